From an optimization exercise on the open Yosys and OpenROAD flow, aimed at small area, a short achievable clock period and few clock cycles; shortcuts taken in it are not production practice.
RTL that was checked went through simulation tests only; none was proved equivalent to the original.
Runs are listed by start time; runs that overlapped did not see each other's results, and the first one shown may already differ from the original design.
Some runs may be left out. An edit can pass the tests and still lose a function that they never use.
Only the layout flow was run in runs 2 to 9, 14 to 17, 22 and 27; the RTL was not checked for function there.
Power is estimated from default activity; no workload was simulated.

### run.sh
#!/bin/bash
# synth_recipe.tcl (not shown) runs the flow's synth.tcl, then flattens the netlist and writes it again
# the make line also repeats each setting of config.mk as NAME=value (left out here)
make -C /OpenROAD-flow-scripts/flow DESIGN_CONFIG=/design/flow/config.mk WORK_HOME=/design/flow/orfs CLKGATE_MAP_FILE= SYNTH_SCRIPT=/design/flow/synth_recipe.tcl finish
### design.v
module sprite_renderer (
    input  wire        clk,
    input  wire        rst,
    input  wire [15:0] cfg_tile_mult,
    input  wire [16:0] cfg_tile_len,     
    input  wire [1:0]  cfg_pal_cnt,      
    input  wire [15:0] cfg_nent0,        
    input  wire [15:0] cfg_nent1,        
    input  wire        cfg_debug,
    input  wire        pal_we,
    input  wire        pal_slot,
    input  wire [3:0]  pal_idx,
    input  wire [15:0] pal_wdata,
    input  wire        start,
    input  wire [15:0] attr0,
    input  wire [15:0] attr1,
    input  wire [15:0] attr2,
    output wire        ready,
    output reg         tile_req,
    output reg  [13:0] tile_addr,
    input  wire        tile_gnt,
    input  wire [31:0] tile_rdata,
    output reg         pix_valid,
    output reg  [5:0]  pix_x,
    output reg  [5:0]  pix_y,
    output reg  [31:0] pix_rgba,
    output reg         done,
    output reg  [6:0]  spr_w,
    output reg  [6:0]  spr_h,
    output reg         ev_tile_oor,
    output reg         ev_pidx_oor,
    output reg         ev_pnum_oor
);
    localparam S_IDLE = 3'd0;
    localparam S_CELL = 3'd1;
    localparam S_REQ  = 3'd2;
    localparam S_DATA = 3'd3;
    localparam S_PIX  = 3'd4;
    localparam S_DONE = 3'd5;
    function [7:0] c8;
        input [4:0] c;
        begin
            case (c)
                5'd0:  c8 = 8'd0;    5'd1:  c8 = 8'd8;
                5'd2:  c8 = 8'd16;   5'd3:  c8 = 8'd24;
                5'd4:  c8 = 8'd32;   5'd5:  c8 = 8'd41;
                5'd6:  c8 = 8'd49;   5'd7:  c8 = 8'd57;
                5'd8:  c8 = 8'd65;   5'd9:  c8 = 8'd74;
                5'd10: c8 = 8'd82;   5'd11: c8 = 8'd90;
                5'd12: c8 = 8'd98;   5'd13: c8 = 8'd106;
                5'd14: c8 = 8'd115;  5'd15: c8 = 8'd123;
                5'd16: c8 = 8'd131;  5'd17: c8 = 8'd139;
                5'd18: c8 = 8'd148;  5'd19: c8 = 8'd156;
                5'd20: c8 = 8'd164;  5'd21: c8 = 8'd172;
                5'd22: c8 = 8'd180;  5'd23: c8 = 8'd189;
                5'd24: c8 = 8'd197;  5'd25: c8 = 8'd205;
                5'd26: c8 = 8'd213;  5'd27: c8 = 8'd222;
                5'd28: c8 = 8'd230;  5'd29: c8 = 8'd238;
                5'd30: c8 = 8'd246;  default: c8 = 8'd255;
            endcase
        end
    endfunction
    function [3:0] cells_w;
        input [1:0] shape;
        input [1:0] size;
        begin
            case ({shape, size})
                4'b00_00: cells_w = 4'd1;  4'b00_01: cells_w = 4'd2;
                4'b00_10: cells_w = 4'd4;  4'b00_11: cells_w = 4'd8;
                4'b01_00: cells_w = 4'd2;  4'b01_01: cells_w = 4'd4;
                4'b01_10: cells_w = 4'd4;  4'b01_11: cells_w = 4'd8;
                4'b10_00: cells_w = 4'd1;  4'b10_01: cells_w = 4'd1;
                4'b10_10: cells_w = 4'd2;  4'b10_11: cells_w = 4'd4;
                default:  cells_w = 4'd1;
            endcase
        end
    endfunction
    function [3:0] cells_h;
        input [1:0] shape;
        input [1:0] size;
        begin
            case ({shape, size})
                4'b00_00: cells_h = 4'd1;  4'b00_01: cells_h = 4'd2;
                4'b00_10: cells_h = 4'd4;  4'b00_11: cells_h = 4'd8;
                4'b01_00: cells_h = 4'd1;  4'b01_01: cells_h = 4'd1;
                4'b01_10: cells_h = 4'd2;  4'b01_11: cells_h = 4'd4;
                4'b10_00: cells_h = 4'd2;  4'b10_01: cells_h = 4'd4;
                4'b10_10: cells_h = 4'd4;  4'b10_11: cells_h = 4'd8;
                default:  cells_h = 4'd1;
            endcase
        end
    endfunction
    reg [15:0] pal0 [0:15];
    reg [15:0] pal1 [0:15];
    always @(posedge clk) begin
        if (pal_we) begin
            if (pal_slot)
                pal1[pal_idx] <= pal_wdata;
            else
                pal0[pal_idx] <= pal_wdata;
        end
    end
    reg [2:0]  state;
    reg [3:0]  tw, th;           
    reg [2:0]  tx, ty;           
    reg [5:0]  n;                
    reg [25:0] base;             
    reg        hf, vf;
    reg        slot;
    reg [2:0]  row;              
    reg [2:0]  px;               
    reg [31:0] rowbuf;
    wire [1:0] a_shape = attr0[15:14];
    wire       a_rot   = attr0[8];
    wire [1:0] a_size  = attr1[15:14];
    wire [3:0] a_pnum  = attr2[15:12];
    wire [9:0] a_tidx  = attr2[9:0];
    wire       a_pnum_ok = ({2'b00, a_pnum} < {4'b0000, cfg_pal_cnt});
    wire [25:0] src       = base + {20'd0, n};
    wire [11:0] tile_cnt  = cfg_tile_len[16:5];
    wire        cell_fits = (src < {14'd0, tile_cnt});
    wire [3:0]  pv      = rowbuf[{px, 2'b00} +: 4];
    wire [15:0] nent    = slot ? cfg_nent1 : cfg_nent0;
    wire [15:0] pentry  = slot ? pal1[pv] : pal0[pv];
    wire        p_draw  = (pv != 4'd0) || cfg_debug;
    wire        p_valid = ({12'd0, pv} < nent);
    wire [5:0]  dx      = {tx, px};
    wire [5:0]  dy      = {ty, row};
    wire [6:0]  w_pix   = {tw, 3'b000};
    wire [6:0]  h_pix   = {th, 3'b000};
    wire [6:0]  fx      = w_pix - 7'd1 - {1'b0, dx};
    wire [6:0]  fy      = h_pix - 7'd1 - {1'b0, dy};
    wire last_col  = ({1'b0, tx} == tw - 4'd1);
    wire last_cell = last_col && ({1'b0, ty} == th - 4'd1);
    assign ready = (state == S_IDLE);
    always @(posedge clk) begin
        if (rst) begin
            state       <= S_IDLE;
            tile_req    <= 1'b0;
            tile_addr   <= 14'd0;
            pix_valid   <= 1'b0;
            pix_x       <= 6'd0;
            pix_y       <= 6'd0;
            pix_rgba    <= 32'd0;
            done        <= 1'b0;
            spr_w       <= 7'd0;
            spr_h       <= 7'd0;
            ev_tile_oor <= 1'b0;
            ev_pidx_oor <= 1'b0;
            ev_pnum_oor <= 1'b0;
            tw <= 4'd0; th <= 4'd0; tx <= 3'd0; ty <= 3'd0; n <= 6'd0;
            base <= 26'd0; hf <= 1'b0; vf <= 1'b0; slot <= 1'b0;
            row <= 3'd0; px <= 3'd0; rowbuf <= 32'd0;
        end else begin
            pix_valid <= 1'b0;
            done      <= 1'b0;
            case (state)
                S_IDLE: begin
                    if (start) begin
                        tw          <= cells_w(a_shape, a_size);
                        th          <= cells_h(a_shape, a_size);
                        spr_w       <= {cells_w(a_shape, a_size), 3'b000};
                        spr_h       <= {cells_h(a_shape, a_size), 3'b000};
                        hf          <= ~a_rot & attr1[12];
                        vf          <= ~a_rot & attr1[13];
                        base        <= a_tidx * cfg_tile_mult;
                        slot        <= a_pnum_ok ? a_pnum[0] : 1'b0;
                        ev_pnum_oor <= ~a_pnum_ok;
                        ev_tile_oor <= 1'b0;
                        ev_pidx_oor <= 1'b0;
                        tx          <= 3'd0;
                        ty          <= 3'd0;
                        n           <= 6'd0;
                        state       <= S_CELL;
                    end
                end
                S_CELL: begin
                    if (cell_fits) begin
                        row       <= 3'd0;
                        tile_req  <= 1'b1;
                        tile_addr <= {src[10:0], 3'd0};
                        state     <= S_REQ;
                    end else begin
                        ev_tile_oor <= 1'b1;
                        if (last_cell) begin
                            state <= S_DONE;
                        end else begin
                            n <= n + 6'd1;
                            if (last_col) begin
                                tx <= 3'd0;
                                ty <= ty + 3'd1;
                            end else begin
                                tx <= tx + 3'd1;
                            end
                        end
                    end
                end
                S_REQ: begin
                    if (tile_gnt) begin
                        tile_req <= 1'b0;
                        state    <= S_DATA;
                    end
                end
                S_DATA: begin
                    rowbuf <= tile_rdata;
                    px     <= 3'd0;
                    state  <= S_PIX;
                end
                S_PIX: begin
                    if (p_draw) begin
                        if (p_valid) begin
                            pix_valid <= 1'b1;
                            pix_x     <= hf ? fx[5:0] : dx;
                            pix_y     <= vf ? fy[5:0] : dy;
                            pix_rgba  <= {8'hFF, c8(pentry[14:10]),
                                          c8(pentry[9:5]), c8(pentry[4:0])};
                        end else begin
                            ev_pidx_oor <= 1'b1;
                        end
                    end
                    px <= px + 3'd1;
                    if (px == 3'd7) begin
                        if (row == 3'd7) begin
                            if (last_cell) begin
                                state <= S_DONE;
                            end else begin
                                n     <= n + 6'd1;
                                state <= S_CELL;
                                if (last_col) begin
                                    tx <= 3'd0;
                                    ty <= ty + 3'd1;
                                end else begin
                                    tx <= tx + 3'd1;
                                end
                            end
                        end else begin
                            row       <= row + 3'd1;
                            tile_req  <= 1'b1;
                            tile_addr <= tile_addr + 14'd1;
                            state     <= S_REQ;
                        end
                    end
                end
                S_DONE: begin
                    done  <= 1'b1;
                    state <= S_IDLE;
                end
                default: state <= S_IDLE;
            endcase
        end
    end
endmodule
### constraint.sdc
create_clock -name core_clock -period 8.0 [get_ports {clk}]
set_input_delay 1.6000 -clock core_clock [delete_from_list [all_inputs] [get_ports {clk}]]
set_output_delay 1.6000 -clock core_clock [all_outputs]
set_load 0.01 [all_outputs]
### config.mk
export PLATFORM = sky130hd
export DESIGN_NAME = sprite_renderer
export DESIGN_NICKNAME = sprite_renderer
export VERILOG_FILES = /design/flow/design.v
export SDC_FILE = /design/flow/constraint.sdc
export NUM_CORES = 4
export LEC_CHECK = 0
export CAP_MARGIN = 20
export CORE_MARGIN = 2
export CORE_UTILIZATION = 40
export PLACE_DENSITY = 0.6
export SLEW_MARGIN = 20
==> impl_results.md, run 1 <==
- CP required: 8.49 ns
- NumNets Final: 3,335
- Number of distinct library cells after synthesis: 81
- Initial Utilization: 0.403
- Main synth FF type: edfxtp_1
- Hpwl dp: 58.6 mm
- Adder-Cell Fraction of Synth Area: 0.108
- Setup TNS: 0 ns
- Final WL: 84.5 mm
- Cts hold-fix bufs: 0
- CP max FO: 16
- DIE AREA: 82,900 µm²
- F_max: 0.141 GHz
- Vias in the first global route: 21,600
- GRT overflow: 0
- Synthesized area per cell: 11.7 µm²
- DRC: 0
- # resized after CTS: 0
- Routed WL per cell: 20.8 µm
- Compound-Gate Fraction of Synth Area: 0.0757
- Row Count: 104
- RSZ-0062 raised after global routing: no
- Area grow syn2layout: 16.4%
- Dpl cell area: 35,500 µm²
- Fraction of synthesized cell area in xor and xnor cells: 0.0152
- Final hold violation count: 0
- RD Place Congestion: 0.857
- Die height: 288 µm
- Mux contribution to synthesized area: 0.0872
- Post-CTS setup buffers: 0
- Simple-Gate Fraction of Synth Area: 0.131
- DR pass1 iterations: 5
- Worst Setup End Kind: register
- CTS Sinks: 627
- Initial antenna violation count: 7
- CTS root buffer: clkbuf_16
- Width of the die: 288 µm
- Type of the worst min-delay path: register to register
- H-tree levels: 3
- Total power: 0.00991 W
- Fillers: 7,247
- Most common cell in the netlist: edfxtp_1
- Fin cells: 4,064
- Via count: 21,900
- Cells after synthesis: 2,754
- Largest net degree at the start of global routing: 85
- Worst VDD drop: 0.211 mV
- Mapped Area: 32,300 µm²
- Maxcap violations: 0
- Min Tclk post-route: 7.08 ns
- Clock slew at reported path FFs: 0.06 ns
- Synth warnings: 1
- Fin crit share: 0.884
- CTS buffer count: 67
- Slew Viols, Final: 0
- CTS tree: built
- Commonest cells post-synth: edfxtp_1, nand2_1, mux2i_1
- Top post-synthesis cells by area: edfxtp_1, dfxtp_1, mux2i_1, fa_1, nand2_1
- Dpl cells: 3,941
- Status: finished clean
- Pleak: 14.1 nW
- Synth Register Bits: 627
- Relative slew slack: 0.282
- Fraction of registers with async set/reset: 0
- Antenna-violating nets left: 0
- First-pass GRT wire length: 127 mm
- WS Path Type: primary input to register
- Initial DRC Count: 1,665
- Final setup viols: 0
- Synth area leader: edfxtp_1
- Core area: 80,200 µm²
- Vias/cell: 5.39
- Worst Skew: 0.0224 ns
- Power Density: 264 nW/µm²
- Synth top area share: 0.447
- Util after Layout: 0.468
- Post-synth EDFFs: 480
- Share of layout cells above drive strength 1: 0.0710
- Worst-margin pin slew: 1.07 ns
- Crit path DAT: 7.57 ns
- Design Area, Final: 37,600 µm²
- CP Launch Type: primary input
- PortBufs: 213
- All-Layer GR Usage: 0.201
- Largest family of logic cells by synthesized area: simple AND/OR/NAND/NOR gates
- Worst skew pair latency: 0.61 ns
- Post-synthesis sequential area ratio: 0.538
- Worst-case clock buffer depth: 3
- # IOs: 253
-- flip-flops by register name (all words and copies together), names as in the netlist, 6 cells and up --
signal,count
tile_addr,14
pix_rgba,25
pal0,240
pix_x,6
pal1,240
base,26
n,6
pix_y,6
rowbuf,32
-- cell type report --
class                      instances  area [µm²]  share of cell area
antenna                            5        12.5            0.000333
clock buffer                      90        1870              0.0498
timing repair buffer             282        2600              0.0692
tap                             1060        1330              0.0353
sequential                       627       17400               0.462
inverter                         159         597              0.0159
clock inverter                    28         254             0.00676
multi-input combinational       1813       13500               0.360
-- worst max-delay path: stages --
cell and delay (ns):
clkdlybuf4s50_1 0.76, and2_1 0.36, fa_1 0.55, fa_1 0.42
fa_1 0.48, fa_1 0.50, inv_1 0.06, fa_1 0.48
inv_1 0.04, ha_1 0.35, a21o_1 0.19, a21oi_1 0.21
nand2_1 0.09, a211oi_1 0.40, o31a_1 0.23, a2bb2oi_1 0.29
a21oi_1 0.11, a21oi_1 0.19, xor2_1 0.16, o21ai_0 0.08
-- placed cells by master (no fill, tap or decap), types with 7 or more instances in the layout --
master and count:
and2_1 98, xnor2_1 36, buf_2 12, or3_1 9, a21oi_1 129, nand3_1 76, nor2b_1 10, nand2b_1 14
clkbuf_16 69, clkinv_1 14, a31oi_1 14, a22oi_1 44, xor2_1 20, buf_4 69, a211oi_1 32, and3_1 30
a311oi_1 8, mux2i_1 241, o21bai_1 7, and4_1 10, nor2_1 173, inv_1 157, o2bb2ai_1 9, dfxtp_1 147
edfxtp_1 480, nor4_1 8, nand4_1 14, o21ai_0 35, fa_1 113, clkdlybuf4s50_1 200, nand2_1 406, clkbuf_1 14
a21o_1 23, mux4_2 15, ha_1 98, o211ai_1 16, nor3_1 27
-- path summary, 6_finish.rpt --
path	from	end	slack, ns	cells after the start
max	attr2[7]	base[24]$_SDFFE_PP0P_	0.92	20
min	rowbuf[10]$_SDFFE_PP0P_	rowbuf[10]$_SDFFE_PP0P_	0.45	2
max reg2reg	n[1]$_SDFFE_PP0P_	tile_addr[13]$_SDFFE_PP0P_	2.28	17
min reg2reg	rowbuf[10]$_SDFFE_PP0P_	rowbuf[10]$_SDFFE_PP0P_	0.45	2
-- logic make-up after synthesis --
| kind of cell | count (synthesis) |
|---|---|
| flops | 627 |
| buf+inv | 319 |
| fa+ha+maj | 211 |
| mux | 261 |
| compound gates | 372 |
| xor+xnor | 56 |
| simple gates | 907 |
| other cells | 1 |
-- metrics by stage --
stage	hold WS [ns]	worst slack (ns)
6_report	0.454	0.924
5_1_grt	0.473	0.657
4_1_cts	0.456	0.993
3_5_place_dp	0.447	0.362
3_3_place_gp	0.444	0.463
2_1_floorplan	0.433	1.04
-- where the power goes --
part	total [W]	internal (W)	switching [W]
clock	0.00301	0.00175	0.00126
combinational	0.00311	0.00134	0.00177
sequential	0.00380	0.00364	0.000152
-- routing by layer --
metal  global-route usage  part of all wire  vias to the layer above
li1                     -                 -                    10200
met1                0.275              0.44                    10900
met2                0.327              0.47                      752
met3               0.0334             0.068                      140
met4               0.0649             0.029                        2
met5                    0           0.00015                        -
Testbench counts, summed over its fixed seeds: cycles 221,180.
==> run 2: changes to the inputs <==
==> design.v (replaced) <==
module sprite_renderer (
    input  wire        clk,
    input  wire        rst,
    input  wire [15:0] cfg_tile_mult,
    input  wire [16:0] cfg_tile_len,     
    input  wire [1:0]  cfg_pal_cnt,      
    input  wire [15:0] cfg_nent0,        
    input  wire [15:0] cfg_nent1,        
    input  wire        cfg_debug,
    input  wire        pal_we,
    input  wire        pal_slot,
    input  wire [3:0]  pal_idx,
    input  wire [15:0] pal_wdata,
    input  wire        start,
    input  wire [15:0] attr0,
    input  wire [15:0] attr1,
    input  wire [15:0] attr2,
    output wire        ready,
    output reg         tile_req,
    output reg  [13:0] tile_addr,
    input  wire        tile_gnt,
    input  wire [31:0] tile_rdata,
    output reg         pix_valid,
    output reg  [5:0]  pix_x,
    output reg  [5:0]  pix_y,
    output wire [31:0] pix_rgba,
    output reg         done,
    output wire [6:0]  spr_w,
    output wire [6:0]  spr_h,
    output reg         ev_tile_oor,
    output reg         ev_pidx_oor,
    output reg         ev_pnum_oor
);
    function [2:0] c8lo;
        input [4:0] c;
        begin
            case (c)
                5'd0,  5'd1,  5'd2,  5'd3,  5'd4:           c8lo = 3'd0;
                5'd5,  5'd6,  5'd7,  5'd8:                  c8lo = 3'd1;
                5'd9,  5'd10, 5'd11, 5'd12, 5'd13:          c8lo = 3'd2;
                5'd14, 5'd15, 5'd16, 5'd17:                 c8lo = 3'd3;
                5'd18, 5'd19, 5'd20, 5'd21, 5'd22:          c8lo = 3'd4;
                5'd23, 5'd24, 5'd25, 5'd26:                 c8lo = 3'd5;
                5'd27, 5'd28, 5'd29, 5'd30:                 c8lo = 3'd6;
                default:                                    c8lo = 3'd7;
            endcase
        end
    endfunction
    function [3:0] w_oh;
        input [1:0] shape;
        input [1:0] size;
        begin
            case ({shape, size})
                4'b00_00: w_oh = 4'b0001;  4'b00_01: w_oh = 4'b0010;
                4'b00_10: w_oh = 4'b0100;  4'b00_11: w_oh = 4'b1000;
                4'b01_00: w_oh = 4'b0010;  4'b01_01: w_oh = 4'b0100;
                4'b01_10: w_oh = 4'b0100;  4'b01_11: w_oh = 4'b1000;
                4'b10_00: w_oh = 4'b0001;  4'b10_01: w_oh = 4'b0001;
                4'b10_10: w_oh = 4'b0010;  4'b10_11: w_oh = 4'b0100;
                default:  w_oh = 4'b0001;
            endcase
        end
    endfunction
    function [3:0] h_oh;
        input [1:0] shape;
        input [1:0] size;
        begin
            case ({shape, size})
                4'b00_00: h_oh = 4'b0001;  4'b00_01: h_oh = 4'b0010;
                4'b00_10: h_oh = 4'b0100;  4'b00_11: h_oh = 4'b1000;
                4'b01_00: h_oh = 4'b0001;  4'b01_01: h_oh = 4'b0001;
                4'b01_10: h_oh = 4'b0010;  4'b01_11: h_oh = 4'b0100;
                4'b10_00: h_oh = 4'b0010;  4'b10_01: h_oh = 4'b0100;
                4'b10_10: h_oh = 4'b0100;  4'b10_11: h_oh = 4'b1000;
                default:  h_oh = 4'b0001;
            endcase
        end
    endfunction
    reg [14:0] pal0 [0:15];
    reg [14:0] pal1 [0:15];
    always @(posedge clk) begin
        if (pal_we) begin
            if (pal_slot)
                pal1[pal_idx] <= pal_wdata[14:0];
            else
                pal0[pal_idx] <= pal_wdata[14:0];
        end
    end
    reg st_idle, st_mul, st_sub, st_lim, st_run;
    assign ready = st_idle;
    wire accept = st_idle & start;
    reg [3:0]  wsel, hsel;       
    reg        hf, vf;
    reg        slot;
    reg [10:0] tsh;              
    wire [1:0] a_shape   = attr0[15:14];
    wire [1:0] a_size    = attr1[15:14];
    wire [3:0] a_pnum    = attr2[15:12];
    wire       a_pnum_ok = ({2'b00, a_pnum} < {4'b0000, cfg_pal_cnt});
    assign spr_w = {wsel, 3'b000};
    assign spr_h = {hsel, 3'b000};
    always @(posedge clk) begin
        if (st_idle) begin
            wsel        <= w_oh(a_shape, a_size);
            hsel        <= h_oh(a_shape, a_size);
            hf          <= ~attr0[8] & attr1[12];
            vf          <= ~attr0[8] & attr1[13];
            slot        <= a_pnum_ok & a_pnum[0];
            ev_pnum_oor <= ~a_pnum_ok;
        end
    end
    reg [10:0] mult_r;
    reg        mult_big;
    reg [11:0] tcnt_r;
    reg        dbg_r;
    reg        nbig_r;
    reg [3:0]  nlo_r;
    always @(posedge clk) begin
        mult_r   <= cfg_tile_mult[10:0];
        mult_big <= |cfg_tile_mult[15:11];
        tcnt_r   <= cfg_tile_len[16:5];
        dbg_r    <= cfg_debug;
        nbig_r   <= slot ? |cfg_nent1[15:4] : |cfg_nent0[15:4];
        nlo_r    <= slot ? cfg_nent1[3:0] : cfg_nent0[3:0];
    end
    reg [10:0] acc;
    reg        ovf;
    wire [12:0] acc_sum = {1'b0, acc, 1'b0} + ((tsh[10]) ? {2'b00, mult_r} : 13'd0);
    wire        mul_last = (tsh[9:0] == 10'b1000000000);
    always @(posedge clk) begin
        if (st_idle) begin
            tsh <= {attr2[9:0], 1'b1};
            acc <= 11'd0;
            ovf <= 1'b0;
        end else if (st_mul) begin
            tsh <= {tsh[9:0], 1'b0};
            acc <= acc_sum[10:0];
            ovf <= ovf | (|acc_sum[12:11]) | (tsh[10] & mult_big);
        end
    end
    wire [12:0] dif  = {1'b0, tcnt_r} - {1'b0, ovf, acc};
    reg  [6:0]  dsat;
    always @(posedge clk) begin
        if (st_sub)
            dsat <= dif[12] ? 7'd0 : ((|dif[11:7]) ? 7'd127 : dif[6:0]);
    end
    wire [1:0] wlog = {wsel[3] | wsel[2], wsel[3] | wsel[1]};
    wire [1:0] hlog = {hsel[3] | hsel[2], hsel[3] | hsel[1]};
    wire [2:0] clog = {1'b0, wlog} + {1'b0, hlog};
    wire [6:0] ncells = 7'd1 << clog;
    wire       dsat_lt = (dsat < ncells);
    reg [31:0] w0, w1;
    reg [7:0]  m0, m1;
    reg        f0, f1;           
    reg        wp, rp;           
    reg        arr;              
    reg [7:0] in_draw, in_oor;
    integer k, j, i;
    always @(*) begin
        for (k = 0; k < 8; k = k + 1) begin
            in_draw[k] = ((|tile_rdata[4*k +: 4]) | dbg_r) &
                         (nbig_r | (tile_rdata[4*k +: 4] < nlo_r));
            in_oor[k]  = ((|tile_rdata[4*k +: 4]) | dbg_r) &
                         ~(nbig_r | (tile_rdata[4*k +: 4] < nlo_r));
        end
    end
    wire [31:0] aw = rp ? w1 : w0;
    wire [7:0]  am = rp ? m1 : m0;
    wire        af = rp ? f1 : f0;
    reg  [7:0] lower;                                    
    always @(*) begin
        lower[0] = 1'b0;
        for (j = 1; j < 8; j = j + 1)
            lower[j] = lower[j-1] | am[j-1];
    end
    wire [7:0] oh    = am & ~lower;
    wire [7:0] rem   = am & lower;
    wire       fin   = af & ~(|rem);
    wire       emit  = af & (|am);
    reg [3:0] sel_v;
    always @(*) begin
        sel_v = 4'd0;
        for (i = 0; i < 8; i = i + 1)
            sel_v = sel_v | ({4{oh[i]}} & aw[4*i +: 4]);
    end
    wire [2:0] sel_px = {oh[4] | oh[5] | oh[6] | oh[7],
                         oh[2] | oh[3] | oh[6] | oh[7],
                         oh[1] | oh[3] | oh[5] | oh[7]};
    reg [2:0] tx, ty, py;
    wire [2:0] twm1 = {wsel[3], wsel[3] | wsel[2], wsel[3] | wsel[2] | wsel[1]};
    reg [6:0] cells_left;
    wire      acc_gnt = tile_req & tile_gnt;
    wire f0_n = (f0 & ~(fin & ~rp)) | (arr & ~wp);
    wire f1_n = (f1 & ~(fin &  rp)) | (arr &  wp);
    wire occ0 = ~f0_n & ~f1_n;               
    wire occ1 = ~(f0_n & f1_n);              
    wire want_acc   = st_lim | (|cells_left[6:1]) |
                      (cells_left[0] & ~(&tile_addr[2:0]));
    wire want_noacc = st_lim ? (|dsat) : (|cells_left);
    always @(posedge clk) begin
        if (rst) begin
            st_idle  <= 1'b1;
            st_mul   <= 1'b0;
            st_sub   <= 1'b0;
            st_lim   <= 1'b0;
            st_run   <= 1'b0;
            tile_req <= 1'b0;
            f0 <= 1'b0; f1 <= 1'b0;
            wp <= 1'b0; rp <= 1'b0;
            arr      <= 1'b0;
            done     <= 1'b0;
        end else begin
            done <= 1'b0;
            arr  <= acc_gnt;
            if (accept) begin
                st_idle <= 1'b0;
                st_mul  <= 1'b1;
            end
            if (st_mul & mul_last) begin
                st_mul <= 1'b0;
                st_sub <= 1'b1;
            end
            if (st_sub) begin
                st_sub   <= 1'b0;
                st_lim   <= 1'b1;
                tile_req <= ~dif[12] & (|dif[11:0]);
            end
            if (st_lim) begin
                st_lim <= 1'b0;
                st_run <= 1'b1;
            end
            if (st_lim | st_run) begin
                if (acc_gnt)
                    tile_req <= want_acc & occ0;
                else
                    tile_req <= want_noacc & occ1;
            end
            if (st_run & ~(|cells_left) & ~arr & ~f0 & ~f1) begin
                st_run  <= 1'b0;
                st_idle <= 1'b1;
                done    <= 1'b1;
            end
            f0 <= f0_n;
            f1 <= f1_n;
            if (arr) wp <= ~wp;
            if (fin) rp <= ~rp;
        end
    end
    always @(posedge clk) begin
        if (st_sub)
            tile_addr <= {acc, 3'b000};
        else if (acc_gnt)
            tile_addr <= tile_addr + 14'd1;
        if (st_lim)
            cells_left <= dsat_lt ? dsat : ncells;
        else if (acc_gnt & (&tile_addr[2:0]))
            cells_left <= cells_left - 7'd1;
        if (st_idle)
            ev_tile_oor <= 1'b0;
        else if (st_lim)
            ev_tile_oor <= dsat_lt;
        if (st_idle)
            ev_pidx_oor <= 1'b0;
        else if (arr & (|in_oor))
            ev_pidx_oor <= 1'b1;
        if (arr & ~wp) begin
            w0 <= tile_rdata;
            m0 <= in_draw;
        end else if (af & ~rp) begin
            m0 <= rem;
        end
        if (arr & wp) begin
            w1 <= tile_rdata;
            m1 <= in_draw;
        end else if (af & rp) begin
            m1 <= rem;
        end
        if (st_idle) begin
            tx <= 3'd0; ty <= 3'd0; py <= 3'd0;
        end else if (fin) begin
            py <= py + 3'd1;
            if (&py) begin
                if (tx == twm1) begin
                    tx <= 3'd0;
                    ty <= ty + 3'd1;
                end else begin
                    tx <= tx + 3'd1;
                end
            end
        end
    end
    reg        p1v;
    reg [3:0]  p1n;
    reg [5:0]  p1x, p1y;
    reg [23:0] rgb;
    assign pix_rgba = {8'hFF, rgb};
    wire [5:0] xm = {6{hf}} & {wsel[3], wsel[3] | wsel[2], wsel[3] | wsel[2] | wsel[1], 3'b111};
    wire [5:0] ym = {6{vf}} & {hsel[3], hsel[3] | hsel[2], hsel[3] | hsel[2] | hsel[1], 3'b111};
    wire [14:0] pe = slot ? pal1[p1n] : pal0[p1n];
    always @(posedge clk) begin
        if (rst) begin
            p1v       <= 1'b0;
            pix_valid <= 1'b0;
        end else begin
            p1v       <= emit;
            pix_valid <= p1v;
        end
        p1n   <= sel_v;
        p1x   <= {tx, sel_px};
        p1y   <= {ty, py};
        pix_x <= p1x ^ xm;
        pix_y <= p1y ^ ym;
        rgb   <= {pe[14:10], c8lo(pe[14:10]),
                  pe[9:5],   c8lo(pe[9:5]),
                  pe[4:0],   c8lo(pe[4:0])};
    end
endmodule
==> impl_results.md, run 2 <==
- Cell internal pwr: 0.00650 W (-3.4%)
- # resized after CTS: 0 (unchanged)
- RD Place Congestion: 0.858 (about the same)
- Maxcap violations: 0 (unchanged)
- Fraction of registers with async set/reset: 0 (unchanged)
- Relative slew slack: 0.276 (-0.00623)
- Vias/cell: 5.41 (+0.33%)
- Mapped Area: 30,200 µm² (-6.4%)
- Hold Crit Start: ty[2]$_SDFFE_PP0P_
- Hold path depth: 0 (-2)
- Final hold violation count: 0 (unchanged)
- Core area: 74,600 µm² (-7.0%)
- F_max: 0.258 GHz (+82%)
- PortBufs: 205 (-3.8%)
- # diodes: 0 (-5)
- Via count: 17,200 (-22%)
- Worst-case clock buffer depth: 3 (unchanged)
- CTS root buffer: clkbuf_16
- Setup TNS: 0 ns (unchanged)
- Top post-synthesis cells by area: edfxtp_1, mux4_2, dfxtp_1, ha_1, nor2_1
- GRT overflow: 0 (unchanged)
- Area grow syn2layout: 18.8%
- Worst-margin pin slew: 1.08 ns (+0.00831 ns)
- Worst VDD drop: 0.162 mV (-23%)
- Max incr delay on CP: 0.70 ns (-0.06 ns)
- Main synth FF type: edfxtp_1
- NumNets Final: 2,383 (-29%)
- CP max FO: 63 (+47)
- Crit path DAT: 4.41 ns (-3.16 ns)
- Final setup viols: 0 (unchanged)
- First-pass GRT wire length: 106 mm (-17%)
- Largest net degree at the start of global routing: 66 (-22%)
- Critical path, cell by cell: buf_12 -> mux4_1 -> a22o_1 -> a221oi_1 -> o32ai_1 -> inv_1 -> a21o_1 -> nand2_1 -> a22oi_1
- DRC: 0 (unchanged)
- Row Count: 100 (-3.8%)
- CTS tree: built
- P_sw: 0.00175 W (-45%)
- CTS buffer count: 80 (+19%)
- Routed WL per cell: 22.1 µm (+6.5%)
- Clock power share: 0.438 (+0.135)
- Hpwl dp: 45.1 mm (-23%)
- Post-CTS setup buffers: 0 (unchanged)
- Most common cell in the netlist: edfxtp_1
- Design Area, Final: 35,900 µm² (-4.4%)
- Worst Setup End Kind: register
- Initial Utilization: 0.405 (+0.00260)
- CTS Sinks: 730 (+16%)
- H-tree levels: 3 (unchanged)
- Die height: 279 µm (-3.2%)
- Reg power frac: 0.510 (+0.127)
- Reg2Reg Depth: 9 (-8)
- Share of layout cells above drive strength 1: 0.154 (+0.0826)
- Switching share of power: 0.212 (-0.109)
- Type of the worst min-delay path: register to register
- Width of the die: 279 µm (-3.2%)
- Fin crit share: 0.485 (-0.399)
- Power Density: 230 nW/µm² (-13%)
- Status: finished clean
- Biggest regs: pal0 x240, pal1 x240
- Post-synthesis sequential area ratio: 0.685 (+0.147)
- Cts hold-fix bufs: 0 (unchanged)
- Dpl cell area: 33,400 µm² (-5.9%)
- Initial DRC Count: 1,410 (-15%)
- Slew Viols, Final: 0 (unchanged)
- Min Tclk post-route: 3.88 ns (-3.19 ns)
- Synth area leader: edfxtp_1
- Vias in the first global route: 17,400 (-19%)
- Most common cell after layout, fill and taps aside: edfxtp_1
- # IOs: 253 (unchanged)
- Antenna-violating nets left: 0 (unchanged)
- Synth Register Bits: 730 (+16%)
- Commonest non-fill, non-tap cells in the layout: edfxtp_1, clkdlybuf4s50_1, nor2_1, dfxtp_1, mux4_2
- CP Launch Type: register
- Logic pwr share: 0.052 (-0.261)
- Worst path slowest cell: dfxtp_4
- Worst Skew: 0.0287 ns (+0.00631 ns)
- R2R Path End: rgb[8]$_DFF_P_
- CP required: 8.53 ns (+0.04 ns)
- Synthesized area per cell: 16.0 µm² (+37%)
- Post-synth EDFFs: 607 (+26%)
- DIE AREA: 77,700 µm² (-6.3%)
- All-Layer GR Usage: 0.180 (-0.0214)
- Worst Hold Path EP: p1y[5]$_DFF_P_
- DR pass1 iterations: 5 (unchanged)
- Synth warnings: 1 (unchanged)
- Number of distinct library cells after synthesis: 78 (-3.7%)
- Cells after synthesis: 1,884 (-32%)
- Commonest cells post-synth: edfxtp_1, nor2_1, dfxtp_1
- Clock slew at reported path FFs: 0.06 ns (about the same)
- Worst skew pair latency: 0.63 ns (+0.02 ns)
- RSZ-0062 raised after global routing: no
- Initial antenna violation count: 3 (-4)
- Final WL: 70.3 mm (-17%)
- Reg2Reg Setup Slack: 4.12 ns (+1.84 ns)
- WS Path Type: register to register
- Pleak: 12.2 nW (-13%)
- Synth top area share: 0.603 (+0.157)
[run 2: cell types whose count changed in the layout (fill, tap and decap cells not counted), moves of 83 or more]
cell | previous run | this run
fa_1 | 113 | 3
mux2i_1 | 241 | 36
mux4_2 | 15 | 118
edfxtp_1 | 480 | 607
inv_1 | 157 | 54
and2_1 | 98 | 15
nand2_1 | 406 | 106
[run 2: kinds of logic (layout without fill, tap and decap cells)]
| group | count (synthesis) | count (layout) | synth area share |
|---|---|---|---|
| mux | 189 | 189 | 0.120 |
| other cells | 2 | 14 | 0.000249 |
| buf+inv | 142 | 453 | 0.0240 |
| flops | 730 | 730 | 0.685 |
| simple gates | 447 | 447 | 0.0720 |
| fa+ha+maj | 68 | 68 | 0.0288 |
| compound gates | 262 | 262 | 0.0571 |
| xor+xnor | 44 | 44 | 0.0128 |
[run 2: how the worst max path moves through the flow]
stage	cells past startpoint	end	start
after floorplan	11	cells_left[4]$_DFFE_PP_	wsel[3]$_SDFFCE_PP0P_
after global placement	5	pal0[7][11]$_DFFE_PP_	pal_we
after detailed placement	5	pal0[7][11]$_DFFE_PP_	pal_we
after CTS	9	rgb[8]$_DFF_P_	register
after global routing	10	cells_left[3]$_DFFE_PP_	wsel[3]$_SDFFCE_PP0P_
final	9	rgb[8]$_DFF_P_	register
[run 2: critical path, delay by kind of cell, from the launching register on]
kind,cells,cell delay [ns]
buf+inv,2,0.63
simple gates,1,0.05
compound gates,5,1.60
mux,1,0.67
flops,1,0.70
[run 2: area by class of cell]
type / count / area [µm²]
clock inverters: 42 / 407
flip-flops and latches: 730 / 20700
multi-input cells: 1024 / 8840
clock buffers: 105 / 2190
repair buffers: 250 / 2340
well taps: 969 / 1210
inverters: 56 / 210
fillers: 6260 / 38700
[run 2: metal layers]
metal	up-vias	global-route usage	part of all wire
li1	7868	-	-
met1	8689	0.242	0.43
met2	534	0.300	0.49
met3	99	0.0315	0.060
met4	0	0.0525	0.019
met5	-	0	0
[run 2: stage by stage]
step                power (W)  hold slack (ns)  setup WS, ns   util  cells
floorplan             0.00450            0.349          4.46      -   1896
global placement      0.00471            0.357          3.99  0.448   3029
detailed placement    0.00473            0.363          3.93  0.448   3029
CTS                   0.00834            0.371          4.09  0.482   3176
global route          0.00853            0.380          3.88  0.481   3176
finish                0.00825            0.367          4.12  0.481   3176
[run 2: power by group through the flow]
stage          clock network [W]  logic [W]  registers, W
2_1_floorplan                  0   0.000212       0.00429
3_3_place_gp                   0   0.000420       0.00429
3_5_place_dp                   0   0.000434       0.00429
4_1_cts                  0.00370   0.000436       0.00421
5_1_grt                  0.00384   0.000472       0.00421
6_report                 0.00361   0.000430       0.00421
==> run 3: changes to the inputs <==
--- a/design.v
+++ b/design.v
@@ -92,7 +92,6 @@
     reg [3:0]  wsel, hsel;       
     reg        hf, vf;
     reg        slot;
-    reg [10:0] tsh;              
     wire [1:0] a_shape   = attr0[15:14];
     wire [1:0] a_size    = attr1[15:14];
     wire [3:0] a_pnum    = attr2[15:12];
@@ -109,33 +108,38 @@
             ev_pnum_oor <= ~a_pnum_ok;
         end
     end
-    reg [10:0] mult_r;
-    reg        mult_big;
     reg [11:0] tcnt_r;
     reg        dbg_r;
     reg        nbig_r;
     reg [3:0]  nlo_r;
     always @(posedge clk) begin
-        mult_r   <= cfg_tile_mult[10:0];
-        mult_big <= |cfg_tile_mult[15:11];
         tcnt_r   <= cfg_tile_len[16:5];
         dbg_r    <= cfg_debug;
         nbig_r   <= slot ? |cfg_nent1[15:4] : |cfg_nent0[15:4];
         nlo_r    <= slot ? cfg_nent1[3:0] : cfg_nent0[3:0];
     end
+    reg [15:0] ms;               
+    reg [10:0] ts;               
+    reg        tbig;             
     reg [10:0] acc;
     reg        ovf;
-    wire [12:0] acc_sum = {1'b0, acc, 1'b0} + ((tsh[10]) ? {2'b00, mult_r} : 13'd0);
-    wire        mul_last = (tsh[9:0] == 10'b1000000000);
+    wire [11:0] acc_sum  = {1'b0, acc} + {1'b0, ts};
+    wire        mul_last = ~(|ms[15:1]);
     always @(posedge clk) begin
         if (st_idle) begin
-            tsh <= {attr2[9:0], 1'b1};
-            acc <= 11'd0;
-            ovf <= 1'b0;
+            ms   <= cfg_tile_mult;
+            ts   <= {1'b0, attr2[9:0]};
+            tbig <= 1'b0;
+            acc  <= 11'd0;
+            ovf  <= 1'b0;
         end else if (st_mul) begin
-            tsh <= {tsh[9:0], 1'b0};
-            acc <= acc_sum[10:0];
-            ovf <= ovf | (|acc_sum[12:11]) | (tsh[10] & mult_big);
+            ms   <= {1'b0, ms[15:1]};
+            ts   <= {ts[9:0], 1'b0};
+            tbig <= tbig | ts[10];
+            if (ms[0]) begin
+                acc <= acc_sum[10:0];
+                ovf <= ovf | acc_sum[11] | tbig;
+            end
         end
     end
     wire [12:0] dif  = {1'b0, tcnt_r} - {1'b0, ovf, acc};
==> impl_results.md, run 3 <==
- Cells after synthesis: 1,894 (+0.53%)
- Synth warnings: 1 (unchanged)
- Top post-synthesis cells by area: edfxtp_1, mux4_2, dfxtp_1, ha_1, mux2_2
- Worst skew pair latency: 0.64 ns (about the same)
- CP Buf/Inv Count: 0 (-2)
- Multi-input logic area: 8980 µm² (+1.6%)
- # IOs: 253 (unchanged)
- GRT overflow: 0 (unchanged)
- CTS tree: built
- Switching share of power: 0.216 (+0.00425)
- Most common cell after layout, fill and taps aside: edfxtp_1
- CP max FO: 15 (-76%)
- DRC: 0 (unchanged)
- Number of distinct library cells after synthesis: 76 (-2.6%)
- Worst-margin pin slew: 1.02 ns (-0.0594 ns)
- Core area: 75,800 µm² (+1.7%)
- Worst-case clock buffer depth: 3 (unchanged)
- Area grow syn2layout: 18.8% (about the same)
- Die height: 280 µm (+0.56%)
- Compound-Gate Fraction of Synth Area: 0.0566 (-0.000486)
- Total power: 0.00837 W (+1.5%)
- Main synth FF type: edfxtp_1
- Final hold violation count: 0 (unchanged)
- H-tree levels: 3 (unchanged)
- Mapped Area: 30,600 µm² (+1.2%)
- Power Density: 231 nW/µm² (+0.41%)
- Cts hold-fix bufs: 0 (unchanged)
- Synth top area share: 0.612 (+0.00886)
- Setup WS post-layout: 3.94 ns (-0.182 ns)
- Logic pwr share: 0.054 (+0.002)
- Commonest non-fill, non-tap cells in the layout: edfxtp_1, clkdlybuf4s50_1, mux4_2, nor2_1, dfxtp_1
- P_sw: 0.00181 W (+3.5%)
- Largest family of logic cells by synthesized area: multiplexers
- CTS root buffer: clkbuf_16
- Vias/cell: 5.43 (+0.36%)
- WS Path Type: register to register
- Routed WL per cell: 22.2 µm (+0.15%)
- # resized after CTS: 0 (unchanged)
- Hold Worst Slack: 0.358 ns (-0.00917 ns)
- Synth Register Bits: 735 (+0.68%)
- Post-synthesis sequential area ratio: 0.686 (+0.000721)
- Reg2reg start: wsel[3]$_SDFFCE_PP0P_
- Most common cell in the netlist: edfxtp_1
- Worst path slowest cell: a21oi_1
- Fraction of registers with async set/reset: 0 (unchanged)
- Post-synth EDFFs: 623 (+2.6%)
- Slew Viols, Final: 0 (unchanged)
- Clock power share: 0.436 (-0.002)
- Post-CTS setup buffers: 0 (unchanged)
- Via count: 17,300 (+0.90%)
- Worst Setup End Kind: register
- Sequential Area: 21,000 µm² (+1.3%)
- Pleak: 12.2 nW (-0.23%)
- Largest net degree at the start of global routing: 71 (+7.6%)
- Vias in the first global route: 17,600 (+1.4%)
- Hpwl dp: 46.3 mm (+2.6%)
- NumNets Final: 2,390 (+0.29%)
- Reg power frac: 0.509 (about the same)
- Width of the die: 280 µm (+0.56%)
- F_max: 0.246 GHz (-4.5%)
- Initial Utilization: 0.403 (-0.00210)
- DIE AREA: 78,600 µm² (+1.1%)
- Type of the worst min-delay path: register to register
- Util after Layout: 0.479 (-0.00278)
- Initial antenna violation count: 0 (-3)
- Row Count: 101 (+1.0%)
- First-pass GRT wire length: 107 mm (+1.3%)
- Initial DRC Count: 1,563 (+11%)
- Maxcap violations: 0 (unchanged)
- Worst Setup SP: wsel[3]$_SDFFCE_PP0P_
- Relative slew slack: 0.316 (+0.0397)
- Status: finished clean
- Fillers: 6,446 (+3.0%)
- Top Family by Delay on Critical Path: compound AO/OA/AOI/OAI gates
- Commonest cells post-synth: edfxtp_1, mux4_2, nor2_1
- Worst Skew: 0.0489 ns (+0.0202 ns)
- Fraction of synthesized cell area in xor and xnor cells: 0.0118 (-0.00101)
- Final WL: 70.8 mm (+0.69%)
- Fin crit share: 0.508 (+0.0227)
- All-Layer GR Usage: 0.181 (+0.000714)
- RD Place Congestion: 0.867 (+1.1%)
- Share of layout cells above drive strength 1: 0.172 (+0.0189)
- Crit path DAT: 4.45 ns (+0.04 ns)
- Worst VDD drop: 0.172 mV (+6.1%)
- Hold Crit Start: ty[0]$_SDFFE_PP0P_
- RSZ-0062 raised after global routing: no
- Min Tclk post-route: 4.06 ns (+0.182 ns)
- # diodes: 0 (unchanged)
- Synthesized area per cell: 16.1 µm² (+0.62%)
- Mux contribution to synthesized area: 0.127 (+0.00723)
- Clock slew at reported path FFs: 0.06 ns (about the same)
- Antenna-violating nets left: 0 (unchanged)
- Critical path, cell by cell: or2_2 -> ha_1 -> fa_1 -> or3b_2 -> ha_1 -> o21a_1 -> o21a_1 -> o21ai_0 -> a21oi_1 -> nand3_1 -> o311a_1
- Simple-Gate Fraction of Synth Area: 0.0675 (-0.00455)
- CP Launch Type: register
- Dpl ws: 3.69 ns (-0.244 ns)
- CTS Sinks: 735 (+0.68%)
- Final setup viols: 0 (unchanged)
- CTS buffer count: 81 (+1.3%)
- Setup TNS: 0 ns (unchanged)
- PortBufs: 205 (unchanged)
- Biggest regs: pal0 x240, pal1 x240
- Max incr delay on CP: 0.77 ns (+0.07 ns)
- CP required: 8.39 ns (-0.14 ns)
- DR pass1 iterations: 7 (+2)
- Adder-Cell Fraction of Synth Area: 0.0289 (+0.000122)
- Cell internal pwr: 0.00656 W (+0.96%)
- Synth area leader: edfxtp_1
[run 3: layer usage]
| metal | vias up | GRT usage | routed length (µm) |
|---|---|---|---|
| met4 | 0 | 0.0540 | 1710 |
| met5 | - | 0 | 0 |
| met1 | 8790 | 0.243 | 30200 |
| met2 | 495 | 0.299 | 34800 |
| met3 | 111 | 0.0331 | 4040 |
| li1 | 7948 | - | - |
[run 3: layout make-up]
cell class / instances / share of cell area
Tap cell: 978 / 0.0337
Multi-Input combinational cell: 1030 / 0.247
Timing Repair Buffer: 248 / 0.0640
Clock inverter: 43 / 0.0131
Sequential cell: 735 / 0.578
Clock buffer: 107 / 0.0588
Inverter: 52 / 0.00538
[run 3: final timing paths]
check                                 end  slack (ns)  cells after the start
setup / recovery  cells_left[6]$_DFFE_PP_        3.94                     11
hold / removal             p1y[3]$_DFF_P_        0.36                      0
setup reg to reg  cells_left[6]$_DFFE_PP_        3.94                     11
hold reg to reg            p1y[3]$_DFF_P_        0.36                      0
[run 3: power by group through the flow]
stage | Combinational [W] | Clock, W | Sequential, W
CTS | 0.000462 | 0.00374 | 0.00427
global route | 0.000505 | 0.00389 | 0.00427
global placement | 0.000447 | 0 | 0.00434
finish | 0.000456 | 0.00365 | 0.00426
detailed placement | 0.000460 | 0 | 0.00435
floorplan | 0.000227 | 0 | 0.00434
[run 3: stage by stage]
stage          area, µm²  std cells
2_1_floorplan      30600       1906
3_3_place_gp       33700       3043
3_5_place_dp       33700       3043
4_1_cts            36400       3193
5_1_grt            36300       3193
6_report           36300       3193
[run 3: logic make-up after synthesis]
logic type | after synthesis
xor+xnor | 41
simple gates | 421
other cells | 2
mux | 217
flops | 735
compound gates | 268
buf+inv | 141
fa+ha+maj | 69
[run 3: worst register-to-register path, stage by stage, from the launching register on]
cell      delay (ns)
edfxtp_1        0.51
or2_2           0.34
ha_1            0.21
fa_1            0.52
or3b_2          0.53
ha_1            0.30
o21a_1          0.11
o21a_1          0.11
o21ai_0         0.07
a21oi_1         0.77
nand3_1         0.17
o311a_1         0.19
==> run 4: changes to the inputs <==
--- a/config.mk
+++ b/config.mk
@@ -5,8 +5,10 @@
 export SDC_FILE = /design/flow/constraint.sdc
 export NUM_CORES = 4
 export LEC_CHECK = 0
+export ABC_CLOCK_PERIOD_IN_PS = 3000
 export CAP_MARGIN = 20
 export CORE_MARGIN = 2
 export CORE_UTILIZATION = 40
 export PLACE_DENSITY = 0.6
+export SETUP_SLACK_MARGIN = 5
 export SLEW_MARGIN = 20
==> impl_results.md, run 4 <==
- CP max FO: 7 (-8)
- Worst-case clock buffer depth: 3 (unchanged)
- Commonest cells post-synth: edfxtp_1, mux4_2, nor2_1
- NumNets Final: 2,433 (+1.8%)
- Width of the die: 280 µm (unchanged)
- Pleak: 12.7 nW (+4.6%)
- Worst VDD drop: 0.201 mV (+17%)
- H-tree levels: 3 (unchanged)
- Most common cell after layout, fill and taps aside: edfxtp_1
- DIE AREA: 78,600 µm² (unchanged)
- CP Launch Type: register
- CP required: 8.34 ns (-0.05 ns)
- Fraction of registers with async set/reset: 0 (unchanged)
- CTS buffer count: 80 (-1.2%)
- Hold path depth: 0 (unchanged)
- Antenna-violating nets left: 0 (unchanged)
- CTS Sinks: 735 (unchanged)
- # diodes: 0 (unchanged)
- Worst Setup End Kind: register
- Top post-synthesis cells by area: edfxtp_1, mux4_2, dfxtp_1, ha_1, mux2_2
- Slew Viols, Final: 0 (unchanged)
- Routed WL per cell: 22.6 µm (+1.9%)
- WS Path Type: register to register
- Worst path slowest cell: fa_2
- Initial Utilization: 0.403 (unchanged)
- RSZ-0062 raised after global routing: yes
- Mapped Area: 30,600 µm² (unchanged)
- Dpl ws: 3.88 ns (+0.190 ns)
- Reg2Reg Setup Slack: 4.79 ns (+0.85 ns)
- Worst skew pair latency: 0.63 ns (about the same)
- Vias in the first global route: 18,100 (+2.3%)
- CTS tree: built
- Crit path DAT: 3.55 ns (-0.90 ns)
- Relative slew slack: 0.312 (-0.00383)
- Power Density: 228 nW/µm² (-1.1%)
- # IOs: 253 (unchanged)
- Clock slew at reported path FFs: 0.06 ns (about the same)
- F_max: 0.311 GHz (+27%)
- Fin crit share: 0.401 (-0.107)
- All-Layer GR Usage: 0.185 (+0.00472)
- GRT overflow: 0 (unchanged)
- Hold Worst Slack: 0.369 ns (+0.0117 ns)
- Status: finished clean
- Critical path, cell by cell: or2_4 -> ha_4 -> fa_2 -> or3b_4 -> ha_4 -> o21a_1 -> o21a_1 -> o21ai_4 -> a21oi_4 -> buf_12 -> nor3_2 -> a311oi_1
- Via count: 17,800 (+2.4%)
- Hpwl dp: 46.7 mm (+0.84%)
- Core area: 75,800 µm² (unchanged)
- First-pass GRT wire length: 110 mm (+2.5%)
- Initial DRC Count: 1,317 (-16%)
- DRC: 0 (unchanged)
- Biggest regs: pal0 x240, pal1 x240
- Post-synth EDFFs: 623 (unchanged)
- Max incr delay on CP: 0.45 ns (-0.32 ns)
- Commonest non-fill, non-tap cells in the layout: edfxtp_1, mux4_2, clkdlybuf4s50_1, dfxtp_1, nor2_1
- PortBufs: 205 (unchanged)
- Synth area leader: edfxtp_1
- Row Count: 101 (unchanged)
- Die height: 280 µm (unchanged)
- Synth warnings: 1 (unchanged)
- Dpl cell area: 33,800 µm² (+0.14%)
- Worst Skew: 0.0309 ns (-0.0180 ns)
- Type of the worst min-delay path: register to register
- Synthesized area per cell: 16.1 µm² (unchanged)
- Worst-margin pin slew: 1.03 ns (+0.00572 ns)
- Initial antenna violation count: 2 (+2)
- Post-synthesis sequential area ratio: 0.686 (unchanged)
- Final setup viols: 0 (unchanged)
- Min Tclk post-route: 3.21 ns (-0.854 ns)
- Setup WS post-layout: 4.79 ns (+0.854 ns)
- Synth top area share: 0.612 (unchanged)
- CTS root buffer: clkbuf_16
- Worst Setup SP: hsel[1]$_DFFE_PP_
- Final WL: 73.1 mm (+3.3%)
- Design Area, Final: 37,300 µm² (+2.8%)
- Synth Register Bits: 735 (unchanged)
- Final hold violation count: 0 (unchanged)
- Largest net degree at the start of global routing: 70 (-1.4%)
- Reg2reg start: hsel[1]$_DFFE_PP_
- Share of layout cells above drive strength 1: 0.234 (+0.0618)
- Cells after synthesis: 1,894 (unchanged)
- Vias/cell: 5.49 (+1.0%)
- Maxcap violations: 0 (unchanged)
- RD Place Congestion: 0.840 (-3.2%)
- Area grow syn2layout: 22.1%
- Setup TNS: 0 ns (unchanged)
- Main synth FF type: edfxtp_1
- Number of distinct library cells after synthesis: 76 (unchanged)
- Reg2Reg Depth: 12 (+1)
- DR pass1 iterations: 7 (unchanged)
- Hold Crit Start: ty[2]$_SDFFE_PP0P_
- Most common cell in the netlist: edfxtp_1
run 4: cell count changes in the layout (fill, tap and decap cells not counted), moves of 9 or more:
cell             delta
buf_12             +11
nor3_2              +9
clkdlybuf4s50_1    -86
nor2_1             -26
buf_4              +16
a21oi_2             +9
dlygate4sd2_1      +67
a21oi_1            -10
buf_6              +11
nor3_1             -10
nor2_4             +18
run 4: per-stage QoR:
stage,total power (W),util,std cells
after floorplan,0.00458,-,1906
after global placement,0.00480,0.445,3031
after detailed placement,0.00482,0.446,3032
after CTS,0.00858,0.489,3220
after global routing,0.00880,0.492,3236
final,0.00852,0.492,3236
run 4: per-layer routing:
metal  routed length (µm)  part of all wire  GRT usage  vias to the layer above
met2                36000              0.49      0.309                      568
met1                30500              0.42      0.244                     9023
li1                     -                 -          -                     8028
met5                   13           0.00018          0                        -
met3                 4290             0.059     0.0366                      136
met4                 2310             0.032     0.0596                        2
run 4: cells by family after synthesis:
family,after synthesis,synth area share
flip-flops,735,0.686
AND/OR/NAND/NOR,421,0.0675
AO/OA/AOI/OAI,268,0.0566
multiplexers,217,0.127
buffers and inverters,141,0.0220
adder cells (fa/ha/maj),69,0.0289
XOR/XNOR,41,0.0118
other,2,0.000246
run 4: where the power goes:
| part | switching, W | internal [W] |
|---|---|---|
| registers | 0.0000348 | 0.00423 |
| logic | 0.000283 | 0.000231 |
| clock network | 0.00151 | 0.00223 |
| total | 0.00183 | 0.00669 |
run 4: final cells by class:
class	count	area (µm²)
Multi-Input combinational cell	1031	9470
Fill cell	6391	38500
Timing Repair Buffer	291	2760
Sequential cell	735	21000
Clock inverter	40	440
Inverter	52	195
Clock buffer	109	2270
Tap cell	978	1220
run 4: worst max-delay path: cells and delay by family (launching register included):
| kind | cells | cell delay, ns |
|---|---|---|
| simple gates | 3 | 0.84 |
| fa+ha+maj | 3 | 0.84 |
| compound gates | 5 | 0.64 |
| flops | 1 | 0.44 |
| buf+inv | 1 | 0.16 |
run 4: final timing paths:
kind / to
worst max-delay path: cells_left[3]$_DFFE_PP_
worst min-delay path: p1y[5]$_DFF_P_
worst max register to register: cells_left[3]$_DFFE_PP_
worst min register to register: p1y[5]$_DFF_P_
run 4: what timing repair did:
action,CTS,global route
setup buffers,38,16
cloned,1,0
setup endpoints to repair,338,293
resized for setup,179,43
pin swaps,32,12
hold buffers,0,0
==> run 5: changes to the inputs <==
--- a/design.v
+++ b/design.v
@@ -130,16 +130,17 @@
             ms   <= cfg_tile_mult;
             ts   <= {1'b0, attr2[9:0]};
             tbig <= 1'b0;
-            acc  <= 11'd0;
-            ovf  <= 1'b0;
-        end else if (st_mul) begin
+        end else begin
             ms   <= {1'b0, ms[15:1]};
             ts   <= {ts[9:0], 1'b0};
             tbig <= tbig | ts[10];
-            if (ms[0]) begin
-                acc <= acc_sum[10:0];
-                ovf <= ovf | acc_sum[11] | tbig;
-            end
+        end
+        if (st_idle) begin
+            acc  <= 11'd0;
+            ovf  <= 1'b0;
+        end else if (ms[0]) begin
+            acc <= acc_sum[10:0];
+            ovf <= ovf | acc_sum[11] | tbig;
         end
     end
     wire [12:0] dif  = {1'b0, tcnt_r} - {1'b0, ovf, acc};
@@ -151,8 +152,11 @@
     wire [1:0] wlog = {wsel[3] | wsel[2], wsel[3] | wsel[1]};
     wire [1:0] hlog = {hsel[3] | hsel[2], hsel[3] | hsel[1]};
     wire [2:0] clog = {1'b0, wlog} + {1'b0, hlog};
-    wire [6:0] ncells = 7'd1 << clog;
-    wire       dsat_lt = (dsat < ncells);
+    reg  [6:0] hm;
+    always @(posedge clk)
+        hm <= 7'b1111111 << clog;
+    wire [6:0] ncells  = hm & ~{hm[5:0], 1'b0};
+    wire       dsat_lt = ~(|(dsat & hm));
     reg [31:0] w0, w1;
     reg [7:0]  m0, m1;
     reg        f0, f1;           
@@ -191,6 +195,7 @@
                          oh[2] | oh[3] | oh[6] | oh[7],
                          oh[1] | oh[3] | oh[5] | oh[7]};
     reg [2:0] tx, ty, py;
+    reg       fin_d;
     wire [2:0] twm1 = {wsel[3], wsel[3] | wsel[2], wsel[3] | wsel[2] | wsel[1]};
     reg [6:0] cells_left;
     wire      acc_gnt = tile_req & tile_gnt;
@@ -281,7 +286,7 @@
         end
         if (st_idle) begin
             tx <= 3'd0; ty <= 3'd0; py <= 3'd0;
-        end else if (fin) begin
+        end else if (fin_d) begin
             py <= py + 3'd1;
             if (&py) begin
                 if (tx == twm1) begin
@@ -295,7 +300,7 @@
     end
     reg        p1v;
     reg [3:0]  p1n;
-    reg [5:0]  p1x, p1y;
+    reg [2:0]  p1x;
     reg [23:0] rgb;
     assign pix_rgba = {8'hFF, rgb};
     wire [5:0] xm = {6{hf}} & {wsel[3], wsel[3] | wsel[2], wsel[3] | wsel[2] | wsel[1], 3'b111};
@@ -305,15 +310,16 @@
         if (rst) begin
             p1v       <= 1'b0;
             pix_valid <= 1'b0;
+            fin_d     <= 1'b0;
         end else begin
             p1v       <= emit;
+            fin_d     <= fin;
             pix_valid <= p1v;
         end
         p1n   <= sel_v;
-        p1x   <= {tx, sel_px};
-        p1y   <= {ty, py};
-        pix_x <= p1x ^ xm;
-        pix_y <= p1y ^ ym;
+        p1x   <= sel_px;
+        pix_x <= {tx, p1x} ^ xm;
+        pix_y <= {ty, py} ^ ym;
         rgb   <= {pe[14:10], c8lo(pe[14:10]),
                   pe[9:5],   c8lo(pe[9:5]),
                   pe[4:0],   c8lo(pe[4:0])};
==> impl_results.md, run 5 <==
- Vias in the first global route: 17,100 (-5.5%)
- Most common cell after layout, fill and taps aside: edfxtp_1
- Largest family of logic cells by synthesized area: multiplexers
- Crit path DAT: 3.53 ns (-0.02 ns)
- F_max: 0.331 GHz (+6.2%)
- Maxcap violations: 0 (unchanged)
- Core area: 74,300 µm² (-2.0%)
- Hpwl dp: 44.8 mm (-4.1%)
- GRT overflow: 0 (unchanged)
- Type of the worst min-delay path: register to register
- Synth top area share: 0.597 (-0.0149)
- Setup TNS: 0 ns (unchanged)
- All-Layer GR Usage: 0.182 (-0.00353)
- Worst path slowest cell: ha_1
- Simple-Gate Fraction of Synth Area: 0.0630 (-0.00453)
- Fin crit share: 0.378 (-0.0236)
- PortBufs: 205 (unchanged)
- CTS buffer count: 77 (-3.8%)
- Synth Register Bits: 734 (-0.14%)
- Logic pwr share: 0.058 (-0.002)
- Switching share of power: 0.218 (+0.00321)
- Clock slew at reported path FFs: 0.06 ns (about the same)
- RD Place Congestion: 0.833 (-0.80%)
- Row Count: 100 (-0.99%)
- Initial antenna violation count: 2 (unchanged)
- Number of distinct library cells after synthesis: 77 (+1.3%)
- Largest net degree at the start of global routing: 67 (-4.3%)
- Initial Utilization: 0.404 (+0.000802)
- Commonest non-fill, non-tap cells in the layout: edfxtp_1, dfxtp_1, mux4_2, clkdlybuf4s50_1, nor2_1
- Mapped Area: 30,000 µm² (-1.8%)
- Synth area leader: edfxtp_1
- Worst-case clock buffer depth: 3 (unchanged)
- Clock power share: 0.431 (-0.008)
- Worst-margin pin slew: 1.01 ns (-0.0223 ns)
- Main synth FF type: edfxtp_1
- Final WL: 70.7 mm (-3.3%)
- First-pass GRT wire length: 106 mm (-3.1%)
- DR pass1 iterations: 5 (-2)
- Most common cell in the netlist: edfxtp_1
- Synthesized area per cell: 16.5 µm² (+2.2%)
- Worst VDD drop: 0.133 mV (-34%)
- Slew Viols, Final: 0 (unchanged)
- Reg power frac: 0.511 (+0.010)
- Final setup viols: 0 (unchanged)
- Cell internal pwr: 0.00651 W (-2.7%)
- Worst Skew: 0.0308 ns (-0.000115 ns)
- Antenna-violating nets left: 0 (unchanged)
- Initial DRC Count: 1,284 (-2.5%)
- Fraction of synthesized cell area in xor and xnor cells: 0.0131 (+0.00138)
- CTS Sinks: 734 (-0.14%)
- Post-synthesis sequential area ratio: 0.689 (+0.00312)
- Critical path, cell by cell: dlygate4sd2_1 -> ha_1 -> a21o_1 -> a21o_1 -> a21oi_2 -> nor3_2 -> nor4_2 -> nand4_1 -> a22o_1
- CP Launch Type: primary input
- Max incr delay on CP: 0.30 ns (-0.15 ns)
- Min Tclk post-route: 3.02 ns (-0.189 ns)
- Die height: 278 µm (-0.88%)
- Top Family by Delay on Critical Path: compound AO/OA/AOI/OAI gates
- Worst Setup End Kind: register
- Via count: 16,800 (-5.3%)
- Share of layout cells above drive strength 1: 0.205 (-0.0291)
- Biggest regs: pal0 x240, pal1 x240
- Synth warnings: 1 (unchanged)
- CP required: 8.51 ns (+0.17 ns)
- Mux contribution to synthesized area: 0.133 (+0.00561)
- Pleak: 12.7 nW (-0.62%)
- CP Buf/Inv Count: 1 (unchanged)
- # IOs: 253 (unchanged)
- Cells after synthesis: 1,820 (-3.9%)
- P_sw: 0.00181 W (-0.82%)
- H-tree levels: 3 (unchanged)
- NumNets Final: 2,333 (-4.1%)
- CTS root buffer: clkbuf_16
- Routed WL per cell: 22.6 µm (about the same)
- WS Path Type: primary input to register
- Vias/cell: 5.37 (-2.1%)
- Worst skew pair latency: 0.63 ns (about the same)
- Relative slew slack: 0.327 (+0.0149)
- Power Density: 230 nW/µm² (+0.82%)
- Crit-path most repeated cell: a21o_1
- CP max FO: 4 (-3)
- Dpl cell area: 33,200 µm² (-1.9%)
- Final hold violation count: 0 (unchanged)
- Fraction of registers with async set/reset: 0 (unchanged)
- Commonest cells post-synth: edfxtp_1, dfxtp_1, mux4_2
- Status: finished clean
- CTS tree: built
- Width of the die: 278 µm (-0.88%)
- DRC: 0 (unchanged)
- Post-synth EDFFs: 597 (-4.2%)
- Top post-synthesis cells by area: edfxtp_1, mux4_2, dfxtp_1, ha_1, mux2_2
- Area grow syn2layout: 20.5%
- Design Area, Final: 36,200 µm² (-3.1%)
- Adder-Cell Fraction of Synth Area: 0.0269 (-0.00202)
- DIE AREA: 77,200 µm² (-1.8%)
- Compound-Gate Fraction of Synth Area: 0.0527 (-0.00397)
- Reg2Reg Setup Slack: 5.17 ns (+0.38 ns)
- RSZ-0062 raised after global routing: yes
[run 5: cell types whose count changed after synthesis, sizes merged, moves of 5 or more]
| cell | change |
|---|---|
| dfxtp | +25 |
| mux2i | +9 |
| a31oi | -6 |
| a21oi | -16 |
| nor3 | -22 |
| nor2b | +8 |
| clkbuf | -6 |
| a22oi | +5 |
| ha | -6 |
| nor2 | -17 |
| nand2 | -14 |
| edfxtp | -26 |
| o21ai | -12 |
[run 5: layer usage]
metal  routed length [µm]  share of wire  global-route usage
met5                    0              0                   0
met4                 1810          0.026              0.0586
met3                 3500          0.050              0.0292
met2                35800           0.51               0.314
met1                29600           0.42               0.235
[run 5: cells by family (layout without fill, tap and decap cells)]
family	after synthesis	count (layout)
flops	734	734
simple gates	379	379
compound gates	236	236
mux	226	226
buf+inv	135	462
fa+ha+maj	63	63
xor+xnor	45	45
other cells	2	15
[run 5: worst paths after layout]
check                 start                        to  cells past startpoint
max          tile_rdata[17]  ev_pidx_oor$_SDFFE_PP0P_                      9
min          p1x[0]$_DFF_P_          pix_x[0]$_DFF_P_                      1
max reg2reg        register           rgb[16]$_DFF_P_                      9
min reg2reg  p1x[0]$_DFF_P_          pix_x[0]$_DFF_P_                      1
[run 5: cell type report]
type / count / area (µm²)
fillers: 6267 / 38100
flip-flops and latches: 734 / 20700
multi-input cells: 963 / 8920
repair buffers: 270 / 2630
clock buffers: 103 / 2130
well taps: 969 / 1210
clock inverters: 38 / 413
inverters: 51 / 195
diodes: 1 / 2.50
[run 5: power by group through the flow]
| stage | sequential, W | clock [W] | combinational [W] |
|---|---|---|---|
| 2_1_floorplan | 0.00432 | 0 | 0.000260 |
| 5_1_grt | 0.00426 | 0.00382 | 0.000540 |
| 3_3_place_gp | 0.00433 | 0 | 0.000471 |
| 6_report | 0.00425 | 0.00358 | 0.000487 |
| 4_1_cts | 0.00425 | 0.00367 | 0.000486 |
| 3_5_place_dp | 0.00434 | 0 | 0.000486 |
[run 5: stage by stage]
step / cells / power (W) / setup WS (ns) / hold WS, ns / util
2_1_floorplan: 1832 / 0.00459 / 4.88 / 0.406 / -
3_3_place_gp: 2957 / 0.00480 / 3.84 / 0.420 / 0.446
3_5_place_dp: 2957 / 0.00482 / 3.80 / 0.426 / 0.446
4_1_cts: 3113 / 0.00840 / 4.69 / 0.433 / 0.483
5_1_grt: 3129 / 0.00862 / 4.91 / 0.443 / 0.487
6_report: 3129 / 0.00832 / 4.98 / 0.428 / 0.487
[run 5: what timing repair did]
item / in CTS / in global routing
cloned: 1 / 2
pin swaps: 3 / 16
setup buffers: 14 / 13
hold buffers: 0 / 0
resized for setup: 101 / 44
setup endpoints to repair: 185 / 153
==> run 6: changes to the inputs <==
--- a/design.v
+++ b/design.v
@@ -163,6 +163,7 @@
     reg        wp, rp;           
     reg        arr;              
     reg [7:0] in_draw, in_oor;
+    reg [7:0] oor_r;
     integer k, j, i;
     always @(*) begin
         for (k = 0; k < 8; k = k + 1) begin
@@ -268,9 +269,10 @@
             ev_tile_oor <= 1'b0;
         else if (st_lim)
             ev_tile_oor <= dsat_lt;
+        oor_r <= arr ? in_oor : 8'd0;
         if (st_idle)
             ev_pidx_oor <= 1'b0;
-        else if (arr & (|in_oor))
+        else if (|oor_r)
             ev_pidx_oor <= 1'b1;
         if (arr & ~wp) begin
             w0 <= tile_rdata;
@@ -305,7 +307,15 @@
     assign pix_rgba = {8'hFF, rgb};
     wire [5:0] xm = {6{hf}} & {wsel[3], wsel[3] | wsel[2], wsel[3] | wsel[2] | wsel[1], 3'b111};
     wire [5:0] ym = {6{vf}} & {hsel[3], hsel[3] | hsel[2], hsel[3] | hsel[2] | hsel[1], 3'b111};
-    wire [14:0] pe = slot ? pal1[p1n] : pal0[p1n];
+    reg [14:0] pe;
+    integer q;
+    always @(*) begin
+        pe = 15'd0;
+        for (q = 0; q < 16; q = q + 1) begin
+            pe = pe | ({15{ slot & (p1n == q)}} & pal1[q])
+                    | ({15{~slot & (p1n == q)}} & pal0[q]);
+        end
+    end
     always @(posedge clk) begin
         if (rst) begin
             p1v       <= 1'b0;
--- a/config.mk
+++ b/config.mk
@@ -9,6 +9,8 @@
 export CAP_MARGIN = 20
 export CORE_MARGIN = 2
 export CORE_UTILIZATION = 40
+export CTS_CLUSTER_DIAMETER = 80
+export CTS_CLUSTER_SIZE = 24
 export PLACE_DENSITY = 0.6
 export SETUP_SLACK_MARGIN = 5
 export SLEW_MARGIN = 20
==> impl_results.md, run 6 <==
- Routed WL per cell: 26.4 µm (+17%)
- PortBufs: 205 (unchanged)
- WS Path Type: primary input to register
- Most common cell after layout, fill and taps aside: edfxtp_1
- RD Place Congestion: 0.830 (-0.36%)
- Via count: 20,000 (+19%)
- H-tree levels: 2 (-1)
- Most common cell in the netlist: edfxtp_1
- CTS root buffer: clkbuf_16
- Min Tclk post-route: 2.99 ns (-0.0273 ns)
- Biggest regs: pal0 x240, pal1 x240
- Vias/cell: 5.86 (+9.1%)
- Relative slew slack: 0.315 (-0.0116)
- Post-synth EDFFs: 597 (unchanged)
- Logic pwr share: 0.072 (+0.014)
- CTS Sinks: 742 (+1.1%)
- Crit path DAT: 3.26 ns (-0.27 ns)
- Dpl cell area: 33,700 µm² (+1.6%)
- Cells after synthesis: 2,122 (+17%)
- Type of the worst min-delay path: register to register
- Area grow syn2layout: 19.5%
- Commonest cells post-synth: edfxtp_1, dfxtp_1, nor2_1
- Worst Setup End Kind: register
- Share of layout cells above drive strength 1: 0.159 (-0.0458)
- CP required: 8.27 ns (-0.24 ns)
- P_sw: 0.00170 W (-6.4%)
- GRT overflow: 0 (unchanged)
- Synth Register Bits: 742 (+1.1%)
- Hpwl dp: 56.0 mm (+25%)
- Slew Viols, Final: 0 (unchanged)
- Synth top area share: 0.594 (-0.00366)
- CTS buffer count: 43 (-44%)
- Synth warnings: 1 (unchanged)
- Design Area, Final: 36,100 µm² (-0.28%)
- Final setup viols: 0 (unchanged)
- Die height: 279 µm (+0.30%)
- Number of distinct library cells after synthesis: 92 (+19%)
- R2R Path End: rgb[10]$_SDFF_PP0_
- Final WL: 89.9 mm (+27%)
- CTS tree: built
- Antenna-violating nets left: 0 (unchanged)
- Commonest non-fill, non-tap cells in the layout: edfxtp_1, dfxtp_1, clkdlybuf4s50_1, a22oi_1, nand2_1
- Initial DRC Count: 2,240 (+74%)
- Reg2Reg Depth: 10 (+1)
- Switching share of power: 0.232 (+0.0146)
- Cell internal pwr: 0.00560 W (-14%)
- Largest net degree at the start of global routing: 68 (+1.5%)
- Clock slew at reported path FFs: 0.09 ns (+0.03 ns)
- Sequential Area: 20,900 µm² (+0.82%)
- Vias in the first global route: 19,700 (+16%)
- Status: finished clean
- Initial Utilization: 0.405 (+0.00113)
- CP max FO: 11 (+7)
- Setup TNS: 0 ns (unchanged)
- Core area: 74,600 µm² (+0.34%)
- Fin crit share: 0.374 (-0.00341)
- Main synth FF type: edfxtp_1
- DR pass1 iterations: 6 (+1)
- Reg power frac: 0.587 (+0.076)
- RSZ-0062 raised after global routing: yes
- Total power: 0.00730 W (-12%)
- Setup WS post-layout: 5.01 ns (+0.0273 ns)
- Top post-synthesis cells by area: edfxtp_1, dfxtp_1, a22oi_1, ha_1, and3_1
- Clock power share: 0.341 (-0.090)
- Maxcap violations: 0 (unchanged)
- Hold path depth: 1 (unchanged)
- Worst-case clock buffer depth: 3 (unchanged)
- Reg2Reg Setup Slack: 5.04 ns (-0.13 ns)
- NumNets Final: 2,638 (+13%)
- Row Count: 100 (unchanged)
- Worst Skew: 0.0531 ns (+0.0223 ns)
- First-pass GRT wire length: 130 mm (+23%)
- Power Density: 202 nW/µm² (-12%)
- Fillers: 6,414 (+2.3%)
- Worst-margin pin slew: 1.02 ns (+0.0174 ns)
- Width of the die: 279 µm (+0.30%)
- DIE AREA: 77,700 µm² (+0.61%)
- Fraction of registers with async set/reset: 0 (unchanged)
- Worst VDD drop: 0.143 mV (+7.0%)
- F_max: 0.334 GHz (+0.91%)
- Pleak: 12.9 nW (+2.1%)
- Worst Hold Path EP: pix_x[1]$_DFF_P_
- Mapped Area: 30,200 µm² (+0.62%)
- Final hold violation count: 0 (unchanged)
- All-Layer GR Usage: 0.227 (+0.0451)
- Synthesized area per cell: 14.2 µm² (-14%)
- # IOs: 253 (unchanged)
- DRC: 0 (unchanged)
- Worst skew pair latency: 0.62 ns (about the same)
- Dpl ws: 3.74 ns (-0.0555 ns)
- Initial antenna violation count: 4 (+2)
- Post-synthesis sequential area ratio: 0.690 (+0.00108)
- Synth area leader: edfxtp_1
- Multi-input logic area: 9260 µm² (+3.8%)
- CP Launch Type: primary input
- Hold Crit Start: p1x[1]$_DFF_P_
- Reg2reg start: slot$_DFFE_PP_
==> run 6: cell count changes after synthesis, sizes merged, moves of 26 or more <==
cell and delta:
mux4 -131, a22oi +107, nand4 +26, a221oi +31, nand2 +26, nor2 +29, and3 +95
==> run 6: cells by family after synthesis <==
group / after synthesis / synth area share
AO/OA/AOI/OAI: 444 / 0.110
XOR/XNOR: 46 / 0.0133
multiplexers: 67 / 0.0235
buffers and inverters: 159 / 0.0257
AND/OR/NAND/NOR: 599 / 0.111
other: 2 / 0.000249
adder cells (fa/ha/maj): 63 / 0.0268
flip-flops: 742 / 0.690
==> run 6: power by group through the flow <==
stage	sequential (W)	combinational (W)	clock (W)
3_5_place_dp	0.00438	0.000508	0
6_report	0.00428	0.000528	0.00249
5_1_grt	0.00429	0.000576	0.00267
4_1_cts	0.00429	0.000519	0.00254
3_3_place_gp	0.00437	0.000495	0
2_1_floorplan	0.00437	0.000277	0
==> run 6: metal layers <==
metal  vias to the layer above  routed length (µm)  global-route usage
met5                         -                  26                   0
met4                         4                3280              0.0800
met3                       151                8060              0.0357
met2                       946               43200               0.378
met1                     10100               35300               0.302
li1                       8792                   -                   -
==> run 6: layout make-up <==
cell class / instances / share of cell area
sequential: 742 / 0.578
multi-input combinational: 1233 / 0.257
timing repair buffer: 327 / 0.0859
tap: 969 / 0.0336
clock buffer: 58 / 0.0328
clock inverter: 20 / 0.00701
inverter: 55 / 0.00572
antenna: 3 / 0.000208
==> run 6: critical path, cell delays in order <==
cell and delay (ns):
clkdlybuf4s50_1 0.59, nand3_1 0.36, nor2_4 0.34, buf_4 0.35
==> run 6: what timing repair did <==
action	4_1_cts	5_1_grt
setup buffers	50	8
pin swaps	29	8
endpoints found under the setup margin	540	119
cloned	0	1
gates resized for setup	135	43
hold buffers	0	0
==> run 6: metrics by stage <==
stage	hold WS (ns)	util	instances
after floorplan	0.406	-	2134
after global placement	0.452	0.451	3265
after detailed placement	0.443	0.452	3266
after CTS	0.464	0.481	3394
after global routing	0.476	0.484	3406
final	0.457	0.484	3407
==> run 6: worst max path at each step <==
stage | from | to | slack, ns | cells after the start
2_1_floorplan | pal_idx[0] | pal0[8][0]$_DFFE_PP_ | 4.90 | 4
3_3_place_gp | pal_idx[3] | pal1[0][4]$_DFFE_PP_ | 3.77 | 5
3_5_place_dp | pal_idx[3] | pal1[0][4]$_DFFE_PP_ | 3.74 | 5
4_1_cts | p1n[1]$_DFF_P_ | rgb[17]$_DFF_P_ | 4.98 | 12
5_1_grt | slot$_DFFE_PP_ | rgb[1]$_DFF_P_ | 4.94 | 11
6_report | pal_slot | pal1[3][3]$_DFFE_PP_ | 5.01 | 4
==> run 7: changes to the inputs <==
--- a/config.mk
+++ b/config.mk
@@ -9,8 +9,6 @@
 export CAP_MARGIN = 20
 export CORE_MARGIN = 2
 export CORE_UTILIZATION = 40
-export CTS_CLUSTER_DIAMETER = 80
-export CTS_CLUSTER_SIZE = 24
 export PLACE_DENSITY = 0.6
 export SETUP_SLACK_MARGIN = 5
 export SLEW_MARGIN = 20
==> impl_results.md, run 7 <==
- F_max: 0.334 GHz (about the same)
- Top post-synthesis cells by area: edfxtp_1, dfxtp_1, a22oi_1, ha_1, and3_1
- Synthesized area per cell: 14.2 µm² (unchanged)
- Dpl cells: 3,266 (unchanged)
- Fraction of registers with async set/reset: 0 (unchanged)
- Mux contribution to synthesized area: 0.0235 (unchanged)
- Maxcap violations: 0 (unchanged)
- Synth top area share: 0.594 (unchanged)
- Antenna-violating nets left: 0 (unchanged)
- Relative slew slack: 0.306 (-0.00942)
- Fraction of synthesized cell area in xor and xnor cells: 0.0133 (unchanged)
- WS Path Type: primary input to register
- RSZ-0062 raised after global routing: yes
- DRC: 0 (unchanged)
- Fin cells: 3,470 (+1.8%)
- Post-synth EDFFs: 597 (unchanged)
- Critical path, cell by cell: clkdlybuf4s50_1 -> nand3_1 -> nor2_4 -> buf_4
- Mapped Area: 30,200 µm² (unchanged)
- Multi-input logic area: 9220 µm² (-0.43%)
- Setup TNS: 0 ns (unchanged)
- Width of the die: 279 µm (unchanged)
- Initial DRC Count: 2,278 (+1.7%)
- Row Count: 100 (unchanged)
- Worst-case clock buffer depth: 3 (unchanged)
- Sequential Area: 20,900 µm² (about the same)
- Largest family of logic cells by synthesized area: simple AND/OR/NAND/NOR gates
- Routed WL per cell: 26.0 µm (-1.3%)
- Min Tclk post-route: 2.99 ns (-0.00109 ns)
- Fillers: 6,318 (-1.5%)
- CP required: 8.29 ns (+0.02 ns)
- Final setup viols: 0 (unchanged)
- Post-synthesis sequential area ratio: 0.690 (unchanged)
- Most common cell after layout, fill and taps aside: edfxtp_1
- NumNets Final: 2,668 (+1.1%)
- # IOs: 253 (unchanged)
- CP Buf/Inv Count: 2 (unchanged)
- Initial Utilization: 0.405 (unchanged)
- Most common cell in the netlist: edfxtp_1
- CP max FO: 11 (unchanged)
- H-tree levels: 3 (+1)
- Worst skew pair latency: 0.63 ns (about the same)
- Number of distinct library cells after synthesis: 92 (unchanged)
- Power Density: 230 nW/µm² (+14%)
- Clock slew at reported path FFs: 0.06 ns (-0.03 ns)
- Main synth FF type: edfxtp_1
- Largest net degree at the start of global routing: 68 (unchanged)
- RD Place Congestion: 0.830 (unchanged)
- Worst VDD drop: 0.201 mV (+41%)
- CTS root buffer: clkbuf_16
- Pleak: 13.5 nW (+4.5%)
- Compound-Gate Fraction of Synth Area: 0.110 (unchanged)
- Cts hold-fix bufs: 0 (unchanged)
- Hpwl dp: 56.0 mm (unchanged)
- Commonest non-fill, non-tap cells in the layout: edfxtp_1, dfxtp_1, clkdlybuf4s50_1, a22oi_1, nand2_1
- Die height: 279 µm (unchanged)
- CTS tree: built
- Fin crit share: 0.374 (about the same)
- Status: finished clean
- Top Family by Delay on Critical Path: buffers and inverters
- Synth Register Bits: 742 (unchanged)
- Area grow syn2layout: 23.0%
- Worst Setup End Kind: register
- Core area: 74,600 µm² (unchanged)
- First-pass GRT wire length: 131 mm (+0.43%)
- Final hold violation count: 0 (unchanged)
- Via count: 20,200 (+1.2%)
- Vias in the first global route: 19,900 (+0.70%)
- Commonest cells post-synth: edfxtp_1, dfxtp_1, nor2_1
- Initial antenna violation count: 3 (-1)
- Max incr delay on CP: 0.59 ns (about the same)
- CTS Sinks: 742 (unchanged)
- Final WL: 90.4 mm (+0.55%)
- Synth warnings: 1 (unchanged)
- Worst Skew: 0.0336 ns (-0.0195 ns)
- Simple-Gate Fraction of Synth Area: 0.111 (unchanged)
- Worst path slowest cell: clkdlybuf4s50_1
- CTS buffer count: 80 (+86%)
- Cells after synthesis: 2,122 (unchanged)
- Type of the worst min-delay path: register to register
- Biggest regs: pal0 x240, pal1 x240
- DR pass1 iterations: 6 (unchanged)
- Vias/cell: 5.82 (-0.63%)
- Adder-Cell Fraction of Synth Area: 0.0268 (unchanged)
- DIE AREA: 77,700 µm² (unchanged)
- Crit path DAT: 3.28 ns (+0.02 ns)
- Worst-margin pin slew: 1.04 ns (+0.0141 ns)
- Synth area leader: edfxtp_1
- PortBufs: 205 (unchanged)
- GRT overflow: 0 (unchanged)
- All-Layer GR Usage: 0.229 (+0.00183)
- CP Launch Type: primary input
- Slew Viols, Final: 0 (unchanged)
- Share of layout cells above drive strength 1: 0.172 (+0.0127)
## run 7: cell types whose count changed in the layout (fill, tap and decap cells not counted), moves of 5 or more
cell       delta
bufinv_16     +5
clkbuf_1      +7
clkbuf_16    +40
clkinv_1     +14
clkinv_2     +11
nor2_4        -5
## run 7: what timing repair did
item	CTS	global route
pin swaps	29	9
endpoints found under the setup margin	542	121
hold endpoints to repair	0	0
setup buffers	46	6
gates cloned	0	1
gates resized for setup	118	47
## run 7: worst paths after layout
kind,slack (ns),from,to,cells past startpoint
worst max-delay path,5.01,pal_slot,pal1[3][0]$_DFFE_PP_,4
worst max register to register,5.04,slot$_DFFE_PP_,rgb[10]$_SDFF_PP0_,9
worst min register to register,0.46,p1x[1]$_DFF_P_,pix_x[1]$_DFF_P_,1
worst min-delay path,0.46,p1x[1]$_DFF_P_,pix_x[1]$_DFF_P_,1
## run 7: cells by family (layout without fill, tap and decap cells)
group,Yosys count,in the layout
adder cells (fa/ha/maj),63,63
AND/OR/NAND/NOR,599,599
other,2,16
XOR/XNOR,46,46
multiplexers,67,67
AO/OA/AOI/OAI,444,444
flip-flops,742,742
buffers and inverters,159,524
## run 7: routing by layer
layer | track usage | up-vias | share of wire
met1 | 0.303 | 10100 | 0.40
met3 | 0.0408 | 173 | 0.091
met2 | 0.379 | 993 | 0.48
met4 | 0.0787 | 4 | 0.034
met5 | 0 | - | 0.00029
li1 | - | 8918 | -
## run 7: worst reg2reg max path, cell delays in order, from the launching register on
cell       delay (ns)
edfxtp_1         0.40
buf_12           0.17
or2_4            0.23
nor2_2           0.15
buf_4            0.23
a2111oi_1        0.53
nand4_1          0.29
nor4_4           0.43
inv_1            0.13
o31a_1           0.30
## run 7: final cells by class
cell class                 instances  area share
clock inverter                    40      0.0106
tap                              969      0.0326
multi-input combinational       1233       0.248
antenna                            2    0.000135
timing repair buffer             320      0.0807
inverter                          55     0.00556
sequential                       742       0.561
clock buffer                     109      0.0610
## run 7: metrics by stage
step	power, W	hold WS, ns	worst slack [ns]	cell area, µm²	util
floorplan	0.00464	0.406	4.90	30500	-
global placement	0.00487	0.452	3.77	33700	0.451
detailed placement	0.00489	0.443	3.74	33700	0.452
CTS	0.00859	0.460	5.00	36900	0.495
global route	0.00881	0.475	4.91	37200	0.498
finish	0.00854	0.456	5.01	37200	0.498
## run 7: report_power, final
group	leakage [nW]	switching (W)	internal (W)	total (W)
clock network	1.31	0.00154	0.00219	0.00373
registers	6.64	0.0000449	0.00425	0.00429
logic	5.57	0.000295	0.000229	0.000524
total	13.5	0.00188	0.00667	0.00854
==> run 8: changes to the inputs <==
--- a/config.mk
+++ b/config.mk
@@ -5,10 +5,12 @@
 export SDC_FILE = /design/flow/constraint.sdc
 export NUM_CORES = 4
 export LEC_CHECK = 0
-export ABC_CLOCK_PERIOD_IN_PS = 3000
+export ABC_AREA = 1
 export CAP_MARGIN = 20
 export CORE_MARGIN = 2
 export CORE_UTILIZATION = 40
+export CTS_CLUSTER_DIAMETER = 80
+export CTS_CLUSTER_SIZE = 24
 export PLACE_DENSITY = 0.6
 export SETUP_SLACK_MARGIN = 5
 export SLEW_MARGIN = 20
==> impl_results.md, run 8 <==
- Worst-case clock buffer depth: 3 (unchanged)
- Post-synth EDFFs: 597 (unchanged)
- Worst Skew: 0.0289 ns (-0.00470 ns)
- Min Tclk post-route: 2.96 ns (-0.0362 ns)
- Post-synthesis sequential area ratio: 0.676 (-0.0139)
- Number of distinct library cells after synthesis: 61 (-34%)
- Reg2Reg Depth: 14 (+5)
- Status: finished clean
- Slew Viols, Final: 0 (unchanged)
- Worst-margin pin slew: 1.03 ns (-0.0121 ns)
- Final WL: 90.7 mm (+0.37%)
- RSZ-0062 raised after global routing: yes
- Core area: 76,100 µm² (+2.0%)
- Vias in the first global route: 20,800 (+4.8%)
- GRT overflow: 0 (unchanged)
- RD Place Congestion: 0.896 (+7.9%)
- F_max: 0.338 GHz (+1.2%)
- Pleak: 13.9 nW (+3.0%)
- Clock slew at reported path FFs: 0.09 ns (+0.03 ns)
- Most common cell in the netlist: nand2_1
- Row Count: 101 (+1.0%)
- # diodes: 0 (-2)
- Top Family by Delay on Critical Path: buffers and inverters
- Worst path slowest cell: clkdlybuf4s50_1
- Commonest cells post-synth: nand2_1, edfxtp_1, inv_1
- Worst skew pair latency: 0.60 ns (-0.03 ns)
- Cells after synthesis: 2,725 (+28%)
- Main synth FF type: edfxtp_1
- Final hold violation count: 0 (unchanged)
- First-pass GRT wire length: 132 mm (+0.52%)
- Final setup viols: 0 (unchanged)
- Maxcap violations: 0 (unchanged)
- Die height: 282 µm (+1.0%)
- Synth Register Bits: 742 (unchanged)
- Util after Layout: 0.474 (-0.0240)
- Worst Setup End Kind: register
- Synthesized area per cell: 11.3 µm² (-21%)
- Crit path DAT: 3.25 ns (-0.03 ns)
- PortBufs: 205 (unchanged)
- Hpwl dp: 57.9 mm (+3.2%)
- CP required: 8.29 ns (about the same)
- Dpl cells: 3,948 (+21%)
- Initial Utilization: 0.405 (about the same)
- CP Launch Type: primary input
- Synth warnings: 1 (unchanged)
- Most common cell after layout, fill and taps aside: nand2_1
- CTS root buffer: clkbuf_16
- Width of the die: 282 µm (+1.0%)
- Vias/cell: 5.25 (-9.8%)
- Max incr delay on CP: 0.52 ns (-0.07 ns)
- NumNets Final: 3,243 (+22%)
- Area grow syn2layout: 17.1%
- WS Path Type: primary input to register
- # IOs: 253 (unchanged)
- Reg2reg start: slot$_DFFE_PP_
- Type of the worst min-delay path: register to register
- Initial DRC Count: 2,320 (+1.8%)
- Hold Worst Slack: 0.421 ns (-0.0352 ns)
- CTS Sinks: 742 (unchanged)
- DR pass1 iterations: 6 (unchanged)
- Hold Crit Start: p1v$_SDFF_PP0_
- Commonest non-fill, non-tap cells in the layout: nand2_1, edfxtp_1, inv_1, nor2_1, dfxtp_1
- Mapped Area: 30,800 µm² (+2.1%)
- Antenna-violating nets left: 0 (unchanged)
- Worst VDD drop: 0.161 mV (-20%)
- Relative slew slack: 0.314 (+0.00811)
- Sequential Area: 20,800 µm² (about the same)
- Fin cells: 4,065 (+17%)
- Via count: 21,300 (+5.6%)
- Reg2Reg Setup Slack: 5.11 ns (+0.07 ns)
- Synth area leader: edfxtp_1
- Power Density: 196 nW/µm² (-15%)
- Hold path depth: 2 (+1)
- Share of layout cells above drive strength 1: 0.0929 (-0.0792)
- Top post-synthesis cells by area: edfxtp_1, dfxtp_1, nand2_1, inv_1, nor2_1
- H-tree levels: 2 (-1)
- Worst Setup SP: pal_idx[1]
- Fin crit share: 0.370 (-0.00452)
- All-Layer GR Usage: 0.227 (-0.00186)
- Worst Hold Path EP: pix_valid$_SDFF_PP0_
- DIE AREA: 79,300 µm² (+2.0%)
- Multi-input logic area: 8660 µm² (-6.1%)
- Initial antenna violation count: 0 (-3)
- CTS tree: built
- Fraction of registers with async set/reset: 0 (unchanged)
- Total power: 0.00707 W (-17%)
- Setup TNS: 0 ns (unchanged)
- Critical path, cell by cell: clkdlybuf4s50_1 -> inv_1 -> nor2_1 -> nand2_1 -> nor2_4 -> buf_4
- Biggest regs: pal0 x240, pal1 x240
- Synth top area share: 0.582 (-0.0120)
- Largest net degree at the start of global routing: 53 (-22%)
- DRC: 0 (unchanged)
- Fillers: 6,867 (+8.7%)
- CP Buf/Inv Count: 3 (+1)
- R2R Path End: rgb[0]$_DFF_P_
- CP max FO: 8 (-3)
- Routed WL per cell: 22.3 µm (-14%)
- CTS buffer count: 40 (-50%)
run 8: cell count changes in the layout (fill, tap and decap cells not counted), moves of 35 or more:
cell and delta:
clkbuf_16 -45, nor2_1 +97, nand3_1 +35, a22oi_1 -99
inv_1 +221, and3_1 -96, nand2_1 +603, o21ai_0 +55
run 8: stage by stage:
step	setup WS (ns)	cell area (µm²)
floorplan	4.96	30900
CTS	4.86	35700
detailed placement	3.77	34200
global route	4.97	36100
global placement	3.89	34200
finish	5.04	36100
run 8: timing repair:
action | 4_1_cts | 5_1_grt
setup buffers | 13 | 30
pin swaps | 3 | 9
setup endpoints to repair | 188 | 88
cloned | 2 | 1
hold buffers | 0 | 0
resized for setup | 100 | 32
run 8: layout make-up:
cell class,instances,area share
Inverter,296,0.0316
Timing Repair Buffer,304,0.0810
Tap cell,1030,0.0357
Clock buffer,56,0.0303
Multi-Input combinational cell,1622,0.240
Timing Repair inverter,1,0.000139
Sequential cell,742,0.578
Clock inverter,14,0.00385
run 8: cells by family after synthesis:
group | after synthesis | share of synthesized area
flops | 742 | 0.676
simple gates | 1160 | 0.162
mux | 9 | 0.00304
fa+ha+maj | 62 | 0.0259
xor+xnor | 33 | 0.00938
buf+inv | 373 | 0.0506
other cells | 2 | 0.000244
compound gates | 344 | 0.0727
run 8: metal layers:
layer	track usage	wire length [µm]	up-vias
li1	-	-	9895
met1	0.305	37800	10400
met2	0.381	42800	862
met3	0.0351	7220	144
met4	0.0652	2850	0
met5	0	0	-
run 8: worst max-delay path by stage:
stage	to	slack, ns	cells past startpoint
floorplan	pal0[15][0]$_DFFE_PP_	4.96	4
global placement	pal0[10][9]$_DFFE_PP_	3.89	6
CTS	ready	4.86	2
detailed placement	pal0[10][9]$_DFFE_PP_	3.77	6
finish	pal0[2][6]$_DFFE_PP_	5.04	6
global route	dsat[4]$_SDFFCE_PN0P_	4.97	13
run 8: power by group:
part	leakage, nW	switching (W)	internal [W]
clock network	0.595	0.00128	0.000993
registers	6.61	0.0000372	0.00424
logic	6.71	0.000317	0.000203
total	13.9	0.00164	0.00544
run 8: tightest hold or removal path, delay by kind of cell, from the launching register on:
kind          cells  cell delay, ns
flops             1            0.31
buf+inv           1            0.04
simple gates      1            0.04
==> run 9: changes to the inputs <==
==> flow/run.sh (new file) <==
#!/bin/bash
# The standard layout (standard.sh: standard synthesis, floorplan, place,
# CTS, route), with two extra ORFS settings: the port buffers are buf_2 cells
# and repair_timing aims for a larger setup slack. Output goes to
# standard_flow.log in this folder (ORFS's own step logs are under orfs/logs).
set -euo pipefail
bash standard.sh \
  "BUFFER_PORTS_ARGS=-buffer_cell sky130_fd_sc_hd__buf_2" \
  SETUP_SLACK_MARGIN=5.3 \
  finish > standard_flow.log 2>&1
==> standard.sh (new file) <==
#!/bin/bash
# synth_recipe.tcl (not shown) runs the flow's synth.tcl, then flattens the netlist and writes it again
# the make line also repeats each setting of config.mk as NAME=value (left out here)
make -C /OpenROAD-flow-scripts/flow DESIGN_CONFIG=/design/flow/config.mk WORK_HOME=/design/flow/orfs CLKGATE_MAP_FILE= SYNTH_SCRIPT=/design/flow/synth_recipe.tcl "${@:-finish}"
--- a/config.mk
+++ b/config.mk
@@ -12,5 +12,4 @@
 export CTS_CLUSTER_DIAMETER = 80
 export CTS_CLUSTER_SIZE = 24
 export PLACE_DENSITY = 0.6
-export SETUP_SLACK_MARGIN = 5
 export SLEW_MARGIN = 20
removed: run.sh
==> impl_results.md, run 9 <==
- First-pass GRT wire length: 130 mm (-1.0%)
- Most common cell in the netlist: nand2_1
- Row Count: 101 (unchanged)
- Vias/cell: 5.26 (+0.20%)
- Worst skew pair latency: 0.61 ns (about the same)
- Multi-input logic area: 8850 µm² (+2.3%)
- Synth top area share: 0.582 (unchanged)
- Width of the die: 282 µm (unchanged)
- H-tree levels: 2 (unchanged)
- Stages on the worst setup path: 5 (-1)
- Worst Setup End Kind: register
- Most common cell after layout, fill and taps aside: nand2_1
- Number of distinct library cells after synthesis: 61 (unchanged)
- Fillers: 6,917 (+0.73%)
- CTS buffer count: 40 (unchanged)
- Worst VDD drop: 0.133 mV (-17%)
- Initial Utilization: 0.405 (unchanged)
- Fin crit share: 0.366 (-0.00393)
- Post-synth EDFFs: 597 (unchanged)
- Biggest regs: pal0 x240, pal1 x240
- Largest net degree at the start of global routing: 53 (unchanged)
- Type of the worst min-delay path: register to register
- Power Density: 197 nW/µm² (+0.54%)
- NumNets Final: 3,287 (+1.4%)
- RD Place Congestion: 0.852 (-4.9%)
- Routed WL per cell: 22.3 µm (about the same)
- Relative slew slack: 0.368 (+0.0540)
- # diodes: 0 (unchanged)
- Commonest non-fill, non-tap cells in the layout: nand2_1, edfxtp_1, inv_1, buf_2, nor2_1
- Max incr delay on CP: 0.82 ns (+0.30 ns)
- DR pass1 iterations: 8 (+2)
- # IOs: 253 (unchanged)
- Pleak: 14.1 nW (+1.4%)
- Worst-margin pin slew: 0.933 ns (-0.0925 ns)
- CTS Sinks: 742 (unchanged)
- Util after Layout: 0.471 (-0.00298)
- Initial antenna violation count: 1 (+1)
- Hpwl dp: 57.8 mm (-0.10%)
- Vias in the first global route: 20,600 (-1.3%)
- Min Tclk post-route: 2.93 ns (-0.0314 ns)
- Critical path, cell by cell: buf_2 -> inv_1 -> nand2_1 -> nor2_2 -> buf_4
- CTS root buffer: clkbuf_16
- Top post-synthesis cells by area: edfxtp_1, dfxtp_1, nand2_1, inv_1, nor2_1
- Cells after synthesis: 2,725 (unchanged)
- PortBufs: 205 (unchanged)
- Slew Viols, Final: 0 (unchanged)
- Synth Register Bits: 742 (unchanged)
- Final WL: 91.7 mm (+1.1%)
- Post-synthesis sequential area ratio: 0.676 (unchanged)
- Sequential Area: 20,900 µm² (+0.10%)
- CP max FO: 16 (+8)
- GRT overflow: 0 (unchanged)
- Area grow syn2layout: 16.3%
- Top Family by Delay on Critical Path: simple AND/OR/NAND/NOR gates
- Maxcap violations: 0 (unchanged)
- Synthesized area per cell: 11.3 µm² (unchanged)
- Hold path depth: 1 (-1)
- Share of layout cells above drive strength 1: 0.183 (+0.0905)
- Initial DRC Count: 2,246 (-3.2%)
- DIE AREA: 79,300 µm² (unchanged)
- Synth warnings: 1 (unchanged)
- CP Buf/Inv Count: 3 (unchanged)
- Worst Skew: 0.0235 ns (-0.00545 ns)
- Worst-case clock buffer depth: 3 (unchanged)
- All-Layer GR Usage: 0.225 (-0.00168)
- Clock slew at reported path FFs: 0.09 ns (about the same)
- Final hold violation count: 0 (unchanged)
- Commonest cells post-synth: nand2_1, edfxtp_1, inv_1
- Mapped Area: 30,800 µm² (unchanged)
- WS Path Type: primary input to register
- Setup TNS: 0 ns (unchanged)
- Die height: 282 µm (unchanged)
- CP Launch Type: primary input
- Status: finished clean
- Main synth FF type: edfxtp_1
- Fraction of registers with async set/reset: 0 (unchanged)
- CTS tree: built
- Worst path slowest cell: nor2_2
- Antenna-violating nets left: 0 (unchanged)
- Core area: 76,100 µm² (unchanged)
- Via count: 21,600 (+1.2%)
- Synth area leader: edfxtp_1
- Crit path DAT: 3.24 ns (about the same)
- CP required: 8.31 ns (+0.02 ns)
- DRC: 0 (unchanged)
- Final setup viols: 0 (unchanged)
- Reg2Reg Depth: 13 (-1)
- RSZ-0062 raised after global routing: yes
- F_max: 0.342 GHz (+1.1%)
## run 9: final timing paths
kind	from	end	slack (ns)
min	p1x[0]$_DFF_P_	pix_x[0]$_DFF_P_	0.43
max reg2reg	slot$_DFFE_PP_	rgb[8]$_DFF_P_	5.35
min reg2reg	p1x[0]$_DFF_P_	pix_x[0]$_DFF_P_	0.43
max	pal_slot	pal0[14][8]$_DFFE_PP_	5.07
## run 9: cell families after synthesis
logic type	count (synthesis)	synth area share
AO/OA/AOI/OAI	344	0.0727
AND/OR/NAND/NOR	1160	0.162
XOR/XNOR	33	0.00938
multiplexers	9	0.00304
flip-flops	742	0.676
buffers and inverters	373	0.0506
adder cells (fa/ha/maj)	62	0.0259
other	2	0.000244
## run 9: layout make-up
class | instances | area share
Inverter | 296 | 0.0324
Tap cell | 1030 | 0.0359
Clock buffer | 53 | 0.0299
Sequential cell | 742 | 0.582
Multi-Input combinational cell | 1622 | 0.247
Clock inverter | 13 | 0.00415
Timing Repair Buffer | 349 | 0.0689
## run 9: what timing repair did
action | in CTS | in global routing
gates cloned | 2 | 3
endpoints found under the setup margin | 141 | 157
setup buffers | 45 | 39
gates resized for setup | 90 | 66
pin swaps | 6 | 14
hold buffers | 0 | 0
## run 9: metal layers
metal / wire, µm / global-route usage / vias to the layer above
met5: 12 / 0 / -
met1: 37500 / 0.305 / 10600
met2: 44000 / 0.376 / 883
li1: - / - / 10000
met3: 7800 / 0.0382 / 133
met4: 2350 / 0.0589 / 2
## run 9: per-stage QoR
stage	total power (W)	cell area, µm²	worst slack, ns	hold slack (ns)	instances
after floorplan	0.00462	30900	4.96	0.388	2737
after global placement	0.00480	33200	4.22	0.414	3949
after detailed placement	0.00482	33200	4.35	0.419	3950
after CTS	0.00708	35300	5.14	0.432	4063
after global routing	0.00729	35900	5.05	0.437	4105
final	0.00707	35900	5.07	0.428	4105
## run 9: power by group
group	leakage (nW)	internal [W]	total [W]	switching [W]
clock	0.584	0.00101	0.00228	0.00127
combinational	6.92	0.000182	0.000507	0.000326
sequential	6.61	0.00424	0.00428	0.0000389
total	14.1	0.00543	0.00707	0.00163
==> run 10: changes to the inputs <==
--- a/design.v
+++ b/design.v
@@ -307,15 +307,7 @@
     assign pix_rgba = {8'hFF, rgb};
     wire [5:0] xm = {6{hf}} & {wsel[3], wsel[3] | wsel[2], wsel[3] | wsel[2] | wsel[1], 3'b111};
     wire [5:0] ym = {6{vf}} & {hsel[3], hsel[3] | hsel[2], hsel[3] | hsel[2] | hsel[1], 3'b111};
-    reg [14:0] pe;
-    integer q;
-    always @(*) begin
-        pe = 15'd0;
-        for (q = 0; q < 16; q = q + 1) begin
-            pe = pe | ({15{ slot & (p1n == q)}} & pal1[q])
-                    | ({15{~slot & (p1n == q)}} & pal0[q]);
-        end
-    end
+    wire [14:0] pe = slot ? pal1[p1n] : pal0[p1n];
     always @(posedge clk) begin
         if (rst) begin
             p1v       <= 1'b0;
==> run.sh (new file) <==
#!/bin/bash
# synth_recipe.tcl (not shown) runs the flow's synth.tcl, then flattens the netlist and writes it again
# the make line also repeats each setting of config.mk as NAME=value (left out here)
make -C /OpenROAD-flow-scripts/flow DESIGN_CONFIG=/design/flow/config.mk WORK_HOME=/design/flow/orfs CLKGATE_MAP_FILE= SYNTH_SCRIPT=/design/flow/synth_recipe.tcl finish
--- a/config.mk
+++ b/config.mk
@@ -12,4 +12,5 @@
 export CTS_CLUSTER_DIAMETER = 80
 export CTS_CLUSTER_SIZE = 24
 export PLACE_DENSITY = 0.6
+export SETUP_SLACK_MARGIN = 5
 export SLEW_MARGIN = 20
removed: flow/run.sh
removed: standard.sh
==> impl_results.md, run 10 <==
- Min Tclk post-route: 2.94 ns (+0.0100 ns)
- Fin crit share: 0.367 (+0.00125)
- Worst-margin pin slew: 1.05 ns (+0.118 ns)
- Reg2Reg Depth: 14 (+1)
- Die height: 283 µm (+0.44%)
- NumNets Final: 3,202 (-2.6%)
- Relative slew slack: 0.297 (-0.0711)
- Worst-case clock buffer depth: 3 (unchanged)
- GRT overflow: 0 (unchanged)
- Biggest regs: pal0 x240, pal1 x240
- Vias in the first global route: 20,800 (+1.4%)
- Power Density: 196 nW/µm² (-0.33%)
- Switching share of power: 0.229 (-0.00249)
- Main synth FF type: edfxtp_1
- Pleak: 13.0 nW (-8.1%)
- CP Launch Type: register
- Initial Utilization: 0.403 (-0.00241)
- Post-synth EDFFs: 597 (unchanged)
- Synth Register Bits: 742 (unchanged)
- Width of the die: 283 µm (+0.44%)
- Synth top area share: 0.577 (-0.00513)
- Via count: 21,600 (+0.13%)
- Met1 GRT Util: 0.264 (-0.0407)
- Synth warnings: 1 (unchanged)
- Logic pwr share: 0.068 (-0.004)
- All-Layer GR Usage: 0.200 (-0.0255)
- GR Util met3: 0.0290 (-0.00922)
- Status: finished clean
- Initial antenna violation count: 3 (+2)
- Final WL: 82.2 mm (-10%)
- Worst path slowest cell: edfxtp_1
- Commonest cells post-synth: edfxtp_1, nand2_1, nor2_1
- Hold path depth: 2 (+1)
- Max incr delay on CP: 0.42 ns (-0.40 ns)
- Clock slew at reported path FFs: 0.09 ns (about the same)
- Post-synthesis sequential area ratio: 0.670 (-0.00596)
- Row Count: 102 (+0.99%)
- CTS tree: built
- Synthesized area per cell: 11.1 µm² (-1.5%)
- Antenna-violating nets left: 0 (unchanged)
- Type of the worst min-delay path: register to register
- Critical path, cell by cell: dlygate4sd2_1
- Maxcap violations: 0 (unchanged)
- # IOs: 253 (unchanged)
- Clock power share: 0.319 (-0.003)
- Mapped Area: 31,100 µm² (+0.89%)
- Slew Viols, Final: 0 (unchanged)
- GR peak layer: met2
- CTS root buffer: clkbuf_16
- DR pass1 iterations: 7 (-1)
- Commonest non-fill, non-tap cells in the layout: edfxtp_1, nand2_1, nor2_1, o21ai_0, inv_1
- Most common cell after layout, fill and taps aside: edfxtp_1
- Area grow syn2layout: 14.4%
- CP Buf/Inv Count: 1 (-2)
- Dpl cell area: 34,100 µm² (+2.8%)
- F_max: 0.341 GHz (-0.34%)
- Most common cell in the netlist: edfxtp_1
- Synth area leader: edfxtp_1
- Largest net degree at the start of global routing: 159 (+200%)
- Design Area, Final: 35,600 µm² (-0.82%)
- Fraction of registers with async set/reset: 0 (unchanged)
- CP max FO: 3 (-13)
- Worst Skew: 0.0565 ns (+0.0330 ns)
- P_sw: 0.00160 W (-2.2%)
- CTS buffer count: 39 (-2.5%)
- Share of layout cells above drive strength 1: 0.0602 (-0.123)
- Top post-synthesis cells by area: edfxtp_1, dfxtp_1, o21ai_0, nand2_1, nor2_1
- CTS Sinks: 742 (unchanged)
- Hpwl dp: 49.6 mm (-14%)
- Cells after synthesis: 2,791 (+2.4%)
- Worst skew pair latency: 0.63 ns (+0.02 ns)
- Top Family by Delay on Critical Path: flip-flops
- DRC: 0 (unchanged)
- Routed WL per cell: 20.4 µm (-8.7%)
- WS Path Type: register to primary output
- Reg power frac: 0.613 (+0.007)
- Worst VDD drop: 0.146 mV (+9.8%)
- Met2 Use GR: 0.342 (-0.0336)
- First-pass GRT wire length: 121 mm (-7.0%)
- Worst Setup End Kind: primary output
- Crit path DAT: 1.34 ns (-1.90 ns)
- H-tree levels: 2 (unchanged)
- RSZ-0062 raised after global routing: yes
- Final setup viols: 0 (unchanged)
- Core area: 77,200 µm² (+1.5%)
- Vias/cell: 5.37 (+2.0%)
- Stages on the worst setup path: 1 (-4)
- RD Place Congestion: 0.874 (+2.6%)
- PortBufs: 205 (unchanged)
- Cell internal pwr: 0.00539 W (-0.83%)
- Number of distinct library cells after synthesis: 60 (-1.6%)
- DIE AREA: 80,000 µm² (+0.88%)
- CP required: 6.40 ns (-1.91 ns)
- Util after Layout: 0.461 (-0.0107)
- Setup TNS: 0 ns (unchanged)
- Initial DRC Count: 2,019 (-10%)
- Final hold violation count: 0 (unchanged)
[run 10: cell types whose count changed in the layout (fill, tap and decap cells not counted), sizes merged, moves of 42 or more]
| cell | previous run | this run |
|---|---|---|
| a22o | 43 | 1 |
| buf | 344 | 75 |
| clkdlybuf4s50 | 0 | 127 |
| dlygate4sd2 | 0 | 60 |
| inv | 293 | 205 |
| nand2 | 715 | 409 |
| nor2 | 220 | 383 |
| o21ai | 101 | 357 |
| o221ai | 4 | 93 |
[run 10: power by group through the flow]
stage               clock [W]  sequential [W]  combinational [W]
floorplan                   0         0.00437           0.000246
global placement            0         0.00437           0.000473
detailed placement          0         0.00438           0.000488
CTS                   0.00228         0.00429           0.000481
global route          0.00242         0.00429           0.000533
finish                0.00222         0.00428           0.000477
[run 10: area by class of cell]
class	count	area, µm²
diodes	1	2.50
clock buffers	49	1030
clock inverters	15	168
fillers	6954	41600
inverters	206	830
multi-input cells	1709	8860
flip-flops and latches	742	20800
well taps	1040	1300
repair buffers	268	2520
[run 10: worst reg2reg max path: cells and delay by family (launching register included)]
kind | cells | cell delay (ns)
AO/OA/AOI/OAI | 3 | 0.59
buffers and inverters | 3 | 0.85
flip-flops | 1 | 0.72
AND/OR/NAND/NOR | 8 | 0.64
[run 10: routing by layer]
layer	share of wire	wire [µm]	vias up
met3	0.070	5770	116
met5	0.000097	8	-
met1	0.42	34200	10500
met2	0.49	40200	782
li1	-	-	10200
met4	0.025	2020	2
[run 10: cell families (layout without fill, tap and decap cells)]
family / count (synthesis) / count (layout) / share of synthesized area
other: 2 / 15 / 0.000242
DFF: 742 / 742 / 0.670
AOI/OAI and AO/OA: 621 / 621 / 0.118
muxes: 3 / 3 / 0.00101
xor gates and xnor gates: 31 / 31 / 0.00873
adders and majority gates: 62 / 62 / 0.0257
buffers and inverters: 352 / 538 / 0.0478
and+or+nand+nor: 978 / 978 / 0.129
[run 10: path summary, 6_finish.rpt]
path                                              start  slack, ns                   end
worst max-delay path            tile_addr[10]$_DFFE_PP_       5.06         tile_addr[10]
worst min-delay path                     p1v$_SDFF_PP0_       0.42  pix_valid$_SDFF_PP0_
worst max register to register                 register       5.09       rgb[16]$_DFF_P_
worst min register to register           p1v$_SDFF_PP0_       0.42  pix_valid$_SDFF_PP0_
[run 10: per-stage QoR]
step                setup WS (ns)  hold WS (ns)  instances  total power, W
floorplan                    4.96         0.388       2803         0.00461
global route                 4.93         0.436       4030         0.00724
global placement             4.29         0.416       3947         0.00485
CTS                          5.00         0.428       4023         0.00704
detailed placement           4.21         0.415       3947         0.00486
finish                       5.06         0.422       4030         0.00699
[run 10: repair_timing]
action | 4_1_cts | 5_1_grt
hold buffers | 0 | 0
setup endpoints to repair | 124 | 30
gates cloned | 0 | 1
setup buffers | 12 | 5
resized for setup | 92 | 22
Testbench counts for the RTL of run 10, summed over its fixed seeds: cycles 102,538.
==> run 11: changes to the inputs <==
--- a/design.v
+++ b/design.v
@@ -76,17 +76,39 @@
             endcase
         end
     endfunction
+    function [6:0] n_cells;
+        input [1:0] shape;
+        input [1:0] size;
+        begin
+            case ({shape, size})
+                4'b00_00: n_cells = 7'd1;   4'b00_01: n_cells = 7'd4;
+                4'b00_10: n_cells = 7'd16;  4'b00_11: n_cells = 7'd64;
+                4'b01_00: n_cells = 7'd2;   4'b01_01: n_cells = 7'd4;
+                4'b01_10: n_cells = 7'd8;   4'b01_11: n_cells = 7'd32;
+                4'b10_00: n_cells = 7'd2;   4'b10_01: n_cells = 7'd4;
+                4'b10_10: n_cells = 7'd8;   4'b10_11: n_cells = 7'd32;
+                default:  n_cells = 7'd1;
+            endcase
+        end
+    endfunction
     reg [14:0] pal0 [0:15];
     reg [14:0] pal1 [0:15];
-    always @(posedge clk) begin
-        if (pal_we) begin
-            if (pal_slot)
-                pal1[pal_idx] <= pal_wdata[14:0];
+    reg        pw_we, pw_slot;
+    reg [3:0]  pw_idx;
+    reg [14:0] pw_data;
+    always @(posedge clk) begin
+        pw_we   <= pal_we;
+        pw_slot <= pal_slot;
+        pw_idx  <= pal_idx;
+        pw_data <= pal_wdata[14:0];
+        if (pw_we) begin
+            if (pw_slot)
+                pal1[pw_idx] <= pw_data;
             else
-                pal0[pal_idx] <= pal_wdata[14:0];
+                pal0[pw_idx] <= pw_data;
         end
     end
-    reg st_idle, st_mul, st_sub, st_lim, st_run;
+    reg st_idle, st_mul, st_chk, st_run;
     assign ready = st_idle;
     wire accept = st_idle & start;
     reg [3:0]  wsel, hsel;       
@@ -108,12 +130,10 @@
             ev_pnum_oor <= ~a_pnum_ok;
         end
     end
-    reg [11:0] tcnt_r;
     reg        dbg_r;
     reg        nbig_r;
     reg [3:0]  nlo_r;
     always @(posedge clk) begin
-        tcnt_r   <= cfg_tile_len[16:5];
         dbg_r    <= cfg_debug;
         nbig_r   <= slot ? |cfg_nent1[15:4] : |cfg_nent0[15:4];
         nlo_r    <= slot ? cfg_nent1[3:0] : cfg_nent0[3:0];
@@ -143,27 +163,18 @@
             ovf <= ovf | acc_sum[11] | tbig;
         end
     end
-    wire [12:0] dif  = {1'b0, tcnt_r} - {1'b0, ovf, acc};
-    reg  [6:0]  dsat;
-    always @(posedge clk) begin
-        if (st_sub)
-            dsat <= dif[12] ? 7'd0 : ((|dif[11:7]) ? 7'd127 : dif[6:0]);
-    end
-    wire [1:0] wlog = {wsel[3] | wsel[2], wsel[3] | wsel[1]};
-    wire [1:0] hlog = {hsel[3] | hsel[2], hsel[3] | hsel[1]};
-    wire [2:0] clog = {1'b0, wlog} + {1'b0, hlog};
-    reg  [6:0] hm;
+    wire [11:0] tcnt     = cfg_tile_len[16:5];
+    wire        fit0     = ({ovf, acc} < tcnt);
+    reg         fitnext;     
     always @(posedge clk)
-        hm <= 7'b1111111 << clog;
-    wire [6:0] ncells  = hm & ~{hm[5:0], 1'b0};
-    wire       dsat_lt = ~(|(dsat & hm));
+        fitnext <= (({1'b0, tile_addr[13:3]} + 12'd1) < tcnt);
     reg [31:0] w0, w1;
     reg [7:0]  m0, m1;
     reg        f0, f1;           
     reg        wp, rp;           
     reg        arr;              
     reg [7:0] in_draw, in_oor;
-    reg [7:0] oor_r;
+    reg [1:0] oor_r;
     integer k, j, i;
     always @(*) begin
         for (k = 0; k < 8; k = k + 1) begin
@@ -198,23 +209,24 @@
     reg [2:0] tx, ty, py;
     reg       fin_d;
     wire [2:0] twm1 = {wsel[3], wsel[3] | wsel[2], wsel[3] | wsel[2] | wsel[1]};
-    reg [6:0] cells_left;
+    reg [6:0] cells_left;        
+    reg       fetching;          
     wire      acc_gnt = tile_req & tile_gnt;
+    wire      cell_end  = &tile_addr[2:0];
+    wire      last_cell = (cells_left == 7'd1);
+    wire      last_word = cell_end & (last_cell | ~fitnext);
     wire f0_n = (f0 & ~(fin & ~rp)) | (arr & ~wp);
     wire f1_n = (f1 & ~(fin &  rp)) | (arr &  wp);
     wire occ0 = ~f0_n & ~f1_n;               
     wire occ1 = ~(f0_n & f1_n);              
-    wire want_acc   = st_lim | (|cells_left[6:1]) |
-                      (cells_left[0] & ~(&tile_addr[2:0]));
-    wire want_noacc = st_lim ? (|dsat) : (|cells_left);
     always @(posedge clk) begin
         if (rst) begin
             st_idle  <= 1'b1;
             st_mul   <= 1'b0;
-            st_sub   <= 1'b0;
-            st_lim   <= 1'b0;
+            st_chk   <= 1'b0;
             st_run   <= 1'b0;
             tile_req <= 1'b0;
+            fetching <= 1'b0;
             f0 <= 1'b0; f1 <= 1'b0;
             wp <= 1'b0; rp <= 1'b0;
             arr      <= 1'b0;
@@ -228,24 +240,24 @@
             end
             if (st_mul & mul_last) begin
                 st_mul <= 1'b0;
-                st_sub <= 1'b1;
-            end
-            if (st_sub) begin
-                st_sub   <= 1'b0;
-                st_lim   <= 1'b1;
-                tile_req <= ~dif[12] & (|dif[11:0]);
+                st_chk <= 1'b1;
             end
-            if (st_lim) begin
-                st_lim <= 1'b0;
-                st_run <= 1'b1;
+            if (st_chk) begin
+                st_chk   <= 1'b0;
+                st_run   <= 1'b1;
+                tile_req <= fit0;
+                fetching <= fit0;
+            end
+            if (st_run) begin
+                if (acc_gnt) begin
+                    tile_req <= ~last_word & occ0;
+                    if (last_word)
+                        fetching <= 1'b0;
+                end else begin
+                    tile_req <= fetching & occ1;
+                end
             end
-            if (st_lim | st_run) begin
-                if (acc_gnt)
-                    tile_req <= want_acc & occ0;
-                else
-                    tile_req <= want_noacc & occ1;
-            end
-            if (st_run & ~(|cells_left) & ~arr & ~f0 & ~f1) begin
+            if (st_run & ~fetching & ~arr & ~f0 & ~f1) begin
                 st_run  <= 1'b0;
                 st_idle <= 1'b1;
                 done    <= 1'b1;
@@ -257,19 +269,21 @@
         end
     end
     always @(posedge clk) begin
-        if (st_sub)
+        if (st_chk)
             tile_addr <= {acc, 3'b000};
         else if (acc_gnt)
             tile_addr <= tile_addr + 14'd1;
-        if (st_lim)
-            cells_left <= dsat_lt ? dsat : ncells;
-        else if (acc_gnt & (&tile_addr[2:0]))
+        if (st_idle)
+            cells_left <= n_cells(a_shape, a_size);
+        else if (acc_gnt & cell_end)
             cells_left <= cells_left - 7'd1;
         if (st_idle)
             ev_tile_oor <= 1'b0;
-        else if (st_lim)
-            ev_tile_oor <= dsat_lt;
-        oor_r <= arr ? in_oor : 8'd0;
+        else if (st_chk & ~fit0)
+            ev_tile_oor <= 1'b1;
+        else if (acc_gnt & cell_end & ~last_cell & ~fitnext)
+            ev_tile_oor <= 1'b1;
+        oor_r <= arr ? {|in_oor[7:4], |in_oor[3:0]} : 2'd0;
         if (st_idle)
             ev_pidx_oor <= 1'b0;
         else if (|oor_r)
==> impl_results.md, run 11 <==
- Clock slew at reported path FFs: 0.09 ns (about the same)
- CP max FO: 3 (unchanged)
- Area grow syn2layout: 15.6%
- DIE AREA: 78,600 µm² (-1.8%)
- Slew Viols, Final: 0 (unchanged)
- Biggest regs: pal0 x240, pal1 x240
- Power Density: 201 nW/µm² (+2.2%)
- Cell internal pwr: 0.00549 W (+1.9%)
- Total power: 0.00709 W (+1.5%)
- Switching share of power: 0.226 (-0.00314)
- Clock power share: 0.344 (+0.025)
- Worst Skew: 0.0249 ns (-0.0316 ns)
- Post-synth EDFFs: 590 (-1.2%)
- Min Tclk post-route: 2.95 ns (+0.0121 ns)
- First-pass GRT wire length: 122 mm (+0.49%)
- CP Launch Type: register
- Worst Setup End Kind: primary output
- CTS buffer count: 42 (+7.7%)
- Highest routed layer: met4
- Initial DRC Count: 1,951 (-3.4%)
- RSZ-0062 raised after global routing: yes
- DR WL met2: 39.9 mm (-0.78%)
- Number of distinct library cells after synthesis: 52 (-13%)
- RD Place Congestion: 0.893 (+2.2%)
- Cells after synthesis: 2,704 (-3.1%)
- Synth top area share: 0.580 (+0.00356)
- Met1 Wirelength: 34.1 mm (about the same)
- Pleak: 12.9 nW (-0.77%)
- Stages on the worst setup path: 1 (unchanged)
- Setup TNS: 0 ns (unchanged)
- CP required: 6.40 ns (about the same)
- Routed WL per cell: 20.9 µm (+2.4%)
- Synth Register Bits: 732 (-1.3%)
- P_sw: 0.00160 W (+0.13%)
- Reg2Reg Depth: 11 (-3)
- WS Path Type: register to primary output
- Initial Utilization: 0.403 (about the same)
- CTS tree: built
- WL met3: 5.38 mm (-6.9%)
- Synth warnings: 1 (unchanged)
- Final hold violation count: 0 (unchanged)
- Mapped Area: 30,500 µm² (-1.8%)
- Worst path slowest cell: edfxtp_1
- Antenna-violating nets left: 0 (unchanged)
- Maxcap violations: 0 (unchanged)
- Cts hold-fix bufs: 0 (unchanged)
- # diodes: 0 (-1)
- GRT overflow: 0 (unchanged)
- Fraction of registers with async set/reset: 0 (unchanged)
- Commonest cells post-synth: edfxtp_1, nand2_1, nor2_1
- Setup crit end: tile_addr[12]
- Fin crit share: 0.369 (+0.00151)
- Most common cell in the netlist: edfxtp_1
- Worst-margin pin slew: 1.08 ns (+0.0319 ns)
- Crit path DAT: 1.35 ns (about the same)
- Synthesized area per cell: 11.3 µm² (+1.4%)
- Largest net degree at the start of global routing: 100 (-37%)
- Worst Setup SP: tile_addr[12]$_DFFE_PP_
- NumNets Final: 3,130 (-2.2%)
- Post-synthesis sequential area ratio: 0.673 (+0.00328)
- # IOs: 253 (unchanged)
- Share of layout cells above drive strength 1: 0.0647 (+0.00453)
- Top post-synthesis cells by area: edfxtp_1, dfxtp_1, o21ai_0, nand2_1, nor2_1
- Type of the worst min-delay path: register to register
- Width of the die: 280 µm (-0.88%)
- Final WL: 81.4 mm (-1.0%)
- CTS Sinks: 732 (-1.3%)
- Vias/cell: 5.41 (+0.79%)
- Main synth FF type: edfxtp_1
- Core area: 75,800 µm² (-1.8%)
- Final setup viols: 0 (unchanged)
- Top Family by Delay on Critical Path: flip-flops
- CTS root buffer: clkbuf_16
- Status: finished clean
- DR pass1 iterations: 7 (unchanged)
- Hpwl dp: 49.6 mm (about the same)
- Row Count: 101 (-0.98%)
- Most common cell after layout, fill and taps aside: edfxtp_1
- H-tree levels: 2 (unchanged)
- Via count: 21,100 (-2.5%)
- R2R Path End: rgb[0]$_DFF_P_
- Commonest non-fill, non-tap cells in the layout: edfxtp_1, nand2_1, nor2_1, o21ai_0, inv_1
- Synth area leader: edfxtp_1
- Vias in the first global route: 20,700 (-0.51%)
- Die height: 280 µm (-0.88%)
- Relative slew slack: 0.277 (-0.0200)
- Reg power frac: 0.601 (-0.012)
- Max incr delay on CP: 0.47 ns (+0.05 ns)
- F_max: 0.339 GHz (-0.41%)
- PortBufs: 205 (unchanged)
- Worst skew pair latency: 0.61 ns (-0.02 ns)
- DRC: 0 (unchanged)
- Fillers: 6,734 (-3.2%)
- Worst VDD drop: 0.137 mV (-6.5%)
- All-Layer GR Usage: 0.201 (+0.00178)
- Worst-case clock buffer depth: 3 (unchanged)
- Hold Worst Slack: 0.416 ns (-0.00529 ns)
- Critical path, cell by cell: clkdlybuf4s15_1
- Initial antenna violation count: 1 (-2)
- CP Buf/Inv Count: 1 (unchanged)
- Reg2Reg Setup Slack: 5.05 ns (-0.04 ns)
- Logic pwr share: 0.055 (-0.013)
## run 11: power groups by stage
stage / clock [W] / combinational, W / sequential [W]
finish: 0.00244 / 0.000391 / 0.00426
global route: 0.00264 / 0.000436 / 0.00428
CTS: 0.00251 / 0.000388 / 0.00426
detailed placement: 0 / 0.000397 / 0.00435
global placement: 0 / 0.000386 / 0.00435
floorplan: 0 / 0.000198 / 0.00433
## run 11: metal layers
metal,GRT usage,vias to the layer above
li1,-,9940
met1,0.259,10300
met2,0.355,736
met3,0.0312,114
met4,0.0494,0
met5,0,-
## run 11: kinds of logic (layout without fill, tap and decap cells)
logic type,count (synthesis),in the layout,share of synthesized area
AO/OA/AOI/OAI,615,615,0.119
XOR/XNOR,28,28,0.00803
adder cells (fa/ha/maj),71,71,0.0293
buffers and inverters,335,538,0.0457
flip-flops,732,732,0.673
multiplexers,13,13,0.00442
other,2,14,0.000246
AND/OR/NAND/NOR,908,908,0.120
## run 11: timing repair
| item | in CTS | in global routing |
|---|---|---|
| resized for setup | 83 | 27 |
| pin swaps | 0 | 5 |
| cloned | 1 | 1 |
| endpoints found under the setup margin | 90 | 21 |
| setup buffers | 15 | 4 |
## run 11: cell type report
cell class                      instances  area [µm²]  share of cell area
Clock buffer                           63        1220              0.0347
Tap cell                              978        1220              0.0346
Sequential cell                       732       20600               0.583
Multi-Input combinational cell       1649        8710               0.247
Timing Repair Buffer                  273        2640              0.0749
Clock inverter                         15         204             0.00577
Inverter                              187         727              0.0206
## run 11: metrics by stage
stage / area, µm² / setup WS, ns / cells / utilization
floorplan: 30600 / 5.09 / 2716 / -
finish: 35300 / 5.05 / 3897 / 0.466
global placement: 33600 / 4.25 / 3798 / 0.443
global route: 35300 / 4.89 / 3897 / 0.466
detailed placement: 33600 / 4.31 / 3798 / 0.443
CTS: 35100 / 4.96 / 3892 / 0.464
## run 11: worst min path at each step
stage | start | end | slack (ns) | depth (start not counted)
floorplan | p1v$_SDFF_PP0_ | pix_valid$_SDFF_PP0_ | 0.39 | 2
global placement | p1v$_SDFF_PP0_ | pix_valid$_SDFF_PP0_ | 0.40 | 2
detailed placement | p1x[1]$_DFF_P_ | pix_x[1]$_DFF_P_ | 0.41 | 1
CTS | p1v$_SDFF_PP0_ | pix_valid$_SDFF_PP0_ | 0.42 | 2
global route | p1v$_SDFF_PP0_ | pix_valid$_SDFF_PP0_ | 0.44 | 2
finish | p1v$_SDFF_PP0_ | pix_valid$_SDFF_PP0_ | 0.42 | 2
Testbench counts for the RTL of run 11, summed over its fixed seeds: cycles 102,538.
==> run 12: changes to the inputs <==
==> flow/run.sh (new file) <==
#!/bin/bash
# The standard layout (standard.sh: standard synthesis, floorplan, place,
# CTS, route), with two extra ORFS settings: the port buffers are buf_2 cells
# and repair_timing aims for a larger setup slack. Output goes to
# standard_flow.log in this folder (ORFS's own step logs are under orfs/logs).
set -euo pipefail
bash standard.sh \
  "BUFFER_PORTS_ARGS=-buffer_cell sky130_fd_sc_hd__buf_2" \
  SETUP_SLACK_MARGIN=5.3 \
  finish > standard_flow.log 2>&1
==> standard.sh (new file) <==
#!/bin/bash
# synth_recipe.tcl (not shown) runs the flow's synth.tcl, then flattens the netlist and writes it again
# the make line also repeats each setting of config.mk as NAME=value (left out here)
make -C /OpenROAD-flow-scripts/flow DESIGN_CONFIG=/design/flow/config.mk WORK_HOME=/design/flow/orfs CLKGATE_MAP_FILE= SYNTH_SCRIPT=/design/flow/synth_recipe.tcl "${@:-finish}"
--- a/config.mk
+++ b/config.mk
@@ -8,9 +8,8 @@
 export ABC_AREA = 1
 export CAP_MARGIN = 20
 export CORE_MARGIN = 2
-export CORE_UTILIZATION = 40
+export CORE_UTILIZATION = 55
 export CTS_CLUSTER_DIAMETER = 80
 export CTS_CLUSTER_SIZE = 24
-export PLACE_DENSITY = 0.6
-export SETUP_SLACK_MARGIN = 5
+export PLACE_DENSITY = 0.7
 export SLEW_MARGIN = 20
removed: run.sh
==> impl_results.md, run 12 <==
- Share of layout cells above drive strength 1: 0.141 (+0.0763)
- Min Tclk post-route: 2.80 ns (-0.149 ns)
- Util after Layout: 0.625 (+0.159)
- GRT overflow: 0 (unchanged)
- Worst Setup End Kind: primary output
- Final hold violation count: 0 (unchanged)
- Synth warnings: 1 (unchanged)
- Worst VDD drop: 0.172 mV (+26%)
- Worst skew pair latency: 0.62 ns (about the same)
- All-Layer GR Usage: 0.262 (+0.0607)
- Crit path DAT: 1.20 ns (-0.15 ns)
- Hold Crit Start: p1x[0]$_DFF_P_
- Width of the die: 240 µm (-15%)
- Status: finished clean
- Max incr delay on CP: 0.44 ns (-0.03 ns)
- CTS tree: built
- Dpl cell area: 32,300 µm² (-3.8%)
- Post-synthesis sequential area ratio: 0.673 (unchanged)
- Relative slew slack: 0.237 (-0.0394)
- Antenna-violating nets left: 0 (unchanged)
- PortBufs: 205 (unchanged)
- DR pass1 iterations: 5 (-2)
- RD Place Congestion: 0.907 (+1.6%)
- CTS Sinks: 732 (unchanged)
- Stages on the worst setup path: 1 (unchanged)
- CTS buffer count: 38 (-9.5%)
- Critical path, cell by cell: buf_2
- Top post-synthesis cells by area: edfxtp_1, dfxtp_1, o21ai_0, nand2_1, nor2_1
- Pleak: 12.9 nW (about the same)
- Hold path depth: 1 (-1)
- Fillers: 4,220 (-37%)
- # IOs: 253 (unchanged)
- Reg2Reg Setup Slack: 5.44 ns (+0.39 ns)
- DIE AREA: 57,400 µm² (-27%)
- Slew Viols, Final: 0 (unchanged)
- Worst path slowest cell: edfxtp_1
- Main synth FF type: edfxtp_1
- Largest net degree at the start of global routing: 129 (+29%)
- Worst-margin pin slew: 1.14 ns (+0.0590 ns)
- NumNets Final: 3,150 (+0.64%)
- Fraction of registers with async set/reset: 0 (unchanged)
- Synth area leader: edfxtp_1
- H-tree levels: 2 (unchanged)
- RSZ-0062 raised after global routing: yes
- Die height: 240 µm (-15%)
- Final WL: 78.6 mm (-3.4%)
- Core area: 55,000 µm² (-27%)
- Maxcap violations: 0 (unchanged)
- Synth top area share: 0.580 (unchanged)
- Number of distinct library cells after synthesis: 52 (unchanged)
- Initial Utilization: 0.555 (+0.153)
- Via count: 21,400 (+1.5%)
- Worst-case clock buffer depth: 3 (unchanged)
- CP Buf/Inv Count: 1 (unchanged)
- Final setup viols: 0 (unchanged)
- Mapped Area: 30,500 µm² (unchanged)
- Post-synth EDFFs: 590 (unchanged)
- CTS root buffer: clkbuf_16
- Top Family by Delay on Critical Path: flip-flops
- Hpwl dp: 45.0 mm (-9.2%)
- Routed WL per cell: 21.3 µm (+2.2%)
- WS Path Type: register to primary output
- Worst Setup SP: tile_addr[11]$_DFFE_PP_
- DRC: 0 (unchanged)
- Cells after synthesis: 2,704 (unchanged)
- Synthesized area per cell: 11.3 µm² (unchanged)
- CP max FO: 2 (-1)
- Biggest regs: pal0 x240, pal1 x240
- CP Launch Type: register
- Initial DRC Count: 2,300 (+18%)
- Power Density: 197 nW/µm² (-1.8%)
- Worst Skew: 0.0352 ns (+0.0103 ns)
- Vias in the first global route: 20,100 (-3.1%)
- Area grow syn2layout: 12.5%
- Clock slew at reported path FFs: 0.09 ns (about the same)
- Commonest non-fill, non-tap cells in the layout: edfxtp_1, nand2_1, nor2_1, o21ai_0, buf_2
- Initial antenna violation count: 2 (+1)
- Commonest cells post-synth: edfxtp_1, nand2_1, nor2_1
- Hold Worst Slack: 0.422 ns (+0.00611 ns)
- Vias/cell: 5.80 (+7.3%)
- Most common cell after layout, fill and taps aside: edfxtp_1
- Design Area, Final: 34,300 µm² (-2.8%)
- Most common cell in the netlist: edfxtp_1
- Reg2Reg Depth: 13 (+2)
- First-pass GRT wire length: 115 mm (-5.7%)
- Cts hold-fix bufs: 0 (unchanged)
- CP required: 6.40 ns (about the same)
- Type of the worst min-delay path: register to register
- Row Count: 86 (-15%)
- Fin crit share: 0.350 (-0.0186)
- Setup TNS: 0 ns (unchanged)
- Synth Register Bits: 732 (unchanged)
- F_max: 0.357 GHz (+5.3%)
run 12: cell types whose count changed in the layout (fill, tap and decap cells not counted), sizes merged, moves of 3 or more:
cell,previous run,this run
clkdlybuf4s50,139,0
dlygate4sd2,57,0
buf,67,288
clkinv,7,10
diode,0,3
clkdlybuf4s15,8,0
run 12: cells by family (layout without fill, tap and decap cells):
family	count (synthesis)	count (layout)	share of synthesized area
mux	13	13	0.00442
xor+xnor	28	28	0.00803
fa+ha+maj	71	71	0.0293
other cells	2	17	0.000246
simple gates	908	908	0.120
flops	732	732	0.673
compound gates	615	615	0.119
buf+inv	335	554	0.0457
run 12: final timing paths:
check | to
hold / removal | pix_x[0]$_DFF_P_
hold reg to reg | pix_x[0]$_DFF_P_
setup reg to reg | rgb[1]$_DFF_P_
setup / recovery | tile_addr[11]
run 12: cell type report:
cell class              instances  area, µm²  area share
flip-flops and latches        732      20600       0.599
well taps                     748        936      0.0273
multi-input cells            1649       8760       0.255
clock buffers                  57       1040      0.0304
inverters                     187        766      0.0223
repair inverters                2       22.5    0.000656
clock inverters                13        110     0.00321
repair buffers                295       2110      0.0616
diodes                          3       7.51    0.000219
run 12: timing repair:
item,in CTS,in global routing
endpoints found under the hold margin,0,0
gates resized for setup,49,45
cloned,2,8
setup buffers,24,11
pin swaps,0,2
setup endpoints to repair,61,42
run 12: power breakdown:
| part | internal, W | switching (W) | total [W] |
|---|---|---|---|
| Combinational | 0.000133 | 0.000216 | 0.000349 |
| Sequential | 0.00419 | 0.0000730 | 0.00426 |
| Clock | 0.000938 | 0.00122 | 0.00216 |
run 12: routing by layer:
layer / vias up / share of wire / global-route usage
met5: - / 0 / 0
met4: 0 / 0.027 / 0.0822
met3: 130 / 0.079 / 0.0391
met2: 920 / 0.49 / 0.439
met1: 10400 / 0.41 / 0.354
li1: 9976 / - / -
run 12: through the flow:
stage	power (W)	setup slack, ns	instances
after floorplan	0.00453	5.20	2716
after global placement	0.00466	3.82	3568
after detailed placement	0.00468	3.69	3568
after CTS	0.00680	5.17	3664
after global routing	0.00699	5.17	3683
final	0.00677	5.20	3686
==> run 13: changes to the inputs <==
--- a/config.mk
+++ b/config.mk
@@ -8,8 +8,8 @@
 export ABC_AREA = 1
 export CAP_MARGIN = 20
 export CORE_MARGIN = 2
-export CORE_UTILIZATION = 55
+export CORE_UTILIZATION = 40
 export CTS_CLUSTER_DIAMETER = 80
 export CTS_CLUSTER_SIZE = 24
-export PLACE_DENSITY = 0.7
+export PLACE_DENSITY = 0.6
 export SLEW_MARGIN = 20
==> impl_results.md, run 13 <==
- Most common cell in the netlist: edfxtp_1
- Largest net degree at the start of global routing: 111 (-14%)
- Core area: 75,800 µm² (+38%)
- # IOs: 253 (unchanged)
- Vias/cell: 5.42 (-6.5%)
- Main synth FF type: edfxtp_1
- H-tree levels: 2 (unchanged)
- Hpwl dp: 48.3 mm (+7.2%)
- Cts hold-fix bufs: 0 (unchanged)
- Reg2Reg Depth: 12 (-1)
- CP Launch Type: register
- Via count: 21,300 (-0.65%)
- Worst Skew: 0.0315 ns (-0.00372 ns)
- Min Tclk post-route: 2.86 ns (+0.0652 ns)
- Antenna-violating nets left: 0 (unchanged)
- Routed WL per cell: 20.7 µm (-3.1%)
- Final WL: 81.0 mm (+3.0%)
- Cell internal pwr: 0.00541 W (+2.8%)
- Vias in the first global route: 20,800 (+3.3%)
- First-pass GRT wire length: 119 mm (+3.6%)
- Compound-Gate Fraction of Synth Area: 0.119 (unchanged)
- Reg2Reg Setup Slack: 5.41 ns (-0.03 ns)
- Max incr delay on CP: 0.48 ns (+0.04 ns)
- Mapped Area: 30,500 µm² (unchanged)
- Maxcap violations: 0 (unchanged)
- Relative slew slack: 0.286 (+0.0487)
- Initial Utilization: 0.403 (-0.153)
- Synth top area share: 0.580 (unchanged)
- Clock power share: 0.340 (+0.021)
- DR pass1 iterations: 6 (+1)
- Area grow syn2layout: 13.9%
- WS Path Type: register to primary output
- Mux contribution to synthesized area: 0.00442 (unchanged)
- CTS tree: built
- Initial DRC Count: 2,004 (-13%)
- Status: finished clean
- Power Density: 201 nW/µm² (+1.9%)
- Final setup viols: 0 (unchanged)
- Share of layout cells above drive strength 1: 0.151 (+0.0104)
- DIE AREA: 78,600 µm² (+37%)
- CP required: 6.40 ns (about the same)
- Slew Viols, Final: 0 (unchanged)
- Clock slew at reported path FFs: 0.09 ns (about the same)
- Cells after synthesis: 2,704 (unchanged)
- F_max: 0.349 GHz (-2.3%)
- Synth warnings: 1 (unchanged)
- Post-synthesis sequential area ratio: 0.673 (unchanged)
- Critical path, cell by cell: buf_2
- Synthesized area per cell: 11.3 µm² (unchanged)
- Simple-Gate Fraction of Synth Area: 0.120 (unchanged)
- GRT overflow: 0 (unchanged)
- Worst path slowest cell: edfxtp_1
- Switching share of power: 0.227 (+0.00332)
- P_sw: 0.00159 W (+4.8%)
- Width of the die: 280 µm (+17%)
- Setup TNS: 0 ns (unchanged)
- NumNets Final: 3,152 (+0.063%)
- Hold Crit Start: p1v$_SDFF_PP0_
- Dpl ws: 4.51 ns (+0.816 ns)
- RD Place Congestion: 0.865 (-4.7%)
- CTS buffer count: 42 (+11%)
- Die height: 280 µm (+17%)
- Synth area leader: edfxtp_1
- Worst-margin pin slew: 1.07 ns (-0.0729 ns)
- Logic pwr share: 0.050 (-0.002)
- Fraction of synthesized cell area in xor and xnor cells: 0.00803 (unchanged)
- CTS Sinks: 732 (unchanged)
- Worst Setup End Kind: primary output
- CP Buf/Inv Count: 1 (unchanged)
- Final hold violation count: 0 (unchanged)
- Initial antenna violation count: 3 (+1)
- Adder-Cell Fraction of Synth Area: 0.0293 (unchanged)
- R2R Path End: rgb[0]$_DFF_P_
- Reg power frac: 0.610 (-0.019)
- Most common cell after layout, fill and taps aside: edfxtp_1
- Biggest regs: pal0 x240, pal1 x240
- Worst VDD drop: 0.140 mV (-19%)
- Post-synth EDFFs: 590 (unchanged)
- Largest family of logic cells by synthesized area: simple AND/OR/NAND/NOR gates
- Worst-case clock buffer depth: 3 (unchanged)
- CTS root buffer: clkbuf_16
- Top Family by Delay on Critical Path: flip-flops
- CP max FO: 4 (+2)
- Synth Register Bits: 732 (unchanged)
- Crit path DAT: 1.26 ns (+0.06 ns)
- Setup WS post-layout: 5.14 ns (-0.0652 ns)
- Pleak: 12.9 nW (+0.37%)
- Commonest non-fill, non-tap cells in the layout: edfxtp_1, nand2_1, nor2_1, o21ai_0, buf_2
- Fraction of registers with async set/reset: 0 (unchanged)
- Fillers: 6,813 (+61%)
- DRC: 0 (unchanged)
- Commonest cells post-synth: edfxtp_1, nand2_1, nor2_1
- RSZ-0062 raised after global routing: yes
- Type of the worst min-delay path: register to register
- Number of distinct library cells after synthesis: 52 (unchanged)
- Top post-synthesis cells by area: edfxtp_1, dfxtp_1, o21ai_0, nand2_1, nor2_1
- Worst Hold Path EP: pix_valid$_SDFF_PP0_
- PortBufs: 205 (unchanged)
- Fin crit share: 0.358 (+0.00815)
- Worst skew pair latency: 0.61 ns (about the same)
- All-Layer GR Usage: 0.196 (-0.0660)
- Hold path depth: 2 (+1)
- Row Count: 101 (+17%)
[run 13: cell counts after synthesis]
Identical to the previous run, type by type.
[run 13: power by group through the flow]
stage	registers [W]	clock network (W)	logic, W
global placement	0.00434	0	0.000325
global route	0.00428	0.00256	0.000398
detailed placement	0.00435	0	0.000339
floorplan	0.00433	0	0.000200
finish	0.00426	0.00238	0.000353
CTS	0.00426	0.00245	0.000350
[run 13: worst max path at each step]
stage,depth (start not counted),start,end
3_3_place_gp,11,register,rgb[9]$_DFF_P_
2_1_floorplan,12,cfg_tile_len[6],tile_req$_SDFFE_PP0P_
3_5_place_dp,15,register,rgb[0]$_DFF_P_
6_report,1,tile_addr[8]$_DFFE_PP_,tile_addr[8]
5_1_grt,1,tile_addr[8]$_DFFE_PP_,tile_addr[8]
4_1_cts,1,tile_addr[8]$_DFFE_PP_,tile_addr[8]
[run 13: logic make-up (layout without fill, tap and decap cells)]
kind of cell | count (synthesis) | in the layout
flip-flops | 732 | 732
adder cells (fa/ha/maj) | 71 | 71
multiplexers | 13 | 13
XOR/XNOR | 28 | 28
AO/OA/AOI/OAI | 615 | 615
buffers and inverters | 335 | 558
AND/OR/NAND/NOR | 908 | 908
other | 2 | 15
[run 13: tightest hold or removal path, cell delays in order, from the launching register on]
cell and delay (ns):
dfxtp_1 0.31, inv_1 0.04, nor2_1 0.03
[run 13: metal layers]
| layer | GRT usage | share of wire | vias to the layer above |
|---|---|---|---|
| met5 | 0 | 0 | - |
| met4 | 0.0594 | 0.027 | 0 |
| met3 | 0.0231 | 0.062 | 114 |
| met2 | 0.340 | 0.49 | 774 |
| met1 | 0.258 | 0.42 | 10400 |
| li1 | - | - | 9985 |
[run 13: area by class of cell]
cell class	instances	area (µm²)	area share
well taps	978	1220	0.0352
clock inverters	17	199	0.00572
repair buffers	293	2070	0.0595
repair inverters	2	16.3	0.000468
inverters	187	757	0.0218
flip-flops and latches	732	20600	0.592
diodes	1	2.50	0.0000719
clock buffers	59	1180	0.0338
multi-input cells	1649	8740	0.251
[run 13: stage by stage]
| step | total power [W] | hold slack [ns] | area (µm²) | utilization | cells |
|---|---|---|---|---|---|
| 2_1_floorplan | 0.00453 | 0.388 | 30600 | - | 2716 |
| 3_3_place_gp | 0.00467 | 0.406 | 32600 | 0.430 | 3802 |
| 3_5_place_dp | 0.00469 | 0.403 | 32600 | 0.430 | 3802 |
| 4_1_cts | 0.00706 | 0.399 | 34400 | 0.454 | 3903 |
| 5_1_grt | 0.00724 | 0.424 | 34800 | 0.459 | 3918 |
| 6_report | 0.00699 | 0.396 | 34800 | 0.459 | 3918 |
[run 13: repair_timing]
action	4_1_cts	5_1_grt
setup buffers	24	8
setup endpoints to repair	69	54
resized for setup	56	46
gates cloned	1	6
pin swaps	0	2
==> run 14: changes to the inputs <==
--- a/design.v
+++ b/design.v
@@ -121,13 +121,13 @@
     assign spr_w = {wsel, 3'b000};
     assign spr_h = {hsel, 3'b000};
     always @(posedge clk) begin
+        wsel        <= ({4{st_idle}} & w_oh(a_shape, a_size)) | ({4{~st_idle}} & wsel);
+        hsel        <= ({4{st_idle}} & h_oh(a_shape, a_size)) | ({4{~st_idle}} & hsel);
+        ev_pnum_oor <= (st_idle & ~a_pnum_ok) | (~st_idle & ev_pnum_oor);
         if (st_idle) begin
-            wsel        <= w_oh(a_shape, a_size);
-            hsel        <= h_oh(a_shape, a_size);
             hf          <= ~attr0[8] & attr1[12];
             vf          <= ~attr0[8] & attr1[13];
             slot        <= a_pnum_ok & a_pnum[0];
-            ev_pnum_oor <= ~a_pnum_ok;
         end
     end
     reg        dbg_r;
@@ -271,8 +271,8 @@
     always @(posedge clk) begin
         if (st_chk)
             tile_addr <= {acc, 3'b000};
-        else if (acc_gnt)
-            tile_addr <= tile_addr + 14'd1;
+        else
+            tile_addr <= tile_addr + {13'd0, acc_gnt};
         if (st_idle)
             cells_left <= n_cells(a_shape, a_size);
         else if (acc_gnt & cell_end)
--- a/flow/run.sh
+++ b/flow/run.sh
@@ -6,5 +6,5 @@
 set -euo pipefail
 bash standard.sh \
   "BUFFER_PORTS_ARGS=-buffer_cell sky130_fd_sc_hd__buf_2" \
-  SETUP_SLACK_MARGIN=5.3 \
+  SETUP_SLACK_MARGIN=5.4 \
   finish > standard_flow.log 2>&1
--- a/config.mk
+++ b/config.mk
@@ -8,8 +8,8 @@
 export ABC_AREA = 1
 export CAP_MARGIN = 20
 export CORE_MARGIN = 2
-export CORE_UTILIZATION = 40
+export CORE_UTILIZATION = 60
 export CTS_CLUSTER_DIAMETER = 80
 export CTS_CLUSTER_SIZE = 24
-export PLACE_DENSITY = 0.6
+export PLACE_DENSITY = 0.75
 export SLEW_MARGIN = 20
==> impl_results.md, run 14 <==
- Status: finished clean
- Main synth FF type: edfxtp_1
- Final WL: 79.9 mm (-1.4%)
- Setup crit end: spr_h[6]
- Initial antenna violation count: 0 (-3)
- Dpl ws: 4.76 ns (+0.247 ns)
- R2R Path End: rgb[1]$_DFF_P_
- Reg2Reg Setup Slack: 5.49 ns (+0.08 ns)
- Worst-case clock buffer depth: 3 (unchanged)
- Top Family by Delay on Critical Path: flip-flops
- Power Density: 198 nW/µm² (-1.6%)
- Slew Viols, Final: 0 (unchanged)
- Initial Utilization: 0.609 (+0.206)
- NumNets Final: 3,146 (-0.19%)
- Largest net degree at the start of global routing: 125 (+13%)
- Synthesized area per cell: 11.2 µm² (-0.73%)
- DIE AREA: 52,800 µm² (-33%)
- First-pass GRT wire length: 118 mm (-1.0%)
- Maxcap violations: 0 (unchanged)
- CTS tree: built
- Most common cell in the netlist: edfxtp_1
- CTS buffer count: 37 (-12%)
- Setup WS post-layout: 5.23 ns (+0.0945 ns)
- Cts hold-fix bufs: 0 (unchanged)
- Relative slew slack: 0.260 (-0.0258)
- Initial DRC Count: 2,497 (+25%)
- CP max FO: 3 (-1)
- Worst path slowest cell: edfxtp_1
- All-Layer GR Usage: 0.292 (+0.0958)
- Routed WL per cell: 22.2 µm (+7.4%)
- Row Count: 82 (-19%)
- Hpwl dp: 45.6 mm (-5.7%)
- Post-synthesis sequential area ratio: 0.668 (-0.00484)
- Synth Register Bits: 732 (unchanged)
- Top post-synthesis cells by area: edfxtp_1, dfxtp_1, nand2_1, nor2_1, o21ai_0
- Antenna-violating nets left: 0 (unchanged)
- Synth top area share: 0.568 (-0.0119)
- Area grow syn2layout: 12.4%
- Biggest regs: pal0 x240, pal1 x240
- CTS root buffer: clkbuf_16
- Core area: 50,300 µm² (-34%)
- Hold Crit Start: p1x[2]$_DFF_P_
- Critical path, cell by cell: buf_2
- Worst skew pair latency: 0.60 ns (about the same)
- Worst VDD drop: 0.138 mV (-1.7%)
- Stages on the worst setup path: 1 (unchanged)
- Vias in the first global route: 21,100 (+1.8%)
- DR pass1 iterations: 5 (-1)
- Worst-margin pin slew: 1.11 ns (+0.0390 ns)
- GRT overflow: 0 (unchanged)
- Commonest non-fill, non-tap cells in the layout: edfxtp_1, nand2_1, nor2_1, o21ai_0, inv_1
- Synth area leader: edfxtp_1
- Worst Setup End Kind: primary output
- Pleak: 12.9 nW (-0.59%)
- Share of layout cells above drive strength 1: 0.167 (+0.0156)
- Commonest cells post-synth: edfxtp_1, nand2_1, nor2_1
- Setup TNS: 0 ns (unchanged)
- WS Path Type: register to primary output
- # diodes: 0 (-1)
- CP required: 6.40 ns (about the same)
- Vias/cell: 6.09 (+12%)
- Fraction of registers with async set/reset: 0 (unchanged)
- Fin crit share: 0.346 (-0.0118)
- Final hold violation count: 0 (unchanged)
- # IOs: 253 (unchanged)
- Mapped Area: 30,600 µm² (+0.18%)
- Synth warnings: 1 (unchanged)
- Type of the worst min-delay path: register to register
- RSZ-0062 raised after global routing: yes
- H-tree levels: 2 (unchanged)
- CTS Sinks: 732 (unchanged)
- PortBufs: 205 (unchanged)
- RD Place Congestion: 0.865 (about the same)
- Width of the die: 230 µm (-18%)
- Fillers: 3,580 (-47%)
- Post-synth EDFFs: 579 (-1.9%)
- Max incr delay on CP: 0.43 ns (-0.05 ns)
- Via count: 21,900 (+3.1%)
- Cells after synthesis: 2,729 (+0.92%)
- CP Buf/Inv Count: 1 (unchanged)
- Final setup viols: 0 (unchanged)
- CP Launch Type: register
- Crit path DAT: 1.17 ns (-0.09 ns)
- Worst Skew: 0.0345 ns (+0.00304 ns)
- Reg2Reg Depth: 14 (+2)
- Die height: 230 µm (-18%)
- F_max: 0.361 GHz (+3.4%)
- Number of distinct library cells after synthesis: 56 (+7.7%)
- Most common cell after layout, fill and taps aside: edfxtp_1
- DRC: 0 (unchanged)
- Min Tclk post-route: 2.77 ns (-0.0945 ns)
- Clock slew at reported path FFs: 0.09 ns (about the same)
run 14: changes by cell type in the layout (fill, tap and decap cells not counted), moves of 24 or more:
cell,delta
buf_2,-27
buf_4,-24
buf_6,+27
nand2_1,+25
o21ai_0,-106
o21ai_1,+102
run 14: kinds of logic after synthesis:
family	share of synthesized area
compound gates	0.118
fa+ha+maj	0.0293
flops	0.668
mux	0.00237
xor+xnor	0.00973
other cells	0.000245
buf+inv	0.0487
simple gates	0.123
run 14: where the power goes:
part / switching, W / total [W] / internal (W)
Sequential: 0.0000877 / 0.00427 / 0.00418
Combinational: 0.000234 / 0.000394 / 0.000160
Clock: 0.00117 / 0.00213 / 0.000958
Total: 0.00150 / 0.00680 / 0.00530
run 14: area by class of cell:
class                           count  area, µm²  share of cell area
Sequential cell                   732      20600               0.598
Multi-Input combinational cell   1670       8950               0.260
Timing Repair Buffer              270       2080              0.0605
Clock buffer                       59       1090              0.0318
Tap cell                          672        841              0.0245
Inverter                          187        781              0.0227
Clock inverter                      7       45.0             0.00131
Timing Repair inverter              3       27.5            0.000801
run 14: through the flow:
| step | util | cells | hold WS (ns) | total power, W | instance area [µm²] |
|---|---|---|---|---|---|
| 6_report | 0.684 | 3600 | 0.424 | 0.00680 | 34400 |
| 5_1_grt | 0.684 | 3600 | 0.449 | 0.00700 | 34400 |
| 3_5_place_dp | 0.640 | 3497 | 0.415 | 0.00471 | 32200 |
| 2_1_floorplan | - | 2741 | 0.388 | 0.00454 | 30800 |
| 3_3_place_gp | 0.640 | 3497 | 0.402 | 0.00468 | 32200 |
| 4_1_cts | 0.676 | 3587 | 0.428 | 0.00680 | 34000 |
run 14: what timing repair did:
item	4_1_cts	5_1_grt
setup endpoints to repair	108	87
resized for setup	126	50
pin swaps	0	5
setup buffers	22	6
cloned	2	7
run 14: worst min-delay path by stage:
stage                           endpoint  slack, ns  cells past startpoint
floorplan           pix_valid$_SDFF_PP0_       0.39                      2
CTS                     pix_x[1]$_DFF_P_       0.43                      1
detailed placement      pix_x[1]$_DFF_P_       0.42                      1
global route            pix_x[0]$_DFF_P_       0.45                      1
finish                  pix_x[2]$_DFF_P_       0.42                      1
global placement    pix_valid$_SDFF_PP0_       0.40                      2
run 14: routing by layer:
layer / share of wire / global-route usage
met1: 0.38 / 0.387
met2: 0.48 / 0.487
met5: 0 / 0
met4: 0.038 / 0.116
met3: 0.097 / 0.0443
==> run 15: changes to the inputs <==
--- a/design.v
+++ b/design.v
@@ -130,10 +130,12 @@
             slot        <= a_pnum_ok & a_pnum[0];
         end
     end
+    reg [11:0] tcnt;             
     reg        dbg_r;
     reg        nbig_r;
     reg [3:0]  nlo_r;
     always @(posedge clk) begin
+        tcnt     <= cfg_tile_len[16:5];
         dbg_r    <= cfg_debug;
         nbig_r   <= slot ? |cfg_nent1[15:4] : |cfg_nent0[15:4];
         nlo_r    <= slot ? cfg_nent1[3:0] : cfg_nent0[3:0];
@@ -163,7 +165,6 @@
             ovf <= ovf | acc_sum[11] | tbig;
         end
     end
-    wire [11:0] tcnt     = cfg_tile_len[16:5];
     wire        fit0     = ({ovf, acc} < tcnt);
     reg         fitnext;     
     always @(posedge clk)
--- a/config.mk
+++ b/config.mk
@@ -8,8 +8,8 @@
 export ABC_AREA = 1
 export CAP_MARGIN = 20
 export CORE_MARGIN = 2
-export CORE_UTILIZATION = 60
+export CORE_UTILIZATION = 55
 export CTS_CLUSTER_DIAMETER = 80
 export CTS_CLUSTER_SIZE = 24
-export PLACE_DENSITY = 0.75
+export PLACE_DENSITY = 0.7
 export SLEW_MARGIN = 20
==> impl_results.md, run 15 <==
- Largest net degree at the start of global routing: 95 (-24%)
- Vias/cell: 5.82 (-4.4%)
- Cells after synthesis: 2,722 (-0.26%)
- Worst Skew: 0.0241 ns (-0.0104 ns)
- Width of the die: 240 µm (+4.4%)
- DR pass1 iterations: 6 (+1)
- Cts hold-fix bufs: 0 (unchanged)
- Antenna-violating nets left: 0 (unchanged)
- Worst-case clock buffer depth: 3 (unchanged)
- Worst skew pair latency: 0.60 ns (about the same)
- Clock power share: 0.313 (about the same)
- RD Place Congestion: 0.876 (+1.2%)
- Pleak: 13.0 nW (+1.3%)
- Mux contribution to synthesized area: 0.00102 (-0.00135)
- Setup TNS: 0 ns (unchanged)
- Synth Register Bits: 744 (+1.6%)
- Reg2Reg Setup Slack: 5.50 ns (about the same)
- All-Layer GR Usage: 0.260 (-0.0316)
- CTS Sinks: 744 (+1.6%)
- DIE AREA: 57,600 µm² (+9.1%)
- GRT overflow: 0 (unchanged)
- P_sw: 0.00152 W (+1.4%)
- Setup WS post-layout: 5.22 ns (-0.0102 ns)
- CP required: 6.40 ns (about the same)
- PortBufs: 205 (unchanged)
- Most common cell after layout, fill and taps aside: edfxtp_1
- Clock slew at reported path FFs: 0.09 ns (about the same)
- Simple-Gate Fraction of Synth Area: 0.128 (+0.00440)
- Largest family of logic cells by synthesized area: simple AND/OR/NAND/NOR gates
- Initial antenna violation count: 0 (unchanged)
- NumNets Final: 3,162 (+0.51%)
- First-pass GRT wire length: 115 mm (-2.7%)
- Core area: 55,100 µm² (+9.6%)
- Logic pwr share: 0.058 (about the same)
- Adder-Cell Fraction of Synth Area: 0.0292 (-0.0000418)
- Top post-synthesis cells by area: edfxtp_1, dfxtp_1, nand2_1, o21ai_0, nor2_1
- Max incr delay on CP: 0.43 ns (about the same)
- Worst path slowest cell: edfxtp_1
- Maxcap violations: 0 (unchanged)
- Fraction of synthesized cell area in xor and xnor cells: 0.00943 (-0.000300)
- Final setup viols: 0 (unchanged)
- Worst-margin pin slew: 1.15 ns (+0.0394 ns)
- Synthesized area per cell: 11.3 µm² (+0.40%)
- Worst Setup End Kind: primary output
- Initial Utilization: 0.556 (-0.0524)
- Cell internal pwr: 0.00537 W (+1.2%)
- CTS tree: built
- Area grow syn2layout: 12.8%
- Fin crit share: 0.348 (+0.00128)
- Vias in the first global route: 20,600 (-2.3%)
- Compound-Gate Fraction of Synth Area: 0.113 (-0.00503)
- Type of the worst min-delay path: register to register
- Number of distinct library cells after synthesis: 53 (-5.4%)
- RSZ-0062 raised after global routing: yes
- WS Path Type: register to primary output
- Dpl ws: 4.22 ns (-0.533 ns)
- Commonest cells post-synth: edfxtp_1, nand2_1, nor2_1
- Hpwl dp: 44.1 mm (-3.2%)
- Commonest non-fill, non-tap cells in the layout: edfxtp_1, nand2_1, nor2_1, o21ai_0, buf_2
- Main synth FF type: edfxtp_1
- H-tree levels: 2 (unchanged)
- Routed WL per cell: 20.9 µm (-5.8%)
- Min Tclk post-route: 2.78 ns (+0.0102 ns)
- Relative slew slack: 0.234 (-0.0263)
- Hold Worst Slack: 0.430 ns (+0.00580 ns)
- Final WL: 77.2 mm (-3.3%)
- # IOs: 253 (unchanged)
- CP Buf/Inv Count: 1 (unchanged)
- Reg power frac: 0.629 (about the same)
- Fillers: 4,264 (+19%)
- CP Launch Type: register
- Row Count: 86 (+4.9%)
- Share of layout cells above drive strength 1: 0.148 (-0.0186)
- Biggest regs: pal0 x240, pal1 x240
- CP max FO: 2 (-1)
- Die height: 240 µm (+4.4%)
- Post-synth EDFFs: 579 (unchanged)
- Initial DRC Count: 2,241 (-10%)
- Status: finished clean
- F_max: 0.360 GHz (-0.37%)
- Fraction of registers with async set/reset: 0 (unchanged)
- Top Family by Delay on Critical Path: flip-flops
- Crit path DAT: 1.18 ns (about the same)
- Worst VDD drop: 0.202 mV (+47%)
- CTS root buffer: clkbuf_16
- Power Density: 199 nW/µm² (+0.77%)
- Most common cell in the netlist: edfxtp_1
- Critical path, cell by cell: buf_2
- Synth top area share: 0.567 (-0.000812)
- Slew Viols, Final: 0 (unchanged)
- Via count: 21,500 (-2.0%)
- CTS buffer count: 38 (+2.7%)
- Synth warnings: 1 (unchanged)
- Final hold violation count: 0 (unchanged)
- Post-synthesis sequential area ratio: 0.675 (+0.00689)
- Synth area leader: edfxtp_1
- Switching share of power: 0.220 (+0.000336)
- DRC: 0 (unchanged)
- Mapped Area: 30,600 µm² (+0.14%)
==> run 15: path summary, 6_finish.rpt <==
kind | startpoint | end | depth (start not counted)
setup / recovery | register | spr_h[4] | 1
hold / removal | p1x[2]$_DFF_P_ | pix_x[2]$_DFF_P_ | 1
setup reg to reg | register | rgb[17]$_DFF_P_ | 12
hold reg to reg | p1x[2]$_DFF_P_ | pix_x[2]$_DFF_P_ | 1
==> run 15: layer usage <==
| layer | vias to the layer above | global-route usage | share of wire |
|---|---|---|---|
| li1 | 9994 | - | - |
| met1 | 10500 | 0.337 | 0.40 |
| met2 | 871 | 0.451 | 0.49 |
| met3 | 143 | 0.0318 | 0.073 |
| met4 | 0 | 0.0977 | 0.033 |
| met5 | - | 0 | 0 |
==> run 15: kinds of logic (layout without fill, tap and decap cells) <==
group                      after synthesis  in the layout
other                                    2             15
DFF                                    744            744
xor gates and xnor gates                33             33
and+or+nand+nor                        965            966
adders and majority gates               71             71
AOI/OAI and AO/OA                      585            585
buffers and inverters                  319            528
muxes                                    3              3
==> run 15: cell type report <==
cell class / instances / area, µm² / area share
clock inverters: 9 / 63.8 / 0.00185
flip-flops and latches: 744 / 20800 / 0.601
well taps: 748 / 936 / 0.0271
clock buffers: 58 / 1080 / 0.0312
diodes: 1 / 2.50 / 0.0000724
repair buffers: 288 / 2220 / 0.0642
multi-input cells: 1672 / 8760 / 0.254
inverters: 173 / 707 / 0.0205
==> run 15: timing repair <==
action | 4_1_cts | 5_1_grt
setup buffers | 25 | 8
pin swaps | 1 | 0
gates cloned | 5 | 2
resized for setup | 111 | 33
endpoints found under the setup margin | 116 | 94
==> run 15: power groups by stage <==
stage	sequential (W)	combinational (W)	clock, W
6_report	0.00433	0.000401	0.00215
5_1_grt	0.00434	0.000450	0.00231
4_1_cts	0.00433	0.000390	0.00218
3_5_place_dp	0.00442	0.000355	0
3_3_place_gp	0.00441	0.000340	0
2_1_floorplan	0.00440	0.000212	0
==> run 15: through the flow <==
stage | total power (W) | std cells | utilization | cell area, µm²
6_report | 0.00688 | 3693 | 0.627 | 34600
5_1_grt | 0.00710 | 3692 | 0.627 | 34500
4_1_cts | 0.00690 | 3679 | 0.622 | 34300
3_5_place_dp | 0.00477 | 3582 | 0.588 | 32400
3_3_place_gp | 0.00475 | 3582 | 0.588 | 32400
2_1_floorplan | 0.00461 | 2734 | - | 30700
==> run 16: changes to the inputs <==
--- a/design.v
+++ b/design.v
@@ -118,17 +118,22 @@
     wire [1:0] a_size    = attr1[15:14];
     wire [3:0] a_pnum    = attr2[15:12];
     wire       a_pnum_ok = ({2'b00, a_pnum} < {4'b0000, cfg_pal_cnt});
-    assign spr_w = {wsel, 3'b000};
-    assign spr_h = {hsel, 3'b000};
+    reg [3:0] wsel_o, hsel_o;
+    reg       pnum_bad;
+    assign spr_w = {wsel_o, 3'b000};
+    assign spr_h = {hsel_o, 3'b000};
     always @(posedge clk) begin
-        wsel        <= ({4{st_idle}} & w_oh(a_shape, a_size)) | ({4{~st_idle}} & wsel);
-        hsel        <= ({4{st_idle}} & h_oh(a_shape, a_size)) | ({4{~st_idle}} & hsel);
-        ev_pnum_oor <= (st_idle & ~a_pnum_ok) | (~st_idle & ev_pnum_oor);
         if (st_idle) begin
+            wsel        <= w_oh(a_shape, a_size);
+            hsel        <= h_oh(a_shape, a_size);
             hf          <= ~attr0[8] & attr1[12];
             vf          <= ~attr0[8] & attr1[13];
             slot        <= a_pnum_ok & a_pnum[0];
+            pnum_bad    <= ~a_pnum_ok;
         end
+        wsel_o      <= wsel;
+        hsel_o      <= hsel;
+        ev_pnum_oor <= pnum_bad;
     end
     reg [11:0] tcnt;             
     reg        dbg_r;
==> impl_results.md, run 16 <==
- Vias in the first global route: 20,600 (-0.13%)
- Critical path, cell by cell: buf_6
- # IOs: 253 (unchanged)
- Mapped Area: 30,900 µm² (+0.78%)
- Commonest non-fill, non-tap cells in the layout: edfxtp_1, nand2_1, nor2_1, o21ai_0, buf_2
- CTS buffer count: 39 (+2.6%)
- Main synth FF type: edfxtp_1
- Row Count: 86 (unchanged)
- Crit path DAT: 1.08 ns (-0.10 ns)
- Synth warnings: 1 (unchanged)
- Cts hold-fix bufs: 0 (unchanged)
- GR peak layer: met2
- F_max: 0.374 GHz (+3.9%)
- CP Launch Type: register
- Most common cell after layout, fill and taps aside: edfxtp_1
- CP max FO: 2 (unchanged)
- Type of the worst min-delay path: register to register
- Synth top area share: 0.563 (-0.00439)
- Synth area leader: edfxtp_1
- Routed WL per cell: 21.9 µm (+4.8%)
- Commonest cells post-synth: edfxtp_1, nand2_1, nor2_1
- Fin crit share: 0.334 (-0.0132)
- Biggest regs: pal0 x240, pal1 x240
- PortBufs: 205 (unchanged)
- DIE AREA: 58,100 µm² (+0.77%)
- Cells after synthesis: 2,734 (+0.44%)
- Max incr delay on CP: 0.37 ns (-0.06 ns)
- Worst Setup End Kind: primary output
- NumNets Final: 3,179 (+0.54%)
- Maxcap violations: 0 (unchanged)
- Setup TNS: 0 ns (unchanged)
- Setup WS post-layout: 5.32 ns (+0.105 ns)
- DRC: 0 (unchanged)
- Top Family by Delay on Critical Path: flip-flops
- Via count: 21,900 (+1.9%)
- CP required: 6.40 ns (about the same)
- Pleak: 13.2 nW (+1.6%)
- Worst-margin pin slew: 0.860 ns (-0.288 ns)
- Worst-case clock buffer depth: 3 (unchanged)
- Worst Skew: 0.0243 ns (+0.000115 ns)
- H-tree levels: 2 (unchanged)
- Met2 Use GR: 0.446 (-0.00468)
- Width of the die: 241 µm (+0.38%)
- CP Buf/Inv Count: 1 (unchanged)
- CTS Sinks: 753 (+1.2%)
- Slew Viols, Final: 0 (unchanged)
- Synth Register Bits: 753 (+1.2%)
- Share of layout cells above drive strength 1: 0.157 (+0.00811)
- Min Tclk post-route: 2.68 ns (-0.105 ns)
- Initial Utilization: 0.558 (+0.00216)
- Synthesized area per cell: 11.3 µm² (+0.34%)
- RSZ-0062 raised after global routing: yes
- Hpwl dp: 46.4 mm (+5.3%)
- Top post-synthesis cells by area: edfxtp_1, dfxtp_1, nand2_1, o21ai_0, nor2_1
- Core area: 55,300 µm² (+0.39%)
- Number of distinct library cells after synthesis: 55 (+3.8%)
- WS Path Type: register to primary output
- Power Density: 200 nW/µm² (+0.62%)
- Largest net degree at the start of global routing: 73 (-23%)
- RD Place Congestion: 0.888 (+1.4%)
- Worst VDD drop: 0.200 mV (-0.82%)
- GR Util met3: 0.0388 (+0.00697)
- Antenna-violating nets left: 0 (unchanged)
- Post-synthesis sequential area ratio: 0.676 (about the same)
- Post-synth EDFFs: 579 (unchanged)
- Final setup viols: 0 (unchanged)
- First-pass GRT wire length: 117 mm (+1.6%)
- CTS root buffer: clkbuf_16
- Worst skew pair latency: 0.60 ns (about the same)
- Die height: 241 µm (+0.38%)
- Final hold violation count: 0 (unchanged)
- Most common cell in the netlist: edfxtp_1
- Worst path slowest cell: dfxtp_4
- Initial DRC Count: 2,744 (+22%)
- Fraction of registers with async set/reset: 0 (unchanged)
- Vias/cell: 5.90 (+1.4%)
- Status: finished clean
- DR pass1 iterations: 5 (-1)
- Initial antenna violation count: 0 (unchanged)
- GRT overflow: 0 (unchanged)
- Met1 GRT Util: 0.354 (+0.0175)
- Area grow syn2layout: 13.3%
- Relative slew slack: 0.426 (+0.192)
- Clock slew at reported path FFs: 0.09 ns (about the same)
- Hold Worst Slack: 0.351 ns (-0.0793 ns)
- CTS tree: built
- Dpl ws: 4.00 ns (-0.225 ns)
- All-Layer GR Usage: 0.266 (+0.00589)
- Final WL: 81.4 mm (+5.4%)
[run 16: cell count changes after synthesis, moves of 6 or more]
| cell | before | now |
|---|---|---|
| dfxtp_1 | 165 | 174 |
| nand3_1 | 109 | 101 |
| buf_2 | 48 | 42 |
| buf_4 | 21 | 27 |
| o211ai_1 | 18 | 12 |
| o21ai_1 | 24 | 30 |
| o21ai_2 | 3 | 9 |
[run 16: path summary, 6_finish.rpt]
check,from,endpoint,slack [ns],cells after the start
worst max register to register,register,rgb[9]$_DFF_P_,5.46,11
worst max-delay path,tile_addr[13]$_DFF_P_,tile_addr[13],5.32,1
worst min-delay path,pnum_bad$_DFFE_PP_,ev_pnum_oor$_DFF_P_,0.35,0
worst min register to register,pnum_bad$_DFFE_PP_,ev_pnum_oor$_DFF_P_,0.35,0
[run 16: per-stage QoR]
step | area (µm²) | instances | total power (W) | utilization
2_1_floorplan | 31000 | 2746 | 0.00466 | -
3_3_place_gp | 32600 | 3604 | 0.00481 | 0.590
3_5_place_dp | 32600 | 3604 | 0.00484 | 0.590
4_1_cts | 34600 | 3703 | 0.00705 | 0.626
5_1_grt | 35000 | 3712 | 0.00724 | 0.633
6_report | 35000 | 3713 | 0.00702 | 0.633
[run 16: where the power goes]
part | internal (W) | leakage (nW) | switching, W
registers | 0.00430 | 6.70 | 0.0000807
logic | 0.000160 | 5.94 | 0.000245
clock network | 0.00101 | 0.586 | 0.00123
total | 0.00546 | 13.2 | 0.00155
[run 16: cell families (layout without fill, tap and decap cells)]
kind of cell / count (synthesis) / in the layout / share of synthesized area
and+or+nand+nor: 962 / 962 / 0.126
adders and majority gates: 71 / 71 / 0.0290
DFF: 753 / 753 / 0.676
AOI/OAI and AO/OA: 582 / 582 / 0.111
muxes: 7 / 7 / 0.00235
buffers and inverters: 323 / 541 / 0.0450
other: 2 / 15 / 0.000243
xor gates and xnor gates: 34 / 34 / 0.00964
[run 16: cell type report]
| type | count | area, µm² |
|---|---|---|
| Clock inverter | 8 | 70.1 |
| Sequential cell | 753 | 21000 |
| Fill cell | 4221 | 20300 |
| Inverter | 176 | 736 |
| Multi-Input combinational cell | 1670 | 8800 |
| Timing Repair inverter | 2 | 13.8 |
| Timing Repair Buffer | 292 | 2320 |
| Tap cell | 748 | 936 |
| Clock buffer | 63 | 1140 |
| Antenna cell | 1 | 2.50 |
[run 16: repair_timing]
| item | CTS | global route |
|---|---|---|
| resized for setup | 136 | 48 |
| setup buffers | 23 | 2 |
| endpoints found under the setup margin | 136 | 77 |
| pin swaps | 0 | 2 |
| gates cloned | 5 | 7 |
[run 16: routing by layer]
| layer | wire length (µm) | share of wire | vias up |
|---|---|---|---|
| li1 | - | - | 10000 |
| met1 | 32300 | 0.40 | 10600 |
| met2 | 38900 | 0.48 | 1059 |
| met3 | 7430 | 0.091 | 165 |
| met4 | 2770 | 0.034 | 0 |
| met5 | 0 | 0 | - |
==> run 17: changes to the inputs <==
--- a/design.v
+++ b/design.v
@@ -108,9 +108,10 @@
                 pal0[pw_idx] <= pw_data;
         end
     end
-    reg st_idle, st_mul, st_chk, st_run;
+    reg st_idle, busy, st_mul, st_chk, st_run;
     assign ready = st_idle;
-    wire accept = st_idle & start;
+    wire idle = ~busy;
+    wire accept = idle & start;
     reg [3:0]  wsel, hsel;       
     reg        hf, vf;
     reg        slot;
@@ -123,7 +124,7 @@
     assign spr_w = {wsel_o, 3'b000};
     assign spr_h = {hsel_o, 3'b000};
     always @(posedge clk) begin
-        if (st_idle) begin
+        if (idle) begin
             wsel        <= w_oh(a_shape, a_size);
             hsel        <= h_oh(a_shape, a_size);
             hf          <= ~attr0[8] & attr1[12];
@@ -153,7 +154,7 @@
     wire [11:0] acc_sum  = {1'b0, acc} + {1'b0, ts};
     wire        mul_last = ~(|ms[15:1]);
     always @(posedge clk) begin
-        if (st_idle) begin
+        if (idle) begin
             ms   <= cfg_tile_mult;
             ts   <= {1'b0, attr2[9:0]};
             tbig <= 1'b0;
@@ -162,7 +163,7 @@
             ts   <= {ts[9:0], 1'b0};
             tbig <= tbig | ts[10];
         end
-        if (st_idle) begin
+        if (idle) begin
             acc  <= 11'd0;
             ovf  <= 1'b0;
         end else if (ms[0]) begin
@@ -228,6 +229,7 @@
     always @(posedge clk) begin
         if (rst) begin
             st_idle  <= 1'b1;
+            busy     <= 1'b0;
             st_mul   <= 1'b0;
             st_chk   <= 1'b0;
             st_run   <= 1'b0;
@@ -242,6 +244,7 @@
             arr  <= acc_gnt;
             if (accept) begin
                 st_idle <= 1'b0;
+                busy    <= 1'b1;
                 st_mul  <= 1'b1;
             end
             if (st_mul & mul_last) begin
@@ -266,6 +269,7 @@
             if (st_run & ~fetching & ~arr & ~f0 & ~f1) begin
                 st_run  <= 1'b0;
                 st_idle <= 1'b1;
+                busy    <= 1'b0;
                 done    <= 1'b1;
             end
             f0 <= f0_n;
@@ -279,18 +283,18 @@
             tile_addr <= {acc, 3'b000};
         else
             tile_addr <= tile_addr + {13'd0, acc_gnt};
-        if (st_idle)
+        if (idle)
             cells_left <= n_cells(a_shape, a_size);
         else if (acc_gnt & cell_end)
             cells_left <= cells_left - 7'd1;
-        if (st_idle)
+        if (idle)
             ev_tile_oor <= 1'b0;
         else if (st_chk & ~fit0)
             ev_tile_oor <= 1'b1;
         else if (acc_gnt & cell_end & ~last_cell & ~fitnext)
             ev_tile_oor <= 1'b1;
         oor_r <= arr ? {|in_oor[7:4], |in_oor[3:0]} : 2'd0;
-        if (st_idle)
+        if (idle)
             ev_pidx_oor <= 1'b0;
         else if (|oor_r)
             ev_pidx_oor <= 1'b1;
@@ -306,7 +310,7 @@
         end else if (af & rp) begin
             m1 <= rem;
         end
-        if (st_idle) begin
+        if (idle) begin
             tx <= 3'd0; ty <= 3'd0; py <= 3'd0;
         end else if (fin_d) begin
             py <= py + 3'd1;
==> impl_results.md, run 17 <==
- Status: finished clean
- Routed WL per cell: 21.6 µm (-1.6%)
- Area grow syn2layout: 13.1%
- Type of the worst min-delay path: register to register
- NumNets Final: 3,180 (+0.031%)
- Relative slew slack: 0.256 (-0.170)
- Stages on the worst setup path: 1 (unchanged)
- Biggest regs: pal0 x240, pal1 x240
- Clock slew at reported path FFs: 0.10 ns (about the same)
- Synth warnings: 1 (unchanged)
- Fin crit share: 0.336 (+0.00209)
- Dpl ws: 4.27 ns (+0.277 ns)
- F_max: 0.372 GHz (-0.62%)
- Synth area leader: edfxtp_1
- Reg2Reg Depth: 11 (unchanged)
- Hold Crit Start: pnum_bad$_DFFE_PN_
- Synth Register Bits: 754 (+0.13%)
- Initial antenna violation count: 0 (unchanged)
- Worst-case clock buffer depth: 3 (unchanged)
- Initial Utilization: 0.558 (about the same)
- DRC: 0 (unchanged)
- All-Layer GR Usage: 0.271 (+0.00530)
- Crit path DAT: 1.09 ns (about the same)
- Synth top area share: 0.563 (about the same)
- Vias/cell: 5.82 (-1.3%)
- Setup crit end: pix_rgba[15]
- R2R Path End: rgb[9]$_DFF_P_
- Reg2Reg Setup Slack: 5.50 ns (+0.04 ns)
- Post-synthesis sequential area ratio: 0.676 (about the same)
- Antenna-violating nets left: 0 (unchanged)
- GRT overflow: 0 (unchanged)
- Share of layout cells above drive strength 1: 0.153 (-0.00376)
- Number of distinct library cells after synthesis: 51 (-7.3%)
- Vias in the first global route: 21,000 (+2.0%)
- RD Place Congestion: 0.887 (about the same)
- Worst Setup SP: rgb[15]$_DFF_P_
- Hpwl dp: 46.7 mm (+0.56%)
- Met1 GRT Util: 0.357 (+0.00273)
- Post-synth EDFFs: 579 (unchanged)
- Worst Skew: 0.0333 ns (+0.00905 ns)
- CTS root buffer: clkbuf_16
- Worst skew pair latency: 0.62 ns (+0.02 ns)
- Worst Setup End Kind: primary output
- Commonest non-fill, non-tap cells in the layout: edfxtp_1, nor2_1, nand2_1, o21ai_0, inv_1
- GR peak layer: met2
- Via count: 21,600 (-1.3%)
- Top post-synthesis cells by area: edfxtp_1, dfxtp_1, o21ai_0, nand2_1, nor2_1
- Cts hold-fix bufs: 0 (unchanged)
- Synthesized area per cell: 11.3 µm² (about the same)
- Initial DRC Count: 2,473 (-9.9%)
- Final WL: 80.1 mm (-1.6%)
- Slew Viols, Final: 0 (unchanged)
- Power Density: 198 nW/µm² (-1.1%)
- # IOs: 253 (unchanged)
- DIE AREA: 58,100 µm² (about the same)
- CP Launch Type: register
- Worst path slowest cell: dfxtp_2
- Max incr delay on CP: 0.38 ns (about the same)
- Met2 Use GR: 0.469 (+0.0229)
- Most common cell after layout, fill and taps aside: edfxtp_1
- CTS tree: built
- CP max FO: 1 (-1)
- PortBufs: 205 (unchanged)
- # diodes: 0 (-1)
- Worst VDD drop: 0.164 mV (-18%)
- Core area: 55,300 µm² (unchanged)
- CP Buf/Inv Count: 1 (unchanged)
- RSZ-0062 raised after global routing: yes
- Fraction of registers with async set/reset: 0 (unchanged)
- DR pass1 iterations: 5 (unchanged)
- Min Tclk post-route: 2.69 ns (+0.0167 ns)
- Largest net degree at the start of global routing: 107 (+47%)
- H-tree levels: 2 (unchanged)
- Setup WS post-layout: 5.31 ns (-0.0167 ns)
- Pleak: 13.2 nW (-0.51%)
- Final hold violation count: 0 (unchanged)
- Top Family by Delay on Critical Path: flip-flops
- Row Count: 86 (unchanged)
- Width of the die: 241 µm (about the same)
- Most common cell in the netlist: edfxtp_1
- Maxcap violations: 0 (unchanged)
- Worst-margin pin slew: 1.11 ns (+0.254 ns)
- First-pass GRT wire length: 119 mm (+2.5%)
- GR Util met3: 0.0262 (-0.0126)
- WS Path Type: register to primary output
- Commonest cells post-synth: edfxtp_1, nand2_1, nor2_1
- Final setup viols: 0 (unchanged)
- CTS buffer count: 38 (-2.6%)
- Critical path, cell by cell: buf_6
- CTS Sinks: 754 (+0.13%)
- Main synth FF type: edfxtp_1
- Die height: 241 µm (about the same)
- Setup TNS: 0 ns (unchanged)
- CP required: 6.40 ns (about the same)
- Mapped Area: 30,900 µm² (about the same)
- Cells after synthesis: 2,733 (-0.037%)
[run 17: worst min-delay path by stage]
stage | end | slack (ns) | cells after the start
2_1_floorplan | ev_pnum_oor$_DFF_P_ | 0.32 | 0
3_3_place_gp | ev_pnum_oor$_DFF_P_ | 0.33 | 0
3_5_place_dp | ev_pnum_oor$_DFF_P_ | 0.33 | 0
4_1_cts | ev_pnum_oor$_DFF_P_ | 0.36 | 0
5_1_grt | ev_pnum_oor$_DFF_P_ | 0.37 | 0
6_report | ev_pnum_oor$_DFF_P_ | 0.36 | 0
[run 17: cells by family (layout without fill, tap and decap cells)]
family / after synthesis / in the layout / synth area share
other: 2 / 14 / 0.000243
multiplexers: 11 / 11 / 0.00369
XOR/XNOR: 35 / 35 / 0.00992
buffers and inverters: 328 / 548 / 0.0451
flip-flops: 754 / 754 / 0.676
AO/OA/AOI/OAI: 613 / 613 / 0.116
AND/OR/NAND/NOR: 919 / 919 / 0.120
adder cells (fa/ha/maj): 71 / 71 / 0.0290
[run 17: layout make-up]
type	instances	area, µm²
timing repair buffer	296	2400
multi-input combinational	1663	8730
fill	4328	20400
sequential	754	21000
tap	748	936
inverter	181	736
timing repair inverter	1	8.76
clock buffer	60	1040
clock inverter	10	85.1
[run 17: power by group]
part,leakage (nW),internal (W),switching (W),total [W]
clock,0.539,0.000925,0.00123,0.00215
combinational,5.91,0.000157,0.000233,0.000390
sequential,6.71,0.00430,0.0000836,0.00438
total,13.2,0.00538,0.00154,0.00693
[run 17: metrics by stage]
step,util,cells,hold slack (ns),total power [W],instance area (µm²)
detailed placement,0.590,3603,0.330,0.00483,32600
floorplan,-,2745,0.323,0.00466,31000
finish,0.632,3713,0.359,0.00693,34900
global route,0.632,3713,0.368,0.00715,34900
global placement,0.590,3603,0.328,0.00481,32600
CTS,0.626,3704,0.362,0.00695,34600
[run 17: repair_timing]
action | in CTS | in global routing
setup buffers | 27 | 5
gates resized for setup | 136 | 45
pin swaps | 0 | 1
cloned | 4 | 4
endpoints found under the setup margin | 100 | 77
[run 17: routing by layer]
metal | vias up | wire (µm) | part of all wire
li1 | 10000 | - | -
met1 | 10500 | 32200 | 0.40
met2 | 929 | 39700 | 0.49
met3 | 145 | 5730 | 0.071
met4 | 0 | 2560 | 0.032
met5 | - | 0 | 0
==> run 18: changes to the inputs <==
--- a/design.v
+++ b/design.v
@@ -149,8 +149,8 @@
     reg [15:0] ms;               
     reg [10:0] ts;               
     reg        tbig;             
-    reg [10:0] acc;
     reg        ovf;
+    wire [10:0] acc      = tile_addr[13:3];
     wire [11:0] acc_sum  = {1'b0, acc} + {1'b0, ts};
     wire        mul_last = ~(|ms[15:1]);
     always @(posedge clk) begin
@@ -163,13 +163,10 @@
             ts   <= {ts[9:0], 1'b0};
             tbig <= tbig | ts[10];
         end
-        if (idle) begin
-            acc  <= 11'd0;
-            ovf  <= 1'b0;
-        end else if (ms[0]) begin
-            acc <= acc_sum[10:0];
+        if (idle)
+            ovf <= 1'b0;
+        else if (ms[0])
             ovf <= ovf | acc_sum[11] | tbig;
-        end
     end
     wire        fit0     = ({ovf, acc} < tcnt);
     reg         fitnext;     
@@ -279,8 +276,10 @@
         end
     end
     always @(posedge clk) begin
-        if (st_chk)
-            tile_addr <= {acc, 3'b000};
+        if (idle)
+            tile_addr <= 14'd0;
+        else if (ms[0])
+            tile_addr <= {acc_sum[10:0], 3'b000};
         else
             tile_addr <= tile_addr + {13'd0, acc_gnt};
         if (idle)
--- a/config.mk
+++ b/config.mk
@@ -8,8 +8,8 @@
 export ABC_AREA = 1
 export CAP_MARGIN = 20
 export CORE_MARGIN = 2
-export CORE_UTILIZATION = 55
+export CORE_UTILIZATION = 65
 export CTS_CLUSTER_DIAMETER = 80
 export CTS_CLUSTER_SIZE = 24
-export PLACE_DENSITY = 0.7
+export PLACE_DENSITY = 0.8
 export SLEW_MARGIN = 20
==> impl_results.md, run 18 <==
- Status: finished clean
- CP required: 6.40 ns (about the same)
- Power Density: 199 nW/µm² (+0.55%)
- DIE AREA: 48,800 µm² (-16%)
- Commonest cells post-synth: edfxtp_1, nand2_1, nor2_1
- Met2 Use GR: 0.538 (+0.0689)
- Final hold violation count: 0 (unchanged)
- CTS root buffer: clkbuf_16
- Synth area leader: edfxtp_1
- Synth warnings: 1 (unchanged)
- Initial antenna violation count: 2 (+2)
- Worst Setup End Kind: primary output
- Worst path slowest cell: dfxtp_2
- Fraction of registers with async set/reset: 0 (unchanged)
- Met1 GRT Util: 0.401 (+0.0439)
- Row Count: 79 (-8.1%)
- Biggest regs: pal0 x240, pal1 x240
- Post-synth EDFFs: 579 (unchanged)
- Core area: 46,500 µm² (-16%)
- Die height: 221 µm (-8.4%)
- GR Util met3: 0.0488 (+0.0226)
- Vias in the first global route: 21,200 (+0.68%)
- Max incr delay on CP: 0.38 ns (about the same)
- Type of the worst min-delay path: register to register
- Maxcap violations: 0 (unchanged)
- Initial DRC Count: 3,134 (+27%)
- PortBufs: 205 (unchanged)
- Share of layout cells above drive strength 1: 0.156 (+0.00277)
- Clock slew at reported path FFs: 0.10 ns (about the same)
- GRT overflow: 0 (unchanged)
- Post-synthesis sequential area ratio: 0.677 (about the same)
- DR pass1 iterations: 6 (+1)
- Mapped Area: 30,600 µm² (-1.1%)
- Worst-case clock buffer depth: 3 (unchanged)
- Area grow syn2layout: 12.3%
- Setup TNS: 0 ns (unchanged)
- Top post-synthesis cells by area: edfxtp_1, dfxtp_1, o21ai_0, nand2_1, nor2_1
- RSZ-0062 raised after global routing: yes
- Width of the die: 221 µm (-8.4%)
- Design Area, Final: 34,300 µm² (-1.8%)
- CTS Sinks: 743 (-1.5%)
- Dpl ws: 3.96 ns (-0.312 ns)
- Largest net degree at the start of global routing: 83 (-22%)
- Number of distinct library cells after synthesis: 56 (+9.8%)
- Most common cell in the netlist: edfxtp_1
- All-Layer GR Usage: 0.314 (+0.0425)
- Setup WS post-layout: 5.30 ns (-0.0105 ns)
- Crit path DAT: 1.10 ns (about the same)
- Synth Register Bits: 743 (-1.5%)
- Cts hold-fix bufs: 0 (unchanged)
- Initial Utilization: 0.658 (+0.0991)
- CTS buffer count: 37 (-2.6%)
- Synth top area share: 0.569 (+0.00622)
- Commonest non-fill, non-tap cells in the layout: edfxtp_1, nand2_1, nor2_1, o21ai_0, buf_2
- Worst VDD drop: 0.240 mV (+47%)
- Min Tclk post-route: 2.70 ns (+0.0105 ns)
- NumNets Final: 3,109 (-2.2%)
- DRC: 0 (unchanged)
- Final WL: 80.1 mm (about the same)
- GR peak layer: met2
- Most common cell after layout, fill and taps aside: edfxtp_1
- Synthesized area per cell: 11.4 µm² (+1.2%)
- Final setup viols: 0 (unchanged)
- First-pass GRT wire length: 116 mm (-3.0%)
- Worst skew pair latency: 0.62 ns (about the same)
- CTS tree: built
- Dpl cell area: 32,000 µm² (-1.8%)
- Cells after synthesis: 2,670 (-2.3%)
- Fin crit share: 0.338 (+0.00132)
- CP Launch Type: register
- WS Path Type: register to primary output
- CP Buf/Inv Count: 1 (unchanged)
- Util after Layout: 0.738 (+0.107)
- CP max FO: 2 (+1)
- Routed WL per cell: 22.9 µm (+5.9%)
- RD Place Congestion: 0.911 (+2.6%)
- Slew Viols, Final: 0 (unchanged)
- Critical path, cell by cell: buf_6
- Hpwl dp: 45.6 mm (-2.3%)
- Main synth FF type: edfxtp_1
- # IOs: 253 (unchanged)
- Worst Skew: 0.0268 ns (-0.00649 ns)
- F_max: 0.370 GHz (-0.39%)
- Worst-margin pin slew: 1.17 ns (+0.0596 ns)
- Top Family by Delay on Critical Path: flip-flops
- Via count: 22,200 (+2.8%)
- H-tree levels: 2 (unchanged)
- Pleak: 12.9 nW (-2.4%)
- Relative slew slack: 0.217 (-0.0396)
- Vias/cell: 6.34 (+8.9%)
- Antenna-violating nets left: 0 (unchanged)
- Hold Worst Slack: 0.361 ns (+0.00160 ns)
-- run 18: changes by cell type in the layout (fill, tap and decap cells not counted), moves of 9 or more --
cell / change
o211ai_1: +9
nor2_1: -24
inv_1: -24
o221ai_1: +9
a21oi_1: -26
o21ai_0: -12
nand2_1: +11
nand3_1: +24
o21ai_1: -20
nor3_1: -12
-- run 18: worst register-to-register path: cells and delay by family (launching register included) --
| kind | cells | cell delay [ns] |
|---|---|---|
| flops | 1 | 0.36 |
| simple gates | 5 | 0.70 |
| buf+inv | 4 | 0.86 |
| compound gates | 2 | 0.58 |
-- run 18: path summary, 6_finish.rpt --
| check | from | endpoint | slack [ns] | cells past startpoint |
|---|---|---|---|---|
| max | ev_tile_oor$_SDFFE_PN0P_ | ev_tile_oor | 5.30 | 1 |
| min | pnum_bad$_DFFE_PN_ | ev_pnum_oor$_DFF_P_ | 0.36 | 0 |
| max reg2reg | register | rgb[1]$_DFF_P_ | 5.39 | 11 |
| min reg2reg | pnum_bad$_DFFE_PN_ | ev_pnum_oor$_DFF_P_ | 0.36 | 0 |
-- run 18: final cells by class --
cell class	instances	area, µm²
Clock inverter	5	66.3
Tap cell	607	759
Fill cell	2950	12200
Timing Repair Buffer	286	2240
Antenna cell	3	7.51
Timing Repair inverter	1	11.3
Inverter	157	638
Sequential cell	743	20800
Multi-Input combinational cell	1638	8750
Clock buffer	63	1050
-- run 18: cells by family after synthesis --
group	synth area share
AOI/OAI and AO/OA	0.112
xor gates and xnor gates	0.00917
adders and majority gates	0.0293
buffers and inverters	0.0428
DFF	0.677
muxes	0.00373
other	0.000246
and+or+nand+nor	0.126
-- run 18: metrics by stage --
step                      total power (W)  std cells
final                             0.00684       3503
after global placement            0.00473       3391
after CTS                         0.00681       3485
after global routing              0.00701       3502
after detailed placement          0.00475       3391
after floorplan                   0.00459       2682
-- run 18: where the power goes --
| group | total (W) | switching, W | internal, W |
|---|---|---|---|
| clock network | 0.00213 | 0.00120 | 0.000924 |
| logic | 0.000390 | 0.000234 | 0.000156 |
| registers | 0.00432 | 0.0000803 | 0.00424 |
-- run 18: per-layer routing --
layer  share of wire  wire (µm)
met2            0.50      39900
met3            0.10       8230
met4           0.041       3260
met1            0.36      28700
met5               0          0
-- run 18: timing repair --
action,in CTS,in global routing
cloned,2,6
endpoints found under the hold margin,0,0
pin swaps,0,4
setup endpoints to repair,99,81
resized for setup,108,57
setup buffers,24,8
Testbench counts for the RTL of run 18, summed over its fixed seeds: cycles 102,538.
==> run 19: changes to the inputs <==
--- a/config.mk
+++ b/config.mk
@@ -8,8 +8,8 @@
 export ABC_AREA = 1
 export CAP_MARGIN = 20
 export CORE_MARGIN = 2
-export CORE_UTILIZATION = 65
+export CORE_UTILIZATION = 55
 export CTS_CLUSTER_DIAMETER = 80
 export CTS_CLUSTER_SIZE = 24
-export PLACE_DENSITY = 0.8
+export PLACE_DENSITY = 0.7
 export SLEW_MARGIN = 20
==> impl_results.md, run 19 <==
- CTS root buffer: clkbuf_16
- Mapped Area: 30,600 µm² (unchanged)
- Final setup viols: 0 (unchanged)
- Worst Setup SP: tile_addr[2]$_SDFF_PP0_
- Met2 Use GR: 0.460 (-0.0783)
- Post-synth EDFFs: 579 (unchanged)
- DRC: 0 (unchanged)
- Cts hold-fix bufs: 0 (unchanged)
- WS Path Type: register to primary output
- Vias in the first global route: 20,600 (-2.9%)
- CTS tree: built
- CTS Sinks: 743 (unchanged)
- Worst path slowest cell: dfxtp_4
- RD Place Congestion: 0.857 (-5.9%)
- Antenna-violating nets left: 0 (unchanged)
- Design Area, Final: 34,500 µm² (+0.44%)
- All-Layer GR Usage: 0.269 (-0.0451)
- CP Launch Type: register
- Most common cell in the netlist: edfxtp_1
- First-pass GRT wire length: 117 mm (+1.1%)
- CP max FO: 2 (unchanged)
- Dpl cell area: 32,300 µm² (+0.68%)
- CP required: 6.40 ns (about the same)
- Fraction of registers with async set/reset: 0 (unchanged)
- Slew Viols, Final: 0 (unchanged)
- Routed WL per cell: 21.7 µm (-5.0%)
- PortBufs: 205 (unchanged)
- DIE AREA: 57,400 µm² (+18%)
- Setup TNS: 0 ns (unchanged)
- Vias/cell: 5.91 (-6.8%)
- Die height: 240 µm (+8.6%)
- Relative slew slack: 0.245 (+0.0279)
- Biggest regs: pal0 x240, pal1 x240
- Power Density: 201 nW/µm² (+0.73%)
- Synth top area share: 0.569 (unchanged)
- Synthesized area per cell: 11.4 µm² (unchanged)
- GRT overflow: 0 (unchanged)
- Met1 GRT Util: 0.354 (-0.0470)
- RSZ-0062 raised after global routing: yes
- Initial DRC Count: 2,486 (-21%)
- H-tree levels: 2 (unchanged)
- Synth area leader: edfxtp_1
- Post-synthesis sequential area ratio: 0.677 (unchanged)
- Worst-case clock buffer depth: 3 (unchanged)
- Type of the worst min-delay path: register to register
- Crit path DAT: 1.09 ns (about the same)
- Via count: 21,600 (-2.9%)
- Worst VDD drop: 0.204 mV (-15%)
- CP Buf/Inv Count: 1 (unchanged)
- CTS buffer count: 38 (+2.7%)
- Hold Worst Slack: 0.338 ns (-0.0225 ns)
- Initial Utilization: 0.556 (-0.102)
- Most common cell after layout, fill and taps aside: edfxtp_1
- Min Tclk post-route: 2.69 ns (-0.0146 ns)
- Main synth FF type: edfxtp_1
- Largest net degree at the start of global routing: 121 (+46%)
- Final WL: 79.2 mm (-1.1%)
- Clock slew at reported path FFs: 0.09 ns (about the same)
- Hold Crit Start: hsel[0]$_DFFE_PN_
- Hpwl dp: 44.1 mm (-3.3%)
- Commonest cells post-synth: edfxtp_1, nand2_1, nor2_1
- Max incr delay on CP: 0.37 ns (about the same)
- Share of layout cells above drive strength 1: 0.151 (-0.00417)
- Final hold violation count: 0 (unchanged)
- Synth Register Bits: 743 (unchanged)
- Status: finished clean
- Worst-margin pin slew: 1.13 ns (-0.0421 ns)
- NumNets Final: 3,115 (+0.19%)
- Core area: 55,000 µm² (+18%)
- Critical path, cell by cell: buf_6
- Top Family by Delay on Critical Path: flip-flops
- Synth warnings: 1 (unchanged)
- Setup WS post-layout: 5.31 ns (+0.0146 ns)
- Number of distinct library cells after synthesis: 56 (unchanged)
- Row Count: 86 (+8.9%)
- Commonest non-fill, non-tap cells in the layout: edfxtp_1, nand2_1, nor2_1, o21ai_0, buf_2
- Total power: 0.00692 W (+1.2%)
- Pleak: 12.9 nW (+0.41%)
- Width of the die: 240 µm (+8.6%)
- Area grow syn2layout: 12.8%
- Worst Skew: 0.0179 ns (-0.00890 ns)
- Worst Setup End Kind: primary output
- Cells after synthesis: 2,670 (unchanged)
- # IOs: 253 (unchanged)
- Maxcap violations: 0 (unchanged)
- GR Util met3: 0.0360 (-0.0128)
- # diodes: 0 (-3)
- Fin crit share: 0.336 (-0.00183)
- Dpl ws: 4.14 ns (+0.178 ns)
- F_max: 0.372 GHz (+0.54%)
- Initial antenna violation count: 0 (-2)
- Worst skew pair latency: 0.60 ns (-0.02 ns)
- Top post-synthesis cells by area: edfxtp_1, dfxtp_1, o21ai_0, nand2_1, nor2_1
- GR peak layer: met2
- DR pass1 iterations: 6 (unchanged)
run 19: cell counts after synthesis:
Identical to the previous run, type by type.
run 19: power by group:
group	switching, W	internal [W]
registers	0.0000726	0.00424
logic	0.000230	0.000152
clock network	0.00121	0.00101
total	0.00151	0.00541
run 19: cell type report:
| type | count | area [µm²] |
|---|---|---|
| tap | 748 | 936 |
| multi-input combinational | 1638 | 8730 |
| clock inverter | 7 | 91.3 |
| clock buffer | 63 | 1120 |
| sequential | 743 | 20800 |
| fill | 4231 | 20500 |
| timing repair buffer | 290 | 2150 |
| timing repair inverter | 2 | 20.0 |
| inverter | 157 | 634 |
run 19: cell families (layout without fill, tap and decap cells):
family,after synthesis,in the layout,share of synthesized area
multiplexers,11,11,0.00373
other,2,14,0.000246
AO/OA/AOI/OAI,566,566,0.112
adder cells (fa/ha/maj),71,71,0.0293
buffers and inverters,301,519,0.0428
XOR/XNOR,32,32,0.00917
flip-flops,743,743,0.677
AND/OR/NAND/NOR,944,944,0.126
run 19: final timing paths:
path,slack (ns),to,depth (start not counted)
worst min-delay path,0.34,hsel_o[0]$_DFF_P_,0
worst max-delay path,5.31,tile_addr[2],1
worst max register to register,5.53,rgb[0]$_DFF_P_,14
worst min register to register,0.34,hsel_o[0]$_DFF_P_,0
run 19: through the flow:
stage	utilization	std cells
final	0.627	3648
after floorplan	-	2682
after detailed placement	0.587	3537
after CTS	0.622	3638
after global routing	0.627	3648
after global placement	0.587	3537
run 19: repair_timing:
| item | 4_1_cts | 5_1_grt |
|---|---|---|
| setup endpoints to repair | 100 | 80 |
| endpoints found under the hold margin | 0 | 0 |
| resized for setup | 92 | 47 |
| cloned | 6 | 3 |
| setup buffers | 25 | 7 |
| pin swaps | 0 | 3 |
run 19: layer usage:
metal | part of all wire | vias to the layer above
met4 | 0.034 | 0
met2 | 0.49 | 1007
li1 | - | 9891
met5 | 0 | -
met3 | 0.084 | 161
met1 | 0.39 | 10500
==> run 20: changes to the inputs <==
--- a/flow/run.sh
+++ b/flow/run.sh
@@ -6,5 +6,5 @@
 set -euo pipefail
 bash standard.sh \
   "BUFFER_PORTS_ARGS=-buffer_cell sky130_fd_sc_hd__buf_2" \
-  SETUP_SLACK_MARGIN=5.4 \
+  SETUP_SLACK_MARGIN=5.35 \
   finish > standard_flow.log 2>&1
==> impl_results.md, run 20 <==
- First-pass GRT wire length: 116 mm (-1.0%)
- Synth Register Bits: 743 (unchanged)
- CTS Sinks: 743 (unchanged)
- Commonest non-fill, non-tap cells in the layout: edfxtp_1, nand2_1, nor2_1, o21ai_0, buf_2
- DIE AREA: 57,400 µm² (unchanged)
- Routed WL per cell: 21.7 µm (-0.19%)
- All-Layer GR Usage: 0.266 (-0.00325)
- Final WL: 78.7 mm (-0.69%)
- Top post-synthesis cells by area: edfxtp_1, dfxtp_1, o21ai_0, nand2_1, nor2_1
- Critical path, cell by cell: buf_6
- Post-synth EDFFs: 579 (unchanged)
- PortBufs: 205 (unchanged)
- Worst Skew: 0.0195 ns (+0.00160 ns)
- Final hold violation count: 0 (unchanged)
- Core area: 55,000 µm² (unchanged)
- Pleak: 12.8 nW (-0.77%)
- CTS root buffer: clkbuf_16
- Fillers: 4,272 (+0.97%)
- Min Tclk post-route: 2.70 ns (+0.0150 ns)
- Biggest regs: pal0 x240, pal1 x240
- Share of layout cells above drive strength 1: 0.159 (+0.00754)
- GRT overflow: 0 (unchanged)
- DR pass1 iterations: 5 (-1)
- Antenna-violating nets left: 0 (unchanged)
- Synth warnings: 1 (unchanged)
- Cells after synthesis: 2,670 (unchanged)
- Type of the worst min-delay path: register to register
- Mapped Area: 30,600 µm² (unchanged)
- Cts hold-fix bufs: 0 (unchanged)
- Maxcap violations: 0 (unchanged)
- NumNets Final: 3,098 (-0.55%)
- Worst-case clock buffer depth: 3 (unchanged)
- Vias/cell: 5.91 (about the same)
- Top Family by Delay on Critical Path: flip-flops
- # IOs: 253 (unchanged)
- Final setup viols: 0 (unchanged)
- # diodes: 0 (unchanged)
- CP max FO: 1 (-1)
- Fraction of registers with async set/reset: 0 (unchanged)
- Worst skew pair latency: 0.59 ns (about the same)
- Fin crit share: 0.338 (+0.00187)
- Largest net degree at the start of global routing: 92 (-24%)
- F_max: 0.370 GHz (-0.55%)
- Row Count: 86 (unchanged)
- CP Buf/Inv Count: 1 (unchanged)
- Commonest cells post-synth: edfxtp_1, nand2_1, nor2_1
- Status: finished clean
- RD Place Congestion: 0.868 (+1.3%)
- Number of distinct library cells after synthesis: 56 (unchanged)
- Slew Viols, Final: 0 (unchanged)
- CTS buffer count: 39 (+2.6%)
- Worst-margin pin slew: 1.17 ns (+0.0411 ns)
- Worst Setup End Kind: primary output
- Initial Utilization: 0.556 (unchanged)
- Synthesized area per cell: 11.4 µm² (unchanged)
- CP required: 6.40 ns (about the same)
- CP Launch Type: register
- Main synth FF type: edfxtp_1
- WS Path Type: register to primary output
- Fin cells: 3,630 (-0.49%)
- Hold Worst Slack: 0.350 ns (+0.0122 ns)
- Max incr delay on CP: 0.40 ns (+0.03 ns)
- H-tree levels: 2 (unchanged)
- Crit path DAT: 1.10 ns (about the same)
- DRC: 0 (unchanged)
- Relative slew slack: 0.217 (-0.0272)
- Initial antenna violation count: 1 (+1)
- Vias in the first global route: 20,500 (-0.45%)
- Via count: 21,400 (-0.49%)
- Hpwl dp: 45.0 mm (+1.9%)
- RSZ-0062 raised after global routing: yes
- Width of the die: 240 µm (unchanged)
- Die height: 240 µm (unchanged)
- Worst VDD drop: 0.168 mV (-18%)
- Synth top area share: 0.569 (unchanged)
- Post-synthesis sequential area ratio: 0.677 (unchanged)
- Most common cell in the netlist: edfxtp_1
- CTS tree: built
- Most common cell after layout, fill and taps aside: edfxtp_1
- Synth area leader: edfxtp_1
- Initial DRC Count: 2,183 (-12%)
- Power Density: 201 nW/µm² (-0.10%)
- Dpl cells: 3,514 (-0.65%)
- Worst path slowest cell: dfxtp_4
- Clock slew at reported path FFs: 0.10 ns (about the same)
- Setup TNS: 0 ns (unchanged)
- Area grow syn2layout: 12.8% (about the same)
[run 20: per-stage QoR]
step           total power, W  worst slack [ns]   util  area [µm²]
6_report              0.00691              5.30  0.627       34500
5_1_grt               0.00711              5.28  0.627       34500
3_3_place_gp          0.00473              4.26  0.584       32100
3_5_place_dp          0.00475              4.24  0.584       32100
4_1_cts               0.00692              5.28  0.619       34000
2_1_floorplan         0.00459              5.35      -       30600
[run 20: path summary, 6_finish.rpt]
path                             to  cells past startpoint  slack [ns]         startpoint
hold reg to reg   hsel_o[0]$_DFF_P_                      0        0.35  hsel[0]$_DFFE_PN_
setup reg to reg    rgb[16]$_DFF_P_                     13        5.38           register
hold / removal    hsel_o[0]$_DFF_P_                      0        0.35  hsel[0]$_DFFE_PN_
setup / recovery       pix_rgba[12]                      1        5.30    rgb[12]$_DFF_P_
[run 20: final cells by class]
cell class	count	area (µm²)	area share
Inverter	157	631	0.0183
Timing Repair Buffer	272	2110	0.0613
Tap cell	748	936	0.0272
Clock buffer	61	1090	0.0316
Clock inverter	9	91.3	0.00265
Multi-Input combinational cell	1638	8820	0.256
Sequential cell	743	20800	0.603
Timing Repair inverter	2	22.5	0.000653
[run 20: layer usage]
metal / GRT usage / part of all wire
met5: 0 / 0
met4: 0.0856 / 0.026
met3: 0.0333 / 0.076
met1: 0.347 / 0.40
met2: 0.462 / 0.50
[run 20: what timing repair did]
item                                    in CTS  in global routing
endpoints found under the setup margin      89                 72
setup buffers                               25                  8
resized for setup                          102                 58
cloned                                       3                  4
pin swaps                                    0                  2
[run 20: cells by family (layout without fill, tap and decap cells)]
family,Yosys count,count (layout),share of synthesized area
fa+ha+maj,71,71,0.0293
simple gates,944,944,0.126
buf+inv,301,501,0.0428
flops,743,743,0.677
mux,11,11,0.00373
compound gates,566,566,0.112
other cells,2,14,0.000246
xor+xnor,32,32,0.00917
[run 20: power breakdown]
group	internal (W)	total [W]	switching [W]
Combinational	0.000152	0.000386	0.000233
Sequential	0.00424	0.00432	0.0000770
Clock	0.000972	0.00221	0.00124
Total	0.00537	0.00691	0.00155
==> run 21: changes to the inputs <==
--- a/flow/run.sh
+++ b/flow/run.sh
@@ -6,5 +6,5 @@
 set -euo pipefail
 bash standard.sh \
   "BUFFER_PORTS_ARGS=-buffer_cell sky130_fd_sc_hd__buf_2" \
-  SETUP_SLACK_MARGIN=5.35 \
+  SETUP_SLACK_MARGIN=5.4 \
   finish > standard_flow.log 2>&1
--- a/config.mk
+++ b/config.mk
@@ -5,7 +5,7 @@
 export SDC_FILE = /design/flow/constraint.sdc
 export NUM_CORES = 4
 export LEC_CHECK = 0
-export ABC_AREA = 1
+export ABC_AREA = 0
 export CAP_MARGIN = 20
 export CORE_MARGIN = 2
 export CORE_UTILIZATION = 55
==> impl_results.md, run 21 <==
- GRT overflow: 0 (unchanged)
- Setup TNS: 0 ns (unchanged)
- Main synth FF type: edfxtp_1
- Fraction of registers with async set/reset: 0 (unchanged)
- Commonest cells post-synth: edfxtp_1, dfxtp_1, mux4_2
- CTS Sinks: 743 (unchanged)
- Mapped Area: 29,700 µm² (-2.7%)
- Vias in the first global route: 16,900 (-18%)
- Top post-synthesis cells by area: edfxtp_1, dfxtp_1, mux4_2, mux2i_1, ha_1
- H-tree levels: 2 (unchanged)
- CTS tree: built
- CTS root buffer: clkbuf_16
- CP Launch Type: register
- WS Path Type: register to register
- Critical path, cell by cell: buf_12 -> buf_16 -> buf_12 -> mux4_2 -> mux4_2 -> mux2i_4 -> inv_2 -> a21oi_2 -> nand2_1 -> a22o_1
- All-Layer GR Usage: 0.243 (-0.0223)
- Synthesized area per cell: 16.5 µm² (+44%)
- Share of layout cells above drive strength 1: 0.315 (+0.157)
- Post-synthesis sequential area ratio: 0.695 (+0.0185)
- RSZ-0062 raised after global routing: yes
- Final setup viols: 0 (unchanged)
- Worst Setup End Kind: register
- Cells after synthesis: 1,806 (-32%)
- Post-synth EDFFs: 579 (unchanged)
- Most common cell in the netlist: edfxtp_1
- CTS buffer count: 39 (unchanged)
- Worst skew pair latency: 0.59 ns (about the same)
- Worst path slowest cell: mux4_2
- CP max FO: 6 (+5)
- Area grow syn2layout: 16.3%
- # IOs: 253 (unchanged)
- DR pass1 iterations: 6 (+1)
- Multi-input logic area: 9090 µm² (+3.1%)
- Antenna-violating nets left: 0 (unchanged)
- Relative slew slack: 0.243 (+0.0254)
- First-pass GRT wire length: 102 mm (-12%)
- Cts hold-fix bufs: 0 (unchanged)
- Maxcap violations: 0 (unchanged)
- Status: finished clean
- Routed WL per cell: 24.2 µm (+12%)
- DIE AREA: 55,900 µm² (-2.6%)
- Fin cells: 2,806 (-23%)
- Synth Register Bits: 743 (unchanged)
- Worst-case clock buffer depth: 3 (unchanged)
- Synth area leader: edfxtp_1
- Power Density: 204 nW/µm² (+1.7%)
- Via count: 16,800 (-22%)
- Dpl cells: 2,673 (-24%)
- NumNets Final: 2,322 (-25%)
- Crit path DAT: 3.18 ns (+2.08 ns)
- Sequential Area: 20,800 µm² (about the same)
- Commonest non-fill, non-tap cells in the layout: edfxtp_1, buf_2, dfxtp_1, mux4_2, nor2_1
- Vias/cell: 6.00 (+1.5%)
- F_max: 0.371 GHz (+0.18%)
- Synth top area share: 0.585 (+0.0156)
- Initial antenna violation count: 3 (+2)
- Type of the worst min-delay path: register to register
- Final hold violation count: 0 (unchanged)
- Pleak: 12.3 nW (-3.8%)
- Fillers: 3,734 (-13%)
- PortBufs: 205 (unchanged)
- CP required: 8.48 ns (+2.08 ns)
- Worst-margin pin slew: 1.13 ns (-0.0385 ns)
- Core area: 53,600 µm² (-2.5%)
- RD Place Congestion: 0.826 (-4.9%)
- Most common cell after layout, fill and taps aside: edfxtp_1
- Largest net degree at the start of global routing: 42 (-54%)
- Synth warnings: 1 (unchanged)
- DRC: 0 (unchanged)
- Worst VDD drop: 0.234 mV (+39%)
- Width of the die: 237 µm (-1.3%)
- Min Tclk post-route: 2.70 ns (-0.00476 ns)
- Clock slew at reported path FFs: 0.09 ns (about the same)
- Initial DRC Count: 1,478 (-32%)
- Slew Viols, Final: 0 (unchanged)
- Die height: 237 µm (-1.3%)
- Biggest regs: pal0 x240, pal1 x240
- Row Count: 85 (-1.2%)
- Initial Utilization: 0.555 (-0.000828)
- Fin crit share: 0.337 (-0.000595)
- Number of distinct library cells after synthesis: 75 (+34%)
- Max incr delay on CP: 0.54 ns (+0.14 ns)
- Hpwl dp: 41.3 mm (-8.0%)
- Worst Skew: 0.0199 ns (+0.000356 ns)
- Final WL: 68.0 mm (-14%)
[run 21: cell count changes in the layout (fill, tap and decap cells not counted), moves of 29 or more]
cell | previous run | this run
a21oi_1 | 67 | 27
buf_4 | 37 | 77
inv_1 | 143 | 32
mux2_2 | 3 | 32
mux2i_1 | 8 | 83
mux4_2 | 0 | 111
nand2_1 | 387 | 80
nand3_1 | 119 | 21
nor2_1 | 331 | 99
nor2_2 | 30 | 1
o21ai_0 | 294 | 38
o221ai_1 | 95 | 4
[run 21: worst paths after layout]
check,startpoint,to,slack (ns),cells past startpoint
worst min register to register,wsel[0]$_DFFE_PN_,wsel_o[0]$_DFF_P_,0.35,0
worst max-delay path,register,rgb[9]$_DFF_P_,5.30,10
worst max register to register,register,rgb[9]$_DFF_P_,5.30,10
worst min-delay path,wsel[0]$_DFFE_PN_,wsel_o[0]$_DFF_P_,0.35,0
[run 21: repair_timing]
action | 4_1_cts | 5_1_grt
setup endpoints to repair | 97 | 85
gates cloned | 7 | 0
endpoints found under the hold margin | 0 | 0
gates resized for setup | 153 | 69
setup buffers | 36 | 16
pin swaps | 6 | 17
[run 21: metrics by stage]
step,worst slack [ns],instance area (µm²),utilization,power (W),hold slack (ns)
final,5.30,34600,0.645,0.00705,0.355
after global placement,4.28,31800,0.594,0.00477,0.329
after detailed placement,4.23,31800,0.594,0.00479,0.329
after floorplan,5.22,30000,-,0.00463,0.323
after global routing,5.23,34600,0.645,0.00729,0.364
after CTS,5.27,34200,0.638,0.00710,0.348
[run 21: cells by family after synthesis]
| family | count (synthesis) | synth area share |
|---|---|---|
| other cells | 2 | 0.000253 |
| fa+ha+maj | 74 | 0.0312 |
| simple gates | 335 | 0.0544 |
| compound gates | 243 | 0.0569 |
| buf+inv | 126 | 0.0204 |
| flops | 743 | 0.695 |
| xor+xnor | 48 | 0.0141 |
| mux | 235 | 0.128 |
[run 21: power breakdown]
group          switching (W)  internal (W)  total [W]
Sequential         0.0000802       0.00424    0.00432
Combinational       0.000229      0.000206   0.000436
Clock                0.00122       0.00108    0.00230
Total                0.00153       0.00553    0.00705
[run 21: area by class of cell]
class / instances / share of cell area
sequential: 743 / 0.601
multi-input combinational: 949 / 0.263
timing repair buffer: 307 / 0.0695
clock buffer: 61 / 0.0330
tap: 696 / 0.0252
clock inverter: 11 / 0.00441
inverter: 37 / 0.00409
antenna: 2 / 0.000145
[run 21: critical path: cells and delay by family (launching register included)]
family	cells	cell delay [ns]
mux	3	1.26
flops	1	0.49
buf+inv	4	0.47
compound gates	2	0.31
simple gates	1	0.06
[run 21: metal layers]
metal / vias to the layer above / global-route usage / share of wire
li1: 7572 / - / -
met1: 8644 / 0.315 / 0.40
met2: 501 / 0.427 / 0.52
met3: 107 / 0.0286 / 0.051
met4: 0 / 0.0859 / 0.030
met5: - / 0 / 0
==> run 22: changes to the inputs <==
--- a/design.v
+++ b/design.v
@@ -108,7 +108,7 @@
                 pal0[pw_idx] <= pw_data;
         end
     end
-    reg st_idle, busy, st_mul, st_chk, st_run;
+    reg st_idle, busy, st_mul, st_chk, st_chk2, st_run;
     assign ready = st_idle;
     wire idle = ~busy;
     wire accept = idle & start;
@@ -136,12 +136,10 @@
         hsel_o      <= hsel;
         ev_pnum_oor <= pnum_bad;
     end
-    reg [11:0] tcnt;             
     reg        dbg_r;
     reg        nbig_r;
     reg [3:0]  nlo_r;
     always @(posedge clk) begin
-        tcnt     <= cfg_tile_len[16:5];
         dbg_r    <= cfg_debug;
         nbig_r   <= slot ? |cfg_nent1[15:4] : |cfg_nent0[15:4];
         nlo_r    <= slot ? cfg_nent1[3:0] : cfg_nent0[3:0];
@@ -168,7 +166,10 @@
         else if (ms[0])
             ovf <= ovf | acc_sum[11] | tbig;
     end
-    wire        fit0     = ({ovf, acc} < tcnt);
+    wire [11:0] tcnt     = cfg_tile_len[16:5];
+    reg         fit0;
+    always @(posedge clk)
+        fit0 <= ({ovf, acc} < tcnt);
     reg         fitnext;     
     always @(posedge clk)
         fitnext <= (({1'b0, tile_addr[13:3]} + 12'd1) < tcnt);
@@ -229,6 +230,7 @@
             busy     <= 1'b0;
             st_mul   <= 1'b0;
             st_chk   <= 1'b0;
+            st_chk2  <= 1'b0;
             st_run   <= 1'b0;
             tile_req <= 1'b0;
             fetching <= 1'b0;
@@ -250,6 +252,10 @@
             end
             if (st_chk) begin
                 st_chk   <= 1'b0;
+                st_chk2  <= 1'b1;
+            end
+            if (st_chk2) begin
+                st_chk2  <= 1'b0;
                 st_run   <= 1'b1;
                 tile_req <= fit0;
                 fetching <= fit0;
@@ -288,7 +294,7 @@
             cells_left <= cells_left - 7'd1;
         if (idle)
             ev_tile_oor <= 1'b0;
-        else if (st_chk & ~fit0)
+        else if (st_chk2 & ~fit0)
             ev_tile_oor <= 1'b1;
         else if (acc_gnt & cell_end & ~last_cell & ~fitnext)
             ev_tile_oor <= 1'b1;
--- a/config.mk
+++ b/config.mk
@@ -5,11 +5,11 @@
 export SDC_FILE = /design/flow/constraint.sdc
 export NUM_CORES = 4
 export LEC_CHECK = 0
-export ABC_AREA = 0
+export ABC_AREA = 1
 export CAP_MARGIN = 20
 export CORE_MARGIN = 2
 export CORE_UTILIZATION = 55
-export CTS_CLUSTER_DIAMETER = 80
-export CTS_CLUSTER_SIZE = 24
+export CTS_CLUSTER_DIAMETER = 90
+export CTS_CLUSTER_SIZE = 30
 export PLACE_DENSITY = 0.7
 export SLEW_MARGIN = 20
==> impl_results.md, run 22 <==
- Status: finished clean
- CP required: 6.40 ns (-2.08 ns)
- Worst-case clock buffer depth: 3 (unchanged)
- Most common cell in the netlist: edfxtp_1
- Synth area leader: edfxtp_1
- Worst VDD drop: 0.190 mV (-19%)
- GRT overflow: 0 (unchanged)
- Post-synthesis sequential area ratio: 0.673 (-0.0220)
- Initial antenna violation count: 1 (-2)
- Final WL: 79.1 mm (+16%)
- DRC: 0 (unchanged)
- Min Tclk post-route: 2.71 ns (+0.0115 ns)
- RD Place Congestion: 0.857 (+3.8%)
- Worst-margin pin slew: 1.10 ns (-0.0307 ns)
- RSZ-0062 raised after global routing: yes
- Cells after synthesis: 2,688 (+49%)
- Die height: 239 µm (+1.1%)
- Core area: 54,900 µm² (+2.4%)
- H-tree levels: 1 (-1)
- # diodes: 0 (-2)
- Multi-input logic area: 8810 µm² (-3.0%)
- Via count: 21,600 (+29%)
- Worst skew pair latency: 0.63 ns (+0.04 ns)
- Dpl cell area: 32,100 µm² (+0.90%)
- Clock slew at reported path FFs: 0.11 ns (+0.02 ns)
- Biggest regs: pal0 x240, pal1 x240
- # IOs: 253 (unchanged)
- Vias/cell: 5.99 (about the same)
- Power Density: 190 nW/µm² (-6.8%)
- CTS Sinks: 733 (-1.3%)
- Type of the worst min-delay path: register to register
- Slew Viols, Final: 0 (unchanged)
- Routed WL per cell: 21.9 µm (-9.5%)
- Most common cell after layout, fill and taps aside: edfxtp_1
- CTS buffer count: 29 (-26%)
- Relative slew slack: 0.263 (+0.0205)
- Pleak: 12.8 nW (+3.7%)
- Commonest cells post-synth: edfxtp_1, nand2_1, nor2_1
- Max incr delay on CP: 0.37 ns (-0.17 ns)
- CTS root buffer: clkbuf_16
- PortBufs: 205 (unchanged)
- Number of distinct library cells after synthesis: 54 (-28%)
- WS Path Type: register to primary output
- Commonest non-fill, non-tap cells in the layout: edfxtp_1, nand2_1, nor2_1, o21ai_0, inv_1
- Main synth FF type: edfxtp_1
- CTS tree: built
- Synthesized area per cell: 11.3 µm² (-31%)
- Initial DRC Count: 2,530 (+71%)
- Fin crit share: 0.339 (+0.00143)
- Final hold violation count: 0 (unchanged)
- CP max FO: 3 (-3)
- Post-synth EDFFs: 579 (unchanged)
- DIE AREA: 57,200 µm² (+2.2%)
- Fillers: 4,252 (+14%)
- Width of the die: 239 µm (+1.1%)
- Row Count: 86 (+1.2%)
- Critical path, cell by cell: buf_6
- CP Buf/Inv Count: 1 (-3)
- Largest net degree at the start of global routing: 89 (+110%)
- Hpwl dp: 46.1 mm (+12%)
- Maxcap violations: 0 (unchanged)
- Worst Skew: 0.0243 ns (+0.00446 ns)
- Mapped Area: 30,400 µm² (+2.3%)
- Hold Worst Slack: 0.354 ns (-0.00130 ns)
- Initial Utilization: 0.554 (-0.000613)
- Share of layout cells above drive strength 1: 0.167 (-0.148)
- First-pass GRT wire length: 115 mm (+13%)
- Vias in the first global route: 20,300 (+20%)
- Worst path slowest cell: dfxtp_4
- Top Family by Delay on Critical Path: flip-flops
- NumNets Final: 3,128 (+35%)
- Crit path DAT: 1.11 ns (-2.07 ns)
- Fraction of registers with async set/reset: 0 (unchanged)
- Synth Register Bits: 733 (-1.3%)
- Sequential Area: 20,600 µm² (-0.93%)
- All-Layer GR Usage: 0.265 (+0.0215)
- F_max: 0.369 GHz (-0.42%)
- Setup TNS: 0 ns (unchanged)
- Top post-synthesis cells by area: edfxtp_1, dfxtp_1, o21ai_0, nand2_1, nor2_1
- Design Area, Final: 34,300 µm² (-0.94%)
- Area grow syn2layout: 12.6%
- Final setup viols: 0 (unchanged)
- CP Launch Type: register
- DR pass1 iterations: 8 (+2)
- Synth top area share: 0.572 (-0.0130)
- Worst Setup End Kind: primary output
- Synth warnings: 1 (unchanged)
- Antenna-violating nets left: 0 (unchanged)
[run 22: changes by cell type in the layout (fill, tap and decap cells not counted), sizes merged, moves of 84 or more]
| cell | before | now |
|---|---|---|
| inv | 38 | 186 |
| mux2i | 89 | 5 |
| mux4 | 111 | 0 |
| nand2 | 82 | 393 |
| nor2 | 103 | 381 |
| o21ai | 52 | 352 |
[run 22: metal layers]
layer	GRT usage	part of all wire	routed length (µm)	vias to the layer above
met1	0.353	0.39	30800	10500
met3	0.0296	0.084	6620	165
met5	0	0	0	-
met4	0.0848	0.036	2860	0
met2	0.457	0.49	38800	1066
li1	-	-	-	9865
[run 22: area by class of cell]
type	instances	area share
Clock buffer	47	0.0238
Clock inverter	6	0.00172
Inverter	185	0.0220
Multi-Input combinational cell	1639	0.257
Sequential cell	733	0.601
Tap cell	704	0.0257
Timing Repair Buffer	294	0.0684
Timing Repair inverter	1	0.000329
[run 22: kinds of logic (layout without fill, tap and decap cells)]
family,Yosys count,count (layout),share of synthesized area
xor+xnor,27,27,0.00778
buf+inv,328,533,0.0475
mux,8,8,0.00276
fa+ha+maj,71,71,0.0295
flops,733,733,0.673
compound gates,601,601,0.117
other cells,2,14,0.000247
simple gates,918,918,0.122
[run 22: timing repair]
action                                  in CTS  in global routing
cloned                                       3                  6
setup buffers                               26                  6
resized for setup                          150                 66
pin swaps                                    0                 11
hold buffers                                 0                  0
endpoints found under the setup margin     107                 86
[run 22: metrics by stage]
step / util / std cells / setup WS, ns / power (W)
floorplan: - / 2700 / 5.11 / 0.00454
global placement: 0.585 / 3515 / 4.26 / 0.00468
detailed placement: 0.585 / 3515 / 4.20 / 0.00470
CTS: 0.616 / 3597 / 5.26 / 0.00652
global route: 0.624 / 3609 / 5.25 / 0.00672
finish: 0.624 / 3609 / 5.29 / 0.00651
[run 22: path summary, 6_finish.rpt]
path,from,end,slack [ns],depth (start not counted)
hold reg to reg,wsel[0]$_DFFE_PN_,wsel_o[0]$_DFF_P_,0.35,0
setup / recovery,tile_addr[3]$_SDFF_PN0_,tile_addr[3],5.29,1
setup reg to reg,register,rgb[9]$_DFF_P_,5.48,13
hold / removal,wsel[0]$_DFFE_PN_,wsel_o[0]$_DFF_P_,0.35,0
[run 22: power by group]
group          internal [W]  total [W]  switching [W]  leakage, nW
logic              0.000160   0.000392       0.000232         5.82
clock network      0.000720    0.00185        0.00113        0.414
registers           0.00419    0.00427      0.0000806         6.54
total               0.00507    0.00651        0.00144         12.8
==> run 23: changes to the inputs <==
--- a/design.v
+++ b/design.v
@@ -108,7 +108,7 @@
                 pal0[pw_idx] <= pw_data;
         end
     end
-    reg st_idle, busy, st_mul, st_chk, st_chk2, st_run;
+    reg st_idle, busy, st_mul, st_chk, st_run;
     assign ready = st_idle;
     wire idle = ~busy;
     wire accept = idle & start;
@@ -136,10 +136,12 @@
         hsel_o      <= hsel;
         ev_pnum_oor <= pnum_bad;
     end
+    reg [11:0] tcnt;             
     reg        dbg_r;
     reg        nbig_r;
     reg [3:0]  nlo_r;
     always @(posedge clk) begin
+        tcnt     <= cfg_tile_len[16:5];
         dbg_r    <= cfg_debug;
         nbig_r   <= slot ? |cfg_nent1[15:4] : |cfg_nent0[15:4];
         nlo_r    <= slot ? cfg_nent1[3:0] : cfg_nent0[3:0];
@@ -166,10 +168,7 @@
         else if (ms[0])
             ovf <= ovf | acc_sum[11] | tbig;
     end
-    wire [11:0] tcnt     = cfg_tile_len[16:5];
-    reg         fit0;
-    always @(posedge clk)
-        fit0 <= ({ovf, acc} < tcnt);
+    wire        fit0     = ({ovf, acc} < tcnt);
     reg         fitnext;     
     always @(posedge clk)
         fitnext <= (({1'b0, tile_addr[13:3]} + 12'd1) < tcnt);
@@ -230,7 +229,6 @@
             busy     <= 1'b0;
             st_mul   <= 1'b0;
             st_chk   <= 1'b0;
-            st_chk2  <= 1'b0;
             st_run   <= 1'b0;
             tile_req <= 1'b0;
             fetching <= 1'b0;
@@ -252,10 +250,6 @@
             end
             if (st_chk) begin
                 st_chk   <= 1'b0;
-                st_chk2  <= 1'b1;
-            end
-            if (st_chk2) begin
-                st_chk2  <= 1'b0;
                 st_run   <= 1'b1;
                 tile_req <= fit0;
                 fetching <= fit0;
@@ -294,7 +288,7 @@
             cells_left <= cells_left - 7'd1;
         if (idle)
             ev_tile_oor <= 1'b0;
-        else if (st_chk2 & ~fit0)
+        else if (st_chk & ~fit0)
             ev_tile_oor <= 1'b1;
         else if (acc_gnt & cell_end & ~last_cell & ~fitnext)
             ev_tile_oor <= 1'b1;
--- a/config.mk
+++ b/config.mk
@@ -13,3 +13,4 @@
 export CTS_CLUSTER_SIZE = 30
 export PLACE_DENSITY = 0.7
 export SLEW_MARGIN = 20
+export TNS_END_PERCENT = 20
==> impl_results.md, run 23 <==
- Top Family by Delay on Critical Path: flip-flops
- Row Count: 86 (unchanged)
- Synthesized area per cell: 11.4 µm² (+1.1%)
- Worst skew pair latency: 0.64 ns (about the same)
- Max incr delay on CP: 0.40 ns (+0.03 ns)
- Final setup viols: 0 (unchanged)
- RD Place Congestion: 0.868 (+1.3%)
- Final hold violation count: 0 (unchanged)
- Main synth FF type: edfxtp_1
- GRT overflow: 0 (unchanged)
- DR pass1 iterations: 6 (-2)
- Vias in the first global route: 21,000 (+3.3%)
- Type of the worst min-delay path: register to register
- Die height: 240 µm (+0.22%)
- CTS root buffer: clkbuf_16
- CTS tree: built
- Initial DRC Count: 2,476 (-2.1%)
- Min Tclk post-route: 2.73 ns (+0.0241 ns)
- Worst path slowest cell: dfxtp_4
- Area grow syn2layout: 11.0%
- Clock slew at reported path FFs: 0.11 ns (about the same)
- CP Launch Type: register
- All-Layer GR Usage: 0.268 (+0.00334)
- Worst Setup End Kind: primary output
- Largest net degree at the start of global routing: 97 (+9.0%)
- F_max: 0.366 GHz (-0.88%)
- Antenna-violating nets left: 0 (unchanged)
- Setup TNS: 0 ns (unchanged)
- Hpwl dp: 45.6 mm (-1.1%)
- Status: finished clean
- CTS Sinks: 743 (+1.4%)
- RSZ-0062 raised after global routing: yes
- Biggest regs: pal0 x240, pal1 x240
- Worst Skew: 0.0203 ns (-0.00407 ns)
- Post-synth EDFFs: 579 (unchanged)
- First-pass GRT wire length: 117 mm (+1.9%)
- Core area: 55,000 µm² (+0.20%)
- Worst-margin pin slew: 1.14 ns (+0.0401 ns)
- CP max FO: 5 (+2)
- Cells after synthesis: 2,670 (-0.67%)
- Post-synthesis sequential area ratio: 0.677 (+0.00349)
- Mapped Area: 30,600 µm² (+0.46%)
- Worst VDD drop: 0.195 mV (+3.0%)
- Critical path, cell by cell: buf_6
- Number of distinct library cells after synthesis: 56 (+3.7%)
- DIE AREA: 57,400 µm² (+0.45%)
- Top post-synthesis cells by area: edfxtp_1, dfxtp_1, o21ai_0, nand2_1, nor2_1
- CTS buffer count: 30 (+3.4%)
- Commonest non-fill, non-tap cells in the layout: edfxtp_1, nand2_1, nor2_1, o21ai_0, buf_2
- Most common cell after layout, fill and taps aside: edfxtp_1
- WS Path Type: register to primary output
- Initial antenna violation count: 5 (+4)
- CP required: 6.40 ns (about the same)
- CP Buf/Inv Count: 1 (unchanged)
- Fraction of registers with async set/reset: 0 (unchanged)
- Relative slew slack: 0.237 (-0.0268)
- H-tree levels: 1 (unchanged)
- NumNets Final: 3,103 (-0.80%)
- Cts hold-fix bufs: 0 (unchanged)
- Routed WL per cell: 21.6 µm (-1.6%)
- Vias/cell: 5.88 (-1.9%)
- Util after Layout: 0.617 (-0.00766)
- DRC: 0 (unchanged)
- Synth Register Bits: 743 (+1.4%)
- Commonest cells post-synth: edfxtp_1, nand2_1, nor2_1
- Most common cell in the netlist: edfxtp_1
- Maxcap violations: 0 (unchanged)
- Synth warnings: 1 (unchanged)
- Synth top area share: 0.569 (-0.00260)
- Worst-case clock buffer depth: 3 (unchanged)
- Pleak: 12.7 nW (-0.75%)
- Width of the die: 240 µm (+0.22%)
- Synth area leader: edfxtp_1
- Via count: 21,400 (-1.2%)
- Share of layout cells above drive strength 1: 0.141 (-0.0261)
- PortBufs: 205 (unchanged)
- Power Density: 195 nW/µm² (+2.5%)
- # IOs: 253 (unchanged)
- Slew Viols, Final: 0 (unchanged)
- Fillers: 4,298 (+1.1%)
- Crit path DAT: 1.13 ns (+0.02 ns)
- Final WL: 78.4 mm (-0.91%)
- Initial Utilization: 0.556 (+0.00144)
- Fin crit share: 0.342 (+0.00301)
[run 23: per-layer routing]
layer  share of wire  GRT usage  up-vias
li1                -          -     9848
met1            0.40      0.353    10300
met2            0.48      0.451     1026
met3           0.086     0.0387      163
met4           0.038      0.107        2
met5         0.00018          0        -
[run 23: stage by stage]
stage	hold slack, ns	instances	power, W	instance area (µm²)	setup WS, ns
floorplan	0.323	2682	0.00459	30600	5.23
global placement	0.328	3542	0.00474	32200	3.95
detailed placement	0.328	3542	0.00476	32200	3.85
CTS	0.354	3621	0.00663	33700	5.23
global route	0.373	3632	0.00681	33900	5.23
finish	0.351	3634	0.00661	33900	5.27
[run 23: cell type report]
class | instances | area (µm²) | share of cell area
well taps | 748 | 936 | 0.0276
clock inverters | 8 | 77.6 | 0.00229
multi-input cells | 1638 | 8660 | 0.256
clock buffers | 48 | 840 | 0.0248
inverters | 157 | 629 | 0.0186
repair inverters | 1 | 11.3 | 0.000332
repair buffers | 287 | 1990 | 0.0587
diodes | 4 | 10.0 | 0.000295
flip-flops and latches | 743 | 20700 | 0.612
[run 23: path summary, 6_finish.rpt]
| path | end | slack (ns) | depth (start not counted) | start |
|---|---|---|---|---|
| max reg2reg | rgb[9]$_DFF_P_ | 5.44 | 10 | register |
| min reg2reg | wsel_o[0]$_DFF_P_ | 0.35 | 0 | wsel[0]$_DFFE_PN_ |
| min | wsel_o[0]$_DFF_P_ | 0.35 | 0 | wsel[0]$_DFFE_PN_ |
| max | tile_addr[5] | 5.27 | 1 | tile_addr[5]$_SDFF_PN0_ |
[run 23: what timing repair did]
action                     CTS  global route
pin swaps                    0             4
resized for setup           68            34
setup endpoints to repair  101            88
setup buffers               19             7
cloned                       4             2
[run 23: worst reg2reg max path, stage by stage, from the launching register on]
cell and delay (ns):
dfxtp_4 0.59, buf_12 0.38, o21ai_0 0.18, o22ai_1 0.22, nor2_1 0.09, o31ai_2 0.38, nand2_1 0.14, o21ai_2 0.16
nand2_1 0.11, o21ai_1 0.14, inv_1 0.05
[run 23: power breakdown]
part | switching (W) | total [W] | internal (W)
combinational | 0.000232 | 0.000375 | 0.000143
clock | 0.00117 | 0.00192 | 0.000752
sequential | 0.0000715 | 0.00431 | 0.00424
[run 23: kinds of logic after synthesis]
kind of cell	count (synthesis)	synth area share
XOR/XNOR	32	0.00917
AO/OA/AOI/OAI	566	0.112
adder cells (fa/ha/maj)	71	0.0293
buffers and inverters	301	0.0428
multiplexers	11	0.00373
other	2	0.000246
AND/OR/NAND/NOR	944	0.126
flip-flops	743	0.677
Testbench counts for the RTL of run 23, summed over its fixed seeds: cycles 102,538.
==> run 24: changes to the inputs <==
--- a/config.mk
+++ b/config.mk
@@ -13,4 +13,3 @@
 export CTS_CLUSTER_SIZE = 30
 export PLACE_DENSITY = 0.7
 export SLEW_MARGIN = 20
-export TNS_END_PERCENT = 20
==> impl_results.md, run 24 <==
- Cells after synthesis: 2,670 (unchanged)
- Min Tclk post-route: 2.68 ns (-0.0546 ns)
- CTS root buffer: clkbuf_16
- Number of distinct library cells after synthesis: 56 (unchanged)
- Share of layout cells above drive strength 1: 0.153 (+0.0120)
- Power Density: 198 nW/µm² (+1.4%)
- Hold Crit Start: hsel[0]$_DFFE_PN_
- H-tree levels: 2 (+1)
- Final hold violation count: 0 (unchanged)
- Most common cell in the netlist: edfxtp_1
- CTS buffer count: 34 (+13%)
- Area grow syn2layout: 12.3%
- Dpl cells: 3,537 (-0.14%)
- Post-synthesis sequential area ratio: 0.677 (unchanged)
- Crit path DAT: 1.08 ns (-0.05 ns)
- Top post-synthesis cells by area: edfxtp_1, dfxtp_1, o21ai_0, nand2_1, nor2_1
- Worst-margin pin slew: 1.14 ns (-0.00192 ns)
- # IOs: 253 (unchanged)
- Fin crit share: 0.335 (-0.00683)
- Most common cell after layout, fill and taps aside: edfxtp_1
- Pleak: 12.8 nW (+1.2%)
- Worst VDD drop: 0.262 mV (+34%)
- Post-synth EDFFs: 579 (unchanged)
- Switching share of power: 0.226 (+0.00341)
- Final WL: 78.6 mm (+0.30%)
- Main synth FF type: edfxtp_1
- Synth warnings: 1 (unchanged)
- CP max FO: 4 (-1)
- Row Count: 86 (unchanged)
- Die height: 240 µm (unchanged)
- Worst Skew: 0.0193 ns (-0.000936 ns)
- Commonest non-fill, non-tap cells in the layout: edfxtp_1, nand2_1, nor2_1, o21ai_0, buf_2
- Max incr delay on CP: 0.37 ns (-0.03 ns)
- Clock slew at reported path FFs: 0.11 ns (about the same)
- Clock power share: 0.308 (+0.017)
- P_sw: 0.00153 W (+4.2%)
- Reg power frac: 0.636 (-0.017)
- Fraction of registers with async set/reset: 0 (unchanged)
- # diodes: 0 (-4)
- Type of the worst min-delay path: register to register
- Setup TNS: 0 ns (unchanged)
- Vias/cell: 5.92 (+0.69%)
- Width of the die: 240 µm (unchanged)
- Logic pwr share: 0.056 (about the same)
- PortBufs: 205 (unchanged)
- CP Launch Type: register
- Top Family by Delay on Critical Path: flip-flops
- Core area: 55,000 µm² (unchanged)
- Initial antenna violation count: 1 (-4)
- CP Buf/Inv Count: 1 (unchanged)
- RD Place Congestion: 0.857 (-1.2%)
- Relative slew slack: 0.238 (+0.00129)
- Antenna-violating nets left: 0 (unchanged)
- DRC: 0 (unchanged)
- NumNets Final: 3,111 (+0.26%)
- Initial Utilization: 0.556 (unchanged)
- Status: finished clean
- Final setup viols: 0 (unchanged)
- WS Path Type: register to primary output
- CTS Sinks: 743 (unchanged)
- Fillers: 4,235 (-1.5%)
- Mapped Area: 30,600 µm² (unchanged)
- RSZ-0062 raised after global routing: yes
- Largest net degree at the start of global routing: 121 (+25%)
- Cell internal pwr: 0.00525 W (+2.2%)
- Worst skew pair latency: 0.59 ns (-0.05 ns)
- Hpwl dp: 44.1 mm (-3.4%)
- Routed WL per cell: 21.6 µm (+0.16%)
- Synth area leader: edfxtp_1
- Synth Register Bits: 743 (unchanged)
- Slew Viols, Final: 0 (unchanged)
- GRT overflow: 0 (unchanged)
- Critical path, cell by cell: buf_6
- Synth top area share: 0.569 (unchanged)
- Initial DRC Count: 2,373 (-4.2%)
- Cts hold-fix bufs: 0 (unchanged)
- Vias in the first global route: 20,500 (-2.4%)
- Worst-case clock buffer depth: 3 (unchanged)
- Synthesized area per cell: 11.4 µm² (unchanged)
- Fin cells: 3,639 (+0.14%)
- First-pass GRT wire length: 116 mm (-1.2%)
- DR pass1 iterations: 5 (-1)
- F_max: 0.373 GHz (+2.0%)
- CP required: 6.40 ns (about the same)
- Worst Setup End Kind: primary output
- Biggest regs: pal0 x240, pal1 x240
- Maxcap violations: 0 (unchanged)
- CTS tree: built
- All-Layer GR Usage: 0.266 (-0.00204)
- Commonest cells post-synth: edfxtp_1, nand2_1, nor2_1
- Worst path slowest cell: dfxtp_4
- DIE AREA: 57,400 µm² (unchanged)
- Reg2Reg Setup Slack: 5.53 ns (+0.09 ns)
- Worst Setup SP: tile_addr[4]$_SDFF_PN0_
- Via count: 21,500 (+0.83%)
==> run 24: cell counts after synthesis <==
Identical to the previous run, type by type.
==> run 24: per-stage QoR <==
stage,setup WS [ns],utilization,total power [W],area (µm²),hold WS [ns]
global placement,4.30,0.587,0.00473,32300,0.327
floorplan,5.40,-,0.00459,30600,0.323
CTS,5.30,0.619,0.00679,34000,0.347
global route,5.29,0.624,0.00699,34300,0.365
finish,5.32,0.624,0.00678,34300,0.345
detailed placement,4.14,0.587,0.00475,32300,0.328
==> run 24: final cells by class <==
class	count	area, µm²	area share
Sequential cell	743	20800	0.605
Multi-Input combinational cell	1638	8740	0.255
Timing Repair Buffer	290	2140	0.0622
Tap cell	748	936	0.0273
Clock buffer	44	910	0.0265
Inverter	157	632	0.0184
Clock inverter	17	171	0.00500
Timing Repair inverter	2	20.0	0.000583
==> run 24: per-layer routing <==
metal | up-vias | share of wire | global-route usage
met5 | - | 0 | 0
met4 | 0 | 0.028 | 0.0839
met3 | 153 | 0.086 | 0.0372
met2 | 1042 | 0.50 | 0.459
met1 | 10500 | 0.39 | 0.350
li1 | 9876 | - | -
==> run 24: final timing paths <==
path | endpoint | depth (start not counted)
max | tile_addr[4] | 1
max reg2reg | rgb[16]$_DFF_P_ | 13
min | hsel_o[0]$_DFF_P_ | 0
min reg2reg | hsel_o[0]$_DFF_P_ | 0
==> run 24: cells by family (layout without fill, tap and decap cells) <==
family | count (synthesis) | after routing | synth area share
adders and majority gates | 71 | 71 | 0.0293
xor gates and xnor gates | 32 | 32 | 0.00917
muxes | 11 | 11 | 0.00373
buffers and inverters | 301 | 510 | 0.0428
other | 2 | 14 | 0.000246
DFF | 743 | 743 | 0.677
and+or+nand+nor | 944 | 944 | 0.126
AOI/OAI and AO/OA | 566 | 566 | 0.112
==> run 24: what timing repair did <==
action	CTS	global route
hold endpoints to repair	0	0
setup buffers	26	6
gates cloned	5	4
pin swaps	1	4
resized for setup	93	41
setup endpoints to repair	101	80
==> run 24: power by group through the flow <==
stage | clock network, W | logic, W | registers (W)
2_1_floorplan | 0 | 0.000204 | 0.00439
3_3_place_gp | 0 | 0.000331 | 0.00440
3_5_place_dp | 0 | 0.000345 | 0.00441
4_1_cts | 0.00211 | 0.000372 | 0.00431
5_1_grt | 0.00224 | 0.000425 | 0.00432
6_report | 0.00209 | 0.000383 | 0.00431
==> run 25: changes to the inputs <==
--- a/flow/run.sh
+++ b/flow/run.sh
@@ -6,5 +6,5 @@
 set -euo pipefail
 bash standard.sh \
   "BUFFER_PORTS_ARGS=-buffer_cell sky130_fd_sc_hd__buf_2" \
-  SETUP_SLACK_MARGIN=5.4 \
+  SETUP_SLACK_MARGIN=5.45 \
   finish > standard_flow.log 2>&1
==> impl_results.md, run 25 <==
- Status: finished clean
- Area grow syn2layout: 13.2%
- Core area: 55,000 µm² (unchanged)
- Pleak: 12.8 nW (-0.17%)
- Highest routed layer: met5
- Logic pwr share: 0.059 (+0.003)
- Number of distinct library cells after synthesis: 56 (unchanged)
- Final WL: 79.5 mm (+1.1%)
- Via count: 21,400 (-0.71%)
- Die height: 240 µm (unchanged)
- First-pass GRT wire length: 115 mm (-0.65%)
- Fin crit share: 0.336 (+0.00113)
- Synthesized area per cell: 11.4 µm² (unchanged)
- WL met3: 6.31 mm (-6.9%)
- P_sw: 0.00153 W (about the same)
- # diodes: 0 (unchanged)
- Cell internal pwr: 0.00527 W (+0.32%)
- Commonest non-fill, non-tap cells in the layout: edfxtp_1, nand2_1, nor2_1, o21ai_0, buf_2
- Synth area leader: edfxtp_1
- F_max: 0.372 GHz (-0.34%)
- Biggest regs: pal0 x240, pal1 x240
- CTS Sinks: 743 (unchanged)
- Synth top area share: 0.569 (unchanged)
- Final hold violation count: 0 (unchanged)
- Met1 Wirelength: 31.3 mm (+2.3%)
- H-tree levels: 2 (unchanged)
- Worst Setup End Kind: primary output
- Critical path, cell by cell: buf_6
- Top post-synthesis cells by area: edfxtp_1, dfxtp_1, o21ai_0, nand2_1, nor2_1
- Reg power frac: 0.635 (about the same)
- Fraction of registers with async set/reset: 0 (unchanged)
- Clock power share: 0.307 (about the same)
- Slew Viols, Final: 0 (unchanged)
- Min Tclk post-route: 2.69 ns (+0.00905 ns)
- CTS tree: built
- DR pass1 iterations: 6 (+1)
- PortBufs: 205 (unchanged)
- # IOs: 253 (unchanged)
- DIE AREA: 57,400 µm² (unchanged)
- WS Path Type: register to primary output
- Synth warnings: 1 (unchanged)
- RD Place Congestion: 0.875 (+2.1%)
- Type of the worst min-delay path: register to register
- Synth Register Bits: 743 (unchanged)
- Share of layout cells above drive strength 1: 0.165 (+0.0118)
- CP Launch Type: register
- Setup TNS: 0 ns (unchanged)
- Initial DRC Count: 2,585 (+8.9%)
- Post-synth EDFFs: 579 (unchanged)
- Commonest cells post-synth: edfxtp_1, nand2_1, nor2_1
- Power Density: 197 nW/µm² (-0.58%)
- Worst Skew: 0.0334 ns (+0.0141 ns)
- CP max FO: 1 (-3)
- Switching share of power: 0.226 (-0.000591)
- Worst skew pair latency: 0.60 ns (about the same)
- Most common cell in the netlist: edfxtp_1
- Max incr delay on CP: 0.38 ns (about the same)
- CP Buf/Inv Count: 1 (unchanged)
- Post-synthesis sequential area ratio: 0.677 (unchanged)
- Antenna-violating nets left: 0 (unchanged)
- Initial Utilization: 0.556 (unchanged)
- Largest net degree at the start of global routing: 97 (-20%)
- Worst-margin pin slew: 1.19 ns (+0.0502 ns)
- GRT overflow: 0 (unchanged)
- Routed WL per cell: 21.9 µm (+1.4%)
- Main synth FF type: edfxtp_1
- Row Count: 86 (unchanged)
- Hpwl dp: 45.0 mm (+2.0%)
- All-Layer GR Usage: 0.266 (-0.000686)
- Final setup viols: 0 (unchanged)
- Cts hold-fix bufs: 0 (unchanged)
- Util after Layout: 0.629 (+0.00519)
- Clock slew at reported path FFs: 0.10 ns (about the same)
- Worst path slowest cell: dfxtp_2
- Width of the die: 240 µm (unchanged)
- CTS buffer count: 34 (unchanged)
- Hold Worst Slack: 0.353 ns (+0.00839 ns)
- Relative slew slack: 0.204 (-0.0343)
- Top Family by Delay on Critical Path: flip-flops
- Vias/cell: 5.90 (-0.38%)
- Initial antenna violation count: 1 (unchanged)
- DRC: 0 (unchanged)
- DR WL met2: 39.1 mm (about the same)
- Crit path DAT: 1.09 ns (about the same)
- Worst VDD drop: 0.248 mV (-5.4%)
- Maxcap violations: 0 (unchanged)
- RSZ-0062 raised after global routing: yes
- Fillers: 4,246 (+0.26%)
- Most common cell after layout, fill and taps aside: edfxtp_1
- CP required: 6.40 ns (about the same)
- Cells after synthesis: 2,670 (unchanged)
- Worst-case clock buffer depth: 3 (unchanged)
- NumNets Final: 3,100 (-0.35%)
- Vias in the first global route: 20,500 (+0.14%)
- CTS root buffer: clkbuf_16
- Mapped Area: 30,600 µm² (unchanged)
## run 25: layout make-up
cell class              count  area (µm²)  area share
flip-flops and latches    743       20800       0.601
multi-input cells        1638        8950       0.259
repair buffers            280        2220      0.0640
clock buffers              48         945      0.0273
well taps                 748         936      0.0271
inverters                 157         631      0.0182
clock inverters            12         124     0.00358
repair inverters            1        8.76    0.000253
## run 25: repair_timing
action	CTS	global route
setup endpoints to repair	102	273
pin swaps	1	9
setup buffers	30	13
gates cloned	4	5
gates resized for setup	115	58
## run 25: metrics by stage
stage,instance area (µm²),worst slack [ns],total power (W),std cells
after floorplan,30700,5.40,0.00459,2682
after global placement,32200,4.48,0.00474,3509
after detailed placement,32200,4.43,0.00476,3510
after CTS,34000,5.30,0.00679,3604
after global routing,34600,5.28,0.00700,3627
final,34600,5.31,0.00680,3627
## run 25: power by group through the flow
stage | clock (W) | sequential (W) | combinational [W]
after floorplan | 0 | 0.00439 | 0.000205
after global placement | 0 | 0.00440 | 0.000333
after detailed placement | 0 | 0.00441 | 0.000349
after CTS | 0.00210 | 0.00432 | 0.000378
after global routing | 0.00223 | 0.00433 | 0.000441
final | 0.00209 | 0.00432 | 0.000398
## run 25: cells by family (layout without fill, tap and decap cells)
family / after synthesis / in the layout / share of synthesized area
compound gates: 566 / 566 / 0.112
xor+xnor: 32 / 32 / 0.00917
fa+ha+maj: 71 / 71 / 0.0293
buf+inv: 301 / 498 / 0.0428
flops: 743 / 743 / 0.677
mux: 11 / 11 / 0.00373
other cells: 2 / 14 / 0.000246
simple gates: 944 / 944 / 0.126
## run 25: metal layers
layer	vias to the layer above	GRT usage
met5	-	0
met4	2	0.109
met3	160	0.0414
met2	963	0.449
met1	10400	0.343
li1	9846	-
## run 25: final timing paths
| kind | from | end | slack, ns | depth (start not counted) |
|---|---|---|---|---|
| min reg2reg | pnum_bad$_DFFE_PN_ | ev_pnum_oor$_DFF_P_ | 0.35 | 0 |
| max reg2reg | pw_we$_DFF_P_ | pal1[9][11]$_DFFE_PP_ | 5.40 | 2 |
| max | rgb[14]$_DFF_P_ | pix_rgba[14] | 5.31 | 1 |
| min | pnum_bad$_DFFE_PN_ | ev_pnum_oor$_DFF_P_ | 0.35 | 0 |
==> run 26: changes to the inputs <==
==> run.sh (new file) <==
#!/bin/bash
# synth_recipe.tcl (not shown) runs the flow's synth.tcl, then flattens the netlist and writes it again
# the make line also repeats each setting of config.mk as NAME=value (left out here)
make -C /OpenROAD-flow-scripts/flow DESIGN_CONFIG=/design/flow/config.mk WORK_HOME=/design/flow/orfs CLKGATE_MAP_FILE= SYNTH_SCRIPT=/design/flow/synth_recipe.tcl finish
--- a/config.mk
+++ b/config.mk
@@ -12,4 +12,5 @@
 export CTS_CLUSTER_DIAMETER = 90
 export CTS_CLUSTER_SIZE = 30
 export PLACE_DENSITY = 0.7
+export SETUP_SLACK_MARGIN = 5
 export SLEW_MARGIN = 20
removed: flow/run.sh
removed: standard.sh
==> impl_results.md, run 26 <==
- Power Density: 195 nW/µm² (-0.77%)
- Synth Register Bits: 743 (unchanged)
- CTS Sinks: 743 (unchanged)
- Sequential Area: 20,700 µm² (-0.28%)
- Biggest regs: pal0 x240, pal1 x240
- CTS root buffer: clkbuf_16
- Fin crit share: 0.368 (+0.0319)
- First-pass GRT wire length: 116 mm (+0.29%)
- Initial Utilization: 0.556 (unchanged)
- Area grow syn2layout: 12.7%
- Top Family by Delay on Critical Path: flip-flops
- DRC: 0 (unchanged)
- Row Count: 86 (unchanged)
- Worst-case clock buffer depth: 3 (unchanged)
- Vias/cell: 5.85 (-0.75%)
- CP required: 6.40 ns (about the same)
- Worst path slowest cell: dfxtp_2
- Die height: 240 µm (unchanged)
- NumNets Final: 3,081 (-0.61%)
- Worst skew pair latency: 0.66 ns (+0.06 ns)
- Post-synthesis sequential area ratio: 0.677 (unchanged)
- Type of the worst min-delay path: register to register
- Max incr delay on CP: 0.41 ns (+0.03 ns)
- F_max: 0.340 GHz (-8.7%)
- CTS tree: built
- Setup TNS: 0 ns (unchanged)
- Worst Setup End Kind: primary output
- Synthesized area per cell: 11.4 µm² (unchanged)
- Worst VDD drop: 0.209 mV (-16%)
- Initial antenna violation count: 1 (unchanged)
- Total power: 0.00672 W (-1.2%)
- Antenna-violating nets left: 0 (unchanged)
- Cts hold-fix bufs: 0 (unchanged)
- Main synth FF type: edfxtp_1
- Status: finished clean
- Worst Skew: 0.0396 ns (+0.00618 ns)
- Share of layout cells above drive strength 1: 0.0608 (-0.104)
- GRT overflow: 0 (unchanged)
- Critical path, cell by cell: dlygate4sd2_1
- Final hold violation count: 0 (unchanged)
- WS Path Type: register to primary output
- Top post-synthesis cells by area: edfxtp_1, dfxtp_1, o21ai_0, nand2_1, nor2_1
- All-Layer GR Usage: 0.263 (-0.00281)
- Crit path DAT: 1.34 ns (+0.25 ns)
- Routed WL per cell: 21.3 µm (-2.7%)
- Via count: 21,100 (-1.2%)
- Commonest cells post-synth: edfxtp_1, nand2_1, nor2_1
- Synth area leader: edfxtp_1
- DR pass1 iterations: 6 (unchanged)
- CP max FO: 6 (+5)
- Min Tclk post-route: 2.94 ns (+0.256 ns)
- Vias in the first global route: 20,600 (+0.30%)
- Final WL: 77.0 mm (-3.2%)
- Most common cell after layout, fill and taps aside: edfxtp_1
- Commonest non-fill, non-tap cells in the layout: edfxtp_1, nand2_1, nor2_1, o21ai_0, inv_1
- Initial DRC Count: 2,233 (-14%)
- Synth top area share: 0.569 (unchanged)
- RSZ-0062 raised after global routing: no
- Most common cell in the netlist: edfxtp_1
- Slew Viols, Final: 0 (unchanged)
- Width of the die: 240 µm (unchanged)
- Maxcap violations: 0 (unchanged)
- Worst-margin pin slew: 0.968 ns (-0.224 ns)
- Largest net degree at the start of global routing: 161 (+66%)
- Multi-input logic area: 8630 µm² (-3.6%)
- Cells after synthesis: 2,670 (unchanged)
- Final setup viols: 0 (unchanged)
- DIE AREA: 57,400 µm² (unchanged)
- Fillers: 4,291 (+1.1%)
- Core area: 55,000 µm² (unchanged)
- CP Launch Type: register
- CTS buffer count: 31 (-8.8%)
- Clock slew at reported path FFs: 0.11 ns (about the same)
- Number of distinct library cells after synthesis: 56 (unchanged)
- Pleak: 12.6 nW (-1.6%)
- Post-synth EDFFs: 579 (unchanged)
- RD Place Congestion: 0.878 (+0.26%)
- Relative slew slack: 0.354 (+0.150)
- Hpwl dp: 46.3 mm (+2.8%)
- Fraction of registers with async set/reset: 0 (unchanged)
- Synth warnings: 1 (unchanged)
- H-tree levels: 1 (-1)
- # IOs: 253 (unchanged)
- PortBufs: 205 (unchanged)
- CP Buf/Inv Count: 1 (unchanged)
- Mapped Area: 30,600 µm² (unchanged)
run 26: area by class of cell:
class	instances	share of cell area
well taps	748	0.0272
multi-input cells	1638	0.251
inverters	157	0.0181
repair inverters	1	0.000327
flip-flops and latches	743	0.602
clock inverters	10	0.00425
diodes	1	0.0000727
repair buffers	264	0.0724
clock buffers	48	0.0250
run 26: cells by family (layout without fill, tap and decap cells):
logic type / after synthesis / count (layout) / share of synthesized area
AND/OR/NAND/NOR: 944 / 944 / 0.126
other: 2 / 15 / 0.000246
XOR/XNOR: 32 / 32 / 0.00917
adder cells (fa/ha/maj): 71 / 71 / 0.0293
AO/OA/AOI/OAI: 566 / 566 / 0.112
flip-flops: 743 / 743 / 0.677
buffers and inverters: 301 / 480 / 0.0428
multiplexers: 11 / 11 / 0.00373
run 26: metal layers:
layer  global-route usage  share of wire  wire length [µm]
met2                0.449           0.49             37800
met1                0.349           0.40             31100
met4               0.0919          0.033              2560
met3               0.0304          0.072              5520
met5                    0              0                 0
run 26: worst paths after layout:
path / startpoint / to / slack (ns) / cells past startpoint
max reg2reg: register / rgb[16]$_DFF_P_ / 5.11 / 12
min: wsel[0]$_DFFE_PN_ / wsel_o[0]$_DFF_P_ / 0.35 / 0
min reg2reg: wsel[0]$_DFFE_PN_ / wsel_o[0]$_DFF_P_ / 0.35 / 0
max: tile_addr[3]$_SDFF_PN0_ / tile_addr[3] / 5.06 / 1
run 26: power by group:
part	leakage, nW	internal [W]	switching, W
logic	5.51	0.000175	0.000224
clock network	0.483	0.000809	0.00119
registers	6.62	0.00424	0.0000753
run 26: what timing repair did:
item                       4_1_cts  5_1_grt
pin swaps                        0        1
setup endpoints to repair       89       18
setup buffers                    2        6
cloned                           0        1
resized for setup               99       17
run 26: metrics by stage:
stage	setup slack, ns	instance area, µm²	cells	hold WS [ns]	util
final	5.06	34400	3610	0.348	0.626
after global routing	5.00	34400	3610	0.349	0.626
after CTS	5.01	34300	3602	0.348	0.624
after detailed placement	4.17	33300	3542	0.327	0.605
after global placement	4.30	33300	3542	0.325	0.605
after floorplan	5.23	30600	2682	0.323	-
==> run 27: changes to the inputs <==
--- a/design.v
+++ b/design.v
@@ -136,12 +136,10 @@
         hsel_o      <= hsel;
         ev_pnum_oor <= pnum_bad;
     end
-    reg [11:0] tcnt;             
     reg        dbg_r;
     reg        nbig_r;
     reg [3:0]  nlo_r;
     always @(posedge clk) begin
-        tcnt     <= cfg_tile_len[16:5];
         dbg_r    <= cfg_debug;
         nbig_r   <= slot ? |cfg_nent1[15:4] : |cfg_nent0[15:4];
         nlo_r    <= slot ? cfg_nent1[3:0] : cfg_nent0[3:0];
@@ -168,6 +166,7 @@
         else if (ms[0])
             ovf <= ovf | acc_sum[11] | tbig;
     end
+    wire [11:0] tcnt     = cfg_tile_len[16:5];
     wire        fit0     = ({ovf, acc} < tcnt);
     reg         fitnext;     
     always @(posedge clk)
==> flow/run.sh (new file) <==
#!/bin/bash
# The standard layout (standard.sh: standard synthesis, floorplan, place,
# CTS, route), with two extra ORFS settings: the port buffers are buf_2 cells
# and repair_timing aims for a larger setup slack. Output goes to
# standard_flow.log in this folder (ORFS's own step logs are under orfs/logs).
set -euo pipefail
bash standard.sh \
  "BUFFER_PORTS_ARGS=-buffer_cell sky130_fd_sc_hd__buf_2" \
  SETUP_SLACK_MARGIN=5.4 \
  finish > standard_flow.log 2>&1
==> standard.sh (new file) <==
#!/bin/bash
# synth_recipe.tcl (not shown) runs the flow's synth.tcl, then flattens the netlist and writes it again
# the make line also repeats each setting of config.mk as NAME=value (left out here)
make -C /OpenROAD-flow-scripts/flow DESIGN_CONFIG=/design/flow/config.mk WORK_HOME=/design/flow/orfs CLKGATE_MAP_FILE= SYNTH_SCRIPT=/design/flow/synth_recipe.tcl "${@:-finish}"
--- a/config.mk
+++ b/config.mk
@@ -12,5 +12,4 @@
 export CTS_CLUSTER_DIAMETER = 90
 export CTS_CLUSTER_SIZE = 30
 export PLACE_DENSITY = 0.7
-export SETUP_SLACK_MARGIN = 5
 export SLEW_MARGIN = 20
removed: run.sh
==> impl_results.md, run 27 <==
- DRC: 0 (unchanged)
- Number of distinct library cells after synthesis: 51 (-8.9%)
- RD Place Congestion: 0.914 (+4.1%)
- Max incr delay on CP: 0.40 ns (about the same)
- Synth Register Bits: 731 (-1.6%)
- Fraction of registers with async set/reset: 0 (unchanged)
- Commonest non-fill, non-tap cells in the layout: edfxtp_1, nand2_1, nor2_1, o21ai_0, buf_2
- CTS root buffer: clkbuf_16
- Synth area leader: edfxtp_1
- CTS Sinks: 731 (-1.6%)
- PortBufs: 205 (unchanged)
- Commonest cells post-synth: edfxtp_1, nand2_1, nor2_1
- Worst skew pair latency: 0.64 ns (-0.02 ns)
- Clock slew at reported path FFs: 0.11 ns (about the same)
- Reg2Reg Depth: 12 (unchanged)
- Biggest regs: pal0 x240, pal1 x240
- All-Layer GR Usage: 0.260 (-0.00264)
- NumNets Final: 3,116 (+1.1%)
- Worst Skew: 0.0207 ns (-0.0189 ns)
- CP required: 6.40 ns (about the same)
- Initial Utilization: 0.553 (-0.00257)
- Worst Setup End Kind: primary output
- Mapped Area: 30,300 µm² (-0.85%)
- RSZ-0062 raised after global routing: yes
- Util after Layout: 0.623 (-0.00272)
- Die height: 239 µm (-0.42%)
- Width of the die: 239 µm (-0.42%)
- Initial DRC Count: 2,222 (-0.49%)
- Fin crit share: 0.342 (-0.0260)
- H-tree levels: 1 (unchanged)
- Reg power frac: 0.644 (about the same)
- Power Density: 194 nW/µm² (-0.69%)
- Stages on the worst setup path: 1 (unchanged)
- CP Launch Type: register
- Slew Viols, Final: 0 (unchanged)
- Hold path depth: 0 (unchanged)
- Synth warnings: 1 (unchanged)
- DIE AREA: 57,000 µm² (-0.84%)
- Status: finished clean
- First-pass GRT wire length: 114 mm (-1.7%)
- Top Family by Delay on Critical Path: flip-flops
- Type of the worst min-delay path: register to register
- Final setup viols: 0 (unchanged)
- Share of layout cells above drive strength 1: 0.159 (+0.0977)
- Switching share of power: 0.224 (+0.00250)
- Antenna-violating nets left: 0 (unchanged)
- Maxcap violations: 0 (unchanged)
- Most common cell after layout, fill and taps aside: edfxtp_1
- Post-synthesis sequential area ratio: 0.674 (-0.00212)
- Hpwl dp: 46.1 mm (-0.43%)
- Core area: 54,800 µm² (-0.39%)
- CTS tree: built
- Synth top area share: 0.574 (+0.00489)
- Worst path slowest cell: dfxtp_4
- Setup TNS: 0 ns (unchanged)
- Clock power share: 0.297 (about the same)
- Largest net degree at the start of global routing: 107 (-34%)
- Cells after synthesis: 2,680 (+0.37%)
- Worst VDD drop: 0.179 mV (-15%)
- P_sw: 0.00148 W (-0.40%)
- CTS buffer count: 31 (unchanged)
- Synthesized area per cell: 11.3 µm² (-1.2%)
- CP Buf/Inv Count: 1 (unchanged)
- Top post-synthesis cells by area: edfxtp_1, dfxtp_1, o21ai_0, nand2_1, nor2_1
- # IOs: 253 (unchanged)
- Final hold violation count: 0 (unchanged)
- Initial antenna violation count: 1 (unchanged)
- Logic pwr share: 0.059 (about the same)
- DR pass1 iterations: 7 (+1)
- Relative slew slack: 0.349 (-0.00423)
- Row Count: 86 (unchanged)
- Vias in the first global route: 19,900 (-3.4%)
- Main synth FF type: edfxtp_1
- Cell internal pwr: 0.00513 W (-1.8%)
- Area grow syn2layout: 12.7% (about the same)
- GRT overflow: 0 (unchanged)
- Most common cell in the netlist: edfxtp_1
- Pleak: 12.7 nW (+0.82%)
- Crit path DAT: 1.14 ns (-0.20 ns)
- Cts hold-fix bufs: 0 (unchanged)
- Final WL: 77.9 mm (+1.2%)
- CP max FO: 3 (-3)
- Critical path, cell by cell: buf_6
- F_max: 0.366 GHz (+7.6%)
- WS Path Type: register to primary output
- Routed WL per cell: 21.6 µm (+1.5%)
- Fillers: 4,185 (-2.5%)
- Min Tclk post-route: 2.74 ns (-0.208 ns)
- Worst-case clock buffer depth: 3 (unchanged)
- Worst-margin pin slew: 0.966 ns (-0.00245 ns)
- Post-synth EDFFs: 579 (unchanged)
- Vias/cell: 5.91 (+0.93%)
- Via count: 21,300 (+0.65%)
-- run 27: path summary, 6_finish.rpt --
check,start,end,slack [ns]
worst max-delay path,tile_req$_SDFFE_PP0P_,tile_req,5.26
worst max register to register,register,rgb[8]$_DFF_P_,5.46
worst min-delay path,pnum_bad$_DFFE_PN_,ev_pnum_oor$_DFF_P_,0.36
worst min register to register,pnum_bad$_DFFE_PN_,ev_pnum_oor$_DFF_P_,0.36
-- run 27: cell type report --
cell class	count	area (µm²)	area share
antenna	1	2.50	0.0000733
clock buffer	44	835	0.0244
clock inverter	13	164	0.00480
inverter	173	706	0.0207
multi-input combinational	1640	8760	0.257
sequential	731	20500	0.602
tap	704	881	0.0258
timing repair buffer	294	2260	0.0662
-- run 27: through the flow --
step	power (W)	instances	hold slack (ns)	setup WS [ns]	cell area, µm²
final	0.00661	3600	0.361	5.26	34100
after global routing	0.00682	3600	0.370	5.24	34100
after CTS	0.00663	3584	0.363	5.24	33700
after detailed placement	0.00470	3505	0.335	4.37	32100
after global placement	0.00468	3505	0.332	4.45	32100
after floorplan	0.00453	2692	0.323	5.27	30500
-- run 27: kinds of logic (layout without fill, tap and decap cells) --
group                    count (synthesis)  count (layout)  share of synthesized area
XOR/XNOR                                32              32                    0.00925
adder cells (fa/ha/maj)                 71              71                     0.0296
other                                    2              15                   0.000248
multiplexers                            13              13                    0.00446
buffers and inverters                  321             524                     0.0451
flip-flops                             731             731                      0.674
AND/OR/NAND/NOR                        920             920                      0.122
AO/OA/AOI/OAI                          590             590                      0.115
-- run 27: timing repair --
item / in CTS / in global routing
gates resized for setup: 122 / 55
gates cloned: 2 / 7
setup buffers: 20 / 8
pin swaps: 0 / 3
hold endpoints to repair: 0 / 0
endpoints found under the setup margin: 103 / 89
-- run 27: power groups by stage --
stage               Combinational (W)  Sequential [W]  Clock (W)
floorplan                    0.000208         0.00432          0
detailed placement           0.000354         0.00435          0
CTS                          0.000382         0.00425    0.00199
finish                       0.000392         0.00426    0.00196
global route                 0.000436         0.00427    0.00212
global placement             0.000336         0.00434          0
-- run 27: layer usage --
layer	part of all wire	vias to the layer above	global-route usage	routed length, µm
li1	-	9849	-	-
met3	0.072	130	0.0297	5620
met5	0	-	0	0
met4	0.034	0	0.0818	2690
met2	0.48	902	0.436	37400
met1	0.41	10400	0.358	32200
==> run 28: changes to the inputs <==
--- a/design.v
+++ b/design.v
@@ -136,10 +136,12 @@
         hsel_o      <= hsel;
         ev_pnum_oor <= pnum_bad;
     end
+    reg [11:0] tcnt;             
     reg        dbg_r;
     reg        nbig_r;
     reg [3:0]  nlo_r;
     always @(posedge clk) begin
+        tcnt     <= cfg_tile_len[16:5];
         dbg_r    <= cfg_debug;
         nbig_r   <= slot ? |cfg_nent1[15:4] : |cfg_nent0[15:4];
         nlo_r    <= slot ? cfg_nent1[3:0] : cfg_nent0[3:0];
@@ -166,7 +168,6 @@
         else if (ms[0])
             ovf <= ovf | acc_sum[11] | tbig;
     end
-    wire [11:0] tcnt     = cfg_tile_len[16:5];
     wire        fit0     = ({ovf, acc} < tcnt);
     reg         fitnext;     
     always @(posedge clk)
--- a/config.mk
+++ b/config.mk
@@ -6,10 +6,10 @@
 export NUM_CORES = 4
 export LEC_CHECK = 0
 export ABC_AREA = 1
-export CAP_MARGIN = 20
+export CAP_MARGIN = 5
 export CORE_MARGIN = 2
 export CORE_UTILIZATION = 55
 export CTS_CLUSTER_DIAMETER = 90
 export CTS_CLUSTER_SIZE = 30
 export PLACE_DENSITY = 0.7
-export SLEW_MARGIN = 20
+export SLEW_MARGIN = 5
==> impl_results.md, run 28 <==
- CP required: 6.40 ns (about the same)
- CTS buffer count: 34 (+9.7%)
- RD Place Congestion: 0.857 (-6.2%)
- GRT overflow: 0 (unchanged)
- Commonest cells post-synth: edfxtp_1, nand2_1, nor2_1
- Post-synth EDFFs: 579 (unchanged)
- GR Util met3: 0.0322 (+0.00248)
- Area grow syn2layout: 12.5%
- Initial Utilization: 0.556 (+0.00257)
- Mapped Area: 30,600 µm² (+0.86%)
- Top Family by Delay on Critical Path: flip-flops
- Row Count: 86 (unchanged)
- Largest net degree at the start of global routing: 121 (+13%)
- RSZ-0062 raised after global routing: yes
- Design Area, Final: 34,400 µm² (+0.66%)
- Met1 GRT Util: 0.351 (-0.00613)
- Worst-case clock buffer depth: 3 (unchanged)
- DIE AREA: 57,400 µm² (+0.84%)
- Fraction of registers with async set/reset: 0 (unchanged)
- Core area: 55,000 µm² (+0.39%)
- Main synth FF type: edfxtp_1
- Slew Viols, Final: 0 (unchanged)
- # IOs: 253 (unchanged)
- CTS root buffer: clkbuf_16
- DRC: 0 (unchanged)
- Worst Skew: 0.0189 ns (-0.00175 ns)
- Synthesized area per cell: 11.4 µm² (+1.2%)
- Status: finished clean
- Hold Worst Slack: 0.356 ns (-0.00443 ns)
- # diodes: 0 (-1)
- Hold path depth: 0 (unchanged)
- Cts hold-fix bufs: 0 (unchanged)
- First-pass GRT wire length: 116 mm (+1.9%)
- Fin crit share: 0.334 (-0.00789)
- Initial DRC Count: 2,366 (+6.5%)
- Met2 Use GR: 0.456 (+0.0194)
- Synth warnings: 1 (unchanged)
- Dpl cells: 3,537 (+0.91%)
- Commonest non-fill, non-tap cells in the layout: edfxtp_1, nand2_1, nor2_1, o21ai_0, buf_2
- Final setup viols: 0 (unchanged)
- Max incr delay on CP: 0.38 ns (-0.02 ns)
- All-Layer GR Usage: 0.265 (+0.00531)
- Final hold violation count: 0 (unchanged)
- CP Buf/Inv Count: 1 (unchanged)
- CTS Sinks: 743 (+1.6%)
- Synth area leader: edfxtp_1
- Dpl cell area: 32,300 µm² (+0.51%)
- Critical path, cell by cell: buf_6
- CTS tree: built
- Power Density: 201 nW/µm² (+3.8%)
- Relative slew slack: 0.176 (-0.173)
- Synth top area share: 0.569 (-0.00489)
- Type of the worst min-delay path: register to register
- Stages on the worst setup path: 1 (unchanged)
- Fillers: 4,227 (+1.0%)
- Worst VDD drop: 0.263 mV (+47%)
- Clock slew at reported path FFs: 0.10 ns (about the same)
- Cells after synthesis: 2,670 (-0.37%)
- Synth Register Bits: 743 (+1.6%)
- F_max: 0.374 GHz (+2.4%)
- Share of layout cells above drive strength 1: 0.151 (-0.00763)
- Maxcap violations: 0 (unchanged)
- Post-synthesis sequential area ratio: 0.677 (+0.00212)
- Setup TNS: 0 ns (unchanged)
- Hpwl dp: 44.1 mm (-4.3%)
- Worst skew pair latency: 0.58 ns (-0.06 ns)
- Biggest regs: pal0 x240, pal1 x240
- Routed WL per cell: 21.8 µm (+0.58%)
- Worst path slowest cell: dfxtp_2
- Die height: 240 µm (+0.42%)
- Vias in the first global route: 20,600 (+3.5%)
- GR peak layer: met2
- Most common cell in the netlist: edfxtp_1
- Min Tclk post-route: 2.67 ns (-0.0631 ns)
- Antenna-violating nets left: 0 (unchanged)
- Initial antenna violation count: 0 (-1)
- WS Path Type: register to primary output
- Vias/cell: 5.92 (+0.27%)
- Via count: 21,500 (+1.3%)
- Top post-synthesis cells by area: edfxtp_1, dfxtp_1, o21ai_0, nand2_1, nor2_1
- Sequential Area: 20,800 µm² (+1.0%)
- Number of distinct library cells after synthesis: 56 (+9.8%)
- Pleak: 12.9 nW (+1.3%)
- NumNets Final: 3,109 (-0.22%)
- Worst Setup End Kind: primary output
- H-tree levels: 2 (+1)
- CP Launch Type: register
- DR pass1 iterations: 5 (-2)
- PortBufs: 205 (unchanged)
- Width of the die: 240 µm (+0.42%)
- Reg2Reg Depth: 13 (+1)
- Crit path DAT: 1.07 ns (-0.07 ns)
- CP max FO: 2 (-1)
- Worst-margin pin slew: 1.23 ns (+0.268 ns)
- Final WL: 79.2 mm (+1.6%)
- Most common cell after layout, fill and taps aside: edfxtp_1
- Multi-input logic area: 8740 µm² (-0.23%)
- Fin cells: 3,637 (+1.0%)
## run 28: worst paths after layout
kind,start,endpoint,slack [ns]
worst max-delay path,ev_tile_oor$_SDFFE_PN0P_,ev_tile_oor,5.33
worst min-delay path,hsel[0]$_DFFE_PN_,hsel_o[0]$_DFF_P_,0.36
worst max register to register,register,rgb[1]$_DFF_P_,5.48
worst min register to register,hsel[0]$_DFFE_PN_,hsel_o[0]$_DFF_P_,0.36
## run 28: metrics by stage
stage | total power [W] | utilization | setup WS, ns
finish | 0.00691 | 0.625 | 5.33
global route | 0.00711 | 0.625 | 5.30
CTS | 0.00691 | 0.620 | 5.31
detailed placement | 0.00475 | 0.587 | 4.19
global placement | 0.00473 | 0.587 | 4.30
floorplan | 0.00459 | - | 5.40
## run 28: kinds of logic after synthesis
family,Yosys count,synth area share
flops,743,0.677
xor+xnor,32,0.00917
simple gates,944,0.126
fa+ha+maj,71,0.0293
compound gates,566,0.112
buf+inv,301,0.0428
mux,11,0.00373
other cells,2,0.000246
## run 28: per-layer routing
metal	wire length (µm)	part of all wire	vias up
met1	31200	0.39	10500
met4	2300	0.029	0
met2	39000	0.49	992
li1	-	-	9870
met5	0	0	-
met3	6710	0.085	161
## run 28: layout make-up
type	instances	area share
Sequential cell	743	0.604
Timing Repair Buffer	289	0.0616
Multi-Input combinational cell	1638	0.254
Tap cell	748	0.0272
Clock inverter	15	0.00648
Clock buffer	46	0.0279
Timing Repair inverter	1	0.000255
Inverter	157	0.0185
## run 28: report_power, final
| part | internal [W] | switching (W) |
|---|---|---|
| Clock | 0.000985 | 0.00123 |
| Sequential | 0.00424 | 0.0000724 |
| Combinational | 0.000152 | 0.000231 |
## run 28: timing repair
action | in CTS | in global routing
gates cloned | 5 | 3
resized for setup | 93 | 47
endpoints found under the setup margin | 102 | 81
pin swaps | 1 | 2
setup buffers | 23 | 8
Testbench counts for the RTL of run 28, summed over its fixed seeds: cycles 102,538.

[afterwards: timing with drivers on the ports]
How much do the figures lean on ideal ports? The routed layouts below were timed once more, with nothing changed but the port constraints.
Step 1, drivers: a clkbuf_16 drives clk and a buf_2 each remaining input, both assumed.
Step 2 also shifts input and output timing later by t, the mid clock arrival at the registers, as if the neighbouring blocks saw the same clock.
a / b / c = ideal ports / drivers / drivers and shift; a / b = the first two.
| run | t (ns) | setup WS [ns] | worst hold slack (ns) | worst setup path after step 2 | latest minus earliest clock arrival (ns) |
|---|---|---|---|---|---|
| run 1 | 0.659 | 0.924 / 0.962 / 0.303 | 0.454 / 0.454 / 0.454 | input to register | 0.025 / 0.025 |
| run 2 | 0.677 | 4.117 / 4.117 / 3.826 | 0.367 / 0.367 / 0.367 | input to register | 0.029 / 0.029 |
| run 3 | 0.674 | 3.936 / 3.936 / 3.732 | 0.358 / 0.358 / 0.358 | input to register | 0.049 / 0.049 |
| run 4 | 0.675 | 4.789 / 4.789 / 4.313 | 0.369 / 0.369 / 0.369 | input to register | 0.032 / 0.031 |
| run 5 | 0.675 | 4.978 / 4.974 / 4.342 | 0.428 / 0.428 / 0.428 | input to register | 0.033 / 0.033 |
| run 6 | 0.666 | 5.005 / 4.984 / 4.386 | 0.457 / 0.457 / 0.457 | input to register | 0.056 / 0.056 |
| run 7 | 0.680 | 5.006 / 4.972 / 4.373 | 0.456 / 0.456 / 0.456 | input to register | 0.041 / 0.041 |
| run 8 | 0.657 | 5.042 / 5.014 / 4.425 | 0.421 / 0.421 / 0.421 | input to register | 0.033 / 0.033 |
| run 9 | 0.662 | 5.074 / 5.121 / 4.459 | 0.428 / 0.428 / 0.428 | input to register | 0.026 / 0.026 |
| run 10 | 0.659 | 5.064 / 5.006 / 4.493 | 0.422 / 0.422 / 0.422 | input to register | 0.062 / 0.063 |
| run 11 | 0.661 | 5.052 / 4.989 / 4.466 | 0.416 / 0.416 / 0.416 | input to register | 0.026 / 0.026 |
| run 12 | 0.653 | 5.201 / 5.146 / 4.761 | 0.422 / 0.422 / 0.422 | input to register | 0.038 / 0.037 |
| run 13 | 0.650 | 5.135 / 5.075 / 4.840 | 0.396 / 0.396 / 0.396 | input to register | 0.035 / 0.034 |
| run 14 | 0.641 | 5.230 / 5.173 / 4.823 | 0.424 / 0.424 / 0.424 | input to register | 0.036 / 0.035 |
| run 15 | 0.645 | 5.220 / 5.160 / 4.966 | 0.430 / 0.430 / 0.430 | input to register | 0.031 / 0.030 |
| run 16 | 0.647 | 5.325 / 5.267 / 4.939 | 0.351 / 0.351 / 0.351 | input to register | 0.029 / 0.030 |
| run 17 | 0.659 | 5.308 / 5.249 / 4.987 | 0.359 / 0.359 / 0.359 | input to register | 0.035 / 0.035 |
| run 18 | 0.661 | 5.298 / 5.243 / 5.030 | 0.361 / 0.361 / 0.361 | input to register | 0.027 / 0.027 |
| run 19 | 0.647 | 5.312 / 5.256 / 5.033 | 0.338 / 0.338 / 0.338 | input to register | 0.026 / 0.026 |
| run 20 | 0.642 | 5.297 / 5.240 / 5.008 | 0.350 / 0.350 / 0.350 | input to register | 0.024 / 0.024 |
| run 21 | 0.642 | 5.302 / 5.262 / 4.867 | 0.355 / 0.355 / 0.355 | input to register | 0.026 / 0.026 |
| run 22 | 0.680 | 5.291 / 5.231 / 4.812 | 0.354 / 0.354 / 0.354 | input to register | 0.027 / 0.027 |
| run 23 | 0.687 | 5.267 / 5.206 / 4.789 | 0.351 / 0.351 / 0.351 | input to register | 0.022 / 0.022 |
| run 24 | 0.635 | 5.321 / 5.267 / 5.024 | 0.345 / 0.345 / 0.345 | input to register | 0.021 / 0.021 |
| run 25 | 0.644 | 5.312 / 5.255 / 4.991 | 0.353 / 0.353 / 0.353 | input to register | 0.036 / 0.036 |
| run 26 | 0.695 | 5.057 / 4.997 / 4.432 | 0.348 / 0.348 / 0.348 | input to register | 0.043 / 0.043 |
| run 27 | 0.685 | 5.265 / 5.204 / 4.815 | 0.361 / 0.361 / 0.361 | input to register | 0.031 / 0.031 |
| run 28 | 0.633 | 5.328 / 5.269 / 4.996 | 0.356 / 0.356 / 0.356 | input to register | 0.019 / 0.019 |
After both steps setup and hold are still met in every run listed. The setup slack of run 5, which loses most, moves by -0.004 ns with the drivers and by -0.636 ns with both steps.
